This is an optimization exercise on Yosys and OpenROAD, whose aim is small area, a short achievable clock period and few clock cycles, not a production implementation. Where RTL was checked, it was by simulation tests only, not by an equivalence proof against the original. Runs are listed by start time; runs that overlapped did not see each other's results, and the first one shown may already differ from the original design. The series may have gaps, and a smaller design here may also do less where the tests do not look. Only the layout flow was run in runs 3 and 4; the RTL was not checked for function there.

===== flow/constraint.sdc =====
create_clock -name core_clock -period 30.0 [get_ports {clk}]
set_input_delay 6.0000 -clock core_clock [delete_from_list [all_inputs] [get_ports {clk}]]
set_output_delay 6.0000 -clock core_clock [all_outputs]
set_load 0.01 [all_outputs]

===== flow/config.mk =====
export PLATFORM = sky130hd
export DESIGN_NAME = wb_estimator
export DESIGN_NICKNAME = wb_estimator
export VERILOG_FILES = /design/flow/design.v
export SDC_FILE = /design/flow/constraint.sdc
export NUM_CORES = 4
export LEC_CHECK = 0
export CAP_MARGIN = 20
export CORE_MARGIN = 2
export CORE_UTILIZATION = 40
export SLEW_MARGIN = 20

===== flow/run.sh =====
#!/bin/bash
# synth_recipe.tcl (not shown) runs the flow's synth.tcl, then flattens the netlist and writes it again
# the make line also repeats each setting of config.mk as NAME=value (left out here)
make -C /OpenROAD-flow-scripts/flow DESIGN_CONFIG=/design/flow/config.mk WORK_HOME=/design/flow/orfs CLKGATE_MAP_FILE= SYNTH_SCRIPT=/design/flow/synth_recipe.tcl finish

===== flow/design.v =====
module wb_estimator (
    input  wire        clk,
    input  wire        rst,
    input  wire        start,
    input  wire [15:0] cfg_width,
    input  wire [15:0] cfg_height,
    input  wire [15:0] cfg_n,        
    input  wire [15:0] cfg_m,        
    input  wire [31:0] cfg_seed,
    output wire        busy,
    output reg         req_valid,
    input  wire        req_ready,
    output reg  [15:0] req_x,
    output reg  [15:0] req_y,
    input  wire        rsp_valid,
    input  wire [9:0]  rsp_r,
    input  wire [9:0]  rsp_g,
    input  wire [9:0]  rsp_b,
    output reg         done,
    output reg  [1:0]  status,       
    output reg  [31:0] gain_r,
    output reg  [31:0] gain_g,
    output reg  [31:0] gain_b,
    output reg  [31:0] seed_out
);
    localparam ST_OK       = 2'd0;
    localparam ST_GUARDED  = 2'd1;
    localparam ST_REJECTED = 2'd2;
    localparam S_IDLE   = 3'd0;
    localparam S_SAMPLE = 3'd1;
    localparam S_SQUARE = 3'd2;
    localparam S_DIV3   = 3'd3;
    localparam S_SQRT   = 3'd4;
    localparam S_GAIN   = 3'd5;
    localparam S_FINISH = 3'd6;
    reg [2:0]  state;
    assign busy = (state != S_IDLE);
    reg [15:0] dim_x, dim_y;         
    reg [15:0] n_cfg, m_cfg;
    function [31:0] lcg(input [31:0] s);
        lcg = s * 32'd1103515245 + 32'd12345;
    endfunction
    reg  [31:0] seed;
    wire [31:0] seed1 = lcg(seed);
    wire [31:0] seed2 = lcg(seed1);
    reg         gv_valid;
    reg  [14:0] gv_x, gv_y;
    reg  [31:0] req_left;            
    wire        req_adv = !req_valid || req_ready;
    wire [15:0] map_x = 16'd1 + ({1'b0, gv_x} % dim_x);
    wire [15:0] map_y = 16'd1 + ({1'b0, gv_y} % dim_y);
    reg [15:0] n_cnt, m_cnt;
    reg [9:0]  mx_r, mx_g, mx_b;
    reg [25:0] tot_r, tot_g, tot_b;
    wire [9:0] cur_r = (n_cnt == 16'd0 || rsp_r > mx_r) ? rsp_r : mx_r;
    wire [9:0] cur_g = (n_cnt == 16'd0 || rsp_g > mx_g) ? rsp_g : mx_g;
    wire [9:0] cur_b = (n_cnt == 16'd0 || rsp_b > mx_b) ? rsp_b : mx_b;
    reg  [1:0]  idx;
    reg  [5:0]  step;
    reg  [53:0] sumsq;
    reg  [25:0] sq_in;
    always @(*) begin
        case (idx)
            2'd0:    sq_in = tot_r;
            2'd1:    sq_in = tot_g;
            default: sq_in = tot_b;
        endcase
    end
    wire [51:0] sq = sq_in * sq_in;
    reg  [53:0] dd;
    reg  [53:0] dq;
    reg  [26:0] dr;
    reg  [25:0] dv;
    wire [26:0] dr_sh  = {dr[25:0], dd[53]};
    wire        dr_ge  = dr_sh >= {1'b0, dv};
    reg  [53:0] sq_num;
    reg  [53:0] sq_res;
    reg  [53:0] sq_bit;
    wire [53:0] sq_try = sq_res + sq_bit;
    reg  [26:0] target;
    wire [31:0] gain_sat = (dq[53:32] != 22'd0) ? 32'hFFFFFFFF : dq[31:0];
    always @(posedge clk) begin
        if (rst) begin
            state     <= S_IDLE;
            req_valid <= 1'b0;
            gv_valid  <= 1'b0;
            done      <= 1'b0;
        end else begin
            done <= 1'b0;
            case (state)
                S_IDLE: begin
                    if (start) begin
                        dim_x    <= cfg_width - 16'd2;
                        dim_y    <= cfg_height - 16'd2;
                        n_cfg    <= cfg_n;
                        m_cfg    <= cfg_m;
                        seed     <= cfg_seed;
                        req_left <= cfg_n * cfg_m;
                        n_cnt    <= 16'd0;
                        m_cnt    <= 16'd0;
                        tot_r    <= 26'd0;
                        tot_g    <= 26'd0;
                        tot_b    <= 26'd0;
                        if (cfg_width < 16'd3 || cfg_height < 16'd3) begin
                            status   <= ST_REJECTED;
                            gain_r   <= 32'd0;
                            gain_g   <= 32'd0;
                            gain_b   <= 32'd0;
                            seed_out <= cfg_seed;
                            state    <= S_FINISH;
                        end else if (cfg_n == 16'd0 || cfg_m == 16'd0) begin
                            status   <= ST_GUARDED;
                            gain_r   <= 32'd65536;
                            gain_g   <= 32'd65536;
                            gain_b   <= 32'd65536;
                            seed_out <= cfg_seed;
                            state    <= S_FINISH;
                        end else begin
                            state    <= S_SAMPLE;
                        end
                    end
                end
                S_SAMPLE: begin
                    if (req_adv) begin
                        req_valid <= gv_valid;
                        if (gv_valid) begin
                            req_x <= map_x;
                            req_y <= map_y;
                        end
                        if (req_left != 32'd0) begin
                            gv_valid <= 1'b1;
                            gv_x     <= seed1[30:16];
                            gv_y     <= seed2[30:16];
                            seed     <= seed2;
                            req_left <= req_left - 32'd1;
                        end else begin
                            gv_valid <= 1'b0;
                        end
                    end
                    if (rsp_valid) begin
                        mx_r <= cur_r;
                        mx_g <= cur_g;
                        mx_b <= cur_b;
                        if (n_cnt == n_cfg - 16'd1) begin
                            n_cnt <= 16'd0;
                            tot_r <= tot_r + cur_r;
                            tot_g <= tot_g + cur_g;
                            tot_b <= tot_b + cur_b;
                            m_cnt <= m_cnt + 16'd1;
                            if (m_cnt == m_cfg - 16'd1) begin
                                state <= S_SQUARE;
                                idx   <= 2'd0;
                                sumsq <= 54'd0;
                            end
                        end else begin
                            n_cnt <= n_cnt + 16'd1;
                        end
                    end
                end
                S_SQUARE: begin
                    seed_out <= seed;
                    if (tot_r == 26'd0 || tot_g == 26'd0 || tot_b == 26'd0) begin
                        status <= ST_GUARDED;
                        gain_r <= 32'd65536;
                        gain_g <= 32'd65536;
                        gain_b <= 32'd65536;
                        state  <= S_FINISH;
                    end else begin
                        sumsq <= sumsq + {2'b00, sq};
                        if (idx == 2'd2) begin
                            state <= S_DIV3;
                            dd    <= sumsq + {2'b00, sq};
                            dq    <= 54'd0;
                            dr    <= 27'd0;
                            dv    <= 26'd3;
                            step  <= 6'd0;
                        end
                        idx <= idx + 2'd1;
                    end
                end
                S_DIV3: begin
                    dd <= {dd[52:0], 1'b0};
                    dq <= {dq[52:0], dr_ge};
                    dr <= dr_ge ? (dr_sh - {1'b0, dv}) : dr_sh;
                    step <= step + 6'd1;
                    if (step == 6'd53) begin
                        state  <= S_SQRT;
                        sq_num <= {dq[52:0], dr_ge};
                        sq_res <= 54'd0;
                        sq_bit <= 54'd1 << 52;
                        step   <= 6'd0;
                    end
                end
                S_SQRT: begin
                    if (sq_num >= sq_try) begin
                        sq_num <= sq_num - sq_try;
                        sq_res <= (sq_res >> 1) + sq_bit;
                    end else begin
                        sq_res <= sq_res >> 1;
                    end
                    sq_bit <= sq_bit >> 2;
                    step <= step + 6'd1;
                    if (step == 6'd26) begin
                        target <= (sq_num >= sq_try) ? ((sq_res >> 1) + sq_bit) : (sq_res >> 1);
                        state  <= S_GAIN;
                        idx    <= 2'd0;
                        step   <= 6'd63;         
                    end
                end
                S_GAIN: begin
                    if (step == 6'd63) begin
                        dd   <= {11'd0, target, 16'd0};
                        dq   <= 54'd0;
                        dr   <= 27'd0;
                        dv   <= (idx == 2'd0) ? tot_r : (idx == 2'd1) ? tot_g : tot_b;
                        step <= 6'd0;
                    end else begin
                        dd <= {dd[52:0], 1'b0};
                        dq <= {dq[52:0], dr_ge};
                        dr <= dr_ge ? (dr_sh - {1'b0, dv}) : dr_sh;
                        step <= step + 6'd1;
                        if (step == 6'd53) begin
                            step <= 6'd62;       
                        end
                    end
                    if (step == 6'd62) begin
                        case (idx)
                            2'd0:    gain_r <= gain_sat;
                            2'd1:    gain_g <= gain_sat;
                            default: gain_b <= gain_sat;
                        endcase
                        if (idx == 2'd2) begin
                            status <= ST_OK;
                            state  <= S_FINISH;
                        end else begin
                            idx  <= idx + 2'd1;
                            step <= 6'd63;
                        end
                    end
                end
                S_FINISH: begin
                    done  <= 1'b1;
                    state <= S_IDLE;
                end
                default: state <= S_IDLE;
            endcase
        end
    end
endmodule

==> flow_metrics.env, run 1 <==
export IMPL_crit_path_start="dim_y[11]"
export IMPL_utilization_pct=45.5
export IMPL_critPathSlowestCell="or4_1"
export IMPL_avgRoutedWirePerCell_um=20.6
export IMPL_period_share_pct=94.1
export IMPL_gp_congestion=0.936
export IMPL_globalRouteMet3Util_pct=3.47
export IMPL_grt_overflow=0
export IMPL_die_h_um=517
export IMPL_grt_pass1_vias=85490
export IMPL_vias=82387
export IMPL_cts_root_buffer="clkbuf_16"
export IMPL_yosysUniqueCellTypes=101
export IMPL_cts_sinks=850
export IMPL_hold_ws_ns=0.515
export IMPL_fin_area_sq_mm=0.119
export IMPL_area_growth_pct=13.3
export IMPL_grt_met1_usage_pct=32.1
export IMPL_cts_buffer_depth=3
export IMPL_grtUsageMet2_pct=38.7
export IMPL_cts_hold_buf=0
export IMPL_syn_area_sq_mm=0.105
export IMPL_finalSetupViolCount=0
export IMPL_drive_gt1_share_pct=7.21
export IMPL_ys_seq_area_share_pct=24.2
export IMPL_busiest_layer="met2"
export IMPL_fin_skew_ns=0.0529
export IMPL_insertion_delay_ns=0.78
export IMPL_synth_warnings=1
export IMPL_critical_path_buf_inv_count=12
export IMPL_r2r_start="dim_y[11]"
export IMPL_hold_path_class="reg -> reg"
export IMPL_cts_clk_slew_worst_paths_ns=0.06
export IMPL_slew_viol_final=0
export IMPL_ant_nets=0
export IMPL_numCtsBuffers=107
export IMPL_drt_iter0_markers=5869
export IMPL_slew_headroom_pct=21.0
export IMPL_synth_edf_count=844
export IMPL_ios=296
export IMPL_final_hold_viol_count=0
export IMPL_die_area_sq_mm=0.267
export IMPL_fin_nets=14135
export IMPL_synth_ff_type="edfxtp_1"
export IMPL_worst_slew_pin_slew_ns=1.18
export IMPL_yosys_register_bits=850
export IMPL_dp_cells=15075
export IMPL_criticalPathCategory="reg -> reg"
export IMPL_fin_crit_ns=28.22
export IMPL_cp_arrival_ns=28.74
export IMPL_hpwlAfterDp_mm=251
export IMPL_drt_wl_total_mm=315
export IMPL_grt_max_degree=82
export IMPL_async_reset_ff_share_pct=0
export IMPL_final_cells=15293
export IMPL_port_buffers=295
export IMPL_viasPerCell=5.39
export IMPL_fmax_ghz=0.0354
export IMPL_max_stage_delay_ns=0.56
export IMPL_syn_inst=11132
export IMPL_htreeDepth=3
export IMPL_start_kind="flop"
export IMPL_grt_usage_pct=23.6
export IMPL_hold_path_startpoint="dd[47]"
export IMPL_path_max_fanout=8
export IMPL_die_w_um=517
export IMPL_placed_area_sq_mm=0.115
export IMPL_core_sq_mm=0.262
export IMPL_status="complete, no violations"
export IMPL_firstDrtPassIters=9
export IMPL_syn_area_per_cell_sq_um=9.45
export IMPL_start_util_pct=40.2
export IMPL_required_ns=30.52
export IMPL_grt_pass1_wl_mm=492
export IMPL_cts_tree="done"
export IMPL_cp_end_kind="flop"
export IMPL_cap_viol_max_count=0
export IMPL_antenna_found_initial=30
export IMPL_crit_family="compound AO/OA/AOI/OAI gates"
export IMPL_cpMostUsedCell="ha_1"
export IMPL_drcViolationCount=0
export IMPL_rows=188
[cell type report]
cell class / count / area (sq um)
Tap cell: 3515 / 4400
Clock inverter: 89 / 1180
Antenna cell: 11 / 27.5
Inverter: 1848 / 6940
Clock buffer: 114 / 2700
Sequential cell: 850 / 25500
Multi-Input combinational cell: 8128 / 72100
Timing Repair Buffer: 738 / 6330
Fill cell: 24735 / 143000
[registers in the layout, indices dropped and copies added (netlist names), 26 cells and up]
name / cells
sq_num: 54
tot_r: 26
sq_bit: 27
seed: 32
tot_b: 26
tot_g: 26
dd: 54
seed_out: 32
target: 27
dv: 26
req_left: 32
gain_g: 32
gain_r: 32
sumsq: 54
gain_b: 32
dr: 26
sq_res: 54
dq: 54
[per-stage QoR]
step	setup TNS (ns)	setup WS, ns
6_report	0	1.78
5_1_grt	-0.459	-0.0783
4_1_cts	0	0.485
3_5_place_dp	0	0.612
3_3_place_gp	0	1.22
2_1_floorplan	0	2.46
[cells in the mapped netlist, types with 24 or more instances]
cell type / number / area share (%)
mux2i_1: 43 / 0.41
or3_1: 88 / 0.52
a211o_1: 24 / 0.20
edfxtp_1: 844 / 24
nor3_1: 220 / 1.0
ha_1: 1178 / 14
a31oi_1: 89 / 0.53
nand2_1: 1010 / 3.6
a31o_2: 29 / 0.24
mux2_2: 41 / 0.44
o31ai_1: 51 / 0.36
a22oi_1: 37 / 0.26
o21bai_1: 68 / 0.49
nand3_1: 156 / 0.74
nor2b_1: 101 / 0.60
a21boi_0: 38 / 0.27
nor2_1: 886 / 3.2
inv_1: 1839 / 6.6
a21o_1: 216 / 1.5
a211oi_1: 75 / 0.54
o21a_1: 138 / 0.99
o21ai_0: 468 / 2.2
and2_1: 230 / 1.4
or2_2: 37 / 0.22
and3_1: 71 / 0.42
nor4_1: 85 / 0.51
nand4_1: 55 / 0.33
clkbuf_1: 284 / 1.0
a21oi_1: 443 / 2.1
xor2_1: 287 / 2.4
o211ai_1: 44 / 0.31
nand2b_1: 65 / 0.39
fa_1: 1153 / 22
a22o_1: 32 / 0.27
xnor2_1: 374 / 3.1
[layer usage]
| layer | vias up | wire (um) |
|---|---|---|
| li1 | 38504 | - |
| met1 | 40779 | 139000 |
| met2 | 2569 | 145000 |
| met5 | - | 55 |
| met3 | 527 | 19700 |
| met4 | 8 | 10300 |
[worst reg2reg max path, delay by kind of cell (launching register included)]
| family | cells | cell delay, ns |
|---|---|---|
| AOI/OAI and AO/OA | 55 | 12.41 |
| and+or+nand+nor | 33 | 7.33 |
| adders and majority gates | 15 | 4.05 |
| muxes | 5 | 1.86 |
| buffers and inverters | 12 | 1.76 |
| DFF | 1 | 0.51 |
| xor gates and xnor gates | 1 | 0.12 |
[final timing paths]
check | end | slack, ns | depth (start not counted)
setup reg to reg | req_y[14] | 1.78 | 121
setup / recovery | req_y[14] | 1.78 | 121
hold / removal | dd[48] | 0.51 | 2
hold reg to reg | dd[48] | 0.51 | 2
[cell usage in the layout, fill, tap and decap left out, types with 29 or more instances in the layout]
master and n:
nor2_1 879, nor4_1 83, nand3_1 155, and2_1 231, or3_1 86, o211ai_1 44
clkdlybuf4s50_1 295, or2_2 37, xor2_1 287, mux2i_1 40, nand4_1 55, o21ai_0 460
nand2b_1 65, clkbuf_16 107, a21boi_0 34, edfxtp_1 844, a22oi_1 35, fa_1 1153
and3_1 70, o31ai_1 47, nand2_1 1006, nor2b_1 101, a21o_1 214, o21bai_1 67
o21a_1 134, a31oi_1 84, ha_1 1177, a21oi_1 428, a31o_2 29, inv_1 1839
xnor2_1 374, buf_4 439, mux2_2 41, nor3_1 211, a211oi_1 75, a22o_1 32
[timing repair]
item | in CTS | in global routing
setup endpoints to repair | 0 | 32
setup buffers | 0 | 4
gates resized for setup | 0 | 64
endpoints found under the hold margin | 0 | 0
[cell families (layout without fill, tap and decap cells)]
logic type	after synthesis	in the layout	share of synthesized area, %
AO/OA/AOI/OAI	1957	1957	12.1
XOR/XNOR	662	662	5.53
adder cells (fa/ha/maj)	2331	2331	36.0
buffers and inverters	2155	2789	7.70
flip-flops	850	850	24.2
multiplexers	85	85	0.863
other	1	13	0.00357
AND/OR/NAND/NOR	3091	3091	13.6
Testbench counts, summed over its fixed seeds: cycles 36,798.
Power of run 1 is not shown: default switching activity piles up to over one toggle a cycle in this logic, so the estimate is an artifact.
==> run 2: changes to the inputs <==
==> flow/design.v (replaced) <==
module wb_estimator (
    input  wire        clk,
    input  wire        rst,
    input  wire        start,
    input  wire [15:0] cfg_width,
    input  wire [15:0] cfg_height,
    input  wire [15:0] cfg_n,        
    input  wire [15:0] cfg_m,        
    input  wire [31:0] cfg_seed,
    output reg         busy,
    output reg         req_valid,
    input  wire        req_ready,
    output reg  [15:0] req_x,
    output reg  [15:0] req_y,
    input  wire        rsp_valid,
    input  wire [9:0]  rsp_r,
    input  wire [9:0]  rsp_g,
    input  wire [9:0]  rsp_b,
    output reg         done,
    output reg  [1:0]  status,       
    output reg  [31:0] gain_r,
    output reg  [31:0] gain_g,
    output reg  [31:0] gain_b,
    output wire [31:0] seed_out
);
    localparam ST_OK       = 2'd0;
    localparam ST_GUARDED  = 2'd1;
    localparam ST_REJECTED = 2'd2;
    localparam P_RUN  = 2'd0;        
    localparam P_SQ   = 2'd1;        
    localparam P_SQRT = 2'd2;        
    localparam P_DIV  = 2'd3;        
    reg         gen_on;              
    reg         v_val;               
    reg         acc;                 
    reg         last;                
    reg         first;               
    wire        adv = !req_valid || req_ready;
    reg  [1:0]  phase;
    reg  [4:0]  step;
    wire        step_end_sq = step == 5'd25;
    wire        step_end_dv = step == 5'd31;
    reg  [15:0] dim_x, dim_y;        
    reg  [15:0] n_cfg;
    reg         cfg_rej, cfg_zero;
    wire        in_rej  = cfg_width[15:2] == 14'd0 && cfg_width[1:0] != 2'd3 ||
                          cfg_height[15:2] == 14'd0 && cfg_height[1:0] != 2'd3;
    wire        in_zero = cfg_n == 16'd0 || cfg_m == 16'd0;
    wire        go      = !busy && start;
    reg  [31:0] seed;
    assign seed_out = seed;
    wire [30:0] seed1 = seed[30:0] - {seed[28:0], 2'd0} - {seed[26:0], 4'd0}
                      + {seed[23:0], 7'd0} - {seed[21:0], 9'd0} + {seed[18:0], 12'd0}
                      + {seed[16:0], 14'd0} - {seed[13:0], 17'd0} + {seed[11:0], 19'd0}
                      - {seed[8:0], 22'd0} + {seed[5:0], 25'd0} + {seed[0], 30'd0}
                      + 31'd12345;
    wire [31:0] seed2 = seed + {seed[28:0], 3'd0} - {seed[26:0], 5'd0}
                      + {seed[24:0], 7'd0} + {seed[22:0], 9'd0} - {seed[20:0], 11'd0}
                      + {seed[18:0], 13'd0} + {seed[16:0], 15'd0} + {seed[14:0], 17'd0}
                      + {seed[10:0], 21'd0} + {seed[8:0], 23'd0} + {seed[6:0], 25'd0}
                      - {seed[1:0], 30'd0} + 32'd3554416254;
    reg  [15:0] gn, gm;              
    localparam [14:0] CUTS = 15'b001_0101_0100_1000;
    localparam NP = 5;               
    reg  [NP-1:0] pv;                
    reg  [14:0] vx, vy;
    wire [14:0] hzx, hzy;
    wire [14:0] wx [0:15];
    wire [14:0] wy [0:15];
    assign wx[0] = vx;
    assign wy[0] = vy;
    genvar j;
    generate
        for (j = 0; j < 15; j = j + 1) begin : g_mod
            assign hzx[j] = dim_x[15:j+1] == 0;
            assign hzy[j] = dim_y[15:j+1] == 0;
            wire [j:0]   tx = wx[j][14:14-j];
            wire [j:0]   ty = wy[j][14:14-j];
            wire [j+1:0] dx = {1'b0, tx} - {1'b0, dim_x[j:0]};
            wire [j+1:0] dy = {1'b0, ty} - {1'b0, dim_y[j:0]};
            wire         gx = hzx[j] && !dx[j+1];
            wire         gy = hzy[j] && !dy[j+1];
            wire [14:0]  ox, oy;
            if (j == 14) begin : g_last
                assign ox = gx ? dx[j:0] : tx;
                assign oy = gy ? dy[j:0] : ty;
            end else begin : g_mid
                assign ox = {gx ? dx[j:0] : tx, wx[j][13-j:0]};
                assign oy = {gy ? dy[j:0] : ty, wy[j][13-j:0]};
            end
            if (CUTS[j]) begin : g_cut
                reg [14:0] rx, ry;
                always @(posedge clk)
                    if (adv) begin
                        rx <= ox;
                        ry <= oy;
                    end
                assign wx[j+1] = rx;
                assign wy[j+1] = ry;
            end else begin : g_pass
                assign wx[j+1] = ox;
                assign wy[j+1] = oy;
            end
        end
    endgenerate
    reg  [15:0] rn, rm;              
    reg         rfirst;              
    reg  [9:0]  mx_r, mx_g, mx_b;
    reg  [25:0] tot_r, tot_g, tot_b;
    wire [9:0]  cur_r = (rfirst || rsp_r > mx_r) ? rsp_r : mx_r;
    wire [9:0]  cur_g = (rfirst || rsp_g > mx_g) ? rsp_g : mx_g;
    wire [9:0]  cur_b = (rfirst || rsp_b > mx_b) ? rsp_b : mx_b;
    wire        rsp_end = rn == 16'd1;
    wire [25:0] nt_r = tot_r + {16'd0, mx_r};
    wire [25:0] nt_g = tot_g + {16'd0, mx_g};
    wire [25:0] nt_b = tot_b + {16'd0, mx_b};
    reg  [53:0] sreg;                
    reg  [28:0] sr;                  
    reg  [25:0] tq;                  
    reg         sat_r, sat_g, sat_b;
    wire [28:0] sq_sum = {1'b0, sreg[53:26]}
                       + (gain_r[0] ? {3'd0, tot_r} : 29'd0)
                       + (gain_g[0] ? {3'd0, tot_g} : 29'd0)
                       + (gain_b[0] ? {3'd0, tot_b} : 29'd0);
    wire [53:0] sq_next = {sq_sum, sreg[25:1]};
    wire [30:0] rt_cur = {sr, sreg[51:50]};
    wire [30:0] rt_try = {3'd0, tq, 2'b00} + {2'd0, tq, 3'b000} + 31'd3;
    wire [31:0] rt_dif = {1'b0, rt_cur} - {1'b0, rt_try};
    wire        rt_ge  = !rt_dif[31];
    wire [25:0] t_fin  = {tq[24:0], rt_ge};
    wire        dbit = tq[15];
    wire [26:0] dr_r = {sreg[25:0], dbit};
    wire [26:0] dr_g = {sreg[51:26], dbit};
    wire [26:0] dr_b = {sr[25:0], dbit};
    wire [27:0] df_r = {1'b0, dr_r} - {2'b0, tot_r};
    wire [27:0] df_g = {1'b0, dr_g} - {2'b0, tot_g};
    wire [27:0] df_b = {1'b0, dr_b} - {2'b0, tot_b};
    wire        q_r = !df_r[27], q_g = !df_g[27], q_b = !df_b[27];
    wire [25:0] nr_r = q_r ? df_r[25:0] : dr_r[25:0];
    wire [25:0] nr_g = q_g ? df_g[25:0] : dr_g[25:0];
    wire [25:0] nr_b = q_b ? df_b[25:0] : dr_b[25:0];
    wire        any_zero = tot_r == 26'd0 || tot_g == 26'd0 || tot_b == 26'd0;
    wire        sq0_zero = busy && phase == P_SQ && step == 5'd0 && any_zero;
    wire        run_end  = phase == P_RUN && acc && last;
    always @(posedge clk) begin
        if (rst) begin
            busy      <= 1'b0;
            done      <= 1'b0;
            req_valid <= 1'b0;
            gen_on    <= 1'b0;
            v_val     <= 1'b0;
            pv        <= {NP{1'b0}};
            acc       <= 1'b0;
            last      <= 1'b0;
            first     <= 1'b0;
        end else begin
            done  <= 1'b0;
            first <= go;
            if (go) begin
                busy   <= 1'b1;
                gen_on <= !in_rej && !in_zero;
            end
            if (first && (cfg_rej || cfg_zero) || sq0_zero ||
                busy && phase == P_DIV && step_end_dv) begin
                busy <= 1'b0;
                done <= 1'b1;
            end
            if (adv) begin
                req_valid <= pv[NP-1];
                pv        <= {pv[NP-2:0], v_val};
                v_val     <= gen_on;
                if (gen_on && gn == 16'd1 && gm == 16'd1) gen_on <= 1'b0;
            end
            acc <= rsp_valid && rsp_end;
            if (rsp_valid && rsp_end && rm == 16'd1) last <= 1'b1;
            if (run_end) last <= 1'b0;
        end
    end
    always @(posedge clk) begin
        if (go) begin
            dim_x    <= cfg_width;
            dim_y    <= cfg_height;
            n_cfg    <= cfg_n;
            gn       <= cfg_n;
            gm       <= cfg_m;
            rn       <= cfg_n;
            rm       <= cfg_m;
            seed     <= cfg_seed;
            cfg_rej  <= in_rej;
            cfg_zero <= in_zero;
            rfirst   <= 1'b1;
        end
        if (first) begin
            dim_x <= dim_x - 16'd2;
            dim_y <= dim_y - 16'd2;
        end
        if (adv) begin
            req_x <= {1'b0, wx[15]} + 16'd1;
            req_y <= {1'b0, wy[15]} + 16'd1;
            if (gen_on) begin
                vx   <= seed1[30:16];
                vy   <= seed2[30:16];
                seed <= seed2;
                if (gn == 16'd1) begin
                    gn <= n_cfg;
                    gm <= gm - 16'd1;
                end else begin
                    gn <= gn - 16'd1;
                end
            end
        end
        if (rsp_valid) begin
            mx_r <= cur_r;
            mx_g <= cur_g;
            mx_b <= cur_b;
            rfirst <= rsp_end;
            if (rsp_end) begin
                rn <= n_cfg;
                rm <= rm - 16'd1;
            end else begin
                rn <= rn - 16'd1;
            end
        end
    end
    always @(posedge clk) begin
        if (go) begin
            phase <= P_RUN;
            tot_r <= 26'd0;
            tot_g <= 26'd0;
            tot_b <= 26'd0;
        end
        if (first) begin
            if (cfg_rej) begin
                status <= ST_REJECTED;
                gain_r <= 32'd0;
                gain_g <= 32'd0;
                gain_b <= 32'd0;
            end else begin
                status <= ST_GUARDED;
                gain_r <= 32'd65536;
                gain_g <= 32'd65536;
                gain_b <= 32'd65536;
            end
        end
        if (busy) case (phase)
            P_RUN: begin
                if (acc) begin
                    tot_r <= nt_r;
                    tot_g <= nt_g;
                    tot_b <= nt_b;
                end
                if (run_end) begin
                    phase  <= P_SQ;
                    step   <= 5'd0;
                    gain_r <= {6'd0, nt_r};
                    gain_g <= {6'd0, nt_g};
                    gain_b <= {6'd0, nt_b};
                    sreg   <= 54'd0;
                end
            end
            P_SQ: begin
                sreg   <= sq_next;
                gain_r <= gain_r >> 1;
                gain_g <= gain_g >> 1;
                gain_b <= gain_b >> 1;
                step   <= step + 5'd1;
                if (step_end_sq) begin
                    phase <= P_SQRT;
                    step  <= 5'd0;
                    sr    <= {27'd0, sq_next[53:52]};
                    tq    <= 26'd0;
                end
                if (sq0_zero) begin
                    gain_r <= 32'd65536;
                    gain_g <= 32'd65536;
                    gain_b <= 32'd65536;
                end
            end
            P_SQRT: begin
                sreg <= sreg << 2;
                sr   <= rt_ge ? rt_dif[28:0] : rt_cur[28:0];
                tq   <= t_fin;
                step <= step + 5'd1;
                if (step_end_sq) begin
                    phase <= P_DIV;
                    step  <= 5'd0;
                    sreg  <= {16'd0, tq[24:15], 16'd0, tq[24:15]};
                    sr    <= {19'd0, tq[24:15]};
                    sat_r <= {6'd0, tq[24:15]} >= tot_r;
                    sat_g <= {6'd0, tq[24:15]} >= tot_g;
                    sat_b <= {6'd0, tq[24:15]} >= tot_b;
                end
            end
            P_DIV: begin
                tq     <= tq << 1;
                sreg   <= {2'b00, nr_g, nr_r};
                sr     <= {3'd0, nr_b};
                gain_r <= {gain_r[30:0], q_r | sat_r};
                gain_g <= {gain_g[30:0], q_g | sat_g};
                gain_b <= {gain_b[30:0], q_b | sat_b};
                step   <= step + 5'd1;
                if (step_end_dv) status <= ST_OK;
            end
        endcase
    end
endmodule
==> run 2 against run 1 <==
- sequential share of layout area is 3.0 points higher
- global-route usage shrank 0.18 points
- worst hold slack worse by 0.13 ns
- design area shrank 37%
- utilization about the same
- sequential cell count decreased by 153
- fmax grew to 3.3 times the previous value
- first-iteration DRC count is 26% lower
- clock skew fell by 0.0035 ns
- largest cell class unchanged
==> flow_metrics.env, run 2 <==
export IMPL_setup_tns_ns=0
export IMPL_slew_viol_final=0
export IMPL_utilization_pct=45.5
export IMPL_synth_top_area_share_pct=19.4
export IMPL_fin_ws_ns=21.36
export IMPL_final_cell_mix="843 x inv_1, 723 x ha_1, 659 x nand2_1, 533 x a21oi_1, 529 x nor2_1"
export IMPL_period_share_pct=28.8
export IMPL_status="complete, no violations"
export IMPL_grt_usage_pct=23.4
export IMPL_fin_skew_ns=0.0494
export IMPL_cts_buffer_depth=3
export IMPL_antenna_found_initial=14
export IMPL_drcViolationCount=0
export IMPL_rsz0062_at_grt="no"
export IMPL_async_reset_ff_share_pct=0
export IMPL_synth_most_common_cell="inv_1"
export IMPL_drt_wl_total_mm=200
export IMPL_finalSetupViolCount=0
export IMPL_synth_edf_count=427
export IMPL_ios=296
export IMPL_final_common_cell="inv_1"
export IMPL_start_kind="input pin"
export IMPL_grt_overflow=0
export IMPL_hold_ws_ns=0.384
export IMPL_ys_seq_area_share_pct=27.6
export IMPL_crit_family="simple AND/OR/NAND/NOR gates"
export IMPL_cts_repair_resized=0
export IMPL_worst_slew_pin_slew_ns=1.09
export IMPL_cts_hold_buf=0
export IMPL_max_stage_delay_ns=0.60
export IMPL_grt_pass1_wl_mm=312
export IMPL_reg_top3="g_mod.g_cut.rx x75, g_mod.g_cut.ry x75, sreg x54"
export IMPL_fmax_ghz=0.116
export IMPL_cts_sinks=697
export IMPL_criticalPathCategory="in -> reg"
export IMPL_port_buffers=295
export IMPL_critical_path_buf_inv_count=2
export IMPL_numCtsBuffers=89
export IMPL_path_max_fanout=105
export IMPL_ant_nets=0
export IMPL_fin_crit_ns=8.64
export IMPL_viasPerCell=5.61
export IMPL_cp_end_kind="flop"
export IMPL_hold_path_class="reg -> reg"
export IMPL_synth_top_area_cell="edfxtp_1"
export IMPL_final_hold_viol_count=0
export IMPL_syn_area_per_cell_sq_um=9.15
export IMPL_cap_viol_max_count=0
export IMPL_hpwlAfterDp_mm=153
export IMPL_syn_inst=7225
export IMPL_rows=149
export IMPL_critPathSlowestCell="nor2b_1"
export IMPL_vias=54627
export IMPL_gp_congestion=0.982
export IMPL_grt_max_degree=106
export IMPL_avgRoutedWirePerCell_um=20.5
export IMPL_die_area_sq_mm=0.168
export IMPL_synth_ff_type="edfxtp_1"
export IMPL_cp_arrival_ns=9.30
export IMPL_area_growth_pct=13.3
export IMPL_yosys_top_cells_area="edfxtp_1 19%, ha_1 14%, fa_1 12%, dfxtp_1 8.2%, inv_1 4.8%"
export IMPL_grt_pass1_vias=54197
export IMPL_slew_headroom_pct=26.9
export IMPL_fin_nets=8737
export IMPL_drt_iter0_markers=4345
export IMPL_cts_tree="done"
export IMPL_firstDrtPassIters=9
export IMPL_drive_gt1_share_pct=6.29
export IMPL_post_cts_repair_setup_buffers=0
export IMPL_required_ns=30.65
export IMPL_pre_cts_slack_ns=20.62
export IMPL_yosysUniqueCellTypes=109
export IMPL_htreeDepth=3
export IMPL_start_util_pct=40.2
export IMPL_core_sq_mm=0.164
export IMPL_yosys_register_bits=697
export IMPL_synth_warnings=1
export IMPL_die_w_um=410
export IMPL_insertion_delay_ns=0.73
export IMPL_synth_commonest_cells="846 x inv_1, 726 x ha_1, 661 x nand2_1"
export IMPL_cts_clk_slew_worst_paths_ns=0.06
export IMPL_syn_area_sq_mm=0.0661
export IMPL_crit_chain="clkdlybuf4s50_1, nor2b_1, inv_8, nand2_4, or2_1, nand2_1, o21ai_0, a221o_1"
export IMPL_cts_root_buffer="clkbuf_16"
export IMPL_fill_cells=15747
export IMPL_die_h_um=410
-- run 2: changes by cell type after synthesis, sizes merged, moves of 206 or more --
| cell | previous run | this run |
|---|---|---|
| inv | 1841 | 847 |
| fa | 1153 | 406 |
| ha | 1178 | 726 |
| edfxtp | 844 | 427 |
| nor2 | 886 | 533 |
| nand2 | 1010 | 664 |
| dfxtp | 6 | 270 |
| and2 | 231 | 25 |
-- run 2: worst paths after layout --
path / start / to / slack (ns) / cells after the start
setup / recovery: req_ready / gm[3] / 21.36 / 8
hold / removal: vy[8] / g_mod[3].g_cut.ry[8] / 0.38 / 0
setup reg to reg: dim_y[15] / g_mod[6].g_cut.ry[9] / 23.05 / 21
hold reg to reg: vy[8] / g_mod[3].g_cut.ry[8] / 0.38 / 0
-- run 2: worst reg2reg max path, stage by stage, from the launching register on --
cell and delay (ns):
edfxtp_1 0.59, nor2_4 0.24, nand3_2 0.14, or3_4 0.40
or4_4 0.49, nor4_4 0.47, mux2_4 0.36, ha_1 0.33
a21o_1 0.13, a21oi_1 0.09, o21bai_1 0.17, a21oi_1 0.16
nor4_4 0.64, mux2_2 0.43, ha_1 0.33, a21o_1 0.16
a21oi_1 0.08, o21bai_1 0.21, a21o_1 0.16, a21oi_1 0.06
nor2_1 0.60, mux2_2 0.42
-- run 2: final cells by class --
cell class	count	area (sq um)	share of cell area (%)
clock buffers	115	2440	3.25
multi-input cells	5443	43900	58.6
well taps	2189	2740	3.66
repair buffers	395	3700	4.95
inverters	848	3190	4.26
flip-flops and latches	697	18200	24.3
diodes	3	7.51	0.0100
clock inverters	53	703	0.939
-- run 2: metal layers --
metal  share of wire [%]  up-vias  global-route usage [%]
met1                  44    26633                    31.3
met2                  46     1693                    38.0
met4                 3.5       18                    7.72
li1                    -    25939                       -
met3                 6.8      344                    4.12
met5               0.097        -                   0.402
-- run 2: cells by family after synthesis --
family                   count (synthesis)  synth area share [%]
AND/OR/NAND/NOR                       1812                  12.6
XOR/XNOR                               461                  6.11
flip-flops                             697                  27.6
adder cells (fa/ha/maj)               1132                  26.0
buffers and inverters                 1085                  6.27
AO/OA/AOI/OAI                         1832                  17.9
multiplexers                           206                  3.43
-- run 2: through the flow --
| stage | instances | cell area [sq um] |
|---|---|---|
| global route | 9740 | 74900 |
| global placement | 9572 | 71700 |
| CTS | 9740 | 74900 |
| floorplan | 7225 | 66100 |
| detailed placement | 9572 | 71700 |
| finish | 9743 | 74900 |
Testbench counts for the RTL of run 2, summed over its fixed seeds: cycles 26,366.
Power of run 2 is left out for the same reason.
==> run 3: changes to the inputs <==
==> flow/design.v (replaced) <==
module wb_estimator (
    input  wire        clk,
    input  wire        rst,
    input  wire        start,
    input  wire [15:0] cfg_width,
    input  wire [15:0] cfg_height,
    input  wire [15:0] cfg_n,        
    input  wire [15:0] cfg_m,        
    input  wire [31:0] cfg_seed,
    output wire        busy,
    output reg         req_valid,
    input  wire        req_ready,
    output reg  [15:0] req_x,
    output reg  [15:0] req_y,
    input  wire        rsp_valid,
    input  wire [9:0]  rsp_r,
    input  wire [9:0]  rsp_g,
    input  wire [9:0]  rsp_b,
    output reg         done,
    output reg  [1:0]  status,       
    output reg  [31:0] gain_r,
    output reg  [31:0] gain_g,
    output reg  [31:0] gain_b,
    output wire [31:0] seed_out
);
    localparam ST_OK       = 2'd0;
    localparam ST_GUARDED  = 2'd1;
    localparam ST_REJECTED = 2'd2;
    localparam P_RUN  = 2'd0;        
    localparam P_SQ   = 2'd1;        
    localparam P_SQRT = 2'd2;        
    localparam P_DIV  = 2'd3;        
    reg         busy_i;              
    reg         busy_o;              
    assign busy = busy_o;
    reg         gen_on;              
    reg         v_val;               
    reg         acc;                 
    reg         last;                
    reg         first;               
    reg         sk_valid;            
    reg  [14:0] sk_x, sk_y;          
    wire        adv  = !sk_valid;    
    wire        ofree = !req_valid || req_ready;
    reg  [1:0]  phase;
    reg  [4:0]  step;
    wire        step_end_sq = step == 5'd25;
    wire        step_end_dv = step == 5'd31;
    reg  [15:0] dim_x, dim_y;        
    reg  [15:0] n_cfg;
    wire        cfg_rej  = dim_x[15:2] == 14'd0 && dim_x[1:0] != 2'd3 ||
                           dim_y[15:2] == 14'd0 && dim_y[1:0] != 2'd3;
    wire        cfg_zero = n_cfg == 16'd0 || gm == 16'd0;
    wire        cfg_bad  = first && (cfg_rej || cfg_zero);
    wire        go      = !busy_i && start;
    function [15:0] dec16(input [15:0] x);   
        integer i;
        reg b;
        begin
            b = 1'b1;
            for (i = 0; i < 16; i = i + 1) begin
                dec16[i] = x[i] ^ b;
                b = b & ~x[i];
            end
        end
    endfunction
    function [25:0] acc26(input [25:0] t, input [9:0] m);   
        integer i;
        reg c;
        begin
            c = 1'b0;
            for (i = 0; i < 10; i = i + 1) begin
                acc26[i] = t[i] ^ m[i] ^ c;
                c = t[i] & m[i] | c & (t[i] ^ m[i]);
            end
            for (i = 10; i < 26; i = i + 1) begin
                acc26[i] = t[i] ^ c;
                c = c & t[i];
            end
        end
    endfunction
    reg  [31:0] seed;
    reg  [31:0] seed_o;              
    assign seed_out = seed_o;
    wire [30:0] seed1;               
    wire [31:0] seed2;               
    wb_lcg2 u_lcg (.s(seed), .seed1(seed1), .seed2(seed2));
    reg  [15:0] gn, gm;              
    localparam [14:0] CUTS = 15'b001_0101_0100_1000;
    localparam NP = 5;               
    reg  [NP-1:0] pv;                
    wire [30*NP-1:0] cutq;           
    reg  [30*NP-1:0] fin_next;       
    wire        fin_mode;            
    wire        fin_en;
    function integer cut_index(input integer j);
        integer i;
        begin
            cut_index = 0;
            for (i = 0; i < j; i = i + 1) if (CUTS[i]) cut_index = cut_index + 1;
        end
    endfunction
    reg  [14:0] vx, vy;
    wire [14:0] hzx, hzy;
    wire [14:0] wx [0:15];
    wire [14:0] wy [0:15];
    assign wx[0] = vx;
    assign wy[0] = vy;
    genvar j;
    generate
        for (j = 0; j < 15; j = j + 1) begin : g_mod
            assign hzx[j] = dim_x[15:j+1] == 0;
            assign hzy[j] = dim_y[15:j+1] == 0;
            wire [j:0]   tx = wx[j][14:14-j];
            wire [j:0]   ty = wy[j][14:14-j];
            wire [j+1:0] dx = {1'b0, tx} - {1'b0, dim_x[j:0]};
            wire [j+1:0] dy = {1'b0, ty} - {1'b0, dim_y[j:0]};
            wire         gx = hzx[j] && !dx[j+1];
            wire         gy = hzy[j] && !dy[j+1];
            wire [14:0]  ox, oy;
            if (j == 14) begin : g_last
                assign ox = gx ? dx[j:0] : tx;
                assign oy = gy ? dy[j:0] : ty;
            end else begin : g_mid
                assign ox = {gx ? dx[j:0] : tx, wx[j][13-j:0]};
                assign oy = {gy ? dy[j:0] : ty, wy[j][13-j:0]};
            end
            if (CUTS[j]) begin : g_cut
                localparam integer CI = cut_index(j);
                reg [14:0] rx, ry;
                always @(posedge clk)
                    if (fin_mode) begin
                        if (fin_en) begin
                            rx <= fin_next[30*CI +: 15];
                            ry <= fin_next[30*CI+15 +: 15];
                        end
                    end else if (adv) begin
                        rx <= ox;
                        ry <= oy;
                    end
                assign cutq[30*CI +: 15]    = rx;
                assign cutq[30*CI+15 +: 15] = ry;
                assign wx[j+1] = rx;
                assign wy[j+1] = ry;
            end else begin : g_pass
                assign wx[j+1] = ox;
                assign wy[j+1] = oy;
            end
        end
    endgenerate
    reg  [15:0] rn, rm;              
    reg         rfirst;              
    reg  [9:0]  mx_r, mx_g, mx_b;
    reg  [25:0] tot_r, tot_g, tot_b;
    wire [9:0]  cur_r = (rfirst || rsp_r > mx_r) ? rsp_r : mx_r;
    wire [9:0]  cur_g = (rfirst || rsp_g > mx_g) ? rsp_g : mx_g;
    wire [9:0]  cur_b = (rfirst || rsp_b > mx_b) ? rsp_b : mx_b;
    wire        rsp_end = rn == 16'd1;
    wire [25:0] nt_r = acc26(tot_r, mx_r);
    wire [25:0] nt_g = acc26(tot_g, mx_g);
    wire [25:0] nt_b = acc26(tot_b, mx_b);
    wire [53:0] sreg = cutq[53:0];     
    wire [28:0] sr   = cutq[88:60];    
    wire [25:0] tq   = cutq[115:90];   
    wire        sat_r = cutq[116], sat_g = cutq[117], sat_b = cutq[118];
    wire [25:0] sq_a = gain_r[0] ? tot_r : 26'd0;
    wire [25:0] sq_b = gain_g[0] ? tot_g : 26'd0;
    wire [25:0] sq_c = gain_b[0] ? tot_b : 26'd0;
    wire [27:0] sq_p  = sreg[53:26];
    wire [27:0] sq_s1 = sq_p ^ {2'd0, sq_a} ^ {2'd0, sq_b};
    wire [28:0] sq_c1 = {sq_p & {2'd0, sq_a} | sq_p & {2'd0, sq_b} | {2'd0, sq_a & sq_b}, 1'b0};
    wire [28:0] sq_s2 = {1'b0, sq_s1} ^ sq_c1 ^ {3'd0, sq_c};
    wire [28:0] sq_c2 = {sq_s1[27:0] & sq_c1[27:0] | sq_s1[27:0] & {2'd0, sq_c} | sq_c1[27:0] & {2'd0, sq_c}, 1'b0};
    wire [28:0] sq_sum;
    wire        sq_co;
    wb_add #(29) u_sq (.a(sq_s2), .b(sq_c2), .ci(1'b0), .s(sq_sum), .co(sq_co));
    wire [53:0] sq_next = {sq_sum, sreg[25:1]};
    wire [30:0] rt_cur = {sr, sreg[51:50]};
    wire [32:0] rt_x   = {2'b00, rt_cur};
    wire [32:0] rt_y   = ~{5'd0, tq, 2'b11};
    wire [32:0] rt_z   = ~{4'd0, tq, 3'b000};
    wire [32:0] rt_s   = rt_x ^ rt_y ^ rt_z;
    wire [32:0] rt_c   = {rt_x[31:0] & rt_y[31:0] | rt_x[31:0] & rt_z[31:0] | rt_y[31:0] & rt_z[31:0], 1'b1};
    wire [32:0] rt_dif;
    wire        rt_co;
    wb_add #(33) u_rt (.a(rt_s), .b(rt_c), .ci(1'b1), .s(rt_dif), .co(rt_co));
    wire        rt_ge  = !rt_dif[32];
    wire [25:0] t_fin  = {tq[24:0], rt_ge};
    wire        dbit = tq[15];
    wire [26:0] dr_r = {sreg[25:0], dbit};
    wire [26:0] dr_g = {sreg[51:26], dbit};
    wire [26:0] dr_b = {sr[25:0], dbit};
    wire [26:0] df_r, df_g, df_b;
    wire        q_r, q_g, q_b;       
    wb_add #(27) u_dr (.a(dr_r), .b(~{1'b0, tot_r}), .ci(1'b1), .s(df_r), .co(q_r));
    wb_add #(27) u_dg (.a(dr_g), .b(~{1'b0, tot_g}), .ci(1'b1), .s(df_g), .co(q_g));
    wb_add #(27) u_db (.a(dr_b), .b(~{1'b0, tot_b}), .ci(1'b1), .s(df_b), .co(q_b));
    wire [25:0] nr_r = q_r ? df_r[25:0] : dr_r[25:0];
    wire [25:0] nr_g = q_g ? df_g[25:0] : dr_g[25:0];
    wire [25:0] nr_b = q_b ? df_b[25:0] : dr_b[25:0];
    wire        any_zero = tot_r == 26'd0 || tot_g == 26'd0 || tot_b == 26'd0;
    wire        sq0_zero = busy_i && phase == P_SQ && step == 5'd0 && any_zero;
    wire        run_end  = phase == P_RUN && acc && last;
    assign fin_mode = phase != P_RUN || run_end;
    assign fin_en   = busy_i;
    always @(*) begin
        fin_next = cutq;
        case (phase)
            P_RUN: fin_next[53:0] = 54'd0;
            P_SQ: begin
                fin_next[53:0] = sq_next;
                if (step_end_sq) begin
                    fin_next[88:60]  = {27'd0, sq_next[53:52]};
                    fin_next[115:90] = 26'd0;
                end
            end
            P_SQRT: begin
                fin_next[53:0]   = sreg << 2;
                fin_next[88:60]  = rt_ge ? rt_dif[28:0] : rt_cur[28:0];
                fin_next[115:90] = t_fin;
                if (step_end_sq) begin
                    fin_next[53:0]    = {16'd0, tq[24:15], 16'd0, tq[24:15]};
                    fin_next[88:60]   = {19'd0, tq[24:15]};
                    fin_next[118:116] = {{6'd0, tq[24:15]} >= tot_b,
                                         {6'd0, tq[24:15]} >= tot_g,
                                         {6'd0, tq[24:15]} >= tot_r};
                end
            end
            default: begin  
                fin_next[115:90] = tq << 1;
                fin_next[53:0]   = {2'b00, nr_g, nr_r};
                fin_next[88:60]  = {3'd0, nr_b};
            end
        endcase
    end
    always @(posedge clk) begin
        if (rst) begin
            busy_i    <= 1'b0;
            busy_o    <= 1'b0;
            done      <= 1'b0;
            req_valid <= 1'b0;
            sk_valid  <= 1'b0;
            gen_on    <= 1'b0;
            v_val     <= 1'b0;
            pv        <= {NP{1'b0}};
            acc       <= 1'b0;
            last      <= 1'b0;
            first     <= 1'b0;
        end else begin
            done  <= 1'b0;
            first <= go;
            if (go) begin
                busy_i <= 1'b1;
                busy_o <= 1'b1;
                gen_on <= 1'b1;
            end
            if (cfg_bad || sq0_zero ||
                busy_i && phase == P_DIV && step_end_dv) begin
                busy_i <= 1'b0; busy_o <= 1'b0;
                done <= 1'b1;
            end
            if (ofree) begin
                req_valid <= sk_valid || pv[NP-1];
                sk_valid  <= 1'b0;
            end else if (!sk_valid && pv[NP-1]) begin
                sk_valid  <= 1'b1;
            end
            if (adv) begin
                pv        <= {pv[NP-2:0], v_val};
                v_val     <= gen_on && !cfg_bad;
                if (gen_on && gn == 16'd1 && gm == 16'd1) gen_on <= 1'b0;
            end
            if (cfg_bad) begin
                gen_on    <= 1'b0;
            end
            acc <= rsp_valid && rsp_end;
            if (rsp_valid && rsp_end && rm == 16'd1) last <= 1'b1;
            if (run_end) last <= 1'b0;
        end
    end
    always @(posedge clk) begin
        if (!busy_i) begin
            seed_o   <= cfg_seed;
            dim_x    <= cfg_width;
            dim_y    <= cfg_height;
            n_cfg    <= cfg_n;
            gn       <= cfg_n;
            gm       <= cfg_m;
            rn       <= cfg_n;
            rm       <= cfg_m;
            seed     <= cfg_seed;
            rfirst   <= 1'b1;
        end
        if (first) begin
            dim_x <= {dec16({1'b0, dim_x[15:1]}), dim_x[0]};
            dim_y <= {dec16({1'b0, dim_y[15:1]}), dim_y[0]};
        end
        if (ofree) begin
            req_x <= {1'b0, sk_valid ? sk_x : wx[15]} + 16'd1;
            req_y <= {1'b0, sk_valid ? sk_y : wy[15]} + 16'd1;
        end else if (!sk_valid) begin
            sk_x <= wx[15];
            sk_y <= wy[15];
        end
        if (adv) begin
            if (gen_on) begin
                vx     <= seed1[30:16];
                vy     <= seed2[30:16];
                seed   <= seed2;
                if (!cfg_bad) seed_o <= seed2;
                if (gn == 16'd1) begin
                    gn <= n_cfg;
                    gm <= dec16(gm);
                end else begin
                    gn <= dec16(gn);
                end
            end
        end
        if (rsp_valid) begin
            mx_r <= cur_r;
            mx_g <= cur_g;
            mx_b <= cur_b;
            rfirst <= rsp_end;
            if (rsp_end) begin
                rn <= n_cfg;
                rm <= dec16(rm);
            end else begin
                rn <= dec16(rn);
            end
        end
    end
    always @(posedge clk) begin
        if (!busy_i) begin
            phase <= P_RUN;
            tot_r <= 26'd0;
            tot_g <= 26'd0;
            tot_b <= 26'd0;
        end
        if (first) begin
            if (cfg_rej) begin
                status <= ST_REJECTED;
                gain_r <= 32'd0;
                gain_g <= 32'd0;
                gain_b <= 32'd0;
            end else begin
                status <= ST_GUARDED;
                gain_r <= 32'd65536;
                gain_g <= 32'd65536;
                gain_b <= 32'd65536;
            end
        end
        if (busy_i) case (phase)
            P_RUN: begin
                if (acc) begin
                    tot_r <= nt_r;
                    tot_g <= nt_g;
                    tot_b <= nt_b;
                end
                if (run_end) begin
                    phase  <= P_SQ;
                    step   <= 5'd0;
                    gain_r <= {6'd0, nt_r};
                    gain_g <= {6'd0, nt_g};
                    gain_b <= {6'd0, nt_b};
                end
            end
            P_SQ: begin
                gain_r <= gain_r >> 1;
                gain_g <= gain_g >> 1;
                gain_b <= gain_b >> 1;
                step   <= step + 5'd1;
                if (step_end_sq) begin
                    phase <= P_SQRT;
                    step  <= 5'd0;
                end
                if (sq0_zero) begin
                    gain_r <= 32'd65536;
                    gain_g <= 32'd65536;
                    gain_b <= 32'd65536;
                end
            end
            P_SQRT: begin
                step <= step + 5'd1;
                if (step_end_sq) begin
                    phase <= P_DIV;
                    step  <= 5'd0;
                end
            end
            P_DIV: begin
                gain_r <= {gain_r[30:0], q_r | sat_r};
                gain_g <= {gain_g[30:0], q_g | sat_g};
                gain_b <= {gain_b[30:0], q_b | sat_b};
                step   <= step + 5'd1;
                if (step_end_dv) status <= ST_OK;
            end
        endcase
    end
endmodule
module wb_add #(parameter W = 32) (input [W-1:0] a, input [W-1:0] b, input ci, output [W-1:0] s, output co);
    localparam L = $clog2(W + 1);
    wire [W:0] g0, p0;
    assign g0[0] = ci; assign p0[0] = 1'b0;
    assign g0[W:1] = a & b; assign p0[W:1] = a ^ b;
    wire [W:0] g [0:2*L];
    wire [W:0] p [0:2*L];
    assign g[0] = g0; assign p[0] = p0;
    genvar l, i;
    generate
        for (l = 0; l < L; l = l + 1) begin : up
            for (i = 0; i <= W; i = i + 1) begin : b
                if (((i + 1) % (2 << l)) == 0) begin : n
                    assign g[l+1][i] = g[l][i] | p[l][i] & g[l][i - (1 << l)];
                    assign p[l+1][i] = p[l][i] & p[l][i - (1 << l)];
                end else begin : w
                    assign g[l+1][i] = g[l][i]; assign p[l+1][i] = p[l][i];
                end
            end
        end
        for (l = L - 1; l >= 1; l = l - 1) begin : dn
            for (i = 0; i <= W; i = i + 1) begin : b
                if (((i + 1) % (1 << l)) == (1 << (l - 1)) && i >= (1 << l)) begin : n
                    assign g[2*L-l][i] = g[2*L-l-1][i] | p[2*L-l-1][i] & g[2*L-l-1][i - (1 << (l - 1))];
                    assign p[2*L-l][i] = p[2*L-l-1][i] & p[2*L-l-1][i - (1 << (l - 1))];
                end else begin : w
                    assign g[2*L-l][i] = g[2*L-l-1][i]; assign p[2*L-l][i] = p[2*L-l-1][i];
                end
            end
        end
    endgenerate
    wire [W:0] gc = g[2*L-1];    
    assign s = p0[W:1] ^ gc[W-1:0];
    assign co = gc[W];
endmodule
module wb_lcg2 (
    input  wire [31:0] s,
    output wire [30:0] seed1,    
    output wire [31:0] seed2     
);
    wire [31:0] m7 = {s[28:0], 3'd0} - s;
    wire hs1 = s[19] ^ ~s[17];
    wire hc2 = s[19] & ~s[17];
    wire hs3 = s[20] ^ ~s[18];
    wire hc4 = s[20] & ~s[18];
    wire hs5 = s[21] ^ ~s[19];
    wire hc6 = s[21] & ~s[19];
    wire hs7 = s[22] ^ ~s[20];
    wire hc8 = s[22] & ~s[20];
    wire hs9 = s[23] ^ ~s[21];
    wire hc10 = s[23] & ~s[21];
    wire hs11 = s[24] ^ ~s[22];
    wire hc12 = s[24] & ~s[22];
    wire fs13 = s[25] ^ ~s[23] ^ s[0];
    wire fc14 = s[25] & ~s[23] | s[0] & (s[25] ^ ~s[23]);
    wire fs15 = s[26] ^ ~s[24] ^ s[1];
    wire fc16 = s[26] & ~s[24] | s[1] & (s[26] ^ ~s[24]);
    wire fs17 = s[27] ^ ~s[25] ^ s[2];
    wire fc18 = s[27] & ~s[25] | s[2] & (s[27] ^ ~s[25]);
    wire fs19 = s[28] ^ ~s[26] ^ s[3];
    wire fc20 = s[28] & ~s[26] | s[3] & (s[28] ^ ~s[26]);
    wire fs21 = s[29] ^ ~s[27] ^ s[4];
    wire fc22 = s[29] & ~s[27] | s[4] & (s[29] ^ ~s[27]);
    wire fs23 = s[30] ^ ~s[28] ^ s[5];
    wire fc24 = s[30] & ~s[28] | s[5] & (s[30] ^ ~s[28]);
    wire hs25 = s[0] ^ m7[26];
    wire hc26 = s[0] & m7[26];
    wire hs27 = s[12] ^ ~s[10];
    wire hc28 = s[12] & ~s[10];
    wire fs29 = s[13] ^ ~s[11] ^ 1'b1;
    wire fc30 = s[13] & ~s[11] | 1'b1 & (s[13] ^ ~s[11]);
    wire fs31 = s[14] ^ ~s[12] ^ 1'b1;
    wire fc32 = s[14] & ~s[12] | 1'b1 & (s[14] ^ ~s[12]);
    wire hs33 = m7[10] ^ m7[5];
    wire hc34 = m7[10] & m7[5];
    wire fs35 = s[15] ^ ~s[13] ^ m7[11];
    wire fc36 = s[15] & ~s[13] | m7[11] & (s[15] ^ ~s[13]);
    wire hs37 = m7[6] ^ ~m7[1];
    wire hc38 = m7[6] & ~m7[1];
    wire fs39 = s[16] ^ ~s[14] ^ m7[12];
    wire fc40 = s[16] & ~s[14] | m7[12] & (s[16] ^ ~s[14]);
    wire hs41 = m7[7] ^ ~m7[2];
    wire hc42 = m7[7] & ~m7[2];
    wire fs43 = s[17] ^ ~s[15] ^ m7[13];
    wire fc44 = s[17] & ~s[15] | m7[13] & (s[17] ^ ~s[15]);
    wire hs45 = m7[8] ^ ~m7[3];
    wire hc46 = m7[8] & ~m7[3];
    wire fs47 = s[18] ^ ~s[16] ^ m7[14];
    wire fc48 = s[18] & ~s[16] | m7[14] & (s[18] ^ ~s[16]);
    wire hs49 = m7[9] ^ ~m7[4];
    wire hc50 = m7[9] & ~m7[4];
    wire fs51 = 1'b1 ^ m7[15] ^ m7[10];
    wire fc52 = 1'b1 & m7[15] | m7[10] & (1'b1 ^ m7[15]);
    wire fs53 = ~m7[5] ^ ~m7[0] ^ hs1;
    wire fc54 = ~m7[5] & ~m7[0] | hs1 & (~m7[5] ^ ~m7[0]);
    wire fs55 = m7[16] ^ m7[11] ^ ~m7[6];
    wire fc56 = m7[16] & m7[11] | ~m7[6] & (m7[16] ^ m7[11]);
    wire fs57 = ~m7[1] ^ hs3 ^ hc2;
    wire fc58 = ~m7[1] & hs3 | hc2 & (~m7[1] ^ hs3);
    wire fs59 = m7[17] ^ m7[12] ^ ~m7[7];
    wire fc60 = m7[17] & m7[12] | ~m7[7] & (m7[17] ^ m7[12]);
    wire fs61 = ~m7[2] ^ hs5 ^ hc4;
    wire fc62 = ~m7[2] & hs5 | hc4 & (~m7[2] ^ hs5);
    wire fs63 = m7[18] ^ m7[13] ^ ~m7[8];
    wire fc64 = m7[18] & m7[13] | ~m7[8] & (m7[18] ^ m7[13]);
    wire fs65 = ~m7[3] ^ hs7 ^ hc6;
    wire fc66 = ~m7[3] & hs7 | hc6 & (~m7[3] ^ hs7);
    wire fs67 = m7[19] ^ m7[14] ^ ~m7[9];
    wire fc68 = m7[19] & m7[14] | ~m7[9] & (m7[19] ^ m7[14]);
    wire fs69 = ~m7[4] ^ hs9 ^ hc8;
    wire fc70 = ~m7[4] & hs9 | hc8 & (~m7[4] ^ hs9);
    wire fs71 = m7[20] ^ m7[15] ^ ~m7[10];
    wire fc72 = m7[20] & m7[15] | ~m7[10] & (m7[20] ^ m7[15]);
    wire fs73 = ~m7[5] ^ hs11 ^ hc10;
    wire fc74 = ~m7[5] & hs11 | hc10 & (~m7[5] ^ hs11);
    wire fs75 = m7[21] ^ m7[16] ^ ~m7[11];
    wire fc76 = m7[21] & m7[16] | ~m7[11] & (m7[21] ^ m7[16]);
    wire fs77 = ~m7[6] ^ fs13 ^ hc12;
    wire fc78 = ~m7[6] & fs13 | hc12 & (~m7[6] ^ fs13);
    wire fs79 = m7[22] ^ m7[17] ^ ~m7[12];
    wire fc80 = m7[22] & m7[17] | ~m7[12] & (m7[22] ^ m7[17]);
    wire fs81 = ~m7[7] ^ fs15 ^ fc14;
    wire fc82 = ~m7[7] & fs15 | fc14 & (~m7[7] ^ fs15);
    wire fs83 = m7[23] ^ m7[18] ^ ~m7[13];
    wire fc84 = m7[23] & m7[18] | ~m7[13] & (m7[23] ^ m7[18]);
    wire fs85 = ~m7[8] ^ fs17 ^ fc16;
    wire fc86 = ~m7[8] & fs17 | fc16 & (~m7[8] ^ fs17);
    wire fs87 = m7[24] ^ m7[19] ^ ~m7[14];
    wire fc88 = m7[24] & m7[19] | ~m7[14] & (m7[24] ^ m7[19]);
    wire fs89 = ~m7[9] ^ fs19 ^ fc18;
    wire fc90 = ~m7[9] & fs19 | fc18 & (~m7[9] ^ fs19);
    wire fs91 = m7[25] ^ m7[20] ^ ~m7[15];
    wire fc92 = m7[25] & m7[20] | ~m7[15] & (m7[25] ^ m7[20]);
    wire fs93 = ~m7[10] ^ fs21 ^ fc20;
    wire fc94 = ~m7[10] & fs21 | fc20 & (~m7[10] ^ fs21);
    wire fs95 = m7[21] ^ ~m7[16] ^ ~m7[11];
    wire fc96 = m7[21] & ~m7[16] | ~m7[11] & (m7[21] ^ ~m7[16]);
    wire fs97 = fs23 ^ hs25 ^ fc22;
    wire fc98 = fs23 & hs25 | fc22 & (fs23 ^ hs25);
    wire hs99 = s[4] ^ ~s[2];
    wire hc100 = s[4] & ~s[2];
    wire fs101 = s[5] ^ ~s[3] ^ 1'b1;
    wire fc102 = s[5] & ~s[3] | 1'b1 & (s[5] ^ ~s[3]);
    wire hs103 = s[6] ^ ~s[4];
    wire hc104 = s[6] & ~s[4];
    wire hs105 = s[7] ^ ~s[5];
    wire hc106 = s[7] & ~s[5];
    wire hs107 = s[8] ^ ~s[6];
    wire hc108 = s[8] & ~s[6];
    wire fs109 = s[9] ^ ~s[7] ^ m7[5];
    wire fc110 = s[9] & ~s[7] | m7[5] & (s[9] ^ ~s[7]);
    wire fs111 = s[10] ^ ~s[8] ^ m7[6];
    wire fc112 = s[10] & ~s[8] | m7[6] & (s[10] ^ ~s[8]);
    wire fs113 = s[11] ^ ~s[9] ^ m7[7];
    wire fc114 = s[11] & ~s[9] | m7[7] & (s[11] ^ ~s[9]);
    wire fs115 = 1'b1 ^ m7[8] ^ m7[3];
    wire fc116 = 1'b1 & m7[8] | m7[3] & (1'b1 ^ m7[8]);
    wire fs117 = m7[9] ^ m7[4] ^ fs29;
    wire fc118 = m7[9] & m7[4] | fs29 & (m7[9] ^ m7[4]);
    wire fs119 = ~m7[0] ^ fs31 ^ hs33;
    wire fc120 = ~m7[0] & fs31 | hs33 & (~m7[0] ^ fs31);
    wire fs121 = fs35 ^ hs37 ^ fc32;
    wire fc122 = fs35 & hs37 | fc32 & (fs35 ^ hs37);
    wire fs123 = fs39 ^ hs41 ^ fc36;
    wire fc124 = fs39 & hs41 | fc36 & (fs39 ^ hs41);
    wire fs125 = fs43 ^ hs45 ^ fc40;
    wire fc126 = fs43 & hs45 | fc40 & (fs43 ^ hs45);
    wire fs127 = fs47 ^ hs49 ^ fc44;
    wire fc128 = fs47 & hs49 | fc44 & (fs47 ^ hs49);
    wire fs129 = fs51 ^ fs53 ^ fc48;
    wire fc130 = fs51 & fs53 | fc48 & (fs51 ^ fs53);
    wire fs131 = fs55 ^ fs57 ^ fc52;
    wire fc132 = fs55 & fs57 | fc52 & (fs55 ^ fs57);
    wire fs133 = fs59 ^ fs61 ^ fc56;
    wire fc134 = fs59 & fs61 | fc56 & (fs59 ^ fs61);
    wire fs135 = fs63 ^ fs65 ^ fc60;
    wire fc136 = fs63 & fs65 | fc60 & (fs63 ^ fs65);
    wire fs137 = fs67 ^ fs69 ^ fc64;
    wire fc138 = fs67 & fs69 | fc64 & (fs67 ^ fs69);
    wire fs139 = fs71 ^ fs73 ^ fc68;
    wire fc140 = fs71 & fs73 | fc68 & (fs71 ^ fs73);
    wire fs141 = fs75 ^ fs77 ^ fc72;
    wire fc142 = fs75 & fs77 | fc72 & (fs75 ^ fs77);
    wire fs143 = fs79 ^ fs81 ^ fc76;
    wire fc144 = fs79 & fs81 | fc76 & (fs79 ^ fs81);
    wire fs145 = fs83 ^ fs85 ^ fc80;
    wire fc146 = fs83 & fs85 | fc80 & (fs83 ^ fs85);
    wire fs147 = fs87 ^ fs89 ^ fc84;
    wire fc148 = fs87 & fs89 | fc84 & (fs87 ^ fs89);
    wire fs149 = fs91 ^ fs93 ^ fc88;
    wire fc150 = fs91 & fs93 | fc88 & (fs91 ^ fs93);
    wire fs151 = fs95 ^ fs97 ^ fc92;
    wire fc152 = fs95 & fs97 | fc92 & (fs95 ^ fs97);
    wire hs153 = s[2] ^ ~s[0];
    wire hc154 = s[2] & ~s[0];
    wire fs155 = s[3] ^ ~s[1] ^ 1'b1;
    wire fc156 = s[3] & ~s[1] | 1'b1 & (s[3] ^ ~s[1]);
    wire fs157 = 1'b1 ^ m7[0] ^ hs99;
    wire fc158 = 1'b1 & m7[0] | hs99 & (1'b1 ^ m7[0]);
    wire fs159 = m7[1] ^ fs101 ^ hc100;
    wire fc160 = m7[1] & fs101 | hc100 & (m7[1] ^ fs101);
    wire fs161 = m7[2] ^ hs103 ^ fc102;
    wire fc162 = m7[2] & hs103 | fc102 & (m7[2] ^ hs103);
    wire fs163 = m7[3] ^ hs105 ^ hc104;
    wire fc164 = m7[3] & hs105 | hc104 & (m7[3] ^ hs105);
    wire fs165 = m7[4] ^ hs107 ^ hc106;
    wire fc166 = m7[4] & hs107 | hc106 & (m7[4] ^ hs107);
    wire fs167 = m7[0] ^ fs109 ^ hc108;
    wire fc168 = m7[0] & fs109 | hc108 & (m7[0] ^ fs109);
    wire fs169 = m7[1] ^ fs111 ^ fc110;
    wire fc170 = m7[1] & fs111 | fc110 & (m7[1] ^ fs111);
    wire fs171 = m7[2] ^ fs113 ^ fc112;
    wire fc172 = m7[2] & fs113 | fc112 & (m7[2] ^ fs113);
    wire fs173 = hs27 ^ fs115 ^ fc114;
    wire fc174 = hs27 & fs115 | fc114 & (hs27 ^ fs115);
    wire fs175 = hc28 ^ fs117 ^ fc116;
    wire fc176 = hc28 & fs117 | fc116 & (hc28 ^ fs117);
    wire fs177 = fc30 ^ fs119 ^ fc118;
    wire fc178 = fc30 & fs119 | fc118 & (fc30 ^ fs119);
    wire fs179 = hc34 ^ fs121 ^ fc120;
    wire fc180 = hc34 & fs121 | fc120 & (hc34 ^ fs121);
    wire fs181 = hc38 ^ fs123 ^ fc122;
    wire fc182 = hc38 & fs123 | fc122 & (hc38 ^ fs123);
    wire fs183 = hc42 ^ fs125 ^ fc124;
    wire fc184 = hc42 & fs125 | fc124 & (hc42 ^ fs125);
    wire fs185 = hc46 ^ fs127 ^ fc126;
    wire fc186 = hc46 & fs127 | fc126 & (hc46 ^ fs127);
    wire fs187 = hc50 ^ fs129 ^ fc128;
    wire fc188 = hc50 & fs129 | fc128 & (hc50 ^ fs129);
    wire fs189 = fc54 ^ fs131 ^ fc130;
    wire fc190 = fc54 & fs131 | fc130 & (fc54 ^ fs131);
    wire fs191 = fc58 ^ fs133 ^ fc132;
    wire fc192 = fc58 & fs133 | fc132 & (fc58 ^ fs133);
    wire fs193 = fc62 ^ fs135 ^ fc134;
    wire fc194 = fc62 & fs135 | fc134 & (fc62 ^ fs135);
    wire fs195 = fc66 ^ fs137 ^ fc136;
    wire fc196 = fc66 & fs137 | fc136 & (fc66 ^ fs137);
    wire fs197 = fc70 ^ fs139 ^ fc138;
    wire fc198 = fc70 & fs139 | fc138 & (fc70 ^ fs139);
    wire fs199 = fc74 ^ fs141 ^ fc140;
    wire fc200 = fc74 & fs141 | fc140 & (fc74 ^ fs141);
    wire fs201 = fc78 ^ fs143 ^ fc142;
    wire fc202 = fc78 & fs143 | fc142 & (fc78 ^ fs143);
    wire fs203 = fc82 ^ fs145 ^ fc144;
    wire fc204 = fc82 & fs145 | fc144 & (fc82 ^ fs145);
    wire fs205 = fc86 ^ fs147 ^ fc146;
    wire fc206 = fc86 & fs147 | fc146 & (fc86 ^ fs147);
    wire fs207 = fc90 ^ fs149 ^ fc148;
    wire fc208 = fc90 & fs149 | fc148 & (fc90 ^ fs149);
    wire fs209 = fc94 ^ fs151 ^ fc150;
    wire fc210 = fc94 & fs151 | fc150 & (fc94 ^ fs151);
    wire [30:0] seed1_a = {fs209 , fs207 , fs205 , fs203 , fs201 , fs199 , fs197 , fs195 , fs193 , fs191 , fs189 , fs187 , fs185 , fs183 , fs181 , fs179 , fs177 , fs175 , fs173 , fs171 , fs169 , fs167 , fs165 , fs163 , fs161 , fs159 , fs157 , fs155 , 1'b1 , s[1] , s[0]};
    wire [30:0] seed1_b = {fc208 , fc206 , fc204 , fc202 , fc200 , fc198 , fc196 , fc194 , fc192 , fc190 , fc188 , fc186 , fc184 , fc182 , fc180 , fc178 , fc176 , fc174 , fc172 , fc170 , fc168 , fc166 , fc164 , fc162 , fc160 , fc158 , fc156 , hc154 , hs153 , 1'b0 , 1'b1};
    assign seed1 = seed1_a + seed1_b;
    wire hs211 = ~s[9] ^ s[3];
    wire hc212 = ~s[9] & s[3];
    wire fs213 = ~s[10] ^ s[4] ^ s[2];
    wire fc214 = ~s[10] & s[4] | s[2] & (~s[10] ^ s[4]);
    wire fs215 = ~s[11] ^ s[5] ^ s[3];
    wire fc216 = ~s[11] & s[5] | s[3] & (~s[11] ^ s[5]);
    wire fs217 = ~s[12] ^ s[6] ^ s[4];
    wire fc218 = ~s[12] & s[6] | s[4] & (~s[12] ^ s[6]);
    wire hs219 = 1'b1 ^ ~m7[21];
    wire hc220 = 1'b1 & ~m7[21];
    wire fs221 = ~s[13] ^ s[7] ^ s[5];
    wire fc222 = ~s[13] & s[7] | s[5] & (~s[13] ^ s[7]);
    wire fs223 = 1'b1 ^ ~m7[22] ^ m7[18];
    wire fc224 = 1'b1 & ~m7[22] | m7[18] & (1'b1 ^ ~m7[22]);
    wire fs225 = ~s[14] ^ s[8] ^ s[6];
    wire fc226 = ~s[14] & s[8] | s[6] & (~s[14] ^ s[8]);
    wire fs227 = 1'b1 ^ ~m7[23] ^ m7[19];
    wire fc228 = 1'b1 & ~m7[23] | m7[19] & (1'b1 ^ ~m7[23]);
    wire hs229 = m7[13] ^ ~m7[2];
    wire hc230 = m7[13] & ~m7[2];
    wire fs231 = ~s[15] ^ s[9] ^ s[7];
    wire fc232 = ~s[15] & s[9] | s[7] & (~s[15] ^ s[9]);
    wire fs233 = 1'b1 ^ ~m7[24] ^ m7[20];
    wire fc234 = 1'b1 & ~m7[24] | m7[20] & (1'b1 ^ ~m7[24]);
    wire fs235 = m7[14] ^ ~m7[3] ^ m7[1];
    wire fc236 = m7[14] & ~m7[3] | m7[1] & (m7[14] ^ ~m7[3]);
    wire fs237 = ~s[16] ^ s[10] ^ s[8];
    wire fc238 = ~s[16] & s[10] | s[8] & (~s[16] ^ s[10]);
    wire fs239 = 1'b1 ^ ~m7[25] ^ m7[21];
    wire fc240 = 1'b1 & ~m7[25] | m7[21] & (1'b1 ^ ~m7[25]);
    wire fs241 = m7[15] ^ ~m7[4] ^ m7[2];
    wire fc242 = m7[15] & ~m7[4] | m7[2] & (m7[15] ^ ~m7[4]);
    wire fs243 = ~s[17] ^ s[11] ^ s[9];
    wire fc244 = ~s[17] & s[11] | s[9] & (~s[17] ^ s[11]);
    wire fs245 = ~m7[26] ^ m7[22] ^ m7[16];
    wire fc246 = ~m7[26] & m7[22] | m7[16] & (~m7[26] ^ m7[22]);
    wire hs247 = ~m7[5] ^ m7[3];
    wire hc248 = ~m7[5] & m7[3];
    wire fs249 = ~s[18] ^ s[12] ^ s[10];
    wire fc250 = ~s[18] & s[12] | s[10] & (~s[18] ^ s[12]);
    wire fs251 = ~m7[27] ^ m7[23] ^ m7[17];
    wire fc252 = ~m7[27] & m7[23] | m7[17] & (~m7[27] ^ m7[23]);
    wire hs253 = ~m7[6] ^ m7[4];
    wire hc254 = ~m7[6] & m7[4];
    wire fs255 = ~s[19] ^ s[13] ^ s[11];
    wire fc256 = ~s[19] & s[13] | s[11] & (~s[19] ^ s[13]);
    wire fs257 = 1'b1 ^ ~m7[28] ^ m7[24];
    wire fc258 = 1'b1 & ~m7[28] | m7[24] & (1'b1 ^ ~m7[28]);
    wire fs259 = m7[18] ^ ~m7[7] ^ m7[5];
    wire fc260 = m7[18] & ~m7[7] | m7[5] & (m7[18] ^ ~m7[7]);
    wire fs261 = ~s[20] ^ s[14] ^ s[12];
    wire fc262 = ~s[20] & s[14] | s[12] & (~s[20] ^ s[14]);
    wire fs263 = ~m7[29] ^ m7[25] ^ m7[19];
    wire fc264 = ~m7[29] & m7[25] | m7[19] & (~m7[29] ^ m7[25]);
    wire hs265 = ~m7[8] ^ m7[6];
    wire hc266 = ~m7[8] & m7[6];
    wire fs267 = ~s[21] ^ s[15] ^ s[13];
    wire fc268 = ~s[21] & s[15] | s[13] & (~s[21] ^ s[15]);
    wire fs269 = ~s[0] ^ ~m7[30] ^ m7[26];
    wire fc270 = ~s[0] & ~m7[30] | m7[26] & (~s[0] ^ ~m7[30]);
    wire fs271 = m7[20] ^ ~m7[9] ^ m7[7];
    wire fc272 = m7[20] & ~m7[9] | m7[7] & (m7[20] ^ ~m7[9]);
    wire fs273 = ~s[22] ^ s[16] ^ s[14];
    wire fc274 = ~s[22] & s[16] | s[14] & (~s[22] ^ s[16]);
    wire fs275 = ~s[1] ^ ~m7[31] ^ m7[27];
    wire fc276 = ~s[1] & ~m7[31] | m7[27] & (~s[1] ^ ~m7[31]);
    wire fs277 = m7[21] ^ ~m7[10] ^ m7[8];
    wire fc278 = m7[21] & ~m7[10] | m7[8] & (m7[21] ^ ~m7[10]);
    wire hs279 = ~s[2] ^ 1'b1;
    wire hc280 = ~s[2] & 1'b1;
    wire fs281 = ~s[3] ^ 1'b1 ^ ~m7[12];
    wire fc282 = ~s[3] & 1'b1 | ~m7[12] & (~s[3] ^ 1'b1);
    wire hs283 = ~s[4] ^ ~m7[13];
    wire hc284 = ~s[4] & ~m7[13];
    wire hs285 = ~s[5] ^ ~m7[14];
    wire hc286 = ~s[5] & ~m7[14];
    wire fs287 = ~s[6] ^ s[0] ^ ~m7[15];
    wire fc288 = ~s[6] & s[0] | ~m7[15] & (~s[6] ^ s[0]);
    wire fs289 = ~s[7] ^ s[1] ^ ~m7[16];
    wire fc290 = ~s[7] & s[1] | ~m7[16] & (~s[7] ^ s[1]);
    wire fs291 = ~s[8] ^ s[2] ^ s[0];
    wire fc292 = ~s[8] & s[2] | s[0] & (~s[8] ^ s[2]);
    wire hs293 = ~m7[17] ^ m7[13];
    wire hc294 = ~m7[17] & m7[13];
    wire fs295 = s[1] ^ 1'b1 ^ ~m7[18];
    wire fc296 = s[1] & 1'b1 | ~m7[18] & (s[1] ^ 1'b1);
    wire fs297 = m7[14] ^ m7[8] ^ hs211;
    wire fc298 = m7[14] & m7[8] | hs211 & (m7[14] ^ m7[8]);
    wire fs299 = 1'b1 ^ ~m7[19] ^ m7[15];
    wire fc300 = 1'b1 & ~m7[19] | m7[15] & (1'b1 ^ ~m7[19]);
    wire fs301 = m7[9] ^ fs213 ^ hc212;
    wire fc302 = m7[9] & fs213 | hc212 & (m7[9] ^ fs213);
    wire fs303 = 1'b1 ^ ~m7[20] ^ m7[16];
    wire fc304 = 1'b1 & ~m7[20] | m7[16] & (1'b1 ^ ~m7[20]);
    wire fs305 = m7[10] ^ fs215 ^ fc214;
    wire fc306 = m7[10] & fs215 | fc214 & (m7[10] ^ fs215);
    wire fs307 = m7[17] ^ m7[11] ^ ~m7[0];
    wire fc308 = m7[17] & m7[11] | ~m7[0] & (m7[17] ^ m7[11]);
    wire fs309 = fs217 ^ hs219 ^ fc216;
    wire fc310 = fs217 & hs219 | fc216 & (fs217 ^ hs219);
    wire fs311 = m7[12] ^ ~m7[1] ^ fs221;
    wire fc312 = m7[12] & ~m7[1] | fs221 & (m7[12] ^ ~m7[1]);
    wire fs313 = fs223 ^ fc218 ^ hc220;
    wire fc314 = fs223 & fc218 | hc220 & (fs223 ^ fc218);
    wire fs315 = m7[0] ^ fs225 ^ fs227;
    wire fc316 = m7[0] & fs225 | fs227 & (m7[0] ^ fs225);
    wire fs317 = hs229 ^ fc222 ^ fc224;
    wire fc318 = hs229 & fc222 | fc224 & (hs229 ^ fc222);
    wire fs319 = fs231 ^ fs233 ^ fs235;
    wire fc320 = fs231 & fs233 | fs235 & (fs231 ^ fs233);
    wire fs321 = fc226 ^ fc228 ^ hc230;
    wire fc322 = fc226 & fc228 | hc230 & (fc226 ^ fc228);
    wire fs323 = fs237 ^ fs239 ^ fs241;
    wire fc324 = fs237 & fs239 | fs241 & (fs237 ^ fs239);
    wire fs325 = fc232 ^ fc234 ^ fc236;
    wire fc326 = fc232 & fc234 | fc236 & (fc232 ^ fc234);
    wire fs327 = fs243 ^ fs245 ^ hs247;
    wire fc328 = fs243 & fs245 | hs247 & (fs243 ^ fs245);
    wire fs329 = fc238 ^ fc240 ^ fc242;
    wire fc330 = fc238 & fc240 | fc242 & (fc238 ^ fc240);
    wire fs331 = fs249 ^ fs251 ^ hs253;
    wire fc332 = fs249 & fs251 | hs253 & (fs249 ^ fs251);
    wire fs333 = fc244 ^ fc246 ^ hc248;
    wire fc334 = fc244 & fc246 | hc248 & (fc244 ^ fc246);
    wire fs335 = fs255 ^ fs257 ^ fs259;
    wire fc336 = fs255 & fs257 | fs259 & (fs255 ^ fs257);
    wire fs337 = fc250 ^ fc252 ^ hc254;
    wire fc338 = fc250 & fc252 | hc254 & (fc250 ^ fc252);
    wire fs339 = fs261 ^ fs263 ^ hs265;
    wire fc340 = fs261 & fs263 | hs265 & (fs261 ^ fs263);
    wire fs341 = fc256 ^ fc258 ^ fc260;
    wire fc342 = fc256 & fc258 | fc260 & (fc256 ^ fc258);
    wire fs343 = fs267 ^ fs269 ^ fs271;
    wire fc344 = fs267 & fs269 | fs271 & (fs267 ^ fs269);
    wire fs345 = fc262 ^ fc264 ^ hc266;
    wire fc346 = fc262 & fc264 | hc266 & (fc262 ^ fc264);
    wire fs347 = fs273 ^ fs275 ^ fs277;
    wire fc348 = fs273 & fs275 | fs277 & (fs273 ^ fs275);
    wire fs349 = fc268 ^ fc270 ^ fc272;
    wire fc350 = fc268 & fc270 | fc272 & (fc268 ^ fc270);
    wire hs351 = ~s[1] ^ ~m7[10];
    wire hc352 = ~s[1] & ~m7[10];
    wire fs353 = ~m7[11] ^ m7[7] ^ m7[1];
    wire fc354 = ~m7[11] & m7[7] | m7[1] & (~m7[11] ^ m7[7]);
    wire fs355 = m7[8] ^ m7[2] ^ fs281;
    wire fc356 = m7[8] & m7[2] | fs281 & (m7[8] ^ m7[2]);
    wire fs357 = m7[9] ^ m7[3] ^ hs283;
    wire fc358 = m7[9] & m7[3] | hs283 & (m7[9] ^ m7[3]);
    wire fs359 = m7[10] ^ m7[4] ^ hs285;
    wire fc360 = m7[10] & m7[4] | hs285 & (m7[10] ^ m7[4]);
    wire fs361 = m7[11] ^ m7[5] ^ fs287;
    wire fc362 = m7[11] & m7[5] | fs287 & (m7[11] ^ m7[5]);
    wire fs363 = m7[12] ^ m7[6] ^ fs289;
    wire fc364 = m7[12] & m7[6] | fs289 & (m7[12] ^ m7[6]);
    wire fs365 = m7[7] ^ fs291 ^ hs293;
    wire fc366 = m7[7] & fs291 | hs293 & (m7[7] ^ fs291);
    wire fs367 = fs295 ^ fs297 ^ fc292;
    wire fc368 = fs295 & fs297 | fc292 & (fs295 ^ fs297);
    wire fs369 = fs299 ^ fs301 ^ fc296;
    wire fc370 = fs299 & fs301 | fc296 & (fs299 ^ fs301);
    wire fs371 = fs303 ^ fs305 ^ fc300;
    wire fc372 = fs303 & fs305 | fc300 & (fs303 ^ fs305);
    wire fs373 = fs307 ^ fs309 ^ fc304;
    wire fc374 = fs307 & fs309 | fc304 & (fs307 ^ fs309);
    wire fs375 = fs311 ^ fs313 ^ fc308;
    wire fc376 = fs311 & fs313 | fc308 & (fs311 ^ fs313);
    wire fs377 = fs315 ^ fs317 ^ fc312;
    wire fc378 = fs315 & fs317 | fc312 & (fs315 ^ fs317);
    wire fs379 = fs319 ^ fs321 ^ fc316;
    wire fc380 = fs319 & fs321 | fc316 & (fs319 ^ fs321);
    wire fs381 = fs323 ^ fs325 ^ fc320;
    wire fc382 = fs323 & fs325 | fc320 & (fs323 ^ fs325);
    wire fs383 = fs327 ^ fs329 ^ fc324;
    wire fc384 = fs327 & fs329 | fc324 & (fs327 ^ fs329);
    wire fs385 = fs331 ^ fs333 ^ fc328;
    wire fc386 = fs331 & fs333 | fc328 & (fs331 ^ fs333);
    wire fs387 = fs335 ^ fs337 ^ fc332;
    wire fc388 = fs335 & fs337 | fc332 & (fs335 ^ fs337);
    wire fs389 = fs339 ^ fs341 ^ fc336;
    wire fc390 = fs339 & fs341 | fc336 & (fs339 ^ fs341);
    wire fs391 = fs343 ^ fs345 ^ fc340;
    wire fc392 = fs343 & fs345 | fc340 & (fs343 ^ fs345);
    wire fs393 = fs347 ^ fs349 ^ fc344;
    wire fc394 = fs347 & fs349 | fc344 & (fs347 ^ fs349);
    wire hs395 = 1'b1 ^ ~m7[4];
    wire hc396 = 1'b1 & ~m7[4];
    wire fs397 = 1'b1 ^ ~m7[5] ^ m7[1];
    wire fc398 = 1'b1 & ~m7[5] | m7[1] & (1'b1 ^ ~m7[5]);
    wire fs399 = 1'b1 ^ ~m7[6] ^ m7[2];
    wire fc400 = 1'b1 & ~m7[6] | m7[2] & (1'b1 ^ ~m7[6]);
    wire hs401 = ~m7[7] ^ m7[3];
    wire hc402 = ~m7[7] & m7[3];
    wire hs403 = ~m7[8] ^ m7[4];
    wire hc404 = ~m7[8] & m7[4];
    wire fs405 = ~s[0] ^ ~m7[9] ^ m7[5];
    wire fc406 = ~s[0] & ~m7[9] | m7[5] & (~s[0] ^ ~m7[9]);
    wire fs407 = m7[6] ^ m7[0] ^ hs351;
    wire fc408 = m7[6] & m7[0] | hs351 & (m7[6] ^ m7[0]);
    wire fs409 = hs279 ^ fs353 ^ hc352;
    wire fc410 = hs279 & fs353 | hc352 & (hs279 ^ fs353);
    wire fs411 = hc280 ^ fs355 ^ fc354;
    wire fc412 = hc280 & fs355 | fc354 & (hc280 ^ fs355);
    wire fs413 = fc282 ^ fs357 ^ fc356;
    wire fc414 = fc282 & fs357 | fc356 & (fc282 ^ fs357);
    wire fs415 = hc284 ^ fs359 ^ fc358;
    wire fc416 = hc284 & fs359 | fc358 & (hc284 ^ fs359);
    wire fs417 = hc286 ^ fs361 ^ fc360;
    wire fc418 = hc286 & fs361 | fc360 & (hc286 ^ fs361);
    wire fs419 = fc288 ^ fs363 ^ fc362;
    wire fc420 = fc288 & fs363 | fc362 & (fc288 ^ fs363);
    wire fs421 = fc290 ^ fs365 ^ fc364;
    wire fc422 = fc290 & fs365 | fc364 & (fc290 ^ fs365);
    wire fs423 = hc294 ^ fs367 ^ fc366;
    wire fc424 = hc294 & fs367 | fc366 & (hc294 ^ fs367);
    wire fs425 = fc298 ^ fs369 ^ fc368;
    wire fc426 = fc298 & fs369 | fc368 & (fc298 ^ fs369);
    wire fs427 = fc302 ^ fs371 ^ fc370;
    wire fc428 = fc302 & fs371 | fc370 & (fc302 ^ fs371);
    wire fs429 = fc306 ^ fs373 ^ fc372;
    wire fc430 = fc306 & fs373 | fc372 & (fc306 ^ fs373);
    wire fs431 = fc310 ^ fs375 ^ fc374;
    wire fc432 = fc310 & fs375 | fc374 & (fc310 ^ fs375);
    wire fs433 = fc314 ^ fs377 ^ fc376;
    wire fc434 = fc314 & fs377 | fc376 & (fc314 ^ fs377);
    wire fs435 = fc318 ^ fs379 ^ fc378;
    wire fc436 = fc318 & fs379 | fc378 & (fc318 ^ fs379);
    wire fs437 = fc322 ^ fs381 ^ fc380;
    wire fc438 = fc322 & fs381 | fc380 & (fc322 ^ fs381);
    wire fs439 = fc326 ^ fs383 ^ fc382;
    wire fc440 = fc326 & fs383 | fc382 & (fc326 ^ fs383);
    wire fs441 = fc330 ^ fs385 ^ fc384;
    wire fc442 = fc330 & fs385 | fc384 & (fc330 ^ fs385);
    wire fs443 = fc334 ^ fs387 ^ fc386;
    wire fc444 = fc334 & fs387 | fc386 & (fc334 ^ fs387);
    wire fs445 = fc338 ^ fs389 ^ fc388;
    wire fc446 = fc338 & fs389 | fc388 & (fc338 ^ fs389);
    wire fs447 = fc342 ^ fs391 ^ fc390;
    wire fc448 = fc342 & fs391 | fc390 & (fc342 ^ fs391);
    wire fs449 = fc346 ^ fs393 ^ fc392;
    wire fc450 = fc346 & fs393 | fc392 & (fc346 ^ fs393);
    wire [31:0] seed2_a = {fs449 , fs447 , fs445 , fs443 , fs441 , fs439 , fs437 , fs435 , fs433 , fs431 , fs429 , fs427 , fs425 , fs423 , fs421 , fs419 , fs417 , fs415 , fs413 , fs411 , fs409 , fs407 , fs405 , hs403 , hs401 , fs399 , fs397 , m7[0] , 1'b1 , 1'b1 , 1'b1 , 1'b1};
    wire [31:0] seed2_b = {fc448 , fc446 , fc444 , fc442 , fc440 , fc438 , fc436 , fc434 , fc432 , fc430 , fc428 , fc426 , fc424 , fc422 , fc420 , fc418 , fc416 , fc414 , fc412 , fc410 , fc408 , fc406 , hc404 , hc402 , fc400 , fc398 , hc396 , hs395 , ~m7[3] , ~m7[2] , ~m7[1] , ~m7[0]};
    assign seed2 = seed2_a + seed2_b;
endmodule
--- a/flow/config.mk
+++ b/flow/config.mk
@@ -7,5 +7,5 @@
 export LEC_CHECK = 0
 export CAP_MARGIN = 20
 export CORE_MARGIN = 2
-export CORE_UTILIZATION = 40
+export CORE_UTILIZATION = 60
 export SLEW_MARGIN = 20
==> run 3 against run 2 <==
- sequential cell count decreased by 51
- die area fell by 37%
- utilization is 22 points higher
- still clean
- routed wire length shrank 2.2%
- global-route usage increased by 13 points
- design area shrank 8.0%
- critical path type unchanged
- first-iteration DRC count rose by 4.4%
- via count decreased by 3.7%
- critical path depth rose by 5
- critical endpoint is now mx_r[3]
==> flow_metrics.env, run 3 <==
export IMPL_grt_max_degree=106
export IMPL_htreeDepth=3
export IMPL_insertion_delay_ns=0.69
export IMPL_vias=52593
export IMPL_wl_met2_mm=90.5
export IMPL_hpwlAfterDp_mm=152
export IMPL_ant_nets=0
export IMPL_post_cts_repair_setup_buffers=0
export IMPL_cp_arrival_ns=8.75
export IMPL_period_share_pct=27.7
export IMPL_firstDrtPassIters=10
export IMPL_port_buffers=295
export IMPL_grt_pass1_wl_mm=301
export IMPL_drt_iter0_markers=4538
export IMPL_cts_hold_buf=0
export IMPL_fill_cells=8575
export IMPL_antenna_found_initial=5
export IMPL_cp_end_kind="flop"
export IMPL_drcViolationCount=0
export IMPL_slew_viol_final=0
export IMPL_cts_root_buffer="clkbuf_16"
export IMPL_criticalPathCategory="in -> reg"
export IMPL_syn_area_per_cell_sq_um=9.12
export IMPL_die_w_um=325
export IMPL_cts_sinks=646
export IMPL_maxUsedRoutingLayer="met5"
export IMPL_start_kind="input pin"
export IMPL_cap_viol_max_count=0
export IMPL_drive_gt1_share_pct=6.24
export IMPL_gp_congestion=1.01
export IMPL_area_growth_pct=11.6
export IMPL_setup_tns_ns=0
export IMPL_final_cell_mix="765 x inv_1, 707 x ha_1, 608 x a21oi_1, 505 x nand2_1, 417 x o21ai_0"
export IMPL_grt_overflow=0
export IMPL_yosysUniqueCellTypes=101
export IMPL_die_h_um=325
export IMPL_hold_path_class="reg -> reg"
export IMPL_cts_clk_slew_worst_paths_ns=0.06
export IMPL_wl_met3_mm=14.8
export IMPL_rows=117
export IMPL_multi_input_area_sq_mm=0.0416
export IMPL_path_max_fanout=6
export IMPL_start_util_pct=60.6
export IMPL_status="complete, no violations"
export IMPL_fin_skew_ns=0.0308
export IMPL_utilization_pct=67.6
export IMPL_synth_ff_type="edfxtp_1"
export IMPL_yosys_top_cells_area="edfxtp_1 17%, ha_1 14%, fa_1 12%, dfxtp_1 9.8%, a21oi_1 4.9%"
export IMPL_synth_top_area_share_pct=16.7
export IMPL_grt_pass1_vias=51674
export IMPL_synth_top_area_cell="edfxtp_1"
export IMPL_fin_ws_ns=21.70
export IMPL_synth_warnings=4
export IMPL_finalSetupViolCount=0
export IMPL_fmax_ghz=0.120
export IMPL_synth_most_common_cell="inv_1"
export IMPL_reg_top3="g_mod.g_cut.rx x75, g_mod.g_cut.ry x75"
export IMPL_yosys_register_bits=646
export IMPL_ys_seq_area_share_pct=26.5
export IMPL_slew_headroom_pct=24.3
export IMPL_fin_nets=8172
export IMPL_pre_cts_slack_ns=21.00
export IMPL_viasPerCell=6.26
export IMPL_synth_commonest_cells="768 x inv_1, 709 x ha_1, 608 x a21oi_1"
export IMPL_async_reset_ff_share_pct=0
export IMPL_fin_crit_ns=8.30
export IMPL_syn_inst=6765
export IMPL_worst_slew_pin_slew_ns=1.14
export IMPL_cts_repair_resized=0
export IMPL_synth_edf_count=343
export IMPL_drt_wl_total_mm=195
export IMPL_cts_buffer_depth=3
export IMPL_ios=296
export IMPL_final_common_cell="inv_1"
export IMPL_met1_length_mm=77.8
export IMPL_syn_area_sq_mm=0.0617
export IMPL_numCtsBuffers=77
export IMPL_rsz0062_at_grt="no"
export IMPL_seqCellArea_sq_mm=0.0164
export IMPL_avgRoutedWirePerCell_um=23.2
export IMPL_cts_tree="done"
export IMPL_final_hold_viol_count=0
export IMPL_die_area_sq_mm=0.105
export IMPL_required_ns=30.45
export IMPL_grt_usage_pct=36.4
export IMPL_core_sq_mm=0.102
run 3: critical path, stage by stage:
cell             delay (ns)
clkdlybuf4s50_1        0.43
ha_1                   0.32
nor2b_1                0.13
o21a_1                 0.16
o21a_1                 0.16
o21a_1                 0.17
o21a_1                 0.17
o21a_1                 0.17
o21a_1                 0.17
o21a_1                 0.16
o211ai_1               0.15
a21boi_0               0.29
buf_4                  0.27
run 3: per-stage QoR:
stage	instance area, sq um	hold slack (ns)	cells
6_report	68900	0.476	8407
5_1_grt	68900	0.489	8406
4_1_cts	68900	0.473	8406
3_5_place_dp	66200	0.465	8264
3_3_place_gp	66200	0.459	8264
2_1_floorplan	61700	0.436	6765
run 3: cell type report:
class / count / area share, %
inverters: 768 / 4.19
diodes: 1 / 0.00363
clock buffers: 97 / 3.09
repair buffers: 387 / 5.29
multi-input cells: 5095 / 60.4
clock inverters: 45 / 0.772
flip-flops and latches: 646 / 23.8
well taps: 1368 / 2.48
run 3: final timing paths:
path	startpoint	to	slack, ns	depth (start not counted)
setup / recovery	rsp_r[1]	mx_r[3]	21.70	13
hold / removal	v_val	v_val	0.48	2
setup reg to reg	seed[0]	vy[13]	22.19	26
hold reg to reg	v_val	v_val	0.48	2
run 3: layer usage:
layer	vias up	GRT usage [%]
met5	-	0
met4	8	19.1
met3	568	6.34
met2	2134	59.8
met1	25287	45.9
li1	24596	-
run 3: cell families after synthesis:
logic type,share of synthesized area [%]
flops,26.5
xor+xnor,4.56
buf+inv,6.29
simple gates,11.8
mux,4.78
fa+ha+maj,25.9
compound gates,20.1
Power of run 3 is left out for the same reason.
==> run 4: changes to the inputs <==
==> flow/flow/run.sh (new file) <==
#!/bin/bash
# The standard layout, with the timing repair that ORFS runs after
# clock-tree synthesis and after global routing aiming at a setup slack of
# 22.4 ns on the design's clock instead of 0 ns (an achieved period of
# about 7.6 ns). Constraints, synthesis and every other step are the standard flow's.
# make's full output goes to standard.log; each ORFS step keeps its own log
# under orfs/logs/.
set -euo pipefail
export SETUP_SLACK_MARGIN=22.4
bash standard.sh > standard.log 2>&1
==> flow/standard.sh (new file) <==
#!/bin/bash
# synth_recipe.tcl (not shown) runs the flow's synth.tcl, then flattens the netlist and writes it again
# the make line also repeats each setting of config.mk as NAME=value (left out here)
make -C /OpenROAD-flow-scripts/flow DESIGN_CONFIG=/design/flow/config.mk WORK_HOME=/design/flow/orfs CLKGATE_MAP_FILE= SYNTH_SCRIPT=/design/flow/synth_recipe.tcl "${@:-finish}"
removed: flow/run.sh
==> run 4 against run 3 <==
- still clean
- fmax rose by 7.9%
- worst hold slack worse by 0.020 ns
- first-iteration DRC count increased by 6.0%
- clock skew increased by 0.012 ns
- critical path depth fell by 1
- sequential cell count unchanged
- routed wire length rose by 1.6%
- design area rose by 0.41%
- sequential share of layout area barely moved
- die area is the same
- non-clock buffer count increased by 12
- register-to-register slack better by 0.43 ns
- largest cell class unchanged
==> flow_metrics.env, run 4 <==
export IMPL_numCtsBuffers=79
export IMPL_antenna_found_initial=6
export IMPL_final_cell_mix="763 x inv_1, 701 x ha_1, 606 x a21oi_1, 505 x nand2_1, 415 x o21ai_0"
export IMPL_cts_root_buffer="clkbuf_16"
export IMPL_grt_usage_pct=36.9
export IMPL_cts_clk_slew_worst_paths_ns=0.06
export IMPL_ios=296
export IMPL_crit_chain="dlygate4sd2_1, ha_4, o21a_1, o21a_1, o21a_1, o21a_1, o21a_1, o21a_1, o21a_1, o211ai_1, buf_4, a21boi_4"
export IMPL_whs_endpoint="v_val"
export IMPL_hpwlAfterDp_mm=152
export IMPL_finalSetupViolCount=0
export IMPL_insertion_delay_ns=0.70
export IMPL_drive_gt1_share_pct=7.09
export IMPL_start_util_pct=60.6
export IMPL_cts_buffer_depth=3
export IMPL_cap_viol_max_count=0
export IMPL_yosys_top_cells_area="edfxtp_1 17%, ha_1 14%, fa_1 12%, dfxtp_1 9.8%, a21oi_1 4.9%"
export IMPL_period_share_pct=25.7
export IMPL_gp_congestion=0.987
export IMPL_yosys_register_bits=646
export IMPL_final_common_cell="inv_1"
export IMPL_drcViolationCount=0
export IMPL_synth_warnings=4
export IMPL_die_w_um=325
export IMPL_setup_tns_ns=0
export IMPL_cpMostUsedCell="o21a_1"
export IMPL_synth_ff_type="edfxtp_1"
export IMPL_cts_tree="done"
export IMPL_worst_slew_pin_slew_ns=1.12
export IMPL_reg2reg_to="vx[14]"
export IMPL_fin_nets=8188
export IMPL_r2r_start="seed[5]"
export IMPL_fmax_ghz=0.130
export IMPL_drt_iter0_markers=4811
export IMPL_die_area_sq_mm=0.105
export IMPL_ant_nets=0
export IMPL_die_h_um=325
export IMPL_cp_arrival_ns=8.11
export IMPL_final_hold_viol_count=0
export IMPL_syn_area_sq_mm=0.0617
export IMPL_avgRoutedWirePerCell_um=23.5
export IMPL_syn_inst=6765
export IMPL_fin_skew_ns=0.0423
export IMPL_firstDrtPassIters=6
export IMPL_whs_path_depth=2
export IMPL_rsz0062_at_grt="yes"
export IMPL_slew_headroom_pct=24.3
export IMPL_cts_hold_buf=0
export IMPL_port_buffers=295
export IMPL_grt_overflow=0
export IMPL_synth_top_area_cell="edfxtp_1"
export IMPL_synth_top_area_share_pct=16.7
export IMPL_htreeDepth=3
export IMPL_area_growth_pct=12.1
export IMPL_ys_seq_area_share_pct=26.5
export IMPL_path_max_fanout=5
export IMPL_crit_path_start="rsp_r[2]"
export IMPL_hold_path_startpoint="v_val"
export IMPL_synth_most_common_cell="inv_1"
export IMPL_max_stage_delay_ns=0.28
export IMPL_cts_sinks=646
export IMPL_vias=53316
export IMPL_async_reset_ff_share_pct=0
export IMPL_required_ns=30.41
export IMPL_r2r_slack_ns=22.62
export IMPL_reg_top3="g_mod.g_cut.rx x75, g_mod.g_cut.ry x75"
export IMPL_fin_crit_ns=7.70
export IMPL_cp_end_kind="flop"
export IMPL_critPathSlowestCell="dlygate4sd2_1"
export IMPL_rr_worst_depth=23
export IMPL_core_sq_mm=0.102
export IMPL_grt_pass1_wl_mm=305
export IMPL_status="complete, no violations"
export IMPL_start_kind="input pin"
export IMPL_grt_max_degree=137
export IMPL_syn_area_per_cell_sq_um=9.12
export IMPL_yosysUniqueCellTypes=101
export IMPL_synth_edf_count=343
export IMPL_drt_wl_total_mm=198
export IMPL_slew_viol_final=0
export IMPL_viasPerCell=6.32
export IMPL_criticalPathCategory="in -> reg"
export IMPL_rows=117
export IMPL_synth_commonest_cells="768 x inv_1, 709 x ha_1, 608 x a21oi_1"
export IMPL_hold_path_class="reg -> reg"
export IMPL_grt_pass1_vias=52226
run 4: cell counts after synthesis:
Identical to the previous run, type by type.
run 4: worst max path at each step:
| stage | endpoint | slack, ns | depth (start not counted) |
|---|---|---|---|
| floorplan | mx_r[0] | 21.96 | 11 |
| global placement | mx_r[2] | 21.31 | 12 |
| detailed placement | mx_r[2] | 21.30 | 12 |
| CTS | seed_out[31] | 22.40 | 1 |
| global route | mx_r[0] | 22.19 | 13 |
| finish | mx_r[0] | 22.30 | 12 |
run 4: logic make-up after synthesis:
| kind of cell | count (synthesis) | share of synthesized area, % |
|---|---|---|
| flip-flops | 646 | 26.5 |
| AO/OA/AOI/OAI | 1922 | 20.1 |
| AND/OR/NAND/NOR | 1509 | 11.8 |
| adder cells (fa/ha/maj) | 1066 | 25.9 |
| XOR/XNOR | 320 | 4.56 |
| multiplexers | 278 | 4.78 |
| buffers and inverters | 1024 | 6.29 |
run 4: metal layers:
metal / track usage (%) / part of all wire [%] / vias up / wire length, um
li1: - / - / 24626 / -
met1: 47.0 / 40 / 25870 / 79100
met2: 60.6 / 46 / 2305 / 91700
met3: 7.10 / 8.7 / 511 / 17200
met4: 17.3 / 5.3 / 4 / 10500
met5: 0 / 0.014 / - / 27
run 4: worst max-delay path: cells and delay by family:
| kind | cells | cell delay, ns |
|---|---|---|
| compound gates | 9 | 1.43 |
| buf+inv | 2 | 0.47 |
| fa+ha+maj | 1 | 0.23 |
run 4: timing repair:
item                       CTS  global route
hold endpoints to repair     0             0
resized for setup          148            35
pin swaps                    4             8
setup buffers                4             5
setup endpoints to repair  165            60
cloned                       2             0
run 4: final cells by class:
cell class	count	area (sq um)
repair buffers	399	3650
diodes	6	15.0
repair inverters	1	7.51
flip-flops and latches	646	16400
fillers	8499	32700
clock buffers	119	2290
clock inverters	27	379
well taps	1368	1710
inverters	768	2900
multi-input cells	5096	41800
run 4: per-stage QoR:
stage	worst slack, ns	area, sq um	hold slack [ns]	util [%]	std cells
after CTS	22.40	68900	0.458	67.6	8418
after global placement	21.31	66300	0.446	65.1	8266
after global routing	22.19	69200	0.474	67.9	8424
after detailed placement	21.30	66300	0.450	65.1	8266
after floorplan	21.96	61800	0.436	-	6765
final	22.30	69200	0.455	67.9	8430
Power of run 4 is left out for the same reason.
==> run 5: changes to the inputs <==
--- a/flow/design.v
+++ b/flow/design.v
@@ -45,7 +45,7 @@
     reg  [1:0]  phase;
     reg  [4:0]  step;
     wire        step_end_sq = step == 5'd25;
-    wire        step_end_dv = step == 5'd31;
+    wire        step_end_dv = step == 5'd16;
     reg  [15:0] dim_x, dim_y;        
     reg  [15:0] n_cfg;
     wire        cfg_rej  = dim_x[15:2] == 14'd0 && dim_x[1:0] != 2'd3 ||
@@ -163,6 +163,7 @@
     wire [28:0] sr   = cutq[88:60];    
     wire [25:0] tq   = cutq[115:90];   
     wire        sat_r = cutq[116], sat_g = cutq[117], sat_b = cutq[118];
+    wire [25:0] rem_r = cutq[145:120];
     wire [25:0] sq_a = gain_r[0] ? tot_r : 26'd0;
     wire [25:0] sq_b = gain_g[0] ? tot_g : 26'd0;
     wire [25:0] sq_c = gain_b[0] ? tot_b : 26'd0;
@@ -186,10 +187,14 @@
     wb_add #(33) u_rt (.a(rt_s), .b(rt_c), .ci(1'b1), .s(rt_dif), .co(rt_co));
     wire        rt_ge  = !rt_dif[32];
     wire [25:0] t_fin  = {tq[24:0], rt_ge};
-    wire        dbit = tq[15];
-    wire [26:0] dr_r = {sreg[25:0], dbit};
-    wire [26:0] dr_g = {sreg[51:26], dbit};
-    wire [26:0] dr_b = {sr[25:0], dbit};
+    wire [25:0] rem_g = {gm[9:0], gn};
+    wire [25:0] rem_b = {rm[9:0], rn};
+    wire        dbit = tq[0];          
+    wire [26:0] dr_r = {rem_r, dbit};
+    wire [26:0] dr_g = {rem_g, dbit};
+    wire [26:0] dr_b = {rem_b, dbit};
+    wire        div_on = busy_i && (phase == P_SQRT && step != 5'd0 || phase == P_DIV);
+    wire        sat_on = phase == P_SQRT && step != 5'd0 && step <= 5'd10;
     wire [26:0] df_r, df_g, df_b;
     wire        q_r, q_g, q_b;       
     wb_add #(27) u_dr (.a(dr_r), .b(~{1'b0, tot_r}), .ci(1'b1), .s(df_r), .co(q_r));
@@ -210,26 +215,22 @@
             P_SQ: begin
                 fin_next[53:0] = sq_next;
                 if (step_end_sq) begin
-                    fin_next[88:60]  = {27'd0, sq_next[53:52]};
-                    fin_next[115:90] = 26'd0;
+                    fin_next[88:60]   = {27'd0, sq_next[53:52]};
+                    fin_next[115:90]  = 26'd0;
+                    fin_next[118:116] = 3'd0;
+                    fin_next[145:120] = 26'd0;
                 end
             end
             P_SQRT: begin
                 fin_next[53:0]   = sreg << 2;
                 fin_next[88:60]  = rt_ge ? rt_dif[28:0] : rt_cur[28:0];
                 fin_next[115:90] = t_fin;
-                if (step_end_sq) begin
-                    fin_next[53:0]    = {16'd0, tq[24:15], 16'd0, tq[24:15]};
-                    fin_next[88:60]   = {19'd0, tq[24:15]};
-                    fin_next[118:116] = {{6'd0, tq[24:15]} >= tot_b,
-                                         {6'd0, tq[24:15]} >= tot_g,
-                                         {6'd0, tq[24:15]} >= tot_r};
-                end
+                if (step != 5'd0) fin_next[145:120] = nr_r;
+                if (sat_on) fin_next[118:116] = {sat_b | q_b, sat_g | q_g, sat_r | q_r};
             end
             default: begin  
-                fin_next[115:90] = tq << 1;
-                fin_next[53:0]   = {2'b00, nr_g, nr_r};
-                fin_next[88:60]  = {3'd0, nr_b};
+                fin_next[115:90]  = tq << 1;
+                fin_next[145:120] = nr_r;
             end
         endcase
     end
@@ -316,6 +317,16 @@
                 end
             end
         end
+        if (busy_i && phase == P_SQ && step_end_sq) begin
+            gn <= 16'd0;
+            gm <= 16'd0;
+            rn <= 16'd0;
+            rm <= 16'd0;
+        end
+        if (div_on) begin
+            {gm[9:0], gn} <= nr_g;
+            {rm[9:0], rn} <= nr_b;
+        end
         if (rsp_valid) begin
             mx_r <= cur_r;
             mx_g <= cur_g;
@@ -380,6 +391,11 @@
                 end
             end
             P_SQRT: begin
+                if (step != 5'd0) begin
+                    gain_r <= {gain_r[30:0], q_r | sat_r};
+                    gain_g <= {gain_g[30:0], q_g | sat_g};
+                    gain_b <= {gain_b[30:0], q_b | sat_b};
+                end
                 step <= step + 5'd1;
                 if (step_end_sq) begin
                     phase <= P_DIV;
@@ -397,7 +413,14 @@
     end
 endmodule
 module wb_add #(parameter W = 32) (input [W-1:0] a, input [W-1:0] b, input ci, output [W-1:0] s, output co);
-    localparam L = $clog2(W + 1);
+    function integer lg2(input integer n);   
+        integer k;
+        begin
+            lg2 = 0;
+            for (k = 1; k < n; k = k * 2) lg2 = lg2 + 1;
+        end
+    endfunction
+    localparam L = lg2(W + 1);
     wire [W:0] g0, p0;
     assign g0[0] = ci; assign p0[0] = 1'b0;
     assign g0[W:1] = a & b; assign p0[W:1] = a ^ b;
==> flow/run.sh (new file) <==
#!/bin/bash
# synth_recipe.tcl (not shown) runs the flow's synth.tcl, then flattens the netlist and writes it again
# the make line also repeats each setting of config.mk as NAME=value (left out here)
make -C /OpenROAD-flow-scripts/flow DESIGN_CONFIG=/design/flow/config.mk WORK_HOME=/design/flow/orfs CLKGATE_MAP_FILE= SYNTH_SCRIPT=/design/flow/synth_recipe.tcl finish
removed: flow/flow/run.sh
removed: flow/standard.sh
==> run 5 against run 4 <==
- worst hold slack about the same
- final cell count shrank 2.0%
- routed wire length shrank 0.11%
- synthesized area down 1.7%
- first-iteration DRC count increased by 6.4%
- sequential cell count is the same
- design area is 2.3% lower
- non-clock buffer count down 16
- synthesized cell count is 0.80% lower
==> flow_metrics.env, run 5 <==
export IMPL_status="complete, no violations"
export IMPL_critPathSlowestCell="nor4b_1"
export IMPL_synth_top_area_cell="edfxtp_1"
export IMPL_fin_area_sq_mm=0.0676
export IMPL_start_util_pct=60.6
export IMPL_die_w_um=322
export IMPL_rows=116
export IMPL_grt_pass1_vias=50861
export IMPL_utilization_pct=67.5
export IMPL_yosysUniqueCellTypes=97
export IMPL_core_sq_mm=0.100
export IMPL_criticalPathCategory="reg -> reg"
export IMPL_hold_path_class="reg -> reg"
export IMPL_async_reset_ff_share_pct=0
export IMPL_ios=296
export IMPL_rsz0062_at_grt="no"
export IMPL_yosys_register_bits=646
export IMPL_cts_tree="done"
export IMPL_cts_repair_resized=0
export IMPL_reg2reg_to="vy[7]"
export IMPL_yosys_top_cells_area="edfxtp_1 17%, ha_1 14%, fa_1 12%, dfxtp_1 10%, inv_1 4.6%"
export IMPL_period_share_pct=27.8
export IMPL_grt_usage_pct=37.9
export IMPL_reg_top3="g_mod.g_cut.rx x75, g_mod.g_cut.ry x75"
export IMPL_r2r_slack_ns=21.66
export IMPL_die_area_sq_mm=0.104
export IMPL_cts_buffer_depth=3
export IMPL_gp_congestion=0.998
export IMPL_multi_input_area_sq_mm=0.0406
export IMPL_fin_crit_ns=8.34
export IMPL_syn_area_per_cell_sq_um=9.04
export IMPL_grt_overflow=0
export IMPL_drt_wl_total_mm=198
export IMPL_cap_viol_max_count=0
export IMPL_path_max_fanout=10
export IMPL_synth_ff_type="edfxtp_1"
export IMPL_ant_nets=0
export IMPL_crit_end="vy[7]"
export IMPL_drt_iter0_markers=5121
export IMPL_slew_headroom_pct=25.4
export IMPL_placed_area_sq_mm=0.0650
export IMPL_numCtsBuffers=78
export IMPL_synth_commonest_cells="750 x inv_1, 682 x ha_1, 541 x a21oi_1"
export IMPL_syn_inst=6711
export IMPL_cp_end_kind="flop"
export IMPL_seqCellArea_sq_mm=0.0164
export IMPL_dp_cells=8117
export IMPL_synth_edf_count=343
export IMPL_synth_warnings=4
export IMPL_post_cts_repair_setup_buffers=0
export IMPL_r2r_start="seed[3]"
export IMPL_synth_most_common_cell="inv_1"
export IMPL_area_growth_pct=11.4
export IMPL_fin_skew_ns=0.0280
export IMPL_setup_tns_ns=0
export IMPL_hpwlAfterDp_mm=154
export IMPL_final_cells=8263
export IMPL_required_ns=30.42
export IMPL_avgRoutedWirePerCell_um=24.0
export IMPL_grt_max_degree=95
export IMPL_cts_root_buffer="clkbuf_16"
export IMPL_cts_sinks=646
export IMPL_fmax_ghz=0.120
export IMPL_rr_worst_depth=25
export IMPL_worst_slew_pin_slew_ns=1.12
export IMPL_final_hold_viol_count=0
export IMPL_cpMostUsedCell="inv_1"
export IMPL_fill_cells=8260
export IMPL_finalSetupViolCount=0
export IMPL_final_cell_mix="747 x inv_1, 682 x ha_1, 538 x a21oi_1, 515 x nand2_1, 424 x nor2_1"
export IMPL_final_common_cell="inv_1"
export IMPL_cts_hold_buf=0
export IMPL_htreeDepth=3
export IMPL_drive_gt1_share_pct=5.40
export IMPL_firstDrtPassIters=9
export IMPL_drcViolationCount=0
export IMPL_synth_top_area_share_pct=17.0
export IMPL_syn_area_sq_mm=0.0607
export IMPL_cts_clk_slew_worst_paths_ns=0.06
export IMPL_grt_pass1_wl_mm=302
export IMPL_insertion_delay_ns=0.67
export IMPL_die_h_um=322
export IMPL_start_kind="flop"
export IMPL_cp_arrival_ns=8.76
export IMPL_crit_path_start="seed[3]"
export IMPL_ys_seq_area_share_pct=27.0
export IMPL_port_buffers=295
export IMPL_fin_nets=8069
export IMPL_viasPerCell=6.34
export IMPL_vias=52360
export IMPL_slew_viol_final=0
export IMPL_max_stage_delay_ns=0.85
export IMPL_antenna_found_initial=2
-- run 5: worst min path at each step --
stage	startpoint	endpoint	cells past startpoint
2_1_floorplan	rm[15]	rm[15]	2
3_3_place_gp	rm[15]	rm[15]	2
3_5_place_dp	rm[15]	rm[15]	2
4_1_cts	rm[15]	rm[15]	2
5_1_grt	rm[15]	rm[15]	2
6_report	rm[15]	rm[15]	2
-- run 5: area by class of cell --
| type | instances | share of cell area (%) |
|---|---|---|
| Multi-Input combinational cell | 5039 | 60.1 |
| Sequential cell | 646 | 24.2 |
| Timing Repair Buffer | 383 | 5.35 |
| Inverter | 751 | 4.18 |
| Clock buffer | 108 | 3.39 |
| Tap cell | 1298 | 2.40 |
| Clock inverter | 37 | 0.387 |
| Antenna cell | 1 | 0.00370 |
-- run 5: layer usage --
| metal | wire (um) | vias up | track usage (%) | part of all wire, % |
|---|---|---|---|---|
| li1 | - | 24326 | - | - |
| met1 | 80600 | 25153 | 49.2 | 41 |
| met2 | 89300 | 2362 | 60.3 | 45 |
| met3 | 16200 | 517 | 6.77 | 8.2 |
| met4 | 12200 | 2 | 20.0 | 6.2 |
| met5 | 12 | - | 0 | 0.0061 |
-- run 5: critical path: cells and delay by family (launching register included) --
kind	cells	cell delay, ns
adder cells (fa/ha/maj)	5	2.21
AND/OR/NAND/NOR	6	1.86
flip-flops	1	0.58
XOR/XNOR	2	0.80
AO/OA/AOI/OAI	7	1.98
buffers and inverters	5	0.64
-- run 5: logic make-up (layout without fill, tap and decap cells) --
| family | Yosys count | after routing | share of synthesized area [%] |
|---|---|---|---|
| xor gates and xnor gates | 320 | 320 | 4.64 |
| DFF | 646 | 646 | 27.0 |
| buffers and inverters | 1026 | 1279 | 6.41 |
| and+or+nand+nor | 1608 | 1608 | 12.5 |
| muxes | 227 | 227 | 3.91 |
| other | 0 | 1 | 0 |
| AOI/OAI and AO/OA | 1845 | 1845 | 19.7 |
| adders and majority gates | 1039 | 1039 | 25.9 |
-- run 5: through the flow --
step	hold slack, ns	setup slack [ns]
floorplan	0.416	21.96
global placement	0.441	21.30
detailed placement	0.439	21.29
CTS	0.448	21.70
global route	0.500	21.20
finish	0.455	21.66
Testbench counts for the RTL of run 5, summed over its fixed seeds: cycles 25,406.
Power of run 5 is left out for the same reason.
==> run 6: changes to the inputs <==
--- a/flow/design.v
+++ b/flow/design.v
@@ -33,6 +33,7 @@
     reg         busy_i;              
     reg         busy_o;              
     assign busy = busy_o;
+    wire        finish;              
     reg         gen_on;              
     reg         v_val;               
     reg         acc;                 
@@ -152,9 +153,16 @@
     reg         rfirst;              
     reg  [9:0]  mx_r, mx_g, mx_b;
     reg  [25:0] tot_r, tot_g, tot_b;
-    wire [9:0]  cur_r = (rfirst || rsp_r > mx_r) ? rsp_r : mx_r;
-    wire [9:0]  cur_g = (rfirst || rsp_g > mx_g) ? rsp_g : mx_g;
-    wire [9:0]  cur_b = (rfirst || rsp_b > mx_b) ? rsp_b : mx_b;
+    reg         rv;
+    reg  [9:0]  rr, rg, rb;
+    always @(posedge clk) begin
+        rr <= rsp_r;
+        rg <= rsp_g;
+        rb <= rsp_b;
+    end
+    wire [9:0]  cur_r = (rfirst || rr > mx_r) ? rr : mx_r;
+    wire [9:0]  cur_g = (rfirst || rg > mx_g) ? rg : mx_g;
+    wire [9:0]  cur_b = (rfirst || rb > mx_b) ? rb : mx_b;
     wire        rsp_end = rn == 16'd1;
     wire [25:0] nt_r = acc26(tot_r, mx_r);
     wire [25:0] nt_g = acc26(tot_g, mx_g);
@@ -164,9 +172,10 @@
     wire [25:0] tq   = cutq[115:90];   
     wire        sat_r = cutq[116], sat_g = cutq[117], sat_b = cutq[118];
     wire [25:0] rem_r = cutq[145:120];
-    wire [25:0] sq_a = gain_r[0] ? tot_r : 26'd0;
-    wire [25:0] sq_b = gain_g[0] ? tot_g : 26'd0;
-    wire [25:0] sq_c = gain_b[0] ? tot_b : 26'd0;
+    reg         m0_r, m0_g, m0_b;   
+    wire [25:0] sq_a = m0_r ? tot_r : 26'd0;
+    wire [25:0] sq_b = m0_g ? tot_g : 26'd0;
+    wire [25:0] sq_c = m0_b ? tot_b : 26'd0;
     wire [27:0] sq_p  = sreg[53:26];
     wire [27:0] sq_s1 = sq_p ^ {2'd0, sq_a} ^ {2'd0, sq_b};
     wire [28:0] sq_c1 = {sq_p & {2'd0, sq_a} | sq_p & {2'd0, sq_b} | {2'd0, sq_a & sq_b}, 1'b0};
@@ -234,9 +243,11 @@
             end
         endcase
     end
+    assign finish = cfg_bad || sq0_zero || busy_i && phase == P_DIV && step_end_dv;
     always @(posedge clk) begin
         if (rst) begin
             busy_i    <= 1'b0;
+            rv        <= 1'b0;
             busy_o    <= 1'b0;
             done      <= 1'b0;
             req_valid <= 1'b0;
@@ -250,14 +261,13 @@
         end else begin
             done  <= 1'b0;
             first <= go;
+            busy_i <= (go || busy_i) && !finish;
             if (go) begin
-                busy_i <= 1'b1;
                 busy_o <= 1'b1;
                 gen_on <= 1'b1;
             end
-            if (cfg_bad || sq0_zero ||
-                busy_i && phase == P_DIV && step_end_dv) begin
-                busy_i <= 1'b0; busy_o <= 1'b0;
+            if (finish) begin
+                busy_o <= 1'b0;
                 done <= 1'b1;
             end
             if (ofree) begin
@@ -274,8 +284,9 @@
             if (cfg_bad) begin
                 gen_on    <= 1'b0;
             end
-            acc <= rsp_valid && rsp_end;
-            if (rsp_valid && rsp_end && rm == 16'd1) last <= 1'b1;
+            rv  <= rsp_valid;
+            acc <= rv && rsp_end;
+            if (rv && rsp_end && rm == 16'd1) last <= 1'b1;
             if (run_end) last <= 1'b0;
         end
     end
@@ -327,7 +338,7 @@
             {gm[9:0], gn} <= nr_g;
             {rm[9:0], rn} <= nr_b;
         end
-        if (rsp_valid) begin
+        if (rv) begin
             mx_r <= cur_r;
             mx_g <= cur_g;
             mx_b <= cur_b;
@@ -373,12 +384,18 @@
                     gain_r <= {6'd0, nt_r};
                     gain_g <= {6'd0, nt_g};
                     gain_b <= {6'd0, nt_b};
+                    m0_r   <= nt_r[0];
+                    m0_g   <= nt_g[0];
+                    m0_b   <= nt_b[0];
                 end
             end
             P_SQ: begin
                 gain_r <= gain_r >> 1;
                 gain_g <= gain_g >> 1;
                 gain_b <= gain_b >> 1;
+                m0_r   <= gain_r[1];
+                m0_g   <= gain_g[1];
+                m0_b   <= gain_b[1];
                 step   <= step + 5'd1;
                 if (step_end_sq) begin
                     phase <= P_SQRT;
==> flow/flow/run.sh (new file) <==
#!/bin/bash
# The standard layout (the standard flow's config.mk, constraints and synthesis,
# called through standard.sh), with one change: the timing repair that ORFS
# runs after clock-tree synthesis and after global routing aims at a setup
# slack of 22.8 ns on the design's 30 ns clock instead of 0 ns, so that it
# sizes the port buffers and the slowest paths for an achieved period of
# about 7.2 ns. make's full output goes to standard.log; each ORFS step keeps
# its own log under orfs/logs/.
set -euo pipefail
export SETUP_SLACK_MARGIN=22.8
bash standard.sh > standard.log 2>&1
==> flow/standard.sh (new file) <==
#!/bin/bash
# synth_recipe.tcl (not shown) runs the flow's synth.tcl, then flattens the netlist and writes it again
# the make line also repeats each setting of config.mk as NAME=value (left out here)
make -C /OpenROAD-flow-scripts/flow DESIGN_CONFIG=/design/flow/config.mk WORK_HOME=/design/flow/orfs CLKGATE_MAP_FILE= SYNTH_SCRIPT=/design/flow/synth_recipe.tcl "${@:-finish}"
removed: flow/run.sh
==> run 6 against run 5 <==
- still clean on timing, DRC and antenna
- worst hold slack lost 0.024 ns
- global-route usage down 0.095 points
- clock skew decreased by 0.0046 ns
- non-clock buffer count is 83 higher
- synthesized cell count hardly changed
- fmax up 15%
- sequential cell count rose by 35
- die area rose by 0.27%
- first-iteration DRC count up 8.4%
- critical endpoint is now req_y[1]
==> flow_metrics.env, run 6 <==
export IMPL_status="complete, no violations"
export IMPL_reg_top3="g_mod.g_cut.rx x75, g_mod.g_cut.ry x75"
export IMPL_cts_buffer_depth=3
export IMPL_fin_area_sq_mm=0.0688
export IMPL_viasPerCell=6.26
export IMPL_multi_input_area_sq_mm=0.0406
export IMPL_fin_skew_ns=0.0233
export IMPL_synth_top_area_cell="edfxtp_1"
export IMPL_drcViolationCount=0
export IMPL_criticalPathCategory="reg -> out"
export IMPL_cts_clk_slew_worst_paths_ns=0.06
export IMPL_htreeDepth=3
export IMPL_synth_top_area_share_pct=17.1
export IMPL_ant_nets=0
export IMPL_cts_sinks=681
export IMPL_wl_met3_mm=16.2
export IMPL_final_common_cell="inv_1"
export IMPL_wl_met2_mm=91.4
export IMPL_critical_path_buf_inv_count=1
export IMPL_firstDrtPassIters=10
export IMPL_rows=116
export IMPL_yosys_register_bits=681
export IMPL_syn_area_per_cell_sq_um=9.07
export IMPL_period_share_pct=24.1
export IMPL_final_cell_mix="704 x inv_1, 660 x ha_1, 559 x nand2_1, 480 x a21oi_1, 443 x nor2_1"
export IMPL_drt_wl_total_mm=199
export IMPL_avgRoutedWirePerCell_um=23.7
export IMPL_hpwlAfterDp_mm=153
export IMPL_met1_length_mm=78.0
export IMPL_crit_family="flip-flops"
export IMPL_fin_nets=8157
export IMPL_drt_iter0_markers=5552
export IMPL_max_stage_delay_ns=0.41
export IMPL_syn_area_sq_mm=0.0608
export IMPL_synth_commonest_cells="712 x inv_1, 682 x ha_1, 562 x nand2_1"
export IMPL_fin_crit_ns=7.24
export IMPL_cts_tree="done"
export IMPL_r2r_slack_ns=23.01
export IMPL_yosysUniqueCellTypes=100
export IMPL_fill_cells=8212
export IMPL_seqCellArea_sq_mm=0.0174
export IMPL_cts_hold_buf=0
export IMPL_antenna_found_initial=8
export IMPL_synth_ff_type="edfxtp_1"
export IMPL_start_kind="flop"
export IMPL_cts_root_buffer="clkbuf_16"
export IMPL_dp_cells=8180
export IMPL_critPathSlowestCell="edfxtp_1"
export IMPL_grt_pass1_vias=50832
export IMPL_cp_end_kind="primary output"
export IMPL_path_max_fanout=1
export IMPL_grt_usage_pct=37.8
export IMPL_setup_tns_ns=0
export IMPL_synth_edf_count=346
export IMPL_grt_pass1_wl_mm=301
export IMPL_core_sq_mm=0.100
export IMPL_async_reset_ff_share_pct=0
export IMPL_fmax_ghz=0.138
export IMPL_syn_inst=6709
export IMPL_synth_warnings=4
export IMPL_required_ns=24.00
export IMPL_final_cells=8413
export IMPL_maxUsedRoutingLayer="met5"
export IMPL_finalSetupViolCount=0
export IMPL_placed_area_sq_mm=0.0653
export IMPL_slew_headroom_pct=25.4
export IMPL_grt_max_degree=105
export IMPL_insertion_delay_ns=0.68
export IMPL_synth_most_common_cell="inv_1"
export IMPL_drive_gt1_share_pct=11.7
export IMPL_area_growth_pct=13.1
export IMPL_port_buffers=295
export IMPL_yosys_top_cells_area="edfxtp_1 17%, ha_1 14%, fa_1 12%, dfxtp_1 11%, inv_1 4.4%"
export IMPL_ios=296
export IMPL_die_w_um=322
export IMPL_ys_seq_area_share_pct=28.1
export IMPL_gp_congestion=1.02
export IMPL_hold_path_class="reg -> reg"
export IMPL_crit_chain="buf_2"
export IMPL_cap_viol_max_count=0
export IMPL_start_util_pct=60.6
export IMPL_rsz0062_at_grt="yes"
export IMPL_numCtsBuffers=80
export IMPL_die_area_sq_mm=0.104
export IMPL_grt_overflow=0
export IMPL_final_hold_viol_count=0
export IMPL_worst_slew_pin_slew_ns=1.12
export IMPL_slew_viol_final=0
export IMPL_cp_arrival_ns=1.24
export IMPL_vias=52669
export IMPL_die_h_um=322
-- run 6: logic make-up after synthesis --
kind of cell	count (synthesis)	share of synthesized area [%]
compound gates	1824	19.5
xor+xnor	322	4.66
fa+ha+maj	1039	25.8
buf+inv	989	6.15
flops	681	28.1
mux	162	2.82
simple gates	1692	13.0
-- run 6: layer usage --
metal  global-route usage (%)  vias up
met1                     47.9    25343
met2                     60.9     2317
met3                     6.83      616
li1                         -    24389
met4                     21.6        4
met5                        0        -
-- run 6: layout make-up --
class / instances / area share, %
repair inverters: 1 / 0.0109
clock buffers: 117 / 3.34
well taps: 1357 / 2.47
inverters: 718 / 3.95
multi-input cells: 5039 / 59.1
repair buffers: 466 / 5.30
diodes: 2 / 0.00728
clock inverters: 32 / 0.537
flip-flops and latches: 681 / 25.3
-- run 6: what timing repair did --
item / 4_1_cts / 5_1_grt
gates cloned: 1 / 1
setup buffers: 56 / 23
pin swaps: 1 / 23
setup endpoints to repair: 257 / 159
gates resized for setup: 891 / 123
-- run 6: per-stage QoR --
stage / utilization, % / hold WS (ns) / setup slack, ns
5_1_grt: 68.6 / 0.449 / 22.74
3_3_place_gp: 65.1 / 0.422 / 21.99
2_1_floorplan: - / 0.408 / 22.76
4_1_cts: 67.9 / 0.429 / 22.65
3_5_place_dp: 65.1 / 0.417 / 21.94
6_report: 68.6 / 0.431 / 22.76
-- run 6: worst paths after layout --
kind,start,endpoint,cells after the start
worst max-delay path,req_y[1],req_y[1],1
worst min-delay path,rg[0],mx_g[0],0
worst max register to register,seed[0],vy[14],29
worst min register to register,rg[0],mx_g[0],0
Testbench counts for the RTL of run 6, summed over its fixed seeds: cycles 25,470.
Power of run 6 is left out for the same reason.
==> run 7: changes to the inputs <==
--- a/flow/design.v
+++ b/flow/design.v
@@ -39,10 +39,7 @@
     reg         acc;                 
     reg         last;                
     reg         first;               
-    reg         sk_valid;            
-    reg  [14:0] sk_x, sk_y;          
-    wire        adv  = !sk_valid;    
-    wire        ofree = !req_valid || req_ready;
+    wire        adv = !req_valid || req_ready;   
     reg  [1:0]  phase;
     reg  [4:0]  step;
     wire        step_end_sq = step == 5'd25;
@@ -81,8 +78,7 @@
         end
     endfunction
     reg  [31:0] seed;
-    reg  [31:0] seed_o;              
-    assign seed_out = seed_o;
+    assign seed_out = seed;
     wire [30:0] seed1;               
     wire [31:0] seed2;               
     wb_lcg2 u_lcg (.s(seed), .seed1(seed1), .seed2(seed2));
@@ -251,7 +247,6 @@
             busy_o    <= 1'b0;
             done      <= 1'b0;
             req_valid <= 1'b0;
-            sk_valid  <= 1'b0;
             gen_on    <= 1'b0;
             v_val     <= 1'b0;
             pv        <= {NP{1'b0}};
@@ -270,13 +265,8 @@
                 busy_o <= 1'b0;
                 done <= 1'b1;
             end
-            if (ofree) begin
-                req_valid <= sk_valid || pv[NP-1];
-                sk_valid  <= 1'b0;
-            end else if (!sk_valid && pv[NP-1]) begin
-                sk_valid  <= 1'b1;
-            end
             if (adv) begin
+                req_valid <= pv[NP-1];
                 pv        <= {pv[NP-2:0], v_val};
                 v_val     <= gen_on && !cfg_bad;
                 if (gen_on && gn == 16'd1 && gm == 16'd1) gen_on <= 1'b0;
@@ -292,7 +282,6 @@
     end
     always @(posedge clk) begin
         if (!busy_i) begin
-            seed_o   <= cfg_seed;
             dim_x    <= cfg_width;
             dim_y    <= cfg_height;
             n_cfg    <= cfg_n;
@@ -307,19 +296,13 @@
             dim_x <= {dec16({1'b0, dim_x[15:1]}), dim_x[0]};
             dim_y <= {dec16({1'b0, dim_y[15:1]}), dim_y[0]};
         end
-        if (ofree) begin
-            req_x <= {1'b0, sk_valid ? sk_x : wx[15]} + 16'd1;
-            req_y <= {1'b0, sk_valid ? sk_y : wy[15]} + 16'd1;
-        end else if (!sk_valid) begin
-            sk_x <= wx[15];
-            sk_y <= wy[15];
-        end
         if (adv) begin
+            req_x <= {1'b0, wx[15]} + 16'd1;
+            req_y <= {1'b0, wy[15]} + 16'd1;
             if (gen_on) begin
                 vx     <= seed1[30:16];
                 vy     <= seed2[30:16];
-                seed   <= seed2;
-                if (!cfg_bad) seed_o <= seed2;
+                if (!cfg_bad) seed <= seed2;
                 if (gn == 16'd1) begin
                     gn <= n_cfg;
                     gm <= dec16(gm);
==> run 7 against run 6 <==
- die area down 3.8%
- critical path depth up 1
- via count down 5.1%
- routed wire length down 5.4%
- critical endpoint is now seed_out[0]
==> flow_metrics.env, run 7 <==
export IMPL_worst_slew_pin_slew_ns=1.23
export IMPL_final_cell_mix="707 x inv_1, 675 x ha_1, 546 x nand2_1, 424 x o21ai_0, 358 x a21oi_1"
export IMPL_core_sq_mm=0.0967
export IMPL_synth_warnings=4
export IMPL_syn_area_sq_mm=0.0585
export IMPL_cts_tree="done"
export IMPL_cts_clk_slew_worst_paths_ns=0.06
export IMPL_syn_area_per_cell_sq_um=9.18
export IMPL_rsz0062_at_grt="yes"
export IMPL_htreeDepth=3
export IMPL_cts_buffer_depth=3
export IMPL_hold_ws_ns=0.434
export IMPL_grt_usage_pct=37.3
export IMPL_hpwlAfterDp_mm=143
export IMPL_period_share_pct=24.5
export IMPL_yosysUniqueCellTypes=93
export IMPL_area_growth_pct=13.9
export IMPL_fin_skew_ns=0.0340
export IMPL_seqCellArea_sq_mm=0.0158
export IMPL_critPathSlowestCell="edfxtp_1"
export IMPL_drive_gt1_share_pct=12.4
export IMPL_status="complete, no violations"
export IMPL_cts_root_buffer="clkbuf_16"
export IMPL_start_kind="flop"
export IMPL_async_reset_ff_share_pct=0
export IMPL_final_common_cell="inv_1"
export IMPL_grt_max_degree=101
export IMPL_synth_top_area_share_pct=16.2
export IMPL_reg_top3="g_mod.g_cut.rx x75, g_mod.g_cut.ry x75"
export IMPL_ant_nets=0
export IMPL_final_hold_viol_count=0
export IMPL_antenna_found_initial=5
export IMPL_vias=50005
export IMPL_antenna_cells=0
export IMPL_hold_path_class="reg -> reg"
export IMPL_multi_input_area_sq_mm=0.0399
export IMPL_avgRoutedWirePerCell_um=23.4
export IMPL_cts_hold_buf=0
export IMPL_synth_top_area_cell="edfxtp_1"
export IMPL_grtUsageMet2_pct=61.1
export IMPL_gp_congestion=0.986
export IMPL_slew_viol_final=0
export IMPL_cts_sinks=618
export IMPL_finalSetupViolCount=0
export IMPL_grt_overflow=0
export IMPL_ios=296
export IMPL_fmax_ghz=0.136
export IMPL_criticalPathCategory="reg -> out"
export IMPL_slew_headroom_pct=16.8
export IMPL_firstDrtPassIters=9
export IMPL_globalRouteMet3Util_pct=5.63
export IMPL_yosys_top_cells_area="edfxtp_1 16%, ha_1 15%, fa_1 12%, dfxtp_1 10%, inv_1 4.6%"
export IMPL_rows=114
export IMPL_grt_pass1_wl_mm=286
export IMPL_synth_edf_count=316
export IMPL_synth_commonest_cells="716 x inv_1, 682 x ha_1, 555 x nand2_1"
export IMPL_yosys_register_bits=618
export IMPL_fin_crit_ns=7.36
export IMPL_insertion_delay_ns=0.66
export IMPL_numCtsBuffers=75
export IMPL_drt_wl_total_mm=188
export IMPL_setup_tns_ns=0
export IMPL_grt_met1_usage_pct=48.2
export IMPL_final_cells=8050
export IMPL_crit_chain="buf_12, buf_6"
export IMPL_synth_ff_type="edfxtp_1"
export IMPL_busiest_layer="met2"
export IMPL_synth_most_common_cell="inv_1"
export IMPL_cp_end_kind="primary output"
export IMPL_max_stage_delay_ns=0.43
export IMPL_start_util_pct=60.5
export IMPL_drcViolationCount=0
export IMPL_grt_pass1_vias=48602
export IMPL_syn_inst=6372
export IMPL_viasPerCell=6.21
export IMPL_port_buffers=295
export IMPL_path_max_fanout=2
export IMPL_cp_arrival_ns=1.36
export IMPL_die_area_sq_mm=0.100
export IMPL_die_h_um=316
export IMPL_fin_nets=7882
export IMPL_ys_seq_area_share_pct=26.6
export IMPL_drt_iter0_markers=4563
export IMPL_die_w_um=316
export IMPL_cap_viol_max_count=0
export IMPL_required_ns=24.00
export IMPL_fill_cells=7815
export IMPL_dp_cells=7795
[run 7: layout make-up]
class,count,area share [%]
repair inverters,3,0.0601
multi-input cells,4807,60.0
clock buffers,110,3.42
clock inverters,29,0.413
well taps,1276,2.40
flip-flops and latches,618,23.8
inverters,719,4.14
repair buffers,488,5.84
[run 7: per-layer routing]
metal	wire length [um]	vias up	part of all wire (%)
met2	87600	2026	46
met1	76300	24091	41
li1	-	23439	-
met4	10600	2	5.6
met3	13900	447	7.4
met5	14	-	0.0074
[run 7: worst max-delay path, delay by kind of cell, from the launching register on]
family / cells / cell delay (ns)
buf+inv: 2 / 0.28
flops: 1 / 0.43
[run 7: repair_timing]
item | 4_1_cts | 5_1_grt
pin swaps | 6 | 11
hold endpoints to repair | 0 | 0
setup endpoints to repair | 401 | 217
setup buffers | 88 | 18
cloned | 9 | 1
gates resized for setup | 894 | 92
[run 7: per-stage QoR]
stage	instance area [sq um]	util (%)	worst slack [ns]
detailed placement	63000	65.1	20.96
CTS	66200	68.4	22.63
global placement	63000	65.1	21.04
finish	66600	68.9	22.64
floorplan	58600	-	22.29
global route	66600	68.9	22.61
[run 7: worst paths after layout]
| check | startpoint | to | slack [ns] | cells past startpoint |
|---|---|---|---|---|
| min | rr[0] | mx_r[0] | 0.43 | 0 |
| max | seed[0] | seed_out[0] | 22.64 | 2 |
| max reg2reg | seed[0] | seed[30] | 22.92 | 26 |
| min reg2reg | rr[0] | mx_r[0] | 0.43 | 0 |
[run 7: cells by family (layout without fill, tap and decap cells)]
group | Yosys count | count (layout) | share of synthesized area (%)
fa+ha+maj | 1039 | 1039 | 26.8
xor+xnor | 330 | 330 | 4.99
mux | 269 | 269 | 4.81
compound gates | 1615 | 1616 | 18.1
flops | 618 | 618 | 26.6
buf+inv | 950 | 1349 | 6.15
simple gates | 1551 | 1553 | 12.6
Testbench counts for the RTL of run 7, summed over its fixed seeds: cycles 25,470.
Power of run 7 is left out for the same reason.
==> run 8: changes to the inputs <==
--- a/flow/design.v
+++ b/flow/design.v
@@ -459,7 +459,8 @@
     output wire [30:0] seed1,    
     output wire [31:0] seed2     
 );
-    wire [31:0] m7 = {s[28:0], 3'd0} - s;
+    wire [31:0] m7; wire m7_co;
+    wb_add #(32) u_m7 (.a({s[28:0], 3'd0}), .b(~s), .ci(1'b1), .s(m7), .co(m7_co));
     wire hs1 = s[19] ^ ~s[17];
     wire hc2 = s[19] & ~s[17];
     wire hs3 = s[20] ^ ~s[18];
@@ -672,7 +673,8 @@
     wire fc210 = fc94 & fs151 | fc150 & (fc94 ^ fs151);
     wire [30:0] seed1_a = {fs209 , fs207 , fs205 , fs203 , fs201 , fs199 , fs197 , fs195 , fs193 , fs191 , fs189 , fs187 , fs185 , fs183 , fs181 , fs179 , fs177 , fs175 , fs173 , fs171 , fs169 , fs167 , fs165 , fs163 , fs161 , fs159 , fs157 , fs155 , 1'b1 , s[1] , s[0]};
     wire [30:0] seed1_b = {fc208 , fc206 , fc204 , fc202 , fc200 , fc198 , fc196 , fc194 , fc192 , fc190 , fc188 , fc186 , fc184 , fc182 , fc180 , fc178 , fc176 , fc174 , fc172 , fc170 , fc168 , fc166 , fc164 , fc162 , fc160 , fc158 , fc156 , hc154 , hs153 , 1'b0 , 1'b1};
-    assign seed1 = seed1_a + seed1_b;
+    wire seed1_co;
+    wb_add #(31) u_seed1 (.a(seed1_a), .b(seed1_b), .ci(1'b0), .s(seed1), .co(seed1_co));
     wire hs211 = ~s[9] ^ s[3];
     wire hc212 = ~s[9] & s[3];
     wire fs213 = ~s[10] ^ s[4] ^ s[2];
@@ -915,5 +917,6 @@
     wire fc450 = fc346 & fs393 | fc392 & (fc346 ^ fs393);
     wire [31:0] seed2_a = {fs449 , fs447 , fs445 , fs443 , fs441 , fs439 , fs437 , fs435 , fs433 , fs431 , fs429 , fs427 , fs425 , fs423 , fs421 , fs419 , fs417 , fs415 , fs413 , fs411 , fs409 , fs407 , fs405 , hs403 , hs401 , fs399 , fs397 , m7[0] , 1'b1 , 1'b1 , 1'b1 , 1'b1};
     wire [31:0] seed2_b = {fc448 , fc446 , fc444 , fc442 , fc440 , fc438 , fc436 , fc434 , fc432 , fc430 , fc428 , fc426 , fc424 , fc422 , fc420 , fc418 , fc416 , fc414 , fc412 , fc410 , fc408 , fc406 , hc404 , hc402 , fc400 , fc398 , hc396 , hs395 , ~m7[3] , ~m7[2] , ~m7[1] , ~m7[0]};
-    assign seed2 = seed2_a + seed2_b;
+    wire seed2_co;
+    wb_add #(32) u_seed2 (.a(seed2_a), .b(seed2_b), .ci(1'b0), .s(seed2), .co(seed2_co));
 endmodule
==> run 8 against run 7 <==
- still clean
- synthesized cell count down 3.0%
- first-iteration DRC count up 3.4%
- sequential cell count unchanged
- register-to-register slack worse by 0.12 ns
- sequential share of layout area about the same
- routed wire length down 2.5%
- worst setup slack better by 0.0046 ns
- synthesized area down 1.4%
- fmax about the same
- clock-buffer cell count up 2
==> flow_metrics.env, run 8 <==
export IMPL_status="complete, no violations"
export IMPL_insertion_delay_ns=0.68
export IMPL_grt_pass1_vias=48309
export IMPL_reg_top3="g_mod.g_cut.rx x75, g_mod.g_cut.ry x75"
export IMPL_critPathSlowestCell="edfxtp_1"
export IMPL_synthAdderAreaFrac_pct=28.4
export IMPL_cts_root_buffer="clkbuf_16"
export IMPL_grt_pass1_wl_mm=279
export IMPL_fin_crit_ns=7.36
export IMPL_synth_most_common_cell="inv_1"
export IMPL_grt_max_degree=99
export IMPL_synth_edf_count=316
export IMPL_rr_worst_depth=28
export IMPL_yosysUniqueCellTypes=87
export IMPL_cts_clk_slew_worst_paths_ns=0.06
export IMPL_start_kind="flop"
export IMPL_rsz0062_at_grt="yes"
export IMPL_crit_chain="buf_12, buf_6"
export IMPL_synthMuxAreaShare_pct=5.07
export IMPL_ys_seq_area_share_pct=26.9
export IMPL_port_buffers=295
export IMPL_final_hold_viol_count=0
export IMPL_finalSetupViolCount=0
export IMPL_synth_warnings=6
export IMPL_cts_tree="done"
export IMPL_setup_tns_ns=0
export IMPL_synth_ff_type="edfxtp_1"
export IMPL_final_cell_mix="697 x inv_1, 649 x ha_1, 528 x nand2_1, 387 x nor2_1, 362 x fa_1"
export IMPL_path_max_fanout=2
export IMPL_drt_wl_total_mm=184
export IMPL_r2r_slack_ns=22.80
export IMPL_yosys_top_cells_area="edfxtp_1 16%, ha_1 15%, fa_1 14%, dfxtp_1 10%, inv_1 4.6%"
export IMPL_die_w_um=314
export IMPL_syn_inst=6178
export IMPL_cap_viol_max_count=0
export IMPL_yosys_register_bits=618
export IMPL_reg2reg_to="vx[14]"
export IMPL_synth_top_area_share_pct=16.5
export IMPL_hold_path_class="reg -> reg"
export IMPL_start_util_pct=60.6
export IMPL_cts_buffer_depth=3
export IMPL_die_h_um=314
export IMPL_avgRoutedWirePerCell_um=23.2
export IMPL_synth_xor_area_share_pct=4.46
export IMPL_fill_cells=7490
export IMPL_gp_congestion=0.991
export IMPL_slew_headroom_pct=19.1
export IMPL_rows=113
export IMPL_drive_gt1_share_pct=14.5
export IMPL_synth_simple_area_share_pct=12.0
export IMPL_synth_top_area_cell="edfxtp_1"
export IMPL_antenna_found_initial=2
export IMPL_synth_compound_area_share_pct=17.0
export IMPL_r2r_start="seed[5]"
export IMPL_cp_end_kind="primary output"
export IMPL_firstDrtPassIters=12
export IMPL_max_stage_delay_ns=0.43
export IMPL_synth_commonest_cells="713 x inv_1, 681 x ha_1, 535 x nand2_1"
export IMPL_whs_path_depth=0
export IMPL_async_reset_ff_share_pct=0
export IMPL_vias=49019
export IMPL_drcViolationCount=0
export IMPL_ant_nets=0
export IMPL_cp_arrival_ns=1.36
export IMPL_viasPerCell=6.20
export IMPL_die_area_sq_mm=0.0986
export IMPL_criticalPathCategory="reg -> out"
export IMPL_final_common_cell="inv_1"
export IMPL_slew_viol_final=0
export IMPL_core_sq_mm=0.0952
export IMPL_synth_comb_area_leader="adder cells"
export IMPL_htreeDepth=3
export IMPL_whs_endpoint="mx_r[6]"
export IMPL_fin_nets=7785
export IMPL_grt_usage_pct=36.6
export IMPL_cts_sinks=618
export IMPL_hold_path_startpoint="rr[6]"
export IMPL_drt_iter0_markers=4718
export IMPL_fmax_ghz=0.136
export IMPL_grt_overflow=0
export IMPL_ios=296
export IMPL_fin_skew_ns=0.0316
export IMPL_syn_area_sq_mm=0.0577
export IMPL_area_growth_pct=15.9
export IMPL_required_ns=24.00
export IMPL_period_share_pct=24.5
export IMPL_worst_slew_pin_slew_ns=1.20
export IMPL_syn_area_per_cell_sq_um=9.34
export IMPL_numCtsBuffers=76
export IMPL_hpwlAfterDp_mm=136
[run 8: cell count changes after synthesis, moves of 25 or more]
cell,before,now
o211ai_1,32,63
xor2_1,140,115
nand3_1,103,78
nor2_1,348,398
o221ai_1,24,54
o21ai_0,433,358
fa_1,357,392
[run 8: repair_timing]
action / 4_1_cts / 5_1_grt
resized for setup: 988 / 105
setup buffers: 131 / 31
setup endpoints to repair: 412 / 184
pin swaps: 22 / 60
cloned: 9 / 2
hold buffers: 0 / 0
[run 8: critical path, delay by kind of cell (launching register included)]
kind                   cells  cell delay (ns)
buffers and inverters      2             0.27
DFF                        1             0.43
[run 8: area by class of cell]
type                    instances  area (sq um)  area share, %
clock buffers                 112          2180           3.26
repair buffers                540          4390           6.57
clock inverters                28           345          0.517
diodes                          1          2.50        0.00374
inverters                     714          2750           4.11
flip-flops and latches        618         15900           23.8
well taps                    1265          1580           2.37
repair inverters                3          40.0         0.0599
multi-input cells            4628         39700           59.4
[run 8: worst max-delay path by stage]
stage	from	endpoint
global route	seed[0]	vx[14]
floorplan	req_ready	g_mod[3].g_cut.rx[0]
CTS	seed[0]	seed_out[0]
finish	seed[0]	seed_out[0]
global placement	req_ready	seed[0]
detailed placement	req_ready	seed[31]
[run 8: stage by stage]
| step | cells | cell area, sq um | hold slack [ns] | utilization [%] | setup WS [ns] |
|---|---|---|---|---|---|
| after floorplan | 6178 | 57900 | 0.408 | - | 22.26 |
| after global placement | 7590 | 62200 | 0.419 | 65.4 | 20.60 |
| after detailed placement | 7592 | 62200 | 0.422 | 65.4 | 20.59 |
| after CTS | 7872 | 66000 | 0.437 | 69.3 | 22.62 |
| after global routing | 7908 | 66800 | 0.440 | 70.2 | 22.55 |
| final | 7909 | 66800 | 0.433 | 70.2 | 22.64 |
[run 8: kinds of logic (layout without fill, tap and decap cells)]
logic type      count (synthesis)  after routing
compound gates               1483           1483
xor+xnor                      292            292
fa+ha+maj                    1073           1073
buf+inv                       937           1397
flops                         618            618
mux                           278            278
other cells                     0              1
simple gates                 1497           1502
[run 8: per-layer routing]
metal,wire (um),vias up,track usage (%)
li1,-,22724,-
met1,74100,23804,47.7
met2,85300,2014,59.6
met3,14000,475,5.19
met4,10200,2,18.6
met5,17,-,0
Testbench counts for the RTL of run 8, summed over its fixed seeds: cycles 25,470.
Power of run 8 is left out for the same reason.

port drivers added, routing unchanged:
The flow's constraints put no driver on any port. The routed layouts listed below were extracted and timed again, unchanged, in two steps. Step 1: set_driving_cell puts a clkbuf_16 on clk and a buf_2 on each other input, an assumption about the parent block. Step 2 moves the port delays by t, midway between the first and last clock arrival at a register: inputs arrive t later, outputs are due t later. That takes back most of the time a late clock gives input paths. Slacks: ideal ports / drivers / drivers and shift; pairs: ideal ports / drivers.
| run | t, ns | slack for setup (ns) | worst setup path after step 2 | worst data-port slew with drivers (ns) | pins driven straight from the clock port |
|---|---|---|---|---|---|
| run 1 | 0.859 | 1.779 / 1.779 / 1.779 | register to register | 0.21 | 1 |
| run 2 | 0.787 | 21.356 / 21.361 / 20.573 | input to register | 0.24 | 1 |
| run 3 | 0.749 | 21.696 / 21.711 / 20.996 | input to register | 0.09 | 1 |
| run 4 | 0.758 | 22.303 / 22.348 / 21.590 | input to register | 0.06 | 1 |
| run 5 | 0.727 | 21.656 / 21.645 / 21.226 | input to register | 0.10 | 1 |
| run 6 | 0.739 | 22.757 / 22.682 / 22.343 | input to register | 0.09 | 1 |
| run 7 | 0.717 | 22.639 / 22.564 / 22.429 | input to register | 0.07 | 1 |
| run 8 | 0.744 | 22.643 / 22.565 / 22.110 | input to register | 0.09 | 1 |
After both steps every run listed still meets setup and hold. The setup slack of run 2, which loses most, moves by +0.005 ns with the drivers and by -0.783 ns with both steps.
